This design comes from an exercise in tuning for small area, a short achievable clock period and few clock cycles per item on the open sky130 flow, not from production work.
At most, simulation tests tie the RTL to the original design; equivalence was not proved.
The runs stand in the order in which they began. Some may have run side by side, so a run need not build on the results above it, and the first need not be the original design.
Not every run is shown, and edits may drop behaviour that the tests do not exercise.
No functional check of the RTL was part of runs 1 to 4 and 16.
Power is estimated from default activity; no workload was simulated.

--- flow/config.mk ---
export PLATFORM = sky130hd
export DESIGN_NAME = bfc_crc
export DESIGN_NICKNAME = bfc_crc
export VERILOG_FILES = /design/flow/design.v
export SDC_FILE = /design/flow/constraint.sdc
export NUM_CORES = 4
export LEC_CHECK = 0
export CAP_MARGIN = 20
export CORE_MARGIN = 2
export CORE_UTILIZATION = 40
export SLEW_MARGIN = 20
--- flow/constraint.sdc ---
create_clock -name core_clock -period 8.0 [get_ports {clk}]
set_input_delay 1.6000 -clock core_clock [delete_from_list [all_inputs] [get_ports {clk}]]
set_output_delay 1.6000 -clock core_clock [all_outputs]
set_load 0.01 [all_outputs]
--- flow/design.v ---
module bfc_crc (
    input  wire        clk,
    input  wire        rst,           
    input  wire        cmd_valid,
    output wire        cmd_ready,
    input  wire [31:0] cmd_hdr,
    input  wire [63:0] cmd_poly,
    input  wire [63:0] cmd_init,
    input  wire [63:0] cmd_embedded,
    input  wire [15:0] cmd_len,
    input  wire        dat_valid,
    output wire        dat_ready,
    input  wire [7:0]  dat_byte,
    output wire        rsp_valid,
    input  wire        rsp_ready,
    output wire [7:0]  rsp_status,
    output wire [63:0] rsp_r0
);
    localparam [7:0] ST_OK        = 8'h00;
    localparam [7:0] ST_WIDTH     = 8'h12;
    localparam [7:0] ST_ILLEGAL   = 8'h61;
    localparam [1:0] S_IDLE  = 2'd0;
    localparam [1:0] S_BYTE  = 2'd1;
    localparam [1:0] S_SHIFT = 2'd2;
    localparam [1:0] S_RESP  = 2'd3;
    reg [1:0]  state;
    reg [63:0] crc;
    reg [63:0] poly;
    reg [63:0] embedded;
    reg [15:0] remaining;
    reg [2:0]  bitcnt;
    reg        verify;
    reg        be;
    reg [7:0]  status;
    wire [6:0] hdr_width = cmd_hdr[22:16];
    wire       hdr_legal = (cmd_hdr & 32'hFB80_FFFE) == 32'h0000_0030;
    wire       width_ok  = (hdr_width != 7'd0) && (hdr_width <= 7'd64);
    reg [63:0] width_mask;
    always @(*) begin
        if (hdr_width >= 7'd64)
            width_mask = {64{1'b1}};
        else
            width_mask = (64'd1 << hdr_width) - 64'd1;
    end
    wire [7:0] hdr_status = !hdr_legal ? ST_ILLEGAL :
                            !width_ok  ? ST_WIDTH   : ST_OK;
    wire [7:0] byte_rev = {dat_byte[0], dat_byte[1], dat_byte[2], dat_byte[3],
                           dat_byte[4], dat_byte[5], dat_byte[6], dat_byte[7]};
    wire [7:0] byte_in  = be ? byte_rev : dat_byte;
    assign cmd_ready = (state == S_IDLE);
    assign dat_ready = (state == S_BYTE) && (remaining != 16'd0);
    assign rsp_valid = (state == S_RESP);
    always @(posedge clk) begin
        if (rst) begin
            state <= S_IDLE;
        end else begin
            case (state)
                S_IDLE: begin
                    if (cmd_valid) begin
                        crc       <= cmd_init & width_mask;
                        poly      <= cmd_poly & width_mask;
                        embedded  <= cmd_embedded;
                        remaining <= cmd_len;
                        verify    <= cmd_hdr[0];
                        be        <= cmd_hdr[26];
                        status    <= hdr_status;
                        state     <= S_BYTE;
                    end
                end
                S_BYTE: begin
                    if (remaining == 16'd0) begin
                        state <= S_RESP;
                    end else if (dat_valid) begin
                        crc       <= crc ^ {56'd0, byte_in};
                        remaining <= remaining - 16'd1;
                        bitcnt    <= 3'd0;
                        state     <= S_SHIFT;
                    end
                end
                S_SHIFT: begin
                    if (crc[0])
                        crc <= (crc >> 1) ^ poly;
                    else
                        crc <= crc >> 1;
                    bitcnt <= bitcnt + 3'd1;
                    if (bitcnt == 3'd7)
                        state <= S_BYTE;
                end
                S_RESP: begin
                    if (rsp_ready)
                        state <= S_IDLE;
                end
            endcase
        end
    end
    assign rsp_status = status;
    assign rsp_r0     = (status != ST_OK) ? 64'd0 :
                        verify ? {63'd0, crc == embedded} : crc;
endmodule
--- flow/run.sh ---
#!/bin/bash
# synth_recipe.tcl (not shown) runs the flow's synth.tcl, then flattens the netlist and writes it again
# the make line also repeats each setting of config.mk as NAME=value (left out here)
make -C /OpenROAD-flow-scripts/flow DESIGN_CONFIG=/design/flow/config.mk WORK_HOME=/design/flow/orfs CLKGATE_MAP_FILE= SYNTH_SCRIPT=/design/flow/synth_recipe.tcl finish
==> results by group, run 1 <==
Worst setup path
  • Critical path data arrival time: 5.60 ns
  • Critical Path Start: cmd_hdr[20]
  • CP Class: input pin to flip-flop
  • CP Capture Type: flip-flop
  • Crit path max fanout: 26
  • RR Startpoint: state[0]$_SDFFE_PP0P_
  • Crit path launch type: input pin
  • Worst Path Required: 8.37 ns

Logic synthesis
  • Cell Area, Synth: 0.0122 mm²
  • Prevailing post-synth register cell: edfxtp_1
  • Post-synthesis compound-gate area fraction: 11.2%
  • Syn. warnings: 1
  • Simple-gate share of the synthesized area: 18.7%
  • Main combinational cell family by area after synthesis: simple AND/OR/NAND/NOR gates
  • Post-synth top area cell: edfxtp_1
  • Largest cells by area after synthesis: edfxtp_1 53%, xnor2_1 6.3%, xor2_1 4.8%
  • XOR/XNOR share of the synthesized area: 11.1%
  • Top-area cell type share of the netlist area: 53.0%
  • Synth cell count leaders: 215 x edfxtp_1, 122 x nand2_1, 87 x xnor2_1
  • Syn Inst Count: 1144
  • Mux share of post-synthesis cell area: 0.750%
  • Post-synthesis adder-cell area fraction: 0.822%
  • Synth unique cells: 72
  • Synthesized flop and latch total: 217
  • Register area share after synthesis: 53.4%
  • Top-count cell post-synth: edfxtp_1
  • Mean area per synthesized cell: 10.6 µm²
  • FFs w/ async S/R, synth: 0%
  • Number of synthesized flops with an enable pin: 215

Detailed routing
  • Remaining antenna violation count: 0
  • Via count: 10100
  • Drc violations: 0
  • Avg WL per Cell: 23.1 µm
  • Starting DRT DRC Count: 961
  • Post-Route WL: 42800 µm
  • Via density: 5.46
  • Initial DRT Pass Iterations: 5

Power and ir drop
  • PwrDens: 248 mW/mm²
  • Peak VDD IR: 0.000143 V
  • Logic gate share of total power: 29.0%
  • Switch Pwr: 1.39 mW
  • Switching portion of total power: 34.0%
  • Clk pwr share: 26.9%
  • Flop pwr share: 44.1%
  • Overall power: 4.10 mW
  • Internal power: 2.70 mW
  • Cell leakage power: 5.70 nW

Clock network
  • TritonCTS Sinks: 217
  • TritonCTS Buffers: 26
  • CTS Buffer Depth: 3
  • Hold_buf cts: 0
  • Clock-pin slew on the worst setup and hold paths: 0.06 ns
  • Clk latency of the worst-skew pair: 0.54 ns
  • CTS tree: done
  • Resize count post-CTS: 0
  • Number of H-tree levels: 1
  • Post-CTS setup buffer count: 0
  • CTS root buf: clkbuf_16

Layout
  • Share of cells above drive strength 1: 5.76%
  • Area delta synth->final: 35.9%
  • Final net count: 1701
  • Final cell count without fillers: 1851

Floorplanning
  • Initial Utilization: 40.8%
  • Die H: 178 µm
  • Core Area: 0.0298 mm²
  • Top-Level Pins: 328
  • Row count: 63
  • Die width: 178 µm
  • Die ar.: 0.0318 mm²

Run
  • Max Cap Viol: 0

Outcome
  • Status: complete, no violations

STA
  • Pins Over Slew Limit: 0
  • Sum Neg Setup Slack: 0 ns
  • Slew headroom: 29.0%
  • Setup-violating endpoint count in the final report: 0
  • RSZ-0062 raised after global routing: no
  • Slew @ Worst Pin: 1.06 ns
  • Max Fclk: 191 MHz
  • Final period util: 65.4%
  • Endpoints failing hold: 0
  • Worst Clk Skew: 0.0121 ns
  • Crit path time final: 5.23 ns

Hold path
  • Worst hold path type: flip-flop to flip-flop
  • Hold path start: state[1]$_SDFFE_PP0P_

Placed design
  • DP Cell Count: 1801
  • Routability congestion estimate: 0.907
  • IO buf count: 324
  • Post-DP HPWL: 30400 µm

GRT
  • Largest net degree at the start of global routing: 77
  • Initial antenna violation count: 0
  • First-pass GRT wire length: 61500 µm
  • Number of global-route vias before repair: 9609
  • Gr ovfl total: 0
  • GRT Total Usage: 26.2%
-- flip-flops by register name, summed over array words and instances, names as in the netlist --
signal,flops
crc,64
embedded,64
poly,64
remaining,16
bitcnt,3
state,2
status,2
be,1
verify,1
-- kinds of logic (layout without fill, tap and decap cells) --
family / Yosys count / in the layout
simple gates: 430 / 430
flops: 217 / 217
compound gates: 206 / 206
xor+xnor: 154 / 154
buf+inv: 119 / 432
mux: 9 / 9
fa+ha+maj: 8 / 8
other cells: 1 / 5
-- layer usage --
| layer | vias up | track usage [%] | wire length [µm] |
|---|---|---|---|
| li1 | 4697 | - | - |
| met1 | 4868 | 38.0 | 18600 |
| met2 | 491 | 40.3 | 19500 |
| met3 | 59 | 3.92 | 3480 |
| met4 | 0 | 8.37 | 1300 |
| met5 | - | 0 | 0 |
-- cell type report --
class / instances / area, µm²
fillers: 2688 / 13300
flip-flops and latches: 217 / 6500
multi-input cells: 810 / 5230
repair buffers: 342 / 3390
clock buffers: 35 / 684
well taps: 390 / 488
inverters: 43 / 161
clock inverters: 12 / 87.6
diodes: 2 / 5.00
-- power by group through the flow --
stage | Sequential (mW) | Clock [mW] | Combinational [mW]
3_3_place_gp | 1.83 | 0 | 1.16
2_1_floorplan | 1.74 | 0 | 0.765
5_1_grt | 1.83 | 1.16 | 1.30
4_1_cts | 1.81 | 1.12 | 1.18
6_report | 1.81 | 1.10 | 1.19
3_5_place_dp | 1.83 | 0 | 1.17
-- worst max-delay path: stages --
cell	delay (ns)
clkdlybuf4s50_1	0.95
nor3_2	1.09
nand2_1	0.27
ha_1	0.27
buf_4	0.21
inv_1	0.32
a31oi_1	0.16
nor3_1	0.33
nor3_1	0.14
o31ai_1	0.24
-- layout by cell type, fill, tap and decap left out, drive strengths merged, types with 7 or more instances in the layout --
master and n:
clkdlybuf4s50 323, edfxtp 215, nand2 123, xnor2 87, and2 84, nor2 70, xor2 67, a21oi 51
inv 42, o21ai 41, clkbuf 35, nor2b 29, nand3 24, o32ai 21, nor3 20, buf 19
o22ai 18, nand4 17, nor4 15, clkinv 12, a31oi 10, o21a 8, mux2i 8, a221oi 8
ha 8, and3 7
-- worst paths after layout --
check	depth (start not counted)	slack [ns]	to
worst max-delay path	10	2.77	crc[58]$_DFFE_PP_
worst max register to register	6	4.85	crc[0]$_DFFE_PP_
worst min register to register	1	0.53	state[1]$_SDFFE_PP0P_
worst min-delay path	1	0.53	state[1]$_SDFFE_PP0P_
-- metrics by stage --
step / area [µm²] / util, % / worst slack, ns / hold WS (ns)
global placement: 15700 / 52.8 / 2.38 / 0.523
global route: 16500 / 55.5 / 2.61 / 0.548
finish: 16500 / 55.5 / 2.77 / 0.531
CTS: 16500 / 55.4 / 2.62 / 0.538
detailed placement: 15700 / 52.8 / 2.08 / 0.524
floorplan: 12200 / - / 0.419 / 0.492
==> run 2: changes to the inputs <==
==> flow/design.v (replaced) <==
module bfc_crc (
    input  wire        clk,
    input  wire        rst,           
    input  wire        cmd_valid,
    output wire        cmd_ready,
    input  wire [31:0] cmd_hdr,
    input  wire [63:0] cmd_poly,
    input  wire [63:0] cmd_init,
    input  wire [63:0] cmd_embedded,
    input  wire [15:0] cmd_len,
    input  wire        dat_valid,
    output wire        dat_ready,
    input  wire [7:0]  dat_byte,
    output wire        rsp_valid,
    input  wire        rsp_ready,
    output wire [7:0]  rsp_status,
    output wire [63:0] rsp_r0
);
    reg        busy;        
    reg        zero;        
    reg [15:0] remaining;
    reg [63:0] crc;
    reg [63:0] poly;        
    reg [63:0] embedded;
    reg [7:1]  coef;        
    reg        be;
    reg        gen_ok;      
    reg        vfy_ok;      
    reg        st_ill;      
    reg        st_wid;      
    reg        xv;          
    reg [7:0]  xb;
    wire [6:0] hdr_width = cmd_hdr[22:16];
    wire       hdr_legal = (cmd_hdr & 32'hFB80_FFFE) == 32'h0000_0030;
    wire       width_ok  = (hdr_width != 7'd0) && (hdr_width <= 7'd64);
    reg [63:0] width_mask;
    always @(*) begin
        if (hdr_width >= 7'd64)
            width_mask = {64{1'b1}};
        else
            width_mask = (64'd1 << hdr_width) - 64'd1;
    end
    wire [63:0] pm = cmd_poly & width_mask;
    reg [7:0] cn;
    integer d, k;
    always @(*) begin
        cn = 8'd1;
        for (d = 1; d < 8; d = d + 1)
            for (k = 0; k < d; k = k + 1)
                cn[d] = cn[d] ^ (pm[k] & cn[d-1-k]);
    end
    assign rsp_valid = busy & zero;
    assign cmd_ready = ~busy | (zero & rsp_ready);
    assign dat_ready = ~xv | (busy & ~zero);
    wire cmd_fire = cmd_valid & cmd_ready;
    wire dat_fire = dat_valid & dat_ready;
    wire rsp_fire = busy & zero & rsp_ready;
    wire consume  = busy & ~zero & xv;
    wire [7:0] xr = be ? {xb[0], xb[1], xb[2], xb[3], xb[4], xb[5], xb[6], xb[7]} : xb;
    wire [7:0] a  = crc[7:0] ^ xr;
    wire [7:0] c  = {coef, 1'b1};
    reg [7:0]  f;
    reg [63:0] nxt;
    integer i, j, b;
    always @(*) begin
        for (j = 0; j < 8; j = j + 1) begin
            f[j] = 1'b0;
            for (i = 0; i <= j; i = i + 1)
                f[j] = f[j] ^ (a[i] & c[j-i]);
        end
        nxt = crc >> 8;
        for (b = 0; b < 64; b = b + 1)
            for (i = 0; i < 8; i = i + 1)
                if (b + 7 - i <= 63)
                    nxt[b] = nxt[b] ^ (f[i] & poly[b+7-i]);
    end
    always @(posedge clk) begin
        if (rst) begin
            busy <= 1'b0;
            xv   <= 1'b0;
        end else begin
            if (cmd_fire)
                busy <= 1'b1;
            else if (rsp_fire)
                busy <= 1'b0;
            if (dat_fire)
                xv <= 1'b1;
            else if (consume)
                xv <= 1'b0;
        end
        if (dat_fire)
            xb <= dat_byte;
        if (cmd_fire) begin
            crc       <= cmd_init & width_mask;
            poly      <= pm;
            coef      <= cn[7:1];
            embedded  <= cmd_embedded;
            remaining <= cmd_len;
            zero      <= (cmd_len == 16'd0);
            be        <= cmd_hdr[26];
            gen_ok    <= hdr_legal & width_ok & ~cmd_hdr[0];
            vfy_ok    <= hdr_legal & width_ok &  cmd_hdr[0];
            st_ill    <= ~hdr_legal;
            st_wid    <= hdr_legal & ~width_ok;
        end else if (consume) begin
            crc       <= nxt;
            remaining <= remaining - 16'd1;
            zero      <= (remaining == 16'd1);
        end
    end
    assign rsp_status = {1'b0, st_ill, st_ill, st_wid, 2'b00, st_wid, st_ill};
    assign rsp_r0     = {crc[63:1] & {63{gen_ok}},
                         gen_ok ? crc[0] : (vfy_ok & (crc == embedded))};
endmodule
==> results by group, run 2 <==
Outcome
  • Status: complete, no violations

Clock network
  • Clock-pin slew on the worst setup and hold paths: 0.06 ns
  • Post-CTS setup buffer count: 0
  • CTS Buffer Depth: 3
  • TritonCTS Sinks: 230
  • CTS tree: done
  • TritonCTS Buffers: 30
  • Clk latency of the worst-skew pair: 0.60 ns
  • CTS root buf: clkbuf_16
  • Resize count post-CTS: 0
  • Number of H-tree levels: 1
  • Hold_buf cts: 0

Placed design
  • Post-Place Worst Slack: 1.53 ns
  • Post-DP HPWL: 48100 µm
  • IO buf count: 324
  • Routability congestion estimate: 0.900

Worst setup path
  • Crit path launch type: input pin
  • Critical path data arrival time: 6.32 ns
  • CP Capture Type: flip-flop
  • Worst Path Required: 8.33 ns
  • CP Class: input pin to flip-flop
  • Crit path max fanout: 22
  • Crit-path slowest cell: clkdlybuf4s50_1
  • Largest stage delay on the critical path: 0.87 ns
  • CP cell instances: clkdlybuf4s50_1 -> nor4_1 -> nand2_1 -> ha_1 -> and4_1 -> nor3b_1 -> ha_1 -> xor2_1 -> xnor2_1 -> xor2_1 -> o22ai_2 -> xnor2_2 -> mux2i_1 -> a22oi_1 -> xnor2_1

GRT
  • Number of global-route vias before repair: 15600
  • First-pass GRT wire length: 96500 µm
  • Met1 global-route usage: 36.0%
  • GR Layer Usage met2: 43.3%
  • Initial antenna violation count: 3
  • GRT Total Usage: 26.4%
  • Grt met3 use: 3.30%
  • Gr ovfl total: 0
  • Largest net degree at the start of global routing: 143
  • Busiest grt layer: met2

Layout
  • Commonest non-fill, non-tap cell in the layout: nand2_1
  • Fill cells: 4369
  • Share of cells above drive strength 1: 3.59%
  • Area delta synth->final: 22.8%
  • Final net count: 2632
  • Commonest non-fill, non-tap cells in the layout: 587 x nand2_1, 496 x xnor2_1, 324 x clkdlybuf4s50_1
  • Biggest regs: crc (64), embedded (64), poly (63)
  • Seq. cell area: 0.00689 mm²
  • Utilization after layout: 49.6%
  • Multi-input gate area: 0.0108 mm²

Floorplanning
  • Die H: 220 µm
  • Initial Utilization: 40.4%
  • Row count: 79
  • Top-Level Pins: 328
  • Die ar.: 0.0486 mm²
  • Core Area: 0.0464 mm²
  • Die width: 220 µm

Logic synthesis
  • Prevailing post-synth register cell: edfxtp_1
  • Synth unique cells: 69
  • Top-area cell type share of the netlist area: 36.5%
  • Synth cell count leaders: 588 x nand2_1, 499 x xnor2_1, 228 x edfxtp_1
  • Top-count cell post-synth: nand2_1
  • Largest cells by area after synthesis: edfxtp_1 37%, xnor2_1 23%, nand2_1 12%
  • Syn Inst Count: 2169
  • FFs w/ async S/R, synth: 0%
  • Post-synth top area cell: edfxtp_1
  • Syn. warnings: 1
  • Synthesized flop and latch total: 230
  • Cell Area, Synth: 0.0187 mm²
  • Number of synthesized flops with an enable pin: 228
  • Mean area per synthesized cell: 8.64 µm²
  • Register area share after synthesis: 36.7%

STA
  • RSZ-0062 raised after global routing: no
  • Slew @ Worst Pin: 1.09 ns
  • Pins Over Slew Limit: 0
  • Max Fclk: 167 MHz
  • Crit path time final: 5.98 ns
  • Endpoints failing hold: 0
  • Slew headroom: 27.2%
  • Worst Clk Skew: 0.0285 ns
  • Setup-violating endpoint count in the final report: 0
  • Final period util: 74.8%
  • Sum Neg Setup Slack: 0 ns
  • Final WS setup: 2.02 ns

Detailed routing
  • Avg WL per Cell: 21.7 µm
  • Post-Route WL: 65200 µm
  • Via count: 15800
  • Via density: 5.27
  • Starting DRT DRC Count: 1544
  • Remaining antenna violation count: 0
  • Initial DRT Pass Iterations: 6
  • Drc violations: 0

Run
  • Max Cap Viol: 0

Hold path
  • Worst hold path type: flip-flop to flip-flop
[run 2: cell count changes in the layout (fill, tap and decap cells not counted), sizes merged, moves of 12 or more]
| cell | change |
|---|---|
| a21oi | -12 |
| and2 | +27 |
| edfxtp | +13 |
| nand2 | +465 |
| nand3 | +35 |
| nor2 | -17 |
| nor2b | -15 |
| o21ai | +53 |
| o32ai | -17 |
| xnor2 | +416 |
[run 2: cell families after synthesis]
group                      after synthesis  synth area share [%]
AOI/OAI and AO/OA                      213                  6.88
xor gates and xnor gates               586                  28.0
adders and majority gates                5                 0.334
buffers and inverters                  208                  5.69
DFF                                    230                  36.7
muxes                                   15                 0.828
other                                    1                0.0200
and+or+nand+nor                        911                  21.5
[run 2: final timing paths]
kind,start,end,slack [ns],depth (start not counted)
hold / removal,busy$_SDFFE_PP0P_,busy$_SDFFE_PP0P_,0.57,2
hold reg to reg,busy$_SDFFE_PP0P_,busy$_SDFFE_PP0P_,0.57,2
setup / recovery,cmd_hdr[17],coef[7]$_DFFE_PP_,2.02,15
setup reg to reg,be$_DFFE_PP_,crc[57]$_DFFE_PP_,3.58,12
[run 2: through the flow]
stage / hold WS [ns] / cells / area (µm²)
floorplan: 0.509 / 2171 / 18800
global placement: 0.539 / 2949 / 22000
detailed placement: 0.562 / 2949 / 22000
CTS: 0.570 / 3004 / 23000
global route: 0.593 / 3005 / 23000
finish: 0.571 / 3005 / 23000
[run 2: critical path, delay by kind of cell]
| kind | cells | cell delay, ns |
|---|---|---|
| AO/OA/AOI/OAI | 2 | 0.24 |
| XOR/XNOR | 5 | 1.01 |
| adder cells (fa/ha/maj) | 2 | 0.58 |
| buffers and inverters | 1 | 0.87 |
| multiplexers | 1 | 0.22 |
| AND/OR/NAND/NOR | 4 | 1.80 |
[run 2: layout make-up]
type,count,share of cell area (%)
Multi-Input combinational cell,1733,47.1
Antenna cell,1,0.0109
Clock buffer,32,3.29
Sequential cell,230,29.9
Inverter,36,0.620
Clock inverter,23,1.06
Timing Repair Buffer,343,14.7
Tap cell,607,3.30
[run 2: metal layers]
layer | vias to the layer above | wire length (µm)
met5 | - | 13
met4 | 2 | 2310
met3 | 107 | 4820
met2 | 637 | 30300
met1 | 7604 | 27700
li1 | 7488 | -
Power of run 2 is not shown: the default activity estimate is doubtful for this run.
==> run 3: changes to the inputs <==
==> flow/design.v (replaced) <==
module bfc_crc (
    input  wire        clk,
    input  wire        rst,           
    input  wire        cmd_valid,
    output wire        cmd_ready,
    input  wire [31:0] cmd_hdr,
    input  wire [63:0] cmd_poly,
    input  wire [63:0] cmd_init,
    input  wire [63:0] cmd_embedded,
    input  wire [15:0] cmd_len,
    input  wire        dat_valid,
    output wire        dat_ready,
    input  wire [7:0]  dat_byte,
    output wire        rsp_valid,
    input  wire        rsp_ready,
    output wire [7:0]  rsp_status,
    output wire [63:0] rsp_r0
);
    reg        s_idle;      
    reg        s_run;       
    reg        s_fin;       
    reg        s_rsp;       
    reg [15:0] remaining;
    reg [63:0] crc;
    reg [63:0] poly;        
    reg [63:0] embedded;
    reg [7:1]  coef;        
    reg        be;
    reg        ok;          
    reg        vfy;         
    reg        st_ill;      
    reg        st_wid;      
    reg        xv;          
    reg [7:0]  xb;
    reg        dat_rdy;
    wire [6:0] hdr_width = cmd_hdr[22:16];
    wire       hdr_legal = (cmd_hdr & 32'hFB80_FFFE) == 32'h0000_0030;
    wire       width_ok  = (hdr_width != 7'd0) && (hdr_width <= 7'd64);
    wire       hdr_ok    = hdr_legal & width_ok;
    reg [63:0] width_mask;
    integer m;
    always @(*)
        for (m = 0; m < 64; m = m + 1)
            width_mask[m] = (hdr_width > m);
    wire [63:0] pm = cmd_poly & width_mask;
    reg [7:0] cn;
    integer d, k;
    always @(*) begin
        cn = 8'd1;
        for (d = 1; d < 8; d = d + 1)
            for (k = 0; k < d; k = k + 1)
                cn[d] = cn[d] ^ (pm[k] & cn[d-1-k]);
    end
    assign cmd_ready = s_idle;
    assign dat_ready = dat_rdy;
    assign rsp_valid = s_rsp;
    wire cmd_fire = cmd_valid & s_idle;
    wire dat_fire = dat_valid & dat_rdy;
    wire rsp_fire = s_rsp & rsp_ready;
    wire consume  = s_run & xv;
    wire last     = consume & (remaining == 16'd1);
    wire len0     = (cmd_len == 16'd0);
    wire hdr_vfy  = hdr_ok & cmd_hdr[0];
    wire n_idle = rst | (s_idle & ~cmd_valid) | rsp_fire;
    wire n_run  = ~rst & ((cmd_fire & ~len0) | (s_run & ~last));
    wire n_fin  = ~rst & ((cmd_fire & len0 & hdr_vfy) | (last & vfy));
    wire n_rsp  = ~rst & ((cmd_fire & len0 & ~hdr_vfy) | (last & ~vfy) | s_fin |
                          (s_rsp & ~rsp_ready));
    wire n_xv   = ~rst & (dat_fire | (xv & ~consume));
    wire [7:0] xr = be ? {xb[0], xb[1], xb[2], xb[3], xb[4], xb[5], xb[6], xb[7]} : xb;
    wire [7:0] a  = crc[7:0] ^ xr;
    wire [7:0] c  = {coef, 1'b1};
    reg [7:0]  f;
    reg [63:0] nxt;
    integer i, j, b;
    always @(*) begin
        for (j = 0; j < 8; j = j + 1) begin
            f[j] = 1'b0;
            for (i = 0; i <= j; i = i + 1)
                f[j] = f[j] ^ (a[i] & c[j-i]);
        end
        nxt = crc >> 8;
        for (b = 0; b < 64; b = b + 1)
            for (i = 0; i < 8; i = i + 1)
                if (b + 7 - i <= 63)
                    nxt[b] = nxt[b] ^ (f[i] & poly[b+7-i]);
    end
    always @(posedge clk) begin
        s_idle  <= n_idle;
        s_run   <= n_run;
        s_fin   <= n_fin;
        s_rsp   <= n_rsp;
        xv      <= n_xv;
        dat_rdy <= rst | ~n_xv | n_run;
        if (dat_fire)
            xb <= dat_byte;
        if (cmd_fire) begin
            poly      <= pm;
            coef      <= cn[7:1];
            embedded  <= cmd_embedded;
            be        <= cmd_hdr[26];
            ok        <= hdr_ok;
            vfy       <= hdr_vfy;
            st_ill    <= ~hdr_legal;
            st_wid    <= hdr_legal & ~width_ok;
        end
        if (cmd_fire)
            remaining <= cmd_len;
        else if (consume)
            remaining <= remaining - 16'd1;
        if (cmd_fire)
            crc <= cmd_init & width_mask & {64{hdr_ok}};
        else if (consume & ok)
            crc <= nxt;
        else if (s_fin)
            crc <= {63'd0, crc == embedded};
    end
    assign rsp_status = {1'b0, st_ill, st_ill, st_wid, 2'b00, st_wid, st_ill};
    assign rsp_r0     = crc;
endmodule
==> results by group, run 3 <==
Worst setup path
  • Largest stage delay on the critical path: 0.72 ns
  • End point of the critical path: coef[7]$_DFFE_PP_
  • FF-to-FF setup slack: 3.00 ns
  • Reg2reg path depth: 11
  • Crit path launch type: input pin
  • Critical Path Start: cmd_hdr[19]
  • Worst Path Required: 8.34 ns
  • Crit-path slowest cell: clkdlybuf4s50_1
  • CP Class: input pin to flip-flop
  • Crit path max fanout: 18
  • CP cell instances: clkdlybuf4s50_1 -> nor2_1 -> nand2_1 -> or3_1 -> o21ai_0 -> inv_1 -> ha_1 -> inv_1 -> and3_1 -> xnor2_1 -> xor2_1 -> nand2_1 -> xnor2_1 -> xnor2_1
  • RR Startpoint: be$_DFFE_PP_
  • CP Capture Type: flip-flop
  • Most used cell, CP: xnor2_1
  • Worst R2R End: crc[8]$_DFFE_PP_
  • Critical path data arrival time: 5.74 ns

STA
  • Final period util: 67.5%
  • Max Fclk: 185 MHz
  • Setup-violating endpoint count in the final report: 0
  • Pins Over Slew Limit: 0
  • Endpoints failing hold: 0
  • RSZ-0062 raised after global routing: no
  • Final WS setup: 2.60 ns
  • Slew @ Worst Pin: 1.15 ns
  • Crit path time final: 5.40 ns
  • Worst Clk Skew: 0.0106 ns
  • Slew headroom: 23.1%
  • Final hold slack: 0.511 ns
  • Sum Neg Setup Slack: 0 ns

Floorplanning
  • Die width: 225 µm
  • Initial Utilization: 40.8%
  • Top-Level Pins: 328
  • Die ar.: 0.0506 mm²
  • Core Area: 0.0479 mm²
  • Row count: 80
  • Die H: 225 µm

Layout
  • Commonest non-fill, non-tap cells in the layout: 512 x nand2_1, 323 x clkdlybuf4s50_1, 287 x xnor2_1
  • Biggest regs: crc (64), embedded (64), poly (63)
  • Share of cells above drive strength 1: 3.48%
  • Commonest non-fill, non-tap cell in the layout: nand2_1
  • Area delta synth->final: 22.6%
  • Final net count: 2619

Clock network
  • Post-CTS setup buffer count: 0
  • TritonCTS Sinks: 233
  • Clk latency of the worst-skew pair: 0.59 ns
  • Hold_buf cts: 0
  • Clock-pin slew on the worst setup and hold paths: 0.06 ns
  • CTS tree: done
  • CTS root buf: clkbuf_16
  • TritonCTS Buffers: 30
  • CTS Buffer Depth: 3
  • Resize count post-CTS: 0
  • Number of H-tree levels: 1

Logic synthesis
  • Cell Area, Synth: 0.0195 mm²
  • Top-area cell type share of the netlist area: 34.9%
  • Prevailing post-synth register cell: edfxtp_1
  • Syn Inst Count: 2177
  • Post-synth top area cell: edfxtp_1
  • Number of synthesized flops with an enable pin: 227
  • Synthesized flop and latch total: 233
  • Synth unique cells: 59
  • Synth cell count leaders: 513 x nand2_1, 289 x xnor2_1, 227 x edfxtp_1
  • Register area share after synthesis: 35.5%
  • FFs w/ async S/R, synth: 0%
  • Syn. warnings: 1
  • Largest cells by area after synthesis: edfxtp_1 35%, xnor2_1 13%, nand2_1 9.9%
  • Mean area per synthesized cell: 8.98 µm²
  • Top-count cell post-synth: nand2_1

Placed design
  • Post-Place Worst Slack: 2.12 ns
  • Routability congestion estimate: 0.946
  • Post-DP HPWL: 51500 µm
  • IO buf count: 324

GRT
  • GRT Total Usage: 28.0%
  • Initial antenna violation count: 5
  • Number of global-route vias before repair: 16200
  • First-pass GRT wire length: 106000 µm
  • Largest net degree at the start of global routing: 79
  • Gr ovfl total: 0

Detailed routing
  • Via count: 17100
  • Remaining antenna violation count: 0
  • Starting DRT DRC Count: 2139
  • Post-Route WL: 72100 µm
  • Via density: 5.68
  • Initial DRT Pass Iterations: 5
  • Drc violations: 0
  • Avg WL per Cell: 24.0 µm

Hold path
  • Worst hold path type: flip-flop to flip-flop

Power and ir drop
  • Cell leakage power: 9.08 nW
  • Peak VDD IR: 0.000175 V
  • Overall power: 6.46 mW
  • PwrDens: 270 mW/mm²

Run
  • Max Cap Viol: 0

Outcome
  • Status: complete, no violations
-- run 3: cell types whose count changed after synthesis, sizes merged, moves of 36 or more --
cell / delta
nand3: -46
a311oi: +54
buf: -77
nor2: +42
nand2: -75
and3: +51
xnor3: +62
xor2: +42
and2: -71
clkbuf: +98
xnor2: -212
a32o: +36
o21a: +63
a21oi: +37
-- run 3: worst min-delay path by stage --
stage | start | endpoint | slack, ns | cells past startpoint
2_1_floorplan | vfy$_DFFE_PP_ | s_fin$_DFF_P_ | 0.49 | 2
3_3_place_gp | s_rsp$_DFF_P_ | s_idle$_DFF_P_ | 0.50 | 1
3_5_place_dp | s_rsp$_DFF_P_ | s_idle$_DFF_P_ | 0.50 | 1
4_1_cts | s_rsp$_DFF_P_ | s_idle$_DFF_P_ | 0.51 | 1
5_1_grt | s_rsp$_DFF_P_ | s_idle$_DFF_P_ | 0.55 | 1
6_report | s_rsp$_DFF_P_ | s_idle$_DFF_P_ | 0.51 | 1
-- run 3: where the power goes --
part	leakage (nW)	internal, mW	total (mW)	switching, mW
Sequential	2.25	1.44	1.59	0.148
Clock	0.455	0.752	1.33	0.577
Combinational	6.37	1.87	3.54	1.68
-- run 3: final cells by class --
cell class	instances	area (µm²)
clock buffer	34	766
timing repair buffer	343	3400
inverter	30	118
antenna	4	10.0
tap	615	769
sequential	233	6940
fill	4468	24000
multi-input combinational	1723	11800
clock inverter	20	175
-- run 3: cell families after synthesis --
logic type	Yosys count	share of synthesized area, %
compound gates	408	14.2
xor+xnor	478	26.3
fa+ha+maj	5	0.320
buf+inv	223	4.60
flops	233	35.5
mux	14	0.800
other cells	1	0.0192
simple gates	815	18.3
-- run 3: metrics by stage --
stage	instance area [µm²]	std cells	util [%]
after floorplan	19500	2179	-
after global placement	23000	2943	47.9
after detailed placement	23000	2943	47.9
after CTS	23900	2997	49.9
after global routing	24000	3001	50.0
final	24000	3002	50.0
-- run 3: routing by layer --
| metal | GRT usage (%) | wire length, µm | share of wire, % | vias to the layer above |
|---|---|---|---|---|
| met2 | 45.2 | 33400 | 46 | 777 |
| met1 | 38.0 | 30000 | 42 | 8280 |
| li1 | - | - | - | 7885 |
| met3 | 4.09 | 5760 | 8.0 | 118 |
| met5 | 0 | 0 | 0 | - |
| met4 | 10.9 | 3000 | 4.2 | 0 |
-- run 3: critical path, delay by kind of cell --
family / cells / cell delay [ns]
buffers and inverters: 3 / 1.01
AOI/OAI and AO/OA: 1 / 0.50
and+or+nand+nor: 5 / 1.40
xor gates and xnor gates: 4 / 0.82
adders and majority gates: 1 / 0.39
==> run 4: changes to the inputs <==
--- a/flow/config.mk
+++ b/flow/config.mk
@@ -8,4 +8,5 @@
 export CAP_MARGIN = 20
 export CORE_MARGIN = 2
 export CORE_UTILIZATION = 40
+export SETUP_SLACK_MARGIN = 4.5
 export SLEW_MARGIN = 20
==> results by group, run 4 <==
Logic synthesis
  • Prevailing post-synth register cell: edfxtp_1
  • Post-synth top area cell: edfxtp_1
  • Top-count cell post-synth: nand2_1
  • FFs w/ async S/R, synth: 0%
  • Syn. warnings: 1
  • Synth unique cells: 59
  • Top-area cell type share of the netlist area: 34.9%
  • Mean area per synthesized cell: 8.98 µm²
  • Cell Area, Synth: 0.0195 mm²
  • Synthesized flop and latch total: 233
  • Synth cell count leaders: 513 x nand2_1, 289 x xnor2_1, 227 x edfxtp_1
  • Number of synthesized flops with an enable pin: 227
  • Register area share after synthesis: 35.5%
  • Largest cells by area after synthesis: edfxtp_1 35%, xnor2_1 13%, nand2_1 9.9%
  • Syn Inst Count: 2177

Layout
  • Fill cells: 3942
  • Utilization after layout: 59.2%
  • Biggest regs: crc (64), embedded (64), poly (63)
  • Share of cells above drive strength 1: 19.6%
  • Seq. cell area: 0.00694 mm²
  • Final net count: 2811
  • Multi-input gate area: 0.0138 mm²
  • Area delta synth->final: 45.2%
  • Final cell count without fillers: 3191
  • Commonest non-fill, non-tap cells in the layout: 460 x nand2_1, 317 x clkdlybuf4s50_1, 227 x edfxtp_1
  • Post-route cell area: 0.0284 mm²
  • Commonest non-fill, non-tap cell in the layout: nand2_1

STA
  • Pins Over Slew Limit: 0
  • Max Fclk: 254 MHz
  • Final period util: 49.2%
  • Crit path time final: 3.94 ns
  • Worst Clk Skew: 0.0260 ns
  • Endpoints failing hold: 0
  • Setup-violating endpoint count in the final report: 0
  • Final WS setup: 4.06 ns
  • RSZ-0062 raised after global routing: yes
  • Slew headroom: 32.4%
  • Sum Neg Setup Slack: 0 ns
  • Slew @ Worst Pin: 1.00 ns

Worst setup path
  • Largest stage delay on the critical path: 0.46 ns
  • Critical path data arrival time: 4.29 ns
  • Reg2reg path depth: 14
  • CP Class: flip-flop to flip-flop
  • Number of buffers and inverters on the critical path: 5
  • Crit path max fanout: 8
  • CP cell instances: buf_6 -> buf_8 -> nor2b_1 -> o21ai_0 -> a311o_2 -> buf_4 -> o211a_4 -> o211ai_1 -> buf_4 -> buf_12 -> and3_1 -> xnor2_1 -> xnor3_1 -> a32o_1
  • Worst Path Required: 8.35 ns
  • Crit path launch type: flip-flop
  • Crit-path slowest cell: a311o_2
  • Most used cell, CP: buf_4
  • Cell family with most CP delay: compound AO/OA/AOI/OAI gates
  • CP Capture Type: flip-flop
  • Critical path depth: 14

Detailed routing
  • Via count: 19500
  • Drc violations: 0
  • Remaining antenna violation count: 0
  • Via density: 6.11
  • Avg WL per Cell: 28.2 µm
  • Starting DRT DRC Count: 2806
  • Initial DRT Pass Iterations: 8
  • Post-Route WL: 89800 µm

Floorplanning
  • Initial Utilization: 40.8%
  • Row count: 80
  • Top-Level Pins: 328
  • Die H: 225 µm
  • Core Area: 0.0479 mm²
  • Die ar.: 0.0506 mm²
  • Die width: 225 µm

GRT
  • Initial antenna violation count: 4
  • First-pass GRT wire length: 123000 µm
  • Largest net degree at the start of global routing: 108
  • Gr ovfl total: 0
  • Number of global-route vias before repair: 17900
  • GRT Total Usage: 33.4%

Clock network
  • Hold_buf cts: 0
  • TritonCTS Sinks: 233
  • Clock-pin slew on the worst setup and hold paths: 0.07 ns
  • TritonCTS Buffers: 30
  • CTS tree: done
  • CTS root buf: clkbuf_16
  • CTS Buffer Depth: 3
  • Number of H-tree levels: 1
  • Clk latency of the worst-skew pair: 0.60 ns

Placed design
  • Post-DP HPWL: 51200 µm
  • DP Cell Count: 2942
  • Dpl cell area: 0.0230 mm²
  • IO buf count: 324
  • Post-Place Worst Slack: 2.34 ns
  • Routability congestion estimate: 0.890

Power and ir drop
  • Peak VDD IR: 0.000200 V
  • PwrDens: 303 mW/mm²
  • Cell leakage power: 11.4 nW

Hold path
  • Worst hold path type: flip-flop to flip-flop
  • Hold Path Stages: 1

Outcome
  • Status: complete, no violations

Run
  • Max Cap Viol: 0
## run 4: cell counts after synthesis
Identical to the previous run, type by type.
## run 4: cell families (layout without fill, tap and decap cells)
family | Yosys count | count (layout) | synth area share [%]
mux | 14 | 14 | 0.800
compound gates | 408 | 414 | 14.2
other cells | 1 | 5 | 0.0192
buf+inv | 223 | 604 | 4.60
fa+ha+maj | 5 | 5 | 0.320
xor+xnor | 478 | 484 | 26.3
flops | 233 | 233 | 35.5
simple gates | 815 | 817 | 18.3
## run 4: metrics by stage
stage	power, mW	hold slack [ns]
detailed placement	5.14	0.514
finish	8.61	0.526
floorplan	4.28	0.490
CTS	7.76	0.530
global route	8.82	0.562
global placement	5.11	0.500
## run 4: power by group
group / leakage (nW) / internal, mW / switching (mW)
combinational: 8.66 / 3.12 / 2.57
sequential: 2.25 / 1.44 / 0.152
clock: 0.452 / 0.742 / 0.573
total: 11.4 / 5.31 / 3.30
## run 4: final cells by class
type | instances | area share (%)
antenna | 2 | 0.0176
clock buffer | 31 | 2.66
clock inverter | 22 | 0.595
inverter | 30 | 0.490
multi-input combinational | 1737 | 48.5
sequential | 233 | 24.5
tap | 615 | 2.71
timing repair buffer | 520 | 20.5
timing repair inverter | 1 | 0.0309
## run 4: per-layer routing
layer  vias up  part of all wire, %  track usage (%)
li1       8292                    -                -
met1      9359                   37             43.4
met2      1488                   43             49.9
met3       368                   12             7.24
met4         2                  8.4             22.2
met5         -                0.014                0
## run 4: worst paths after layout
| path | startpoint | slack, ns | end |
|---|---|---|---|
| worst min-delay path | s_idle$_DFF_P_ | 0.53 | s_idle$_DFF_P_ |
| worst max register to register | be$_DFFE_PP_ | 4.06 | crc[7]$_DFFE_PP_ |
| worst max-delay path | be$_DFFE_PP_ | 4.06 | crc[7]$_DFFE_PP_ |
| worst min register to register | s_idle$_DFF_P_ | 0.53 | s_idle$_DFF_P_ |
## run 4: timing repair
item / in CTS / in global routing
setup buffers: 92 / 65
pin swaps: 88 / 125
gates resized for setup: 233 / 218
setup endpoints to repair: 148 / 107
cloned: 28 / 9
hold endpoints to repair: 0 / 0
==> run 5: changes to the inputs <==
--- a/flow/design.v
+++ b/flow/design.v
@@ -26,31 +26,33 @@
     reg [63:0] embedded;
     reg [7:1]  coef;        
     reg        be;
-    reg        ok;          
+    reg        gen;         
     reg        vfy;         
     reg        st_ill;      
     reg        st_wid;      
     reg        xv;          
-    reg [7:0]  xb;
+    reg [7:0]  xb;          
     reg        dat_rdy;
     wire [6:0] hdr_width = cmd_hdr[22:16];
     wire       hdr_legal = (cmd_hdr & 32'hFB80_FFFE) == 32'h0000_0030;
     wire       width_ok  = (hdr_width != 7'd0) && (hdr_width <= 7'd64);
     wire       hdr_ok    = hdr_legal & width_ok;
+    wire       hdr_vfy   = hdr_ok & cmd_hdr[0];
+    wire       hdr_gen   = hdr_ok & ~cmd_hdr[0];
     reg [63:0] width_mask;
     integer m;
     always @(*)
         for (m = 0; m < 64; m = m + 1)
             width_mask[m] = (hdr_width > m);
     wire [63:0] pm = cmd_poly & width_mask;
-    reg [7:0] cn;
-    integer d, k;
-    always @(*) begin
-        cn = 8'd1;
-        for (d = 1; d < 8; d = d + 1)
-            for (k = 0; k < d; k = k + 1)
-                cn[d] = cn[d] ^ (pm[k] & cn[d-1-k]);
-    end
+    wire [7:1] cn;
+    assign cn[1] = pm[0];
+    assign cn[2] = pm[1] ^ pm[0];
+    assign cn[3] = pm[2] ^ pm[0];
+    assign cn[4] = pm[3] ^ pm[1] ^ pm[0] ^ (pm[0] & pm[1]);
+    assign cn[5] = pm[4] ^ pm[0] ^ (pm[0] & pm[1]) ^ (pm[0] & pm[2]);
+    assign cn[6] = pm[5] ^ pm[2] ^ pm[1] ^ pm[0] ^ (pm[0] & pm[3]) ^ (pm[0] & pm[1]);
+    assign cn[7] = pm[6] ^ pm[0] ^ (pm[1] & pm[2]) ^ (pm[0] & pm[4]);
     assign cmd_ready = s_idle;
     assign dat_ready = dat_rdy;
     assign rsp_valid = s_rsp;
@@ -60,16 +62,17 @@
     wire consume  = s_run & xv;
     wire last     = consume & (remaining == 16'd1);
     wire len0     = (cmd_len == 16'd0);
-    wire hdr_vfy  = hdr_ok & cmd_hdr[0];
     wire n_idle = rst | (s_idle & ~cmd_valid) | rsp_fire;
     wire n_run  = ~rst & ((cmd_fire & ~len0) | (s_run & ~last));
-    wire n_fin  = ~rst & ((cmd_fire & len0 & hdr_vfy) | (last & vfy));
-    wire n_rsp  = ~rst & ((cmd_fire & len0 & ~hdr_vfy) | (last & ~vfy) | s_fin |
+    wire n_fin  = ~rst & ((cmd_fire & len0 & ~hdr_gen) | (last & ~gen));
+    wire n_rsp  = ~rst & ((cmd_fire & len0 & hdr_gen) | (last & gen) | s_fin |
                           (s_rsp & ~rsp_ready));
     wire n_xv   = ~rst & (dat_fire | (xv & ~consume));
-    wire [7:0] xr = be ? {xb[0], xb[1], xb[2], xb[3], xb[4], xb[5], xb[6], xb[7]} : xb;
-    wire [7:0] a  = crc[7:0] ^ xr;
-    wire [7:0] c  = {coef, 1'b1};
+    wire [7:0] dat_rev = {dat_byte[0], dat_byte[1], dat_byte[2], dat_byte[3],
+                          dat_byte[4], dat_byte[5], dat_byte[6], dat_byte[7]};
+    wire [7:0] xb_rev  = {xb[0], xb[1], xb[2], xb[3], xb[4], xb[5], xb[6], xb[7]};
+    wire [7:0] a = crc[7:0] ^ xb;
+    wire [7:0] c = {coef, 1'b1};
     reg [7:0]  f;
     reg [63:0] nxt;
     integer i, j, b;
@@ -91,15 +94,17 @@
         s_fin   <= n_fin;
         s_rsp   <= n_rsp;
         xv      <= n_xv;
-        dat_rdy <= rst | ~n_xv | n_run;
+        dat_rdy <= n_run;
         if (dat_fire)
-            xb <= dat_byte;
+            xb <= be ? dat_rev : dat_byte;
+        else if (cmd_fire & (cmd_hdr[26] ^ be))
+            xb <= xb_rev;
         if (cmd_fire) begin
             poly      <= pm;
-            coef      <= cn[7:1];
+            coef      <= cn;
             embedded  <= cmd_embedded;
             be        <= cmd_hdr[26];
-            ok        <= hdr_ok;
+            gen       <= hdr_gen;
             vfy       <= hdr_vfy;
             st_ill    <= ~hdr_legal;
             st_wid    <= hdr_legal & ~width_ok;
@@ -109,11 +114,11 @@
         else if (consume)
             remaining <= remaining - 16'd1;
         if (cmd_fire)
-            crc <= cmd_init & width_mask & {64{hdr_ok}};
-        else if (consume & ok)
+            crc <= cmd_init & width_mask;
+        else if (consume)
             crc <= nxt;
         else if (s_fin)
-            crc <= {63'd0, crc == embedded};
+            crc <= {63'd0, vfy & (crc == embedded)};
     end
     assign rsp_status = {1'b0, st_ill, st_ill, st_wid, 2'b00, st_wid, st_ill};
     assign rsp_r0     = crc;
==> flow/flow/run.sh (new file) <==
#!/bin/bash
# Standard layout, with plain buf_1 cells (not delay buffers) on the ports
# and a clock tree of smaller buffers without dummy loads.
cp standard.sh standard_sh.txt
cp config.mk config_orig.txt
cat >> config.mk <<'EOC'
export BUFFER_PORTS_ARGS = -buffer_cell sky130_fd_sc_hd__buf_1
export CTS_ARGS = -sink_clustering_enable -repair_clock_nets -dont_use_dummy_load -buf_list {sky130_fd_sc_hd__clkbuf_4 sky130_fd_sc_hd__clkbuf_8}
EOC
bash standard.sh > standard.log 2>&1
==> flow/standard.sh (new file) <==
#!/bin/bash
# synth_recipe.tcl (not shown) runs the flow's synth.tcl, then flattens the netlist and writes it again
# the make line also repeats each setting of config.mk as NAME=value (left out here)
make -C /OpenROAD-flow-scripts/flow DESIGN_CONFIG=/design/flow/config.mk WORK_HOME=/design/flow/orfs CLKGATE_MAP_FILE= SYNTH_SCRIPT=/design/flow/synth_recipe.tcl "${@:-finish}"
--- a/flow/config.mk
+++ b/flow/config.mk
@@ -8,5 +8,7 @@
 export CAP_MARGIN = 20
 export CORE_MARGIN = 2
 export CORE_UTILIZATION = 40
-export SETUP_SLACK_MARGIN = 4.5
+export SETUP_SLACK_MARGIN = 5
 export SLEW_MARGIN = 20
+export BUFFER_PORTS_ARGS = -buffer_cell sky130_fd_sc_hd__buf_1
+export CTS_ARGS = -sink_clustering_enable -repair_clock_nets -dont_use_dummy_load -buf_list {sky130_fd_sc_hd__clkbuf_4 sky130_fd_sc_hd__clkbuf_8}
removed: flow/run.sh
==> results by group, run 5 <==
Clock network
  • Number of H-tree levels: 2
  • CTS Buffer Depth: 3
  • Hold_buf cts: 0
  • Clk latency of the worst-skew pair: 0.62 ns
  • CTS tree: done
  • TritonCTS Sinks: 232
  • TritonCTS Buffers: 44
  • CTS root buf: clkbuf_8
  • Clock-pin slew on the worst setup and hold paths: 0.06 ns

Placed design
  • Routability congestion estimate: 0.901
  • IO buf count: 324
  • Post-DP HPWL: 45100 µm
  • DP Cell Count: 2696
  • Dpl cell area: 0.0195 mm²
  • Post-Place Worst Slack: 3.85 ns

Layout
  • Post-route cell area: 0.0221 mm²
  • Area delta synth->final: 22.8%
  • Utilization after layout: 49.9%
  • Final net count: 2526
  • Fill cells: 4132
  • Commonest non-fill, non-tap cell in the layout: nand2_1
  • Share of cells above drive strength 1: 11.6%
  • Commonest non-fill, non-tap cells in the layout: 435 x nand2_1, 317 x buf_1, 291 x xnor2_1
  • Final cell count without fillers: 2861
  • Biggest regs: crc (64), embedded (64), poly (63)

STA
  • Setup-violating endpoint count in the final report: 0
  • Crit path time final: 3.22 ns
  • Worst Clk Skew: 0.0421 ns
  • Pins Over Slew Limit: 0
  • Max Fclk: 311 MHz
  • Final WS setup: 4.78 ns
  • Slew @ Worst Pin: 0.933 ns
  • Final hold slack: 0.548 ns
  • Endpoints failing hold: 0
  • Sum Neg Setup Slack: 0 ns
  • RSZ-0062 raised after global routing: yes
  • Slew headroom: 37.8%
  • Final period util: 40.2%

Logic synthesis
  • Mean area per synthesized cell: 9.37 µm²
  • Top-area cell type share of the netlist area: 37.8%
  • Number of synthesized flops with an enable pin: 227
  • Synth cell count leaders: 441 x nand2_1, 314 x xnor2_1, 227 x edfxtp_1
  • Cell Area, Synth: 0.0180 mm²
  • Syn Inst Count: 1925
  • FFs w/ async S/R, synth: 0%
  • Top-count cell post-synth: nand2_1
  • Register area share after synthesis: 38.4%
  • Synth unique cells: 54
  • Synthesized flop and latch total: 232
  • Largest cells by area after synthesis: edfxtp_1 38%, xnor2_1 15%, nand2_1 9.2%
  • Prevailing post-synth register cell: edfxtp_1
  • Syn. warnings: 1
  • Post-synth top area cell: edfxtp_1

Hold path
  • Hold endpoint: s_idle$_DFF_P_
  • Hold Path Stages: 1
  • Worst hold path type: flip-flop to flip-flop
  • Hold path start: s_rsp$_DFF_P_

Power and ir drop
  • PwrDens: 301 mW/mm²
  • Peak VDD IR: 0.000191 V
  • Overall power: 6.66 mW
  • Cell leakage power: 8.51 nW

Worst setup path
  • Crit path max fanout: 33
  • Crit path launch type: flip-flop
  • Critical path data arrival time: 3.66 ns
  • Worst R2R End: crc[16]$_DFFE_PP_
  • Reg2reg path depth: 10
  • RR Startpoint: crc[4]$_DFFE_PP_
  • CP Capture Type: flip-flop
  • Worst Path Required: 8.44 ns
  • FF-to-FF setup slack: 4.78 ns
  • CP Class: flip-flop to flip-flop

GRT
  • First-pass GRT wire length: 97800 µm
  • Gr ovfl total: 0
  • Largest net degree at the start of global routing: 85
  • Initial antenna violation count: 4
  • Number of global-route vias before repair: 15200
  • GRT Total Usage: 28.2%

Floorplanning
  • Row count: 77
  • Initial Utilization: 40.7%
  • Die width: 216 µm
  • Core Area: 0.0443 mm²
  • Die H: 216 µm
  • Die ar.: 0.0468 mm²
  • Top-Level Pins: 328

Detailed routing
  • Post-Route WL: 72100 µm
  • Drc violations: 0
  • Via density: 5.69
  • Avg WL per Cell: 25.2 µm
  • Remaining antenna violation count: 0
  • Initial DRT Pass Iterations: 5
  • Via count: 16300
  • Starting DRT DRC Count: 1961

Outcome
  • Status: complete, no violations

Run
  • Max Cap Viol: 0
==> run 5: cell types whose count changed in the layout (fill, tap and decap cells not counted), sizes merged, moves of 27 or more <==
cell / previous run / this run
clkdlybuf4s50: 317 / 0
buf: 192 / 432
nand3: 13 / 158
nand2: 513 / 441
o21a: 66 / 4
and3: 58 / 2
a311oi: 55 / 0
o21ai: 112 / 63
nor2: 95 / 55
a21oi: 76 / 40
a32o: 36 / 0
xor2: 119 / 146
==> run 5: critical path, stage by stage (launching register included) <==
cell	delay (ns)
edfxtp_1	0.53
buf_4	0.21
xnor2_2	0.15
o211a_1	0.24
o211a_1	0.24
o211ai_1	0.27
bufbuf_16	0.40
nand3_1	0.13
xor2_1	0.24
xnor3_1	0.47
o21ai_1	0.13
==> run 5: layout make-up <==
type                       count  area [µm²]  area share [%]
antenna                        3        7.51          0.0339
clock buffer                  44         606            2.74
inverter                      22        93.8           0.424
multi-input combinational   1516       11000            49.5
sequential                   232        6920            31.3
tap                          592         741            3.35
timing repair buffer         452        2820            12.7
==> run 5: metal layers <==
layer	track usage (%)	routed length, µm	vias up
met4	14.3	4520	4
li1	-	-	7132
met2	44.9	32700	1113
met3	6.02	8100	221
met5	0	47	-
met1	36.1	26700	7807
==> run 5: worst max path at each step <==
| stage | start | endpoint | slack (ns) | cells after the start |
|---|---|---|---|---|
| after floorplan | cmd_hdr[21] | coef[4]$_DFFE_PP_ | 4.81 | 9 |
| after global placement | cmd_valid | crc[63]$_DFFE_PP_ | 3.91 | 7 |
| after detailed placement | cmd_valid | crc[26]$_DFFE_PP_ | 3.85 | 5 |
| after CTS | crc[6]$_DFFE_PP_ | crc[57]$_DFFE_PP_ | 4.92 | 9 |
| after global routing | crc[4]$_DFFE_PP_ | crc[17]$_DFFE_PP_ | 4.77 | 10 |
| final | crc[4]$_DFFE_PP_ | crc[16]$_DFFE_PP_ | 4.78 | 10 |
==> run 5: repair_timing <==
| action | 4_1_cts | 5_1_grt |
|---|---|---|
| setup endpoints to repair | 262 | 72 |
| endpoints found under the hold margin | 0 | 0 |
| resized for setup | 73 | 76 |
| setup buffers | 42 | 51 |
| gates cloned | 8 | 17 |
| pin swaps | 16 | 32 |
==> run 5: power by group <==
group | leakage [nW] | internal [mW] | switching [mW]
Combinational | 5.96 | 2.15 | 1.95
Clock | 0.316 | 0.484 | 0.500
Sequential | 2.24 | 1.45 | 0.121
==> run 5: kinds of logic after synthesis <==
family / share of synthesized area [%]
buf+inv: 4.71
mux: 0.500
xor+xnor: 30.7
simple gates: 19.2
compound gates: 6.17
fa+ha+maj: 0.347
other cells: 0.0208
flops: 38.4
Testbench counts for the RTL of run 5, summed over its fixed seeds: cycles 13,393, bytes 12,592.
==> run 6: changes to the inputs <==
--- a/flow/config.mk
+++ b/flow/config.mk
@@ -8,7 +8,7 @@
 export CAP_MARGIN = 20
 export CORE_MARGIN = 2
 export CORE_UTILIZATION = 40
-export SETUP_SLACK_MARGIN = 5
+export SETUP_SLACK_MARGIN = 4.5
 export SLEW_MARGIN = 20
 export BUFFER_PORTS_ARGS = -buffer_cell sky130_fd_sc_hd__buf_1
 export CTS_ARGS = -sink_clustering_enable -repair_clock_nets -dont_use_dummy_load -buf_list {sky130_fd_sc_hd__clkbuf_4 sky130_fd_sc_hd__clkbuf_8}
==> results by group, run 6 <==
Detailed routing
  • Via count: 15100
  • Remaining antenna violation count: 0
  • Avg WL per Cell: 22.8 µm
  • Via density: 5.48
  • Post-Route WL: 62700 µm
  • Drc violations: 0
  • Starting DRT DRC Count: 1529
  • Initial DRT Pass Iterations: 5

Floorplanning
  • Die width: 216 µm
  • Top-Level Pins: 328
  • Core Area: 0.0443 mm²
  • Initial Utilization: 40.7%
  • Die H: 216 µm
  • Row count: 77
  • Die ar.: 0.0468 mm²

Placed design
  • Post-DP HPWL: 44700 µm
  • IO buf count: 324
  • DP Cell Count: 2695
  • Routability congestion estimate: 0.895

Power and ir drop
  • Cell leakage power: 7.56 nW
  • Flop pwr share: 25.9%
  • Clk pwr share: 16.6%
  • Internal power: 3.75 mW
  • PwrDens: 299 mW/mm²
  • Logic gate share of total power: 57.5%
  • Switching portion of total power: 38.3%
  • Peak VDD IR: 0.000193 V
  • Switch Pwr: 2.32 mW

Layout
  • Area delta synth->final: 12.5%
  • Fill cells: 4370
  • Final net count: 2417
  • Ant diodes: 0
  • Commonest non-fill, non-tap cell in the layout: nand2_1
  • Biggest regs: crc (64), embedded (64), poly (63)
  • Share of cells above drive strength 1: 4.78%
  • Commonest non-fill, non-tap cells in the layout: 440 x nand2_1, 321 x buf_1, 309 x xnor2_1
  • Final cell count without fillers: 2749

STA
  • Worst Clk Skew: 0.0557 ns
  • Setup-violating endpoint count in the final report: 0
  • Max Fclk: 296 MHz
  • Crit path time final: 3.38 ns
  • RSZ-0062 raised after global routing: no
  • Sum Neg Setup Slack: 0 ns
  • Slew @ Worst Pin: 1.11 ns
  • Endpoints failing hold: 0
  • Slew headroom: 26.1%
  • Final period util: 42.2%
  • Pins Over Slew Limit: 0

Clock network
  • Clock-pin slew on the worst setup and hold paths: 0.05 ns
  • CTS Buffer Depth: 3
  • TritonCTS Buffers: 46
  • Number of H-tree levels: 2
  • CTS tree: done
  • TritonCTS Sinks: 232
  • Hold_buf cts: 0
  • CTS root buf: clkbuf_8
  • Clk latency of the worst-skew pair: 0.63 ns

Logic synthesis
  • Largest cells by area after synthesis: edfxtp_1 38%, xnor2_1 15%, nand2_1 9.2%
  • Prevailing post-synth register cell: edfxtp_1
  • Number of synthesized flops with an enable pin: 227
  • Mean area per synthesized cell: 9.37 µm²
  • Synth unique cells: 54
  • Simple-gate share of the synthesized area: 19.2%
  • FFs w/ async S/R, synth: 0%
  • Syn. warnings: 1
  • Synth cell count leaders: 441 x nand2_1, 314 x xnor2_1, 227 x edfxtp_1
  • Post-synth top area cell: edfxtp_1
  • Syn Inst Count: 1925
  • Post-synthesis compound-gate area fraction: 6.17%
  • Mux share of post-synthesis cell area: 0.500%
  • Top-count cell post-synth: nand2_1
  • Cell Area, Synth: 0.0180 mm²
  • Main combinational cell family by area after synthesis: XOR/XNOR gates
  • Synthesized flop and latch total: 232
  • Register area share after synthesis: 38.4%
  • XOR/XNOR share of the synthesized area: 30.7%
  • Post-synthesis adder-cell area fraction: 0.347%
  • Top-area cell type share of the netlist area: 37.8%

Worst setup path
  • Number of buffers and inverters on the critical path: 1
  • Crit path launch type: flip-flop
  • Crit path max fanout: 29
  • CP Class: flip-flop to flip-flop
  • CP Capture Type: flip-flop
  • Critical path data arrival time: 3.80 ns
  • Largest stage delay on the critical path: 0.66 ns
  • Crit-path slowest cell: a211oi_2
  • Worst Path Required: 8.42 ns
  • CP cell instances: xnor2_2 -> o211ai_1 -> a211oi_2 -> nor2b_4 -> buf_4 -> nand2_1 -> xnor2_1 -> xnor3_1 -> o21ai_1
  • Cell family with most CP delay: compound AO/OA/AOI/OAI gates

GRT
  • GRT Total Usage: 26.3%
  • Largest net degree at the start of global routing: 95
  • Initial antenna violation count: 0
  • Gr ovfl total: 0
  • First-pass GRT wire length: 91900 µm
  • Number of global-route vias before repair: 14500

Run
  • Max Cap Viol: 0

Outcome
  • Status: complete, no violations

Hold path
  • Worst hold path type: flip-flop to flip-flop
-- run 6: changes by cell type in the layout (fill, tap and decap cells not counted), moves of 5 or more --
cell       change
buf_6         -13
xnor2_2       -11
xnor2_1       +18
clkbuf_16     -15
xnor2_4        -8
nor2_1         +6
nand2_1        +5
buf_12        -15
buf_4         -64
-- run 6: power groups by stage --
stage / clock, mW / sequential, mW / combinational, mW
finish: 1.01 / 1.57 / 3.49
global route: 1.06 / 1.58 / 3.72
CTS: 1.02 / 1.57 / 3.46
detailed placement: 0 / 1.59 / 3.42
global placement: 0 / 1.59 / 3.38
floorplan: 0 / 1.53 / 2.79
-- run 6: layer usage --
layer / up-vias / part of all wire, % / global-route usage (%) / wire length [µm]
met1: 7257 / 41 / 35.4 / 25400
met3: 114 / 8.6 / 3.85 / 5420
met4: 0 / 4.5 / 11.6 / 2800
met2: 775 / 46 / 42.3 / 29100
met5: - / 0 / 0 / 0
li1: 6905 / - / - / -
-- run 6: timing repair --
item	4_1_cts	5_1_grt
setup endpoints to repair	113	63
resized for setup	24	18
gates cloned	2	0
pin swaps	2	0
setup buffers	3	3
-- run 6: worst reg2reg max path: stages, from the launching register on --
cell      delay (ns)
edfxtp_1        0.61
xnor2_2         0.53
o211ai_1        0.21
a211oi_2        0.66
nor2b_4         0.15
buf_4           0.29
nand2_1         0.15
xnor2_1         0.16
xnor3_1         0.30
o21ai_1         0.14
-- run 6: cell families after synthesis --
group                      after synthesis
and+or+nand+nor                        784
xor gates and xnor gates               526
DFF                                    232
buffers and inverters                  185
AOI/OAI and AO/OA                      183
muxes                                    9
adders and majority gates                5
other                                    1
-- run 6: layout make-up --
| class | instances | area (µm²) | share of cell area, % |
|---|---|---|---|
| flip-flops and latches | 232 | 6920 | 34.1 |
| multi-input cells | 1512 | 10500 | 51.7 |
| repair buffers | 345 | 1410 | 6.95 |
| clock buffers | 46 | 633 | 3.12 |
| well taps | 592 | 741 | 3.65 |
| inverters | 22 | 95.1 | 0.469 |
-- run 6: final timing paths --
kind | from | to | slack [ns] | cells past startpoint
hold reg to reg | s_idle$_DFF_P_ | s_idle$_DFF_P_ | 0.58 | 1
setup / recovery | xb[0]$_DFFE_PP_ | crc[9]$_DFFE_PP_ | 4.62 | 9
setup reg to reg | xb[0]$_DFFE_PP_ | crc[9]$_DFFE_PP_ | 4.62 | 9
hold / removal | s_idle$_DFF_P_ | s_idle$_DFF_P_ | 0.58 | 1
-- run 6: through the flow --
step                utilization [%]  hold slack [ns]  power, mW  setup WS [ns]  cell area (µm²)
floorplan                         -            0.472       4.32           4.52            18000
global placement               43.8            0.504       4.97           3.28            19400
detailed placement             43.8            0.509       5.02           3.27            19400
CTS                            45.6            0.541       6.06           4.51            20200
global route                   45.8            0.589       6.36           4.50            20300
finish                         45.8            0.576       6.07           4.62            20300
==> run 7: changes to the inputs <==
--- a/flow/config.mk
+++ b/flow/config.mk
@@ -8,7 +8,7 @@
 export CAP_MARGIN = 20
 export CORE_MARGIN = 2
 export CORE_UTILIZATION = 40
-export SETUP_SLACK_MARGIN = 4.5
+export SETUP_SLACK_MARGIN = 4
 export SLEW_MARGIN = 20
 export BUFFER_PORTS_ARGS = -buffer_cell sky130_fd_sc_hd__buf_1
 export CTS_ARGS = -sink_clustering_enable -repair_clock_nets -dont_use_dummy_load -buf_list {sky130_fd_sc_hd__clkbuf_4 sky130_fd_sc_hd__clkbuf_8}
==> results by group, run 7 <==
Logic synthesis
  • Number of synthesized flops with an enable pin: 227
  • Top-count cell post-synth: nand2_1
  • Syn Inst Count: 1925
  • Prevailing post-synth register cell: edfxtp_1
  • Synthesized flop and latch total: 232
  • Register area share after synthesis: 38.4%
  • Synth unique cells: 54
  • Top-area cell type share of the netlist area: 37.8%
  • FFs w/ async S/R, synth: 0%
  • Syn. warnings: 1
  • Synth cell count leaders: 441 x nand2_1, 314 x xnor2_1, 227 x edfxtp_1
  • Cell Area, Synth: 0.0180 mm²
  • Mean area per synthesized cell: 9.37 µm²
  • Post-synth top area cell: edfxtp_1
  • Largest cells by area after synthesis: edfxtp_1 38%, xnor2_1 15%, nand2_1 9.2%

Detailed routing
  • Drc violations: 0
  • Starting DRT DRC Count: 1536
  • Remaining antenna violation count: 0
  • Avg WL per Cell: 22.9 µm
  • Via density: 5.50
  • Via count: 15100
  • Post-Route WL: 63100 µm
  • Initial DRT Pass Iterations: 6

Outcome
  • Status: complete, no violations

GRT
  • Initial antenna violation count: 3
  • Gr ovfl total: 0
  • Number of global-route vias before repair: 14700
  • First-pass GRT wire length: 93600 µm
  • Largest net degree at the start of global routing: 81
  • GRT Total Usage: 26.7%

Power and ir drop
  • PwrDens: 300 mW/mm²
  • Overall power: 6.06 mW
  • Peak VDD IR: 0.000232 V
  • Cell leakage power: 7.52 nW

Layout
  • Commonest non-fill, non-tap cells in the layout: 440 x nand2_1, 323 x buf_1, 312 x xnor2_1
  • Final net count: 2418
  • Biggest regs: crc (64), embedded (64), poly (63)
  • Fill cells: 4351
  • Share of cells above drive strength 1: 4.49%
  • Area delta synth->final: 12.1%
  • Commonest non-fill, non-tap cell in the layout: nand2_1

Worst setup path
  • Crit path max fanout: 60
  • Crit-path slowest cell: edfxtp_1
  • Largest stage delay on the critical path: 0.70 ns
  • CP Class: flip-flop to flip-flop
  • Critical path data arrival time: 4.27 ns
  • Crit path launch type: flip-flop
  • CP Capture Type: flip-flop
  • CP cell instances: xor2_4 -> buf_4 -> nand2_1 -> xnor2_1 -> xnor2_4 -> buf_6 -> nand2_1 -> xnor2_1 -> xnor3_1 -> o22ai_1
  • Worst Path Required: 8.42 ns

STA
  • Pins Over Slew Limit: 0
  • Max Fclk: 259 MHz
  • Slew @ Worst Pin: 0.990 ns
  • Crit path time final: 3.86 ns
  • RSZ-0062 raised after global routing: yes
  • Setup-violating endpoint count in the final report: 0
  • Final hold slack: 0.547 ns
  • Worst Clk Skew: 0.0834 ns
  • Final period util: 48.2%
  • Sum Neg Setup Slack: 0 ns
  • Endpoints failing hold: 0
  • Slew headroom: 33.9%

Placed design
  • IO buf count: 324
  • Post-DP HPWL: 45000 µm
  • Routability congestion estimate: 0.885

Clock network
  • TritonCTS Buffers: 45
  • TritonCTS Sinks: 232
  • Number of H-tree levels: 2
  • Hold_buf cts: 0
  • Clock-pin slew on the worst setup and hold paths: 0.06 ns
  • CTS root buf: clkbuf_8
  • Clk latency of the worst-skew pair: 0.66 ns
  • CTS Buffer Depth: 3
  • CTS tree: done

Floorplanning
  • Initial Utilization: 40.7%
  • Core Area: 0.0443 mm²
  • Die width: 216 µm
  • Row count: 77
  • Die H: 216 µm
  • Die ar.: 0.0468 mm²
  • Top-Level Pins: 328

Hold path
  • Worst hold path type: flip-flop to flip-flop

Run
  • Max Cap Viol: 0
==> run 7: path summary, 6_finish.rpt <==
check / startpoint / endpoint / slack, ns / cells after the start
worst max register to register: crc[0]$_DFFE_PP_ / crc[36]$_DFFE_PP_ / 4.14 / 10
worst max-delay path: crc[0]$_DFFE_PP_ / crc[36]$_DFFE_PP_ / 4.14 / 10
worst min-delay path: s_idle$_DFF_P_ / s_idle$_DFF_P_ / 0.55 / 1
worst min register to register: s_idle$_DFF_P_ / s_idle$_DFF_P_ / 0.55 / 1
==> run 7: cells by family after synthesis <==
| family | count (synthesis) | share of synthesized area, % |
|---|---|---|
| and+or+nand+nor | 784 | 19.2 |
| xor gates and xnor gates | 526 | 30.7 |
| DFF | 232 | 38.4 |
| buffers and inverters | 185 | 4.71 |
| AOI/OAI and AO/OA | 183 | 6.17 |
| muxes | 9 | 0.500 |
| adders and majority gates | 5 | 0.347 |
| other | 1 | 0.0208 |
==> run 7: worst max-delay path: cells and delay by family (launching register included) <==
kind / cells / cell delay (ns)
and+or+nand+nor: 2 / 0.29
buffers and inverters: 2 / 0.90
DFF: 1 / 0.70
AOI/OAI and AO/OA: 1 / 0.20
xor gates and xnor gates: 5 / 1.45
==> run 7: power breakdown <==
group	total (mW)	switching (mW)	leakage [nW]	internal, mW
Sequential	1.57	0.126	2.24	1.45
Combinational	3.50	1.70	4.96	1.80
Clock	0.984	0.492	0.324	0.492
==> run 7: cell type report <==
class | count | area [µm²] | area share, %
multi-input cells | 1512 | 10400 | 51.5
flip-flops and latches | 232 | 6920 | 34.2
repair buffers | 347 | 1430 | 7.09
well taps | 592 | 741 | 3.66
clock buffers | 45 | 619 | 3.06
inverters | 22 | 90.1 | 0.446
diodes | 2 | 5.00 | 0.0248
==> run 7: per-layer routing <==
layer / part of all wire [%] / track usage [%]
met1: 41 / 35.9
met2: 46 / 42.1
met3: 8.4 / 4.38
met4: 4.7 / 12.6
met5: 0.021 / 0
==> run 7: metrics by stage <==
step	instance area, µm²	worst slack [ns]	util [%]	cells
after floorplan	18000	4.21	-	1927
after global placement	19400	3.08	43.8	2696
after detailed placement	19400	3.03	43.8	2696
after CTS	20100	4.01	45.4	2744
after global routing	20200	3.99	45.6	2750
final	20200	4.14	45.6	2752
==> run 7: repair_timing <==
item / 4_1_cts / 5_1_grt
cloned: 2 / 0
pin swaps: 1 / 0
resized for setup: 10 / 11
setup buffers: 1 / 6
endpoints found under the hold margin: 0 / 0
endpoints found under the setup margin: 115 / 57
==> run 8: changes to the inputs <==
--- a/flow/config.mk
+++ b/flow/config.mk
@@ -8,7 +8,7 @@
 export CAP_MARGIN = 20
 export CORE_MARGIN = 2
 export CORE_UTILIZATION = 40
-export SETUP_SLACK_MARGIN = 4
+export SETUP_SLACK_MARGIN = 4.75
 export SLEW_MARGIN = 20
 export BUFFER_PORTS_ARGS = -buffer_cell sky130_fd_sc_hd__buf_1
 export CTS_ARGS = -sink_clustering_enable -repair_clock_nets -dont_use_dummy_load -buf_list {sky130_fd_sc_hd__clkbuf_4 sky130_fd_sc_hd__clkbuf_8}
==> results by group, run 8 <==
Placed design
  • IO buf count: 324
  • Post-DP HPWL: 44500 µm
  • Routability congestion estimate: 0.917
  • DP Cell Count: 2694

Logic synthesis
  • Top-area cell type share of the netlist area: 37.8%
  • Cell Area, Synth: 0.0180 mm²
  • Largest cells by area after synthesis: edfxtp_1 38%, xnor2_1 15%, nand2_1 9.2%
  • FFs w/ async S/R, synth: 0%
  • Syn Inst Count: 1925
  • Synth cell count leaders: 441 x nand2_1, 314 x xnor2_1, 227 x edfxtp_1
  • Synthesized flop and latch total: 232
  • Register area share after synthesis: 38.4%
  • Syn. warnings: 1
  • Number of synthesized flops with an enable pin: 227
  • Synth unique cells: 54
  • Prevailing post-synth register cell: edfxtp_1
  • Post-synth top area cell: edfxtp_1
  • Top-count cell post-synth: nand2_1
  • Mean area per synthesized cell: 9.37 µm²

Clock network
  • TritonCTS Sinks: 232
  • CTS Buffer Depth: 3
  • Hold_buf cts: 0
  • Clk latency of the worst-skew pair: 0.65 ns
  • TritonCTS Buffers: 44
  • CTS root buf: clkbuf_8
  • Clock-pin slew on the worst setup and hold paths: 0.07 ns
  • CTS tree: done
  • Number of H-tree levels: 2

Floorplanning
  • Row count: 77
  • Die width: 216 µm
  • Die ar.: 0.0468 mm²
  • Core Area: 0.0443 mm²
  • Initial Utilization: 40.7%
  • Top-Level Pins: 328
  • Die H: 216 µm

Detailed routing
  • Post-Route WL: 64400 µm
  • Avg WL per Cell: 23.2 µm
  • Remaining antenna violation count: 0
  • Drc violations: 0
  • Initial DRT Pass Iterations: 6
  • Via count: 15200
  • Starting DRT DRC Count: 1588
  • Via density: 5.49

STA
  • Final period util: 39.9%
  • Endpoints failing hold: 0
  • Slew headroom: 34.7%
  • Pins Over Slew Limit: 0
  • Setup-violating endpoint count in the final report: 0
  • Crit path time final: 3.19 ns
  • RSZ-0062 raised after global routing: yes
  • Sum Neg Setup Slack: 0 ns
  • Max Fclk: 313 MHz
  • Slew @ Worst Pin: 0.980 ns
  • Worst Clk Skew: 0.0754 ns

Worst setup path
  • Crit path max fanout: 34
  • CP Capture Type: flip-flop
  • CP Class: flip-flop to flip-flop
  • Worst Path Required: 8.43 ns
  • Critical path data arrival time: 3.62 ns
  • Reg2reg path depth: 10
  • Crit path launch type: flip-flop

Hold path
  • Worst hold path type: flip-flop to flip-flop
  • Hold Path Stages: 2

Layout
  • Area delta synth->final: 15.2%
  • Final net count: 2445
  • Commonest non-fill, non-tap cell in the layout: nand2_1
  • Share of cells above drive strength 1: 6.68%
  • Fill cells: 4272
  • Commonest non-fill, non-tap cells in the layout: 438 x nand2_1, 317 x buf_1, 308 x xnor2_1
  • Final cell count without fillers: 2778
  • Biggest regs: crc (64), embedded (64), poly (63)

GRT
  • Initial antenna violation count: 2
  • Gr ovfl total: 0
  • Number of global-route vias before repair: 14700
  • Largest net degree at the start of global routing: 78
  • First-pass GRT wire length: 93500 µm
  • GRT Total Usage: 26.6%

Outcome
  • Status: complete, no violations

Power and ir drop
  • PwrDens: 298 mW/mm²
  • Cell leakage power: 7.79 nW
  • Peak VDD IR: 0.000158 V

Run
  • Max Cap Viol: 0
==> run 8: layout make-up <==
class	count	area, µm²	area share (%)
repair inverters	1	8.76	0.0422
repair buffers	373	1770	8.50
well taps	592	741	3.57
multi-input cells	1513	10600	51.2
flip-flops and latches	232	6920	33.3
clock buffers	44	606	2.92
inverters	22	103	0.494
diodes	1	2.50	0.0120
==> run 8: metrics by stage <==
step,hold WS [ns],cell area [µm²],util (%),power [mW],setup slack (ns)
6_report,0.541,20800,46.9,6.20,4.81
5_1_grt,0.568,20800,46.9,6.51,4.73
4_1_cts,0.536,20400,46.1,6.04,4.71
3_5_place_dp,0.505,19400,43.9,4.99,3.12
3_3_place_gp,0.506,19400,43.9,4.93,3.17
2_1_floorplan,0.472,18100,-,4.32,4.75
==> run 8: kinds of logic (layout without fill, tap and decap cells) <==
logic type,count (synthesis),after routing,synth area share (%)
adder cells (fa/ha/maj),5,5,0.347
buffers and inverters,185,440,4.71
XOR/XNOR,526,528,30.7
other,1,4,0.0208
AND/OR/NAND/NOR,784,784,19.2
AO/OA/AOI/OAI,183,184,6.17
multiplexers,9,9,0.500
flip-flops,232,232,38.4
==> run 8: report_power, final <==
| part | leakage, nW | total (mW) | internal, mW | switching [mW] |
|---|---|---|---|---|
| Combinational | 5.24 | 3.65 | 1.90 | 1.74 |
| Sequential | 2.24 | 1.57 | 1.45 | 0.123 |
| Clock | 0.316 | 0.980 | 0.483 | 0.498 |
| Total | 7.79 | 6.20 | 3.83 | 2.36 |
==> run 8: layer usage <==
metal | wire [µm] | vias to the layer above | global-route usage, % | part of all wire (%)
met2 | 29200 | 817 | 42.2 | 45
li1 | - | 6959 | - | -
met4 | 3070 | 0 | 11.2 | 4.8
met1 | 25900 | 7339 | 35.8 | 40
met5 | 0 | - | 0 | 0
met3 | 6290 | 125 | 4.79 | 9.8
==> run 8: critical path, cell delays in order (launching register included) <==
cell and delay, ns:
edfxtp_1 0.55, clkinvlp_4 0.19, buf_4 0.19, o21ai_4 0.44, buf_6 0.38, nand3_1 0.14, xnor2_1 0.16, xnor2_1 0.30
xnor2_1 0.17, xnor3_1 0.24, o22ai_1 0.16
==> run 8: worst paths after layout <==
| check | from | endpoint | slack, ns |
|---|---|---|---|
| worst max-delay path | coef[1]$_DFFE_PP_ | crc[35]$_DFFE_PP_ | 4.81 |
| worst min-delay path | gen$_DFFE_PP_ | s_fin$_DFF_P_ | 0.54 |
| worst max register to register | coef[1]$_DFFE_PP_ | crc[35]$_DFFE_PP_ | 4.81 |
| worst min register to register | gen$_DFFE_PP_ | s_fin$_DFF_P_ | 0.54 |
==> run 8: what timing repair did <==
item | in CTS | in global routing
setup endpoints to repair | 222 | 65
gates resized for setup | 53 | 29
cloned | 3 | 3
pin swaps | 8 | 11
setup buffers | 11 | 22
==> run 9: changes to the inputs <==
==> flow/flow/run.sh (replaced) <==
#!/bin/bash
# Standard layout, with plain buf_1 cells (not delay buffers) on the ports
# and a clock tree of fewer, smaller buffers without dummy loads.
cp standard.sh standard_sh.txt
cp config.mk config_orig.txt
cat >> config.mk <<'EOC'
export BUFFER_PORTS_ARGS = -buffer_cell sky130_fd_sc_hd__buf_1
export CTS_ARGS = -sink_clustering_enable -repair_clock_nets -dont_use_dummy_load -sink_clustering_size 14 -sink_clustering_max_diameter 80 -buf_list {sky130_fd_sc_hd__clkbuf_8}
EOC
bash standard.sh > standard.log 2>&1
==> flow/config.mk (replaced) <==
export PLATFORM = sky130hd
export DESIGN_NAME = bfc_crc
export DESIGN_NICKNAME = bfc_crc
export VERILOG_FILES = /design/flow/design.v
export SDC_FILE = /design/flow/constraint.sdc
export NUM_CORES = 4
export LEC_CHECK = 0
export CAP_MARGIN = 20
export CORE_MARGIN = 2
export CORE_UTILIZATION = 40
export SETUP_SLACK_MARGIN = 4.5
export SLEW_MARGIN = 20
export BUFFER_PORTS_ARGS = -buffer_cell sky130_fd_sc_hd__buf_1
export CTS_ARGS = -sink_clustering_enable -repair_clock_nets -dont_use_dummy_load -sink_clustering_size 14 -sink_clustering_max_diameter 80 -buf_list {sky130_fd_sc_hd__clkbuf_8}
==> results by group, run 9 <==
STA
  • Final period util: 42.6%
  • Max Fclk: 293 MHz
  • Final WS setup: 4.59 ns
  • Sum Neg Setup Slack: 0 ns
  • RSZ-0062 raised after global routing: yes
  • Slew @ Worst Pin: 1.10 ns
  • Slew headroom: 26.7%
  • Pins Over Slew Limit: 0
  • Setup-violating endpoint count in the final report: 0
  • Worst Clk Skew: 0.106 ns
  • Crit path time final: 3.41 ns
  • Endpoints failing hold: 0

Logic synthesis
  • Syn. warnings: 1
  • Register area share after synthesis: 38.4%
  • Largest cells by area after synthesis: edfxtp_1 38%, xnor2_1 15%, nand2_1 9.2%
  • Prevailing post-synth register cell: edfxtp_1
  • Cell Area, Synth: 0.0180 mm²
  • Number of synthesized flops with an enable pin: 227
  • Mean area per synthesized cell: 9.37 µm²
  • Top-area cell type share of the netlist area: 37.8%
  • Synth cell count leaders: 441 x nand2_1, 314 x xnor2_1, 227 x edfxtp_1
  • FFs w/ async S/R, synth: 0%
  • Synth unique cells: 54
  • Post-synth top area cell: edfxtp_1
  • Top-count cell post-synth: nand2_1
  • Synthesized flop and latch total: 232
  • Syn Inst Count: 1925

Placed design
  • Post-Place Worst Slack: 3.27 ns
  • Post-DP HPWL: 44700 µm
  • IO buf count: 324
  • DP Cell Count: 2695
  • Routability congestion estimate: 0.895

Hold path
  • Hold endpoint: s_idle$_DFF_P_
  • Worst hold path type: flip-flop to flip-flop
  • Hold path start: s_idle$_DFF_P_
  • Hold Path Stages: 1

Layout
  • Final cell count without fillers: 2733
  • Area delta synth->final: 11.0%
  • Final net count: 2399
  • Biggest regs: crc (64), embedded (64), poly (63)
  • Commonest non-fill, non-tap cell in the layout: nand2_1
  • Fill cells: 4365
  • Utilization after layout: 45.2%
  • Share of cells above drive strength 1: 3.97%
  • Commonest non-fill, non-tap cells in the layout: 440 x nand2_1, 321 x buf_1, 309 x xnor2_1

Worst setup path
  • CP Class: input pin to flip-flop
  • CP cell instances: buf_1 -> buf_4 -> or2_2 -> nor3_2 -> nand2_1 -> nand2_1 -> inv_1 -> ha_1 -> xor2_2 -> xor2_1 -> xnor2_1
  • Crit path max fanout: 33
  • RR Startpoint: crc[1]$_DFFE_PP_
  • Reg2reg path depth: 9
  • Largest stage delay on the critical path: 0.43 ns
  • CP Capture Type: flip-flop
  • Crit path launch type: input pin
  • Worst Path Required: 8.33 ns
  • Cell family with most CP delay: simple AND/OR/NAND/NOR gates
  • FF-to-FF setup slack: 4.63 ns
  • Crit-path slowest cell: or2_2
  • Critical path data arrival time: 3.74 ns
  • Number of buffers and inverters on the critical path: 3
  • Worst R2R End: crc[13]$_DFFE_PP_
  • Most used cell, CP: nand2_1

Clock network
  • Clock-pin slew on the worst setup and hold paths: 0.09 ns
  • Clk latency of the worst-skew pair: 0.64 ns
  • TritonCTS Sinks: 232
  • CTS root buf: clkbuf_8
  • CTS tree: done
  • CTS Buffer Depth: 3
  • Number of H-tree levels: 1
  • TritonCTS Buffers: 24

GRT
  • Initial antenna violation count: 0
  • First-pass GRT wire length: 91300 µm
  • GRT Total Usage: 26.0%
  • Number of global-route vias before repair: 14400
  • Gr ovfl total: 0
  • Largest net degree at the start of global routing: 95

Detailed routing
  • Via count: 14900
  • Via density: 5.46
  • Post-Route WL: 62300 µm
  • Drc violations: 0
  • Starting DRT DRC Count: 1458
  • Initial DRT Pass Iterations: 6
  • Avg WL per Cell: 22.8 µm
  • Remaining antenna violation count: 0

Power and ir drop
  • Overall power: 5.76 mW
  • Clk pwr share: 12.1%
  • Switching portion of total power: 39.1%
  • Flop pwr share: 27.2%
  • Internal power: 3.51 mW
  • Switch Pwr: 2.25 mW
  • Peak VDD IR: 0.000190 V
  • Cell leakage power: 7.42 nW
  • PwrDens: 288 mW/mm²
  • Logic gate share of total power: 60.7%

Run
  • Max Cap Viol: 0

Floorplanning
  • Core Area: 0.0443 mm²
  • Top-Level Pins: 328
  • Row count: 77
  • Die ar.: 0.0468 mm²
  • Die H: 216 µm
  • Die width: 216 µm
  • Initial Utilization: 40.7%

Outcome
  • Status: complete, no violations
run 9: worst max path at each step:
stage	start	endpoint	cells after the start	slack, ns
2_1_floorplan	cmd_hdr[21]	coef[4]$_DFFE_PP_	9	4.52
3_3_place_gp	cmd_valid	crc[0]$_DFFE_PP_	10	3.28
3_5_place_dp	cmd_valid	crc[0]$_DFFE_PP_	10	3.27
4_1_cts	crc[0]$_DFFE_PP_	crc[13]$_DFFE_PP_	9	4.48
5_1_grt	cmd_hdr[22]	coef[6]$_DFFE_PP_	11	4.46
6_report	cmd_hdr[22]	coef[6]$_DFFE_PP_	11	4.59
run 9: per-layer routing:
metal | GRT usage (%) | share of wire [%] | wire length, µm | vias to the layer above
met5 | 0 | 0 | 0 | -
met4 | 10.4 | 4.5 | 2810 | 0
met3 | 4.28 | 8.5 | 5290 | 102
met2 | 42.0 | 46 | 28800 | 752
met1 | 34.9 | 41 | 25400 | 7214
li1 | - | - | - | 6857
run 9: per-stage QoR:
| step | cell area, µm² | hold slack, ns |
|---|---|---|
| 2_1_floorplan | 18000 | 0.472 |
| 3_3_place_gp | 19400 | 0.504 |
| 3_5_place_dp | 19400 | 0.509 |
| 4_1_cts | 19900 | 0.553 |
| 5_1_grt | 20000 | 0.601 |
| 6_report | 20000 | 0.586 |
run 9: layout make-up:
cell class | instances | area, µm² | area share [%]
Antenna cell | 2 | 5.00 | 0.0250
Sequential cell | 232 | 6920 | 34.5
Clock buffer | 24 | 330 | 1.65
Tap cell | 592 | 741 | 3.70
Timing Repair Buffer | 349 | 1440 | 7.20
Multi-Input combinational cell | 1512 | 10500 | 52.4
Inverter | 22 | 98.8 | 0.494
run 9: repair_timing:
action / in CTS / in global routing
gates cloned: 2 / 0
hold endpoints to repair: 0 / 0
setup buffers: 2 / 8
gates resized for setup: 24 / 18
endpoints found under the setup margin: 113 / 62
hold buffers: 0 / 0
pin swaps: 2 / 2
run 9: power groups by stage:
stage / sequential (mW) / combinational, mW / clock [mW]
after floorplan: 1.53 / 2.79 / 0
after global placement: 1.59 / 3.38 / 0
after detailed placement: 1.59 / 3.42 / 0
after CTS: 1.57 / 3.46 / 0.717
after global routing: 1.58 / 3.72 / 0.748
final: 1.57 / 3.49 / 0.699
run 9: cell families (layout without fill, tap and decap cells):
| group | Yosys count | count (layout) | synth area share (%) |
|---|---|---|---|
| buf+inv | 185 | 395 | 4.71 |
| flops | 232 | 232 | 38.4 |
| simple gates | 784 | 785 | 19.2 |
| xor+xnor | 526 | 527 | 30.7 |
| other cells | 1 | 5 | 0.0208 |
| fa+ha+maj | 5 | 5 | 0.347 |
| compound gates | 183 | 183 | 6.17 |
| mux | 9 | 9 | 0.500 |
==> run 10: changes to the inputs <==
--- a/flow/config.mk
+++ b/flow/config.mk
@@ -8,7 +8,7 @@
 export CAP_MARGIN = 20
 export CORE_MARGIN = 2
 export CORE_UTILIZATION = 40
-export SETUP_SLACK_MARGIN = 4.5
+export SETUP_SLACK_MARGIN = 4.75
 export SLEW_MARGIN = 20
 export BUFFER_PORTS_ARGS = -buffer_cell sky130_fd_sc_hd__buf_1
 export CTS_ARGS = -sink_clustering_enable -repair_clock_nets -dont_use_dummy_load -sink_clustering_size 14 -sink_clustering_max_diameter 80 -buf_list {sky130_fd_sc_hd__clkbuf_8}
==> results by group, run 10 <==
STA
  • Sum Neg Setup Slack: 0 ns
  • Crit path time final: 3.24 ns
  • Slew headroom: 35.2%
  • Setup-violating endpoint count in the final report: 0
  • Endpoints failing hold: 0
  • Worst Clk Skew: 0.100 ns
  • Final hold slack: 0.554 ns
  • Max Fclk: 308 MHz
  • RSZ-0062 raised after global routing: yes
  • Final period util: 40.5%
  • Pins Over Slew Limit: 0
  • Slew @ Worst Pin: 0.973 ns
  • Final WS setup: 4.76 ns

Clock network
  • Number of H-tree levels: 1
  • Hold_buf cts: 0
  • CTS tree: done
  • Clk latency of the worst-skew pair: 0.64 ns
  • CTS Buffer Depth: 3
  • CTS root buf: clkbuf_8
  • TritonCTS Buffers: 23
  • Clock-pin slew on the worst setup and hold paths: 0.10 ns
  • TritonCTS Sinks: 232

Detailed routing
  • Via count: 15200
  • Initial DRT Pass Iterations: 5
  • Via density: 5.49
  • Remaining antenna violation count: 0
  • Drc violations: 0
  • Post-Route WL: 64600 µm
  • Avg WL per Cell: 23.4 µm
  • Starting DRT DRC Count: 1722

Worst setup path
  • Critical path data arrival time: 3.58 ns
  • Cell family with most CP delay: buffers and inverters
  • Most used cell, CP: nand2_1
  • CP Class: input pin to flip-flop
  • FF-to-FF setup slack: 4.82 ns
  • CP cell instances: buf_1 -> nor2_1 -> nand2_1 -> nand2_1 -> inv_1 -> ha_2 -> xor2_2 -> xor2_1 -> xnor2_1
  • CP Capture Type: flip-flop
  • Number of buffers and inverters on the critical path: 2
  • Crit path max fanout: 14
  • Largest stage delay on the critical path: 0.43 ns
  • Crit path launch type: input pin
  • Worst Path Required: 8.34 ns
  • Crit-path slowest cell: buf_1

Logic synthesis
  • Top-count cell post-synth: nand2_1
  • Syn. warnings: 1
  • Synth cell count leaders: 441 x nand2_1, 314 x xnor2_1, 227 x edfxtp_1
  • Largest cells by area after synthesis: edfxtp_1 38%, xnor2_1 15%, nand2_1 9.2%
  • Post-synth top area cell: edfxtp_1
  • Synthesized flop and latch total: 232
  • FFs w/ async S/R, synth: 0%
  • Syn Inst Count: 1925
  • Synth unique cells: 54
  • Register area share after synthesis: 38.4%
  • Mean area per synthesized cell: 9.37 µm²
  • Prevailing post-synth register cell: edfxtp_1
  • Number of synthesized flops with an enable pin: 227
  • Top-area cell type share of the netlist area: 37.8%
  • Cell Area, Synth: 0.0180 mm²

GRT
  • Number of global-route vias before repair: 14500
  • Initial antenna violation count: 2
  • Largest net degree at the start of global routing: 78
  • Gr ovfl total: 0
  • First-pass GRT wire length: 92900 µm
  • GRT Total Usage: 26.3%

Floorplanning
  • Core Area: 0.0443 mm²
  • Top-Level Pins: 328
  • Die ar.: 0.0468 mm²
  • Row count: 77
  • Die width: 216 µm
  • Die H: 216 µm
  • Initial Utilization: 40.7%

Layout
  • Ant diodes: 0
  • Final net count: 2428
  • Commonest non-fill, non-tap cell in the layout: nand2_1
  • Commonest non-fill, non-tap cells in the layout: 438 x nand2_1, 318 x buf_1, 306 x xnor2_1
  • Biggest regs: crc (64), embedded (64), poly (63)
  • Share of cells above drive strength 1: 6.13%
  • Area delta synth->final: 14.0%

Power and ir drop
  • PwrDens: 288 mW/mm²
  • Cell leakage power: 7.68 nW
  • Peak VDD IR: 0.000158 V

Placed design
  • Post-DP HPWL: 44500 µm
  • Routability congestion estimate: 0.917
  • Post-Place Worst Slack: 3.12 ns
  • IO buf count: 324

Outcome
  • Status: complete, no violations

Hold path
  • Worst hold path type: flip-flop to flip-flop

Run
  • Max Cap Viol: 0
run 10: cell types whose count changed in the layout (fill, tap and decap cells not counted), sizes merged:
cell      delta
nor2b        -1
buf         +25
clkbuf       +2
o21ai        +1
diode        -2
clkinvlp     +1
xnor3        +1
run 10: final cells by class:
| type | instances | area (µm²) |
|---|---|---|
| Fill cell | 4305 | 23800 |
| Sequential cell | 232 | 6920 |
| Timing Repair Buffer | 377 | 1810 |
| Inverter | 22 | 103 |
| Timing Repair inverter | 1 | 8.76 |
| Multi-Input combinational cell | 1513 | 10700 |
| Clock buffer | 23 | 317 |
| Tap cell | 592 | 741 |
run 10: path summary, 6_finish.rpt:
kind / startpoint / endpoint / cells past startpoint
hold / removal: s_fin$_DFF_P_ / s_rsp$_DFF_P_ / 2
setup reg to reg: crc[6]$_DFFE_PP_ / crc[57]$_DFFE_PP_ / 9
hold reg to reg: s_fin$_DFF_P_ / s_rsp$_DFF_P_ / 2
setup / recovery: cmd_hdr[17] / coef[6]$_DFFE_PP_ / 9
run 10: layer usage:
layer | wire [µm] | global-route usage, % | share of wire (%)
met1 | 25800 | 35.6 | 40
met2 | 29300 | 41.7 | 45
met3 | 6390 | 5.11 | 9.9
met4 | 3100 | 10.1 | 4.8
met5 | 22 | 0 | 0.034
run 10: kinds of logic after synthesis:
group                      synth area share [%]
other                                    0.0208
and+or+nand+nor                            19.2
AOI/OAI and AO/OA                          6.17
xor gates and xnor gates                   30.7
buffers and inverters                      4.71
adders and majority gates                 0.347
DFF                                        38.4
muxes                                     0.500
run 10: power by group:
| group | internal [mW] | total, mW | switching, mW |
|---|---|---|---|
| combinational | 1.90 | 3.66 | 1.76 |
| sequential | 1.44 | 1.57 | 0.122 |
| clock | 0.256 | 0.697 | 0.441 |
| total | 3.60 | 5.92 | 2.32 |
run 10: worst register-to-register path, stage by stage (launching register included):
cell and delay, ns:
edfxtp_1 0.51, xor2_2 0.23, a211o_1 0.34, a211o_1 0.28, a211o_2 0.39, buf_16 0.21, a311o_1 0.41, a211oi_2 0.26
o21a_1 0.18, o31ai_2 0.05
run 10: metrics by stage:
stage / power, mW / cells / utilization, % / cell area [µm²]
2_1_floorplan: 4.32 / 1927 / - / 18100
3_3_place_gp: 4.93 / 2694 / 43.9 / 19400
3_5_place_dp: 4.99 / 2694 / 43.9 / 19400
4_1_cts: 5.77 / 2734 / 45.5 / 20200
5_1_grt: 6.22 / 2760 / 46.4 / 20600
6_report: 5.92 / 2760 / 46.4 / 20600
run 10: timing repair:
action                                  4_1_cts  5_1_grt
resized for setup                            58       26
setup buffers                                14       21
endpoints found under the setup margin      185       59
endpoints found under the hold margin         0        0
gates cloned                                  3        5
pin swaps                                    10       11
==> run 11: changes to the inputs <==
--- a/flow/config.mk
+++ b/flow/config.mk
@@ -7,7 +7,8 @@
 export LEC_CHECK = 0
 export CAP_MARGIN = 20
 export CORE_MARGIN = 2
-export CORE_UTILIZATION = 40
+export CORE_UTILIZATION = 55
+export PLACE_DENSITY = 0.7
 export SETUP_SLACK_MARGIN = 4.75
 export SLEW_MARGIN = 20
 export BUFFER_PORTS_ARGS = -buffer_cell sky130_fd_sc_hd__buf_1
==> results by group, run 11 <==
Outcome
  • Status: complete, no violations

Run
  • Max Cap Viol: 0

Logic synthesis
  • Mean area per synthesized cell: 9.37 µm²
  • Prevailing post-synth register cell: edfxtp_1
  • Synth unique cells: 54
  • Top-count cell post-synth: nand2_1
  • Synth cell count leaders: 441 x nand2_1, 314 x xnor2_1, 227 x edfxtp_1
  • Register area share after synthesis: 38.4%
  • Syn Inst Count: 1925
  • Top-area cell type share of the netlist area: 37.8%
  • Syn. warnings: 1
  • Post-synth top area cell: edfxtp_1
  • Number of synthesized flops with an enable pin: 227
  • FFs w/ async S/R, synth: 0%
  • Cell Area, Synth: 0.0180 mm²
  • Largest cells by area after synthesis: edfxtp_1 38%, xnor2_1 15%, nand2_1 9.2%
  • Synthesized flop and latch total: 232

Power and ir drop
  • Cell leakage power: 7.79 nW
  • Peak VDD IR: 0.000125 V
  • PwrDens: 287 mW/mm²

STA
  • Worst Clk Skew: 0.0546 ns
  • Pins Over Slew Limit: 0
  • Crit path time final: 3.29 ns
  • Max Fclk: 304 MHz
  • Final WS setup: 4.71 ns
  • RSZ-0062 raised after global routing: yes
  • Slew @ Worst Pin: 0.916 ns
  • Sum Neg Setup Slack: 0 ns
  • Setup-violating endpoint count in the final report: 0
  • Final period util: 41.1%
  • Final hold slack: 0.514 ns
  • Slew headroom: 38.9%
  • Endpoints failing hold: 0

Clock network
  • Clock-pin slew on the worst setup and hold paths: 0.09 ns
  • TritonCTS Sinks: 232
  • CTS tree: done
  • CTS Buffer Depth: 3
  • TritonCTS Buffers: 21
  • Hold_buf cts: 0
  • CTS root buf: clkbuf_8
  • Number of H-tree levels: 1
  • Clk latency of the worst-skew pair: 0.60 ns

Detailed routing
  • Via count: 15800
  • Initial DRT Pass Iterations: 7
  • Drc violations: 0
  • Remaining antenna violation count: 0
  • Post-Route WL: 62100 µm
  • Starting DRT DRC Count: 2311
  • Via density: 6.02
  • Avg WL per Cell: 23.6 µm

Placed design
  • Post-Place Worst Slack: 3.32 ns
  • Post-DP HPWL: 42000 µm
  • IO buf count: 324
  • DP Cell Count: 2546
  • Routability congestion estimate: 0.935

Worst setup path
  • CP Capture Type: flip-flop
  • Worst Path Required: 8.43 ns
  • Crit-path slowest cell: edfxtp_1
  • CP cell instances: clkinvlp_4 -> nor2_2 -> xnor3_4 -> buf_8 -> nand2_1 -> xnor2_1 -> xnor2_1 -> xnor3_1 -> o22ai_1
  • Largest stage delay on the critical path: 0.53 ns
  • Crit path max fanout: 36
  • Critical path data arrival time: 3.72 ns
  • Most used cell, CP: xnor2_1
  • Crit path launch type: flip-flop
  • CP Class: flip-flop to flip-flop

GRT
  • Number of global-route vias before repair: 14800
  • Gr ovfl total: 0
  • Largest net degree at the start of global routing: 102
  • Initial antenna violation count: 2
  • GRT Total Usage: 35.0%
  • First-pass GRT wire length: 89100 µm

Layout
  • Final net count: 2446
  • Utilization after layout: 63.7%
  • Area delta synth->final: 14.4%
  • Ant diodes: 0
  • Commonest non-fill, non-tap cell in the layout: nand2_1
  • Final cell count without fillers: 2628
  • Commonest non-fill, non-tap cells in the layout: 437 x nand2_1, 318 x buf_1, 302 x xnor2_1
  • Share of cells above drive strength 1: 7.32%
  • Biggest regs: crc (64), embedded (64), poly (63)

Floorplanning
  • Initial Utilization: 55.7%
  • Core Area: 0.0324 mm²
  • Die H: 185 µm
  • Top-Level Pins: 328
  • Die width: 185 µm
  • Row count: 66
  • Die ar.: 0.0342 mm²

Hold path
  • Worst hold path type: flip-flop to flip-flop
[run 11: cell counts after synthesis]
No cell type changed its count.
[run 11: repair_timing]
action,4_1_cts,5_1_grt
resized for setup,58,42
pin swaps,14,16
setup endpoints to repair,240,83
setup buffers,21,31
gates cloned,7,2
[run 11: report_power, final]
| group | switching, mW | leakage (nW) | internal (mW) |
|---|---|---|---|
| Clock | 0.429 | 0.151 | 0.235 |
| Combinational | 1.77 | 5.40 | 1.92 |
| Sequential | 0.121 | 2.24 | 1.44 |
[run 11: cell families after synthesis]
kind of cell	share of synthesized area [%]
compound gates	6.17
mux	0.500
simple gates	19.2
flops	38.4
buf+inv	4.71
fa+ha+maj	0.347
other cells	0.0208
xor+xnor	30.7
[run 11: final cells by class]
type / count / area, µm²
flip-flops and latches: 232 / 6920
multi-input cells: 1518 / 10900
repair buffers: 393 / 1870
fillers: 2758 / 11700
inverters: 22 / 103
clock buffers: 21 / 289
well taps: 442 / 553
[run 11: stage by stage]
step | total power [mW] | cell area (µm²)
6_report | 5.91 | 20600
3_3_place_gp | 4.85 | 19300
5_1_grt | 6.17 | 20600
3_5_place_dp | 4.94 | 19300
2_1_floorplan | 4.32 | 18100
4_1_cts | 5.75 | 20100
[run 11: metal layers]
metal	up-vias	routed length, µm	track usage (%)
met5	-	13	0
met4	2	4190	18.3
met3	238	7150	6.21
met2	1116	28000	55.6
met1	7487	22700	45.9
li1	6965	-	-
[run 11: path summary, 6_finish.rpt]
kind,cells past startpoint,slack (ns),from,end
setup / recovery,9,4.71,coef[1]$_DFFE_PP_,crc[53]$_DFFE_PP_
hold / removal,2,0.51,s_fin$_DFF_P_,s_rsp$_DFF_P_
setup reg to reg,9,4.71,coef[1]$_DFFE_PP_,crc[53]$_DFFE_PP_
hold reg to reg,2,0.51,s_fin$_DFF_P_,s_rsp$_DFF_P_
[run 11: critical path, delay by kind of cell (launching register included)]
kind | cells | cell delay [ns]
compound gates | 1 | 0.17
xor+xnor | 4 | 1.21
buf+inv | 2 | 0.68
flops | 1 | 0.53
simple gates | 2 | 0.55
==> run 12: changes to the inputs <==
==> flow/flow/run.sh (replaced) <==
#!/bin/bash
# Standard layout, with plain buf_1 cells (not delay buffers) on the ports
# and a clock tree of fewer, smaller buffers without dummy loads; no
# three-input XOR cells.
cp standard.sh standard_sh.txt
cp config.mk config_orig.txt
cat >> config.mk <<'EOC'
export BUFFER_PORTS_ARGS = -buffer_cell sky130_fd_sc_hd__buf_1
export DONT_USE_CELLS += sky130_fd_sc_hd__xnor3_1 sky130_fd_sc_hd__xnor3_2 sky130_fd_sc_hd__xnor3_4 sky130_fd_sc_hd__xor3_1 sky130_fd_sc_hd__xor3_2 sky130_fd_sc_hd__xor3_4
export CTS_ARGS = -sink_clustering_enable -repair_clock_nets -dont_use_dummy_load -sink_clustering_size 14 -sink_clustering_max_diameter 80 -buf_list {sky130_fd_sc_hd__clkbuf_8}
EOC
bash standard.sh > standard.log 2>&1
--- a/flow/config.mk
+++ b/flow/config.mk
@@ -7,9 +7,9 @@
 export LEC_CHECK = 0
 export CAP_MARGIN = 20
 export CORE_MARGIN = 2
-export CORE_UTILIZATION = 55
-export PLACE_DENSITY = 0.7
+export CORE_UTILIZATION = 40
 export SETUP_SLACK_MARGIN = 4.75
 export SLEW_MARGIN = 20
 export BUFFER_PORTS_ARGS = -buffer_cell sky130_fd_sc_hd__buf_1
+export DONT_USE_CELLS += sky130_fd_sc_hd__xnor3_1 sky130_fd_sc_hd__xnor3_2 sky130_fd_sc_hd__xnor3_4 sky130_fd_sc_hd__xor3_1 sky130_fd_sc_hd__xor3_2 sky130_fd_sc_hd__xor3_4
 export CTS_ARGS = -sink_clustering_enable -repair_clock_nets -dont_use_dummy_load -sink_clustering_size 14 -sink_clustering_max_diameter 80 -buf_list {sky130_fd_sc_hd__clkbuf_8}
==> results by group, run 12 <==
Outcome
  • Status: complete, no violations

Clock network
  • Clock-pin slew on the worst setup and hold paths: 0.11 ns
  • Number of H-tree levels: 1
  • CTS Buffer Depth: 3
  • TritonCTS Sinks: 232
  • CTS root buf: clkbuf_8
  • TritonCTS Buffers: 24
  • Clk latency of the worst-skew pair: 0.64 ns
  • Hold_buf cts: 0
  • CTS tree: done

Power and ir drop
  • Cell leakage power: 6.72 nW
  • Logic gate share of total power: 57.5%
  • Flop pwr share: 29.3%
  • Switching portion of total power: 42.1%
  • Internal power: 3.10 mW
  • PwrDens: 261 mW/mm²
  • Clk pwr share: 13.2%
  • Overall power: 5.34 mW
  • Switch Pwr: 2.25 mW
  • Peak VDD IR: 0.000168 V

Detailed routing
  • Post-Route WL: 66400 µm
  • Drc violations: 0
  • Via count: 16000
  • Avg WL per Cell: 23.5 µm
  • Via density: 5.64
  • Remaining antenna violation count: 0
  • Initial DRT Pass Iterations: 6
  • Starting DRT DRC Count: 1877

Worst setup path
  • Reg2reg path depth: 10
  • Crit path launch type: input pin
  • Worst R2R End: crc[50]$_DFFE_PP_
  • Critical path data arrival time: 3.71 ns
  • FF-to-FF setup slack: 4.75 ns
  • CP Class: input pin to flip-flop
  • Worst Path Required: 8.40 ns
  • RR Startpoint: crc[3]$_DFFE_PP_
  • CP Capture Type: flip-flop
  • Crit path max fanout: 14

Layout
  • Share of cells above drive strength 1: 5.65%
  • Commonest non-fill, non-tap cells in the layout: 481 x xnor2_1, 333 x nand2_1, 323 x buf_1
  • Seq. cell area: 0.00692 mm²
  • Multi-input gate area: 0.0104 mm²
  • Fill cells: 4136
  • Commonest non-fill, non-tap cell in the layout: xnor2_1
  • Final net count: 2507
  • Biggest regs: crc (64), embedded (64), poly (63)
  • Area delta synth->final: 16.1%

Placed design
  • Post-Place Worst Slack: 3.27 ns
  • IO buf count: 324
  • Post-DP HPWL: 44600 µm
  • Routability congestion estimate: 0.907

Hold path
  • Hold path start: s_rsp$_DFF_P_
  • Hold endpoint: s_idle$_DFF_P_
  • Hold Path Stages: 1
  • Worst hold path type: flip-flop to flip-flop

Floorplanning
  • Row count: 76
  • Initial Utilization: 40.7%
  • Die width: 214 µm
  • Die H: 214 µm
  • Top-Level Pins: 328
  • Core Area: 0.0433 mm²
  • Die ar.: 0.0457 mm²

Logic synthesis
  • Synthesized flop and latch total: 232
  • Syn Inst Count: 1959
  • Number of synthesized flops with an enable pin: 227
  • Top-area cell type share of the netlist area: 38.7%
  • Top-count cell post-synth: xnor2_1
  • Prevailing post-synth register cell: edfxtp_1
  • Synth cell count leaders: 490 x xnor2_1, 336 x nand2_1, 227 x edfxtp_1
  • FFs w/ async S/R, synth: 0%
  • Post-synth top area cell: edfxtp_1
  • Largest cells by area after synthesis: edfxtp_1 39%, xnor2_1 24%, nand2_1 7.2%
  • Mean area per synthesized cell: 9.00 µm²
  • Register area share after synthesis: 39.3%
  • Synth unique cells: 50
  • Syn. warnings: 1
  • Cell Area, Synth: 0.0176 mm²

GRT
  • Gr ovfl total: 0
  • First-pass GRT wire length: 93000 µm
  • GRT Total Usage: 27.2%
  • Largest net degree at the start of global routing: 94
  • Number of global-route vias before repair: 14900
  • Initial antenna violation count: 3

STA
  • Max Fclk: 303 MHz
  • Slew @ Worst Pin: 0.918 ns
  • Final WS setup: 4.69 ns
  • Sum Neg Setup Slack: 0 ns
  • Pins Over Slew Limit: 0
  • Endpoints failing hold: 0
  • RSZ-0062 raised after global routing: yes
  • Setup-violating endpoint count in the final report: 0
  • Crit path time final: 3.31 ns
  • Worst Clk Skew: 0.0926 ns
  • Slew headroom: 38.8%
  • Final period util: 41.3%

Run
  • Max Cap Viol: 0
run 12: cell types whose count changed in the layout (fill, tap and decap cells not counted), moves of 22 or more:
cell,change
buf_4,-22
nand2_1,-104
o21ai_0,+88
o21ai_1,+37
xnor2_1,+179
xnor3_1,-60
xor2_1,-50
run 12: cells by family (layout without fill, tap and decap cells):
logic type | after synthesis | count (layout) | synth area share [%]
mux | 8 | 8 | 0.454
compound gates | 307 | 307 | 9.78
simple gates | 676 | 677 | 17.4
other cells | 1 | 4 | 0.0213
buf+inv | 145 | 429 | 3.60
fa+ha+maj | 5 | 5 | 0.355
flops | 232 | 232 | 39.3
xor+xnor | 585 | 586 | 29.2
run 12: what timing repair did:
item | in CTS | in global routing
gates resized for setup | 38 | 57
pin swaps | 2 | 29
endpoints found under the setup margin | 170 | 97
setup buffers | 6 | 22
gates cloned | 2 | 10
run 12: layout make-up:
type,count,share of cell area [%]
Antenna cell,1,0.0122
Clock buffer,24,1.61
Inverter,22,0.532
Multi-Input combinational cell,1586,50.8
Sequential cell,232,33.8
Tap cell,585,3.58
Timing Repair Buffer,383,9.68
run 12: how the worst max path moves through the flow:
stage               cells after the start  slack, ns            start                end
floorplan                               4       4.75        cmd_valid       be$_DFFE_PP_
CTS                                     6       4.73        cmd_valid  crc[24]$_DFFE_PP_
detailed placement                      6       3.27        cmd_valid  crc[27]$_DFFE_PP_
finish                                  7       4.69      cmd_hdr[17]  coef[5]$_DFFE_PP_
global placement                        6       3.37        cmd_valid  crc[27]$_DFFE_PP_
global route                           12       4.68  xb[0]$_DFFE_PP_   crc[1]$_DFFE_PP_
run 12: routing by layer:
layer / share of wire (%) / global-route usage, %
met4: 5.4 / 12.6
met1: 40 / 36.4
met5: 0.045 / 0
met2: 45 / 42.5
met3: 9.8 / 5.27
run 12: power by group through the flow:
stage	Sequential, mW	Clock [mW]	Combinational (mW)
after CTS	1.56	0.723	2.88
after global placement	1.59	0	2.76
after detailed placement	1.59	0	2.79
after floorplan	1.55	0	2.24
after global routing	1.57	0.760	3.29
final	1.56	0.708	3.07
run 12: critical path: stages:
cell and delay (ns):
buf_1 0.28, o21ai_0 0.55, nand2_1 0.31, and2_1 0.30, ha_1 0.31, xnor2_1 0.25
xnor2_1 0.10
run 12: stage by stage:
step / cell area (µm²) / utilization, % / cells / hold slack, ns
after floorplan: 17700 / - / 1961 / 0.472
after global placement: 19300 / 44.6 / 2768 / 0.505
after detailed placement: 19300 / 44.6 / 2768 / 0.524
after CTS: 19900 / 46.0 / 2800 / 0.544
after global routing: 20500 / 47.3 / 2833 / 0.570
final: 20500 / 47.3 / 2833 / 0.537
==> run 13: changes to the inputs <==
==> flow/flow/run.sh (replaced) <==
#!/bin/bash
# Standard layout, with plain buf_1 cells (not delay buffers) on the ports
# and a clock tree of fewer, smaller buffers without dummy loads.
cp standard.sh standard_sh.txt
cp config.mk config_orig.txt
cat >> config.mk <<'EOC'
export BUFFER_PORTS_ARGS = -buffer_cell sky130_fd_sc_hd__buf_1
export CTS_ARGS = -sink_clustering_enable -repair_clock_nets -dont_use_dummy_load -sink_clustering_size 14 -sink_clustering_max_diameter 80 -buf_list {sky130_fd_sc_hd__clkbuf_8}
EOC
bash standard.sh > standard.log 2>&1
==> flow/config.mk (replaced) <==
export PLATFORM = sky130hd
export DESIGN_NAME = bfc_crc
export DESIGN_NICKNAME = bfc_crc
export VERILOG_FILES = /design/flow/design.v
export SDC_FILE = /design/flow/constraint.sdc
export NUM_CORES = 4
export LEC_CHECK = 0
export CAP_MARGIN = 20
export CORE_MARGIN = 2
export CORE_UTILIZATION = 40
export GPL_TIMING_DRIVEN = 1
export SETUP_SLACK_MARGIN = 4.75
export SLEW_MARGIN = 20
export BUFFER_PORTS_ARGS = -buffer_cell sky130_fd_sc_hd__buf_1
export CTS_ARGS = -sink_clustering_enable -repair_clock_nets -dont_use_dummy_load -sink_clustering_size 14 -sink_clustering_max_diameter 80 -buf_list {sky130_fd_sc_hd__clkbuf_8}
==> results by group, run 13 <==
Logic synthesis
  • Register area share after synthesis: 38.4%
  • Syn Inst Count: 1925
  • Number of synthesized flops with an enable pin: 227
  • Synth unique cells: 54
  • Post-synth top area cell: edfxtp_1
  • Largest cells by area after synthesis: edfxtp_1 38%, xnor2_1 15%, nand2_1 9.2%
  • Cell Area, Synth: 0.0180 mm²
  • Top-count cell post-synth: nand2_1
  • Top-area cell type share of the netlist area: 37.8%
  • FFs w/ async S/R, synth: 0%
  • Mean area per synthesized cell: 9.37 µm²
  • Prevailing post-synth register cell: edfxtp_1
  • Synthesized flop and latch total: 232
  • Syn. warnings: 1
  • Synth cell count leaders: 441 x nand2_1, 314 x xnor2_1, 227 x edfxtp_1

STA
  • RSZ-0062 raised after global routing: yes
  • Slew headroom: 35.2%
  • Pins Over Slew Limit: 0
  • Final WS setup: 4.76 ns
  • Max Fclk: 308 MHz
  • Setup-violating endpoint count in the final report: 0
  • Slew @ Worst Pin: 0.973 ns
  • Crit path time final: 3.24 ns
  • Endpoints failing hold: 0
  • Worst Clk Skew: 0.100 ns
  • Sum Neg Setup Slack: 0 ns
  • Final period util: 40.5%

GRT
  • Initial antenna violation count: 2
  • GRT Total Usage: 26.3%
  • Gr ovfl total: 0
  • Number of global-route vias before repair: 14500
  • First-pass GRT wire length: 92900 µm
  • Largest net degree at the start of global routing: 78

Power and ir drop
  • Cell leakage power: 7.68 nW
  • Internal power: 3.60 mW
  • Logic gate share of total power: 61.8%
  • Flop pwr share: 26.5%
  • PwrDens: 288 mW/mm²
  • Overall power: 5.92 mW
  • Switch Pwr: 2.32 mW
  • Clk pwr share: 11.8%
  • Peak VDD IR: 0.000158 V
  • Switching portion of total power: 39.2%

Clock network
  • Clock-pin slew on the worst setup and hold paths: 0.10 ns
  • Hold_buf cts: 0
  • Number of H-tree levels: 1
  • TritonCTS Buffers: 23
  • CTS Buffer Depth: 3
  • TritonCTS Sinks: 232
  • CTS root buf: clkbuf_8
  • Clk latency of the worst-skew pair: 0.64 ns
  • CTS tree: done

Layout
  • Post-route cell area: 0.0206 mm²
  • Share of cells above drive strength 1: 6.13%
  • Commonest non-fill, non-tap cell in the layout: nand2_1
  • Biggest regs: crc (64), embedded (64), poly (63)
  • Final cell count without fillers: 2760
  • Area delta synth->final: 14.0%
  • Fill cells: 4305
  • Ant diodes: 0
  • Commonest non-fill, non-tap cells in the layout: 438 x nand2_1, 318 x buf_1, 306 x xnor2_1
  • Final net count: 2428

Worst setup path
  • CP Class: input pin to flip-flop
  • CP cell instances: buf_1 -> nor2_1 -> nand2_1 -> nand2_1 -> inv_1 -> ha_2 -> xor2_2 -> xor2_1 -> xnor2_1
  • RR Startpoint: crc[6]$_DFFE_PP_
  • Worst R2R End: crc[57]$_DFFE_PP_
  • Crit path max fanout: 14
  • Critical path data arrival time: 3.58 ns
  • Reg2reg path depth: 9
  • Worst Path Required: 8.34 ns
  • FF-to-FF setup slack: 4.82 ns
  • Largest stage delay on the critical path: 0.43 ns
  • CP Capture Type: flip-flop
  • Most used cell, CP: nand2_1
  • Crit-path slowest cell: buf_1
  • Cell family with most CP delay: buffers and inverters
  • Critical Path Start: cmd_hdr[17]
  • Crit path launch type: input pin
  • Number of buffers and inverters on the critical path: 2

Placed design
  • Dpl cell area: 0.0194 mm²
  • IO buf count: 324
  • Post-DP HPWL: 44500 µm
  • DP Cell Count: 2694
  • Routability congestion estimate: 0.917
  • Post-Place Worst Slack: 3.12 ns

Floorplanning
  • Row count: 77
  • Die H: 216 µm
  • Die width: 216 µm
  • Core Area: 0.0443 mm²
  • Initial Utilization: 40.7%
  • Die ar.: 0.0468 mm²
  • Top-Level Pins: 328

Detailed routing
  • Via density: 5.49
  • Initial DRT Pass Iterations: 5
  • Remaining antenna violation count: 0
  • Drc violations: 0
  • Avg WL per Cell: 23.4 µm
  • Via count: 15200
  • Starting DRT DRC Count: 1722
  • Post-Route WL: 64600 µm

Hold path
  • Hold endpoint: s_rsp$_DFF_P_
  • Hold path start: s_fin$_DFF_P_
  • Worst hold path type: flip-flop to flip-flop
  • Hold Path Stages: 2

Outcome
  • Status: complete, no violations

Run
  • Max Cap Viol: 0
## run 13: changes by cell type after synthesis, sizes merged, moves of 4 or more
cell	previous run	this run
xnor2	490	314
xor2	95	146
nand2	336	441
o21ai	188	62
clkbuf	84	79
xnor3	0	65
nor2	50	55
buf	39	84
and2	30	26
## run 13: worst max-delay path by stage
stage,end,depth (start not counted)
2_1_floorplan,be$_DFFE_PP_,4
3_3_place_gp,crc[0]$_DFFE_PP_,10
3_5_place_dp,crc[0]$_DFFE_PP_,10
4_1_cts,crc[3]$_DFFE_PP_,9
5_1_grt,coef[6]$_DFFE_PP_,11
6_report,coef[6]$_DFFE_PP_,9
## run 13: power by group through the flow
| stage | clock [mW] | sequential [mW] | combinational (mW) |
|---|---|---|---|
| CTS | 0.711 | 1.57 | 3.49 |
| global placement | 0 | 1.59 | 3.34 |
| detailed placement | 0 | 1.59 | 3.39 |
| finish | 0.697 | 1.57 | 3.66 |
| global route | 0.751 | 1.58 | 3.89 |
| floorplan | 0 | 1.53 | 2.79 |
## run 13: routing by layer
layer  vias to the layer above  share of wire, %  global-route usage, %  wire length [µm]
met5                         -             0.034                      0                22
met4                         4               4.8                   10.1              3100
met3                       127               9.9                   5.11              6390
met2                       816                45                   41.7             29300
met1                      7288                40                   35.6             25800
li1                       6924                 -                      -                 -
## run 13: layout make-up
class,instances,area (µm²),area share (%)
Timing Repair Buffer,377,1810,8.82
Sequential cell,232,6920,33.6
Inverter,22,103,0.499
Clock buffer,23,317,1.54
Multi-Input combinational cell,1513,10700,51.8
Tap cell,592,741,3.60
Timing Repair inverter,1,8.76,0.0426
## run 13: worst reg2reg max path: cells and delay by family (launching register included)
family / cells / cell delay, ns
compound gates: 7 / 1.91
flops: 1 / 0.51
xor+xnor: 1 / 0.23
buf+inv: 1 / 0.21
## run 13: metrics by stage
stage,hold WS [ns],utilization (%)
2_1_floorplan,0.472,-
3_3_place_gp,0.506,43.9
3_5_place_dp,0.505,43.9
4_1_cts,0.552,45.5
5_1_grt,0.588,46.4
6_report,0.554,46.4
## run 13: kinds of logic (layout without fill, tap and decap cells)
family | after synthesis | count (layout) | synth area share (%)
buf+inv | 185 | 423 | 4.71
other cells | 1 | 3 | 0.0208
compound gates | 183 | 184 | 6.17
xor+xnor | 526 | 528 | 30.7
flops | 232 | 232 | 38.4
mux | 9 | 9 | 0.500
fa+ha+maj | 5 | 5 | 0.347
simple gates | 784 | 784 | 19.2
## run 13: repair_timing
item                       4_1_cts  5_1_grt
setup buffers                   14       21
gates resized for setup         58       26
setup endpoints to repair      185       59
gates cloned                     3        5
pin swaps                       10       11
==> run 14: changes to the inputs <==
--- a/flow/config.mk
+++ b/flow/config.mk
@@ -8,8 +8,7 @@
 export CAP_MARGIN = 20
 export CORE_MARGIN = 2
 export CORE_UTILIZATION = 40
-export GPL_TIMING_DRIVEN = 1
-export SETUP_SLACK_MARGIN = 4.75
+export SETUP_SLACK_MARGIN = 4.9
 export SLEW_MARGIN = 20
 export BUFFER_PORTS_ARGS = -buffer_cell sky130_fd_sc_hd__buf_1
 export CTS_ARGS = -sink_clustering_enable -repair_clock_nets -dont_use_dummy_load -sink_clustering_size 14 -sink_clustering_max_diameter 80 -buf_list {sky130_fd_sc_hd__clkbuf_8}
==> results by group, run 14 <==
Clock network
  • Clock-pin slew on the worst setup and hold paths: 0.12 ns
  • CTS Buffer Depth: 3
  • Number of H-tree levels: 1
  • TritonCTS Buffers: 23
  • CTS tree: done
  • CTS root buf: clkbuf_8
  • TritonCTS Sinks: 232
  • Clk latency of the worst-skew pair: 0.65 ns

Detailed routing
  • Post-Route WL: 73700 µm
  • Avg WL per Cell: 25.5 µm
  • Via density: 5.71
  • Via count: 16500
  • Initial DRT Pass Iterations: 5
  • Remaining antenna violation count: 0
  • Drc violations: 0
  • Starting DRT DRC Count: 1999

Placed design
  • Post-Place Worst Slack: 3.45 ns
  • Dpl cell area: 0.0195 mm²
  • IO buf count: 324
  • Post-DP HPWL: 44900 µm
  • Routability congestion estimate: 0.894

STA
  • Pins Over Slew Limit: 0
  • RSZ-0062 raised after global routing: yes
  • Max Fclk: 311 MHz
  • Worst Clk Skew: 0.0952 ns
  • Final WS setup: 4.78 ns
  • Sum Neg Setup Slack: 0 ns
  • Final hold slack: 0.553 ns
  • Crit path time final: 3.22 ns
  • Slew @ Worst Pin: 0.979 ns
  • Final period util: 40.2%
  • Endpoints failing hold: 0
  • Slew headroom: 34.7%
  • Setup-violating endpoint count in the final report: 0

Layout
  • Biggest regs: crc (64), embedded (64), poly (63)
  • Post-route cell area: 0.0231 mm²
  • Commonest non-fill, non-tap cell in the layout: nand2_1
  • Utilization after layout: 52.2%
  • Fill cells: 4043
  • Area delta synth->final: 28.4%
  • Multi-input gate area: 0.0115 mm²
  • Final net count: 2562
  • Seq. cell area: 0.00692 mm²
  • Commonest non-fill, non-tap cells in the layout: 425 x nand2_1, 315 x buf_1, 269 x xnor2_1
  • Share of cells above drive strength 1: 16.5%

GRT
  • GRT Total Usage: 28.9%
  • First-pass GRT wire length: 100000 µm
  • Gr ovfl total: 0
  • Largest net degree at the start of global routing: 93
  • Number of global-route vias before repair: 15200
  • Initial antenna violation count: 3

Logic synthesis
  • Top-count cell post-synth: nand2_1
  • Syn Inst Count: 1925
  • Prevailing post-synth register cell: edfxtp_1
  • Number of synthesized flops with an enable pin: 227
  • Largest cells by area after synthesis: edfxtp_1 38%, xnor2_1 15%, nand2_1 9.2%
  • Mean area per synthesized cell: 9.37 µm²
  • Post-synth top area cell: edfxtp_1
  • Top-area cell type share of the netlist area: 37.8%
  • Cell Area, Synth: 0.0180 mm²
  • FFs w/ async S/R, synth: 0%
  • Register area share after synthesis: 38.4%
  • Synth cell count leaders: 441 x nand2_1, 314 x xnor2_1, 227 x edfxtp_1
  • Syn. warnings: 1
  • Synth unique cells: 54
  • Synthesized flop and latch total: 232

Power and ir drop
  • PwrDens: 301 mW/mm²
  • Peak VDD IR: 0.000168 V
  • Cell leakage power: 8.98 nW

Floorplanning
  • Die width: 216 µm
  • Die H: 216 µm
  • Top-Level Pins: 328
  • Row count: 77
  • Initial Utilization: 40.7%
  • Core Area: 0.0443 mm²
  • Die ar.: 0.0468 mm²

Worst setup path
  • CP Capture Type: output port
  • Crit path launch type: flip-flop
  • Crit path max fanout: 2
  • Worst Path Required: 6.40 ns
  • Critical path data arrival time: 1.62 ns
  • CP Class: flip-flop to output port

Hold path
  • Worst hold path type: flip-flop to flip-flop

Outcome
  • Status: complete, no violations

Run
  • Max Cap Viol: 0
==> run 14: layout make-up <==
class,count,share of cell area [%]
Timing Repair Buffer,510,15.4
Multi-Input combinational cell,1515,49.7
Inverter,22,0.427
Antenna cell,2,0.0216
Tap cell,592,3.20
Sequential cell,232,29.9
Clock buffer,23,1.37
==> run 14: layer usage <==
layer  vias to the layer above  wire (µm)  global-route usage [%]
met3                       255       8480                    6.37
met2                      1151      32700                    45.1
met5                         -         17                       0
li1                       7194          -                       -
met1                      7929      27500                    37.5
met4                         2       5010                    15.2
==> run 14: report_power, final <==
| group | total, mW | switching (mW) | internal (mW) |
|---|---|---|---|
| clock network | 0.696 | 0.441 | 0.256 |
| registers | 1.57 | 0.126 | 1.44 |
| logic | 4.70 | 2.20 | 2.50 |
| total | 6.97 | 2.77 | 4.20 |
==> run 14: worst max-delay path, cell delays in order, from the launching register on <==
cell and delay (ns):
edfxtp_1 0.54, buf_4 0.20, buf_6 0.11, buf_6 0.11
==> run 14: cells by family (layout without fill, tap and decap cells) <==
| group | count (synthesis) | after routing | share of synthesized area [%] |
|---|---|---|---|
| adder cells (fa/ha/maj) | 5 | 5 | 0.347 |
| AO/OA/AOI/OAI | 183 | 184 | 6.17 |
| multiplexers | 9 | 9 | 0.500 |
| XOR/XNOR | 526 | 529 | 30.7 |
| other | 1 | 5 | 0.0208 |
| AND/OR/NAND/NOR | 784 | 785 | 19.2 |
| buffers and inverters | 185 | 555 | 4.71 |
| flip-flops | 232 | 232 | 38.4 |
==> run 14: final timing paths <==
| path | depth (start not counted) | endpoint | from | slack, ns |
|---|---|---|---|---|
| worst max-delay path | 3 | rsp_r0[3] | crc[3]$_DFFE_PP_ | 4.78 |
| worst min-delay path | 1 | s_idle$_DFF_P_ | s_rsp$_DFF_P_ | 0.55 |
| worst max register to register | 9 | crc[57]$_DFFE_PP_ | crc[6]$_DFFE_PP_ | 4.81 |
| worst min register to register | 1 | s_idle$_DFF_P_ | s_rsp$_DFF_P_ | 0.55 |
==> run 14: metrics by stage <==
stage | std cells | power [mW]
final | 2896 | 6.97
after global routing | 2894 | 7.20
after CTS | 2789 | 6.21
after detailed placement | 2695 | 4.99
after global placement | 2695 | 4.94
after floorplan | 1927 | 4.32
==> run 14: repair_timing <==
action / 4_1_cts / 5_1_grt
gates cloned: 21 / 11
pin swaps: 44 / 135
setup buffers: 50 / 93
hold buffers: 0 / 0
endpoints found under the hold margin: 0 / 0
setup endpoints to repair: 255 / 83
gates resized for setup: 95 / 200
==> run 15: changes to the inputs <==
--- a/flow/config.mk
+++ b/flow/config.mk
@@ -8,7 +8,7 @@
 export CAP_MARGIN = 20
 export CORE_MARGIN = 2
 export CORE_UTILIZATION = 40
-export SETUP_SLACK_MARGIN = 4.9
+export SETUP_SLACK_MARGIN = 4.6
 export SLEW_MARGIN = 20
 export BUFFER_PORTS_ARGS = -buffer_cell sky130_fd_sc_hd__buf_1
 export CTS_ARGS = -sink_clustering_enable -repair_clock_nets -dont_use_dummy_load -sink_clustering_size 14 -sink_clustering_max_diameter 80 -buf_list {sky130_fd_sc_hd__clkbuf_8}
==> results by group, run 15 <==
Outcome
  • Status: complete, no violations

Floorplanning
  • Die H: 216 µm
  • Die ar.: 0.0468 mm²
  • Core Area: 0.0443 mm²
  • Top-Level Pins: 328
  • Initial Utilization: 40.7%
  • Row count: 77
  • Die width: 216 µm

Layout
  • Utilization after layout: 45.4%
  • Final net count: 2401
  • Share of cells above drive strength 1: 4.34%
  • Commonest non-fill, non-tap cells in the layout: 439 x nand2_1, 319 x buf_1, 308 x xnor2_1
  • Area delta synth->final: 11.6%
  • Biggest regs: crc (64), embedded (64), poly (63)
  • Fill cells: 4395
  • Commonest non-fill, non-tap cell in the layout: nand2_1

Worst setup path
  • Crit path launch type: flip-flop
  • Crit-path slowest cell: edfxtp_1
  • Worst Path Required: 8.31 ns
  • Cell family with most CP delay: compound AO/OA/AOI/OAI gates
  • CP cell instances: xor2_4 -> clkbuf_8 -> and3_1 -> a211o_1 -> a211o_2 -> buf_8 -> a311o_1 -> o211a_1 -> nor3_1 -> o31ai_2
  • Critical path data arrival time: 3.61 ns
  • FF-to-FF setup slack: 4.70 ns
  • CP Class: flip-flop to flip-flop
  • Largest stage delay on the critical path: 0.49 ns
  • Number of buffers and inverters on the critical path: 2
  • CP Capture Type: flip-flop
  • Crit path max fanout: 65

Logic synthesis
  • Number of synthesized flops with an enable pin: 227
  • Syn Inst Count: 1925
  • Mean area per synthesized cell: 9.37 µm²
  • Largest cells by area after synthesis: edfxtp_1 38%, xnor2_1 15%, nand2_1 9.2%
  • Prevailing post-synth register cell: edfxtp_1
  • Cell Area, Synth: 0.0180 mm²
  • Top-count cell post-synth: nand2_1
  • Syn. warnings: 1
  • Synthesized flop and latch total: 232
  • FFs w/ async S/R, synth: 0%
  • Post-synth top area cell: edfxtp_1
  • Top-area cell type share of the netlist area: 37.8%
  • Register area share after synthesis: 38.4%
  • Synth unique cells: 54
  • Synth cell count leaders: 441 x nand2_1, 314 x xnor2_1, 227 x edfxtp_1

GRT
  • Gr ovfl total: 0
  • First-pass GRT wire length: 92000 µm
  • Number of global-route vias before repair: 14300
  • Initial antenna violation count: 4
  • Largest net degree at the start of global routing: 90
  • GRT Total Usage: 26.2%

STA
  • Final hold slack: 0.545 ns
  • Pins Over Slew Limit: 0
  • Final period util: 41.3%
  • Setup-violating endpoint count in the final report: 0
  • RSZ-0062 raised after global routing: no
  • Slew headroom: 35.7%
  • Endpoints failing hold: 0
  • Crit path time final: 3.30 ns
  • Worst Clk Skew: 0.0393 ns
  • Slew @ Worst Pin: 0.965 ns
  • Max Fclk: 303 MHz
  • Sum Neg Setup Slack: 0 ns

Clock network
  • TritonCTS Buffers: 22
  • Clock-pin slew on the worst setup and hold paths: 0.10 ns
  • Clk latency of the worst-skew pair: 0.60 ns
  • CTS root buf: clkbuf_8
  • TritonCTS Sinks: 232
  • CTS Buffer Depth: 3
  • Number of H-tree levels: 1
  • CTS tree: done
  • Hold_buf cts: 0

Placed design
  • IO buf count: 324
  • Routability congestion estimate: 0.891
  • Post-DP HPWL: 44900 µm

Power and ir drop
  • Logic gate share of total power: 60.7%
  • Switching portion of total power: 38.8%
  • Flop pwr share: 27.4%
  • Switch Pwr: 2.22 mW
  • Clk pwr share: 11.9%
  • Cell leakage power: 7.48 nW
  • Internal power: 3.50 mW
  • Peak VDD IR: 0.000208 V
  • PwrDens: 284 mW/mm²

Detailed routing
  • Post-Route WL: 62700 µm
  • Remaining antenna violation count: 0
  • Via count: 14900
  • Via density: 5.45
  • Starting DRT DRC Count: 1482
  • Initial DRT Pass Iterations: 5
  • Avg WL per Cell: 22.9 µm
  • Drc violations: 0

Run
  • Max Cap Viol: 0

Hold path
  • Worst hold path type: flip-flop to flip-flop
-- run 15: final timing paths --
path	start	cells after the start	endpoint
setup / recovery	crc[0]$_DFFE_PP_	10	crc[57]$_DFFE_PP_
hold / removal	gen$_DFFE_PP_	2	s_fin$_DFF_P_
setup reg to reg	crc[0]$_DFFE_PP_	10	crc[57]$_DFFE_PP_
hold reg to reg	gen$_DFFE_PP_	2	s_fin$_DFF_P_
-- run 15: area by class of cell --
cell class                      count  area (µm²)  area share (%)
Tap cell                          592         741            3.68
Antenna cell                        2        5.00          0.0249
Timing Repair Buffer              353        1510            7.52
Clock buffer                       22         303            1.50
Multi-Input combinational cell   1512       10600            52.4
Inverter                           22        98.8           0.491
Sequential cell                   232        6920            34.4
-- run 15: cell families (layout without fill, tap and decap cells) --
kind of cell,Yosys count,in the layout,synth area share (%)
AO/OA/AOI/OAI,183,183,6.17
XOR/XNOR,526,527,30.7
adder cells (fa/ha/maj),5,5,0.347
buffers and inverters,185,397,4.71
flip-flops,232,232,38.4
multiplexers,9,9,0.500
other,1,5,0.0208
AND/OR/NAND/NOR,784,785,19.2
-- run 15: power by group through the flow --
stage                     Sequential [mW]  Combinational, mW  Clock (mW)
after detailed placement             1.59               3.38           0
after floorplan                      1.53               2.79           0
final                                1.57               3.47       0.679
after global placement               1.60               3.32           0
after CTS                            1.57               3.44       0.701
after global routing                 1.58               3.71       0.735
-- run 15: timing repair --
action	4_1_cts	5_1_grt
endpoints found under the setup margin	132	63
endpoints found under the hold margin	0	0
gates resized for setup	37	22
setup buffers	4	9
pin swaps	3	7
cloned	2	0
-- run 15: worst register-to-register path, cell delays in order, from the launching register on --
cell and delay (ns):
edfxtp_1 0.49, xor2_4 0.22, clkbuf_8 0.26, and3_1 0.27, a211o_1 0.26, a211o_2 0.32
buf_8 0.26, a311o_1 0.48, o211a_1 0.15, nor3_1 0.23, o31ai_2 0.09
-- run 15: metrics by stage --
step	cells	power, mW	setup WS (ns)	area, µm²
final	2735	5.72	4.70	20100
after global routing	2733	6.03	4.60	20100
after CTS	2724	5.71	4.46	19900
after detailed placement	2696	4.98	3.06	19400
after global placement	2696	4.92	3.11	19400
after floorplan	1927	4.32	4.65	18100
-- run 15: routing by layer --
layer  GRT usage (%)  wire [µm]
met2            42.5      29100
met5               0          9
met1            35.3      25500
met4            9.38       2500
met3            4.24       5610
==> run 16: changes to the inputs <==
--- a/flow/design.v
+++ b/flow/design.v
@@ -68,6 +68,10 @@
     wire n_rsp  = ~rst & ((cmd_fire & len0 & hdr_gen) | (last & gen) | s_fin |
                           (s_rsp & ~rsp_ready));
     wire n_xv   = ~rst & (dat_fire | (xv & ~consume));
+    wire ld_sel   = cmd_fire;
+    wire nxt_sel  = ~cmd_fire & consume;
+    wire fin_sel  = ~cmd_fire & s_fin;
+    wire hold_sel = ~cmd_fire & ~consume & ~s_fin;
     wire [7:0] dat_rev = {dat_byte[0], dat_byte[1], dat_byte[2], dat_byte[3],
                           dat_byte[4], dat_byte[5], dat_byte[6], dat_byte[7]};
     wire [7:0] xb_rev  = {xb[0], xb[1], xb[2], xb[3], xb[4], xb[5], xb[6], xb[7]};
@@ -113,12 +117,10 @@
             remaining <= cmd_len;
         else if (consume)
             remaining <= remaining - 16'd1;
-        if (cmd_fire)
-            crc <= cmd_init & width_mask;
-        else if (consume)
-            crc <= nxt;
-        else if (s_fin)
-            crc <= {63'd0, vfy & (crc == embedded)};
+        crc <= ({64{ld_sel}}  & cmd_init & width_mask) |
+               ({64{nxt_sel}} & nxt) |
+               ({64{fin_sel}} & {63'd0, vfy & (crc == embedded)}) |
+               ({64{hold_sel}} & crc);
     end
     assign rsp_status = {1'b0, st_ill, st_ill, st_wid, 2'b00, st_wid, st_ill};
     assign rsp_r0     = crc;
==> results by group, run 16 <==
Outcome
  • Status: complete, no violations

Clock network
  • Hold_buf cts: 0
  • TritonCTS Buffers: 24
  • CTS Buffer Depth: 3
  • Clk latency of the worst-skew pair: 0.61 ns
  • CTS root buf: clkbuf_8
  • TritonCTS Sinks: 232
  • Number of H-tree levels: 1
  • Clock-pin slew on the worst setup and hold paths: 0.10 ns
  • CTS tree: done

STA
  • Setup-violating endpoint count in the final report: 0
  • Endpoints failing hold: 0
  • Sum Neg Setup Slack: 0 ns
  • Crit path time final: 3.30 ns
  • Max Fclk: 303 MHz
  • Pins Over Slew Limit: 0
  • Final hold slack: 0.534 ns
  • Slew headroom: 29.2%
  • RSZ-0062 raised after global routing: no
  • Slew @ Worst Pin: 1.05 ns
  • Final WS setup: 4.70 ns
  • Final period util: 41.2%
  • Worst Clk Skew: 0.0430 ns

Power and ir drop
  • Peak VDD IR: 0.000249 V
  • Overall power: 8.85 mW
  • Cell leakage power: 7.49 nW
  • PwrDens: 448 mW/mm²

Detailed routing
  • Drc violations: 0
  • Starting DRT DRC Count: 1442
  • Initial DRT Pass Iterations: 5
  • Via density: 5.49
  • Post-Route WL: 64600 µm
  • Via count: 15100
  • Avg WL per Cell: 23.5 µm
  • Remaining antenna violation count: 0

Floorplanning
  • Core Area: 0.0434 mm²
  • Row count: 76
  • Initial Utilization: 40.7%
  • Die H: 214 µm
  • Die width: 214 µm
  • Top-Level Pins: 328
  • Die ar.: 0.0458 mm²

Logic synthesis
  • Cell Area, Synth: 0.0177 mm²
  • Top-count cell post-synth: nand2_1
  • FFs w/ async S/R, synth: 0%
  • Synthesized flop and latch total: 232
  • Synth unique cells: 55
  • Synth cell count leaders: 474 x nand2_1, 297 x xnor2_1, 163 x edfxtp_1
  • Post-synth top area cell: edfxtp_1
  • Syn. warnings: 1
  • Post-synthesis compound-gate area fraction: 7.44%
  • Largest cells by area after synthesis: edfxtp_1 28%, xnor2_1 15%, nand2_1 10%
  • Mean area per synthesized cell: 9.05 µm²
  • Syn Inst Count: 1950
  • Simple-gate share of the synthesized area: 19.8%
  • Top-area cell type share of the netlist area: 27.7%
  • Prevailing post-synth register cell: edfxtp_1
  • Mux share of post-synthesis cell area: 0.454%
  • Post-synthesis adder-cell area fraction: 0.354%
  • Register area share after synthesis: 35.6%
  • Main combinational cell family by area after synthesis: XOR/XNOR gates
  • XOR/XNOR share of the synthesized area: 31.6%
  • Number of synthesized flops with an enable pin: 163

Hold path
  • Hold Path Stages: 1
  • Worst hold path type: flip-flop to flip-flop

Layout
  • Share of cells above drive strength 1: 5.09%
  • Biggest regs: crc (64), embedded (64), poly (63)
  • Commonest non-fill, non-tap cell in the layout: nand2_1
  • Post-route cell area: 0.0197 mm²
  • Multi-input gate area: 0.0108 mm²
  • Fill cells: 4344
  • Area delta synth->final: 11.8%
  • Final net count: 2422
  • Utilization after layout: 45.5%
  • Final cell count without fillers: 2750
  • Seq. cell area: 0.00628 mm²
  • Commonest non-fill, non-tap cells in the layout: 469 x nand2_1, 323 x buf_1, 292 x xnor2_1

Placed design
  • IO buf count: 324
  • Post-Place Worst Slack: 3.40 ns
  • Post-DP HPWL: 45200 µm
  • DP Cell Count: 2709
  • Dpl cell area: 0.0191 mm²
  • Routability congestion estimate: 0.889

GRT
  • Gr ovfl total: 0
  • Largest net degree at the start of global routing: 123
  • Number of global-route vias before repair: 14800
  • GRT Total Usage: 27.1%
  • Initial antenna violation count: 8
  • First-pass GRT wire length: 93800 µm

Worst setup path
  • CP Capture Type: flip-flop
  • Critical Path Start: cmd_hdr[20]
  • End point of the critical path: coef[5]$_DFFE_PP_
  • Crit path max fanout: 19
  • Crit path launch type: input pin
  • Worst Path Required: 8.38 ns
  • RR Startpoint: xb[1]$_DFFE_PP_
  • FF-to-FF setup slack: 4.74 ns
  • Critical path data arrival time: 3.68 ns
  • Reg2reg path depth: 9
  • Worst R2R End: crc[10]$_DFF_P_
  • CP Class: input pin to flip-flop

Run
  • Max Cap Viol: 0
-- run 16: cell type report --
class,instances,share of cell area (%)
antenna,3,0.0380
clock buffer,24,1.67
tap,585,3.71
sequential,232,31.8
inverter,20,0.513
multi-input combinational,1536,54.6
timing repair buffer,350,7.69
-- run 16: worst min path at each step --
stage	slack [ns]	from	endpoint
2_1_floorplan	0.48	xv$_DFF_P_	xv$_DFF_P_
3_3_place_gp	0.51	s_idle$_DFF_P_	s_idle$_DFF_P_
3_5_place_dp	0.51	s_idle$_DFF_P_	s_idle$_DFF_P_
4_1_cts	0.54	s_idle$_DFF_P_	s_idle$_DFF_P_
5_1_grt	0.55	s_idle$_DFF_P_	s_idle$_DFF_P_
6_report	0.53	s_idle$_DFF_P_	s_idle$_DFF_P_
-- run 16: critical path, cell delays in order --
cell     delay, ns
buf_1         0.32
or3_4         0.52
nor2_4        0.28
nand2_1       0.14
and2_1        0.22
ha_1          0.30
xnor2_1       0.19
xnor2_1       0.09
-- run 16: cells by family after synthesis --
group,Yosys count
and+or+nand+nor,792
xor gates and xnor gates,528
DFF,232
AOI/OAI and AO/OA,196
buffers and inverters,188
muxes,8
adders and majority gates,5
other,1
-- run 16: report_power, final --
part	total, mW	internal (mW)	switching (mW)
clock network	0.704	0.267	0.437
registers	1.73	1.44	0.292
logic	6.42	3.32	3.11
-- run 16: layer usage --
metal	track usage [%]	up-vias	wire length (µm)
met5	0	-	68
met4	9.88	10	2570
met3	8.47	124	6930
met2	43.1	792	29200
met1	34.9	7239	25800
li1	-	6935	-
-- run 16: repair_timing --
item,CTS,global route
setup buffers,4,5
endpoints found under the hold margin,0,0
gates cloned,4,1
gates resized for setup,13,18
pin swaps,2,2
endpoints found under the setup margin,64,123
==> run 17: changes to the inputs <==
--- a/flow/design.v
+++ b/flow/design.v
@@ -99,12 +99,12 @@
         s_rsp   <= n_rsp;
         xv      <= n_xv;
         dat_rdy <= n_run;
-        if (dat_fire)
-            xb <= be ? dat_rev : dat_byte;
-        else if (cmd_fire & (cmd_hdr[26] ^ be))
-            xb <= xb_rev;
+        xb <= ({8{dat_fire & ~be}} & dat_byte) |
+              ({8{dat_fire &  be}} & dat_rev) |
+              ({8{~dat_fire & cmd_fire & (cmd_hdr[26] ^ be)}} & xb_rev) |
+              ({8{~dat_fire & ~(cmd_fire & (cmd_hdr[26] ^ be))}} & xb);
+        poly <= ({64{cmd_fire}} & pm) | ({64{~cmd_fire}} & poly);
         if (cmd_fire) begin
-            poly      <= pm;
             coef      <= cn;
             embedded  <= cmd_embedded;
             be        <= cmd_hdr[26];
@@ -113,10 +113,9 @@
             st_ill    <= ~hdr_legal;
             st_wid    <= hdr_legal & ~width_ok;
         end
-        if (cmd_fire)
-            remaining <= cmd_len;
-        else if (consume)
-            remaining <= remaining - 16'd1;
+        remaining <= ({16{cmd_fire}} & cmd_len) |
+                     ({16{~cmd_fire & consume}} & (remaining - 16'd1)) |
+                     ({16{~cmd_fire & ~consume}} & remaining);
         crc <= ({64{ld_sel}}  & cmd_init & width_mask) |
                ({64{nxt_sel}} & nxt) |
                ({64{fin_sel}} & {63'd0, vfy & (crc == embedded)}) |
--- a/flow/config.mk
+++ b/flow/config.mk
@@ -8,7 +8,7 @@
 export CAP_MARGIN = 20
 export CORE_MARGIN = 2
 export CORE_UTILIZATION = 40
-export SETUP_SLACK_MARGIN = 4.6
+export SETUP_SLACK_MARGIN = 4.75
 export SLEW_MARGIN = 20
 export BUFFER_PORTS_ARGS = -buffer_cell sky130_fd_sc_hd__buf_1
 export CTS_ARGS = -sink_clustering_enable -repair_clock_nets -dont_use_dummy_load -sink_clustering_size 14 -sink_clustering_max_diameter 80 -buf_list {sky130_fd_sc_hd__clkbuf_8}
==> results by group, run 17 <==
Floorplanning
  • Top-Level Pins: 328
  • Die width: 213 µm
  • Row count: 76
  • Initial Utilization: 40.5%
  • Die ar.: 0.0455 mm²
  • Core Area: 0.0432 mm²
  • Die H: 213 µm

Logic synthesis
  • Register area share after synthesis: 34.5%
  • Syn. warnings: 1
  • Post-synth top area cell: edfxtp_1
  • Synth unique cells: 59
  • Synthesized flop and latch total: 232
  • Top-area cell type share of the netlist area: 23.8%
  • Cell Area, Synth: 0.0175 mm²
  • Syn Inst Count: 1950
  • Mean area per synthesized cell: 8.98 µm²
  • FFs w/ async S/R, synth: 0%
  • Prevailing post-synth register cell: edfxtp_1
  • Largest cells by area after synthesis: edfxtp_1 24%, xnor2_1 15%, dfxtp_1 11%
  • Number of synthesized flops with an enable pin: 139
  • Top-count cell post-synth: nand2_1
  • Synth cell count leaders: 477 x nand2_1, 294 x xnor2_1, 160 x xor2_1

STA
  • Setup-violating endpoint count in the final report: 0
  • RSZ-0062 raised after global routing: yes
  • Pins Over Slew Limit: 0
  • Sum Neg Setup Slack: 0 ns
  • Final WS setup: 4.73 ns
  • Endpoints failing hold: 0
  • Max Fclk: 306 MHz
  • Worst Clk Skew: 0.0389 ns
  • Crit path time final: 3.27 ns
  • Slew @ Worst Pin: 0.937 ns
  • Final period util: 40.8%
  • Slew headroom: 37.6%

Detailed routing
  • Starting DRT DRC Count: 1780
  • Drc violations: 0
  • Post-Route WL: 64700 µm
  • Avg WL per Cell: 23.6 µm
  • Remaining antenna violation count: 0
  • Initial DRT Pass Iterations: 7
  • Via count: 15000
  • Via density: 5.49

Layout
  • Fill cells: 4283
  • Area delta synth->final: 11.2%
  • Commonest non-fill, non-tap cells in the layout: 475 x nand2_1, 322 x buf_1, 289 x xnor2_1
  • Commonest non-fill, non-tap cell in the layout: nand2_1
  • Utilization after layout: 45.1%
  • Post-route cell area: 0.0195 mm²
  • Share of cells above drive strength 1: 4.18%
  • Final net count: 2411

Worst setup path
  • Crit-path slowest cell: o21ai_0
  • RR Startpoint: crc[0]$_DFF_P_
  • Critical path data arrival time: 3.63 ns
  • CP Class: input pin to flip-flop
  • Most used cell, CP: xnor2_1
  • CP Capture Type: flip-flop
  • Crit path max fanout: 10
  • CP cell instances: buf_1 -> o21ai_0 -> nand2_1 -> and2_1 -> ha_4 -> xnor2_1 -> xnor2_1
  • Crit path launch type: input pin
  • Largest stage delay on the critical path: 0.78 ns
  • Worst Path Required: 8.37 ns
  • Critical Path Start: cmd_hdr[16]

Clock network
  • Number of H-tree levels: 1
  • CTS tree: done
  • Clock-pin slew on the worst setup and hold paths: 0.10 ns
  • TritonCTS Sinks: 232
  • Hold_buf cts: 0
  • Clk latency of the worst-skew pair: 0.62 ns
  • TritonCTS Buffers: 22
  • CTS root buf: clkbuf_8
  • CTS Buffer Depth: 3

Run
  • Max Cap Viol: 0

GRT
  • GRT Total Usage: 28.0%
  • Gr ovfl total: 0
  • Largest net degree at the start of global routing: 82
  • Number of global-route vias before repair: 14400
  • Initial antenna violation count: 3
  • First-pass GRT wire length: 94000 µm

Placed design
  • Post-Place Worst Slack: 3.64 ns
  • IO buf count: 324
  • Dpl cell area: 0.0189 mm²
  • Post-DP HPWL: 45200 µm
  • Routability congestion estimate: 0.889

Outcome
  • Status: complete, no violations

Hold path
  • Hold path start: remaining[4]$_DFF_P_
  • Worst hold path type: flip-flop to flip-flop
run 17: path summary, 6_finish.rpt:
kind / slack (ns) / endpoint / depth (start not counted)
max: 4.73 / coef[5]$_DFFE_PP_ / 7
min: 0.49 / remaining[4]$_DFF_P_ / 2
min reg2reg: 0.49 / remaining[4]$_DFF_P_ / 2
max reg2reg: 4.77 / crc[0]$_DFF_P_ / 10
run 17: cells by family (layout without fill, tap and decap cells):
| logic type | after synthesis | count (layout) | share of synthesized area, % |
|---|---|---|---|
| compound gates | 205 | 205 | 7.90 |
| buf+inv | 187 | 385 | 5.15 |
| xor+xnor | 526 | 527 | 31.9 |
| simple gates | 786 | 786 | 19.8 |
| mux | 8 | 8 | 0.457 |
| other cells | 1 | 7 | 0.0214 |
| flops | 232 | 232 | 34.5 |
| fa+ha+maj | 5 | 5 | 0.357 |
run 17: area by class of cell:
type,count,area [µm²],area share (%)
Multi-Input combinational cell,1534,10800,55.5
Sequential cell,232,6040,31.0
Timing Repair Buffer,345,1480,7.62
Tap cell,585,732,3.76
Clock buffer,22,303,1.56
Inverter,17,90.1,0.463
Antenna cell,4,10.0,0.0514
Timing Repair inverter,1,8.76,0.0450
run 17: routing by layer:
metal  vias to the layer above  track usage [%]  part of all wire (%)
li1                       6919                -                     -
met1                      7287             37.5                    41
met2                       746             46.1                    47
met4                         0             9.20                   3.6
met5                         -                0                     0
met3                        86             4.57                   8.9
run 17: metrics by stage:
stage / instances / hold WS [ns]
floorplan: 1952 / 0.463
global placement: 2709 / 0.483
detailed placement: 2709 / 0.484
CTS: 2735 / 0.498
global route: 2737 / 0.542
finish: 2740 / 0.491
run 17: critical path, delay by kind of cell:
| family | cells | cell delay, ns |
|---|---|---|
| xor+xnor | 2 | 0.29 |
| simple gates | 2 | 0.52 |
| compound gates | 1 | 0.78 |
| buf+inv | 1 | 0.22 |
| fa+ha+maj | 1 | 0.22 |
run 17: what timing repair did:
action | 4_1_cts | 5_1_grt
setup buffers | 1 | 1
gates cloned | 3 | 0
pin swaps | 1 | 1
endpoints found under the setup margin | 126 | 41
gates resized for setup | 27 | 21
Testbench counts for the RTL of run 17, summed over its fixed seeds: cycles 13,393, bytes 12,592.
Power of run 17 is not shown: the default activity estimate is doubtful for this run.
==> run 18: changes to the inputs <==
--- a/flow/config.mk
+++ b/flow/config.mk
@@ -8,7 +8,7 @@
 export CAP_MARGIN = 20
 export CORE_MARGIN = 2
 export CORE_UTILIZATION = 40
-export SETUP_SLACK_MARGIN = 4.75
+export SETUP_SLACK_MARGIN = 4.6
 export SLEW_MARGIN = 20
 export BUFFER_PORTS_ARGS = -buffer_cell sky130_fd_sc_hd__buf_1
 export CTS_ARGS = -sink_clustering_enable -repair_clock_nets -dont_use_dummy_load -sink_clustering_size 14 -sink_clustering_max_diameter 80 -buf_list {sky130_fd_sc_hd__clkbuf_8}
==> results by group, run 18 <==
Detailed routing
  • Via count: 14800
  • Via density: 5.41
  • Post-Route WL: 61600 µm
  • Avg WL per Cell: 22.5 µm
  • Remaining antenna violation count: 0
  • Drc violations: 0
  • Initial DRT Pass Iterations: 6
  • Starting DRT DRC Count: 1359

Floorplanning
  • Core Area: 0.0432 mm²
  • Initial Utilization: 40.5%
  • Top-Level Pins: 328
  • Die width: 213 µm
  • Die ar.: 0.0455 mm²
  • Die H: 213 µm
  • Row count: 76

Placed design
  • Routability congestion estimate: 0.883
  • Dpl cell area: 0.0189 mm²
  • Post-DP HPWL: 44300 µm
  • IO buf count: 324
  • DP Cell Count: 2707
  • Post-Place Worst Slack: 3.77 ns

Logic synthesis
  • Synth unique cells: 59
  • Prevailing post-synth register cell: edfxtp_1
  • Register area share after synthesis: 34.5%
  • Synthesized flop and latch total: 232
  • Post-synth top area cell: edfxtp_1
  • Synth cell count leaders: 477 x nand2_1, 294 x xnor2_1, 160 x xor2_1
  • Top-count cell post-synth: nand2_1
  • Number of synthesized flops with an enable pin: 139
  • FFs w/ async S/R, synth: 0%
  • Syn Inst Count: 1950
  • Cell Area, Synth: 0.0175 mm²
  • Top-area cell type share of the netlist area: 23.8%
  • Mean area per synthesized cell: 8.98 µm²
  • Syn. warnings: 1
  • Largest cells by area after synthesis: edfxtp_1 24%, xnor2_1 15%, dfxtp_1 11%

Clock network
  • TritonCTS Sinks: 232
  • CTS Buffer Depth: 3
  • Clock-pin slew on the worst setup and hold paths: 0.10 ns
  • Hold_buf cts: 0
  • TritonCTS Buffers: 24
  • Number of H-tree levels: 1
  • CTS tree: done
  • Clk latency of the worst-skew pair: 0.62 ns
  • CTS root buf: clkbuf_8

GRT
  • Largest net degree at the start of global routing: 181
  • Number of global-route vias before repair: 14000
  • GR Layer Usage met2: 43.1%
  • Initial antenna violation count: 3
  • Met1 global-route usage: 36.7%
  • Grt met3 use: 3.90%
  • Busiest grt layer: met2
  • Gr ovfl total: 0
  • First-pass GRT wire length: 90100 µm
  • GRT Total Usage: 26.7%

Worst setup path
  • Critical Path Start: cmd_hdr[17]
  • Crit path launch type: input pin
  • CP Capture Type: flip-flop
  • RR Startpoint: crc[0]$_DFF_P_
  • Critical path data arrival time: 3.64 ns
  • CP Class: input pin to flip-flop
  • Worst Path Required: 8.37 ns
  • Crit path max fanout: 11
  • End point of the critical path: coef[5]$_DFFE_PP_
  • FF-to-FF setup slack: 4.75 ns
  • Reg2reg path depth: 10
  • Worst R2R End: crc[58]$_DFF_P_

Hold path
  • Hold path start: remaining[4]$_DFF_P_
  • Worst hold path type: flip-flop to flip-flop

STA
  • RSZ-0062 raised after global routing: no
  • Crit path time final: 3.27 ns
  • Final WS setup: 4.73 ns
  • Slew headroom: 37.0%
  • Endpoints failing hold: 0
  • Setup-violating endpoint count in the final report: 0
  • Final period util: 40.8%
  • Sum Neg Setup Slack: 0 ns
  • Max Fclk: 306 MHz
  • Pins Over Slew Limit: 0
  • Slew @ Worst Pin: 0.941 ns
  • Worst Clk Skew: 0.0712 ns

Layout
  • Final cell count without fillers: 2736
  • Post-route cell area: 0.0193 mm²
  • Share of cells above drive strength 1: 3.58%
  • Commonest non-fill, non-tap cell in the layout: nand2_1
  • Final net count: 2408
  • Commonest non-fill, non-tap cells in the layout: 475 x nand2_1, 322 x buf_1, 293 x xnor2_1
  • Area delta synth->final: 10.4%

Outcome
  • Status: complete, no violations

Run
  • Max Cap Viol: 0
-- run 18: cell counts after synthesis --
No cell type changed its count.
-- run 18: final cells by class --
type | instances | area (µm²)
tap | 585 | 732
antenna | 3 | 7.51
inverter | 17 | 90.1
multi-input combinational | 1533 | 10700
fill | 4368 | 23800
clock buffer | 24 | 330
timing repair buffer | 341 | 1410
sequential | 232 | 6040
timing repair inverter | 1 | 11.3
-- run 18: cells by family (layout without fill, tap and decap cells) --
logic type	after synthesis	in the layout	share of synthesized area [%]
AND/OR/NAND/NOR	786	786	19.8
flip-flops	232	232	34.5
multiplexers	8	8	0.457
buffers and inverters	187	383	5.15
XOR/XNOR	526	526	31.9
AO/OA/AOI/OAI	205	205	7.90
other	1	6	0.0214
adder cells (fa/ha/maj)	5	5	0.357
-- run 18: critical path, cell delays in order --
cell and delay (ns):
buf_1 0.23, o21ai_0 0.75, nand2_1 0.24, and2_1 0.25, ha_1 0.29, xnor2_1 0.20
xnor2_1 0.08
-- run 18: worst min-delay path by stage --
stage / endpoint / cells after the start / slack (ns)
finish: remaining[4]$_DFF_P_ / 2 / 0.51
detailed placement: remaining[4]$_DFF_P_ / 2 / 0.49
floorplan: remaining[4]$_DFF_P_ / 2 / 0.46
CTS: remaining[4]$_DFF_P_ / 2 / 0.51
global route: remaining[4]$_DFF_P_ / 2 / 0.56
global placement: remaining[4]$_DFF_P_ / 2 / 0.49
-- run 18: timing repair --
action,CTS,global route
cloned,0,1
setup buffers,0,1
gates resized for setup,12,16
pin swaps,0,1
endpoints found under the setup margin,96,98
-- run 18: metal layers --
metal  vias up  part of all wire [%]  wire, µm
li1       6920                     -         -
met1      7100                    42     25700
met4         2                   3.3      2060
met2       680                    46     28600
met3        94                   8.5      5240
met5         -                 0.026        16
-- run 18: through the flow --
| stage | util (%) | hold slack (ns) |
|---|---|---|
| floorplan | - | 0.463 |
| global placement | 43.7 | 0.488 |
| detailed placement | 43.7 | 0.491 |
| CTS | 44.6 | 0.511 |
| global route | 44.8 | 0.558 |
| finish | 44.8 | 0.510 |
Power of run 18 is not shown: the default activity estimate is doubtful for this run.
==> run 19: changes to the inputs <==
--- a/flow/design.v
+++ b/flow/design.v
@@ -72,6 +72,7 @@
     wire nxt_sel  = ~cmd_fire & consume;
     wire fin_sel  = ~cmd_fire & s_fin;
     wire hold_sel = ~cmd_fire & ~consume & ~s_fin;
+    wire keep     = s_run | s_fin | s_rsp | (s_idle & ~cmd_valid);
     wire [7:0] dat_rev = {dat_byte[0], dat_byte[1], dat_byte[2], dat_byte[3],
                           dat_byte[4], dat_byte[5], dat_byte[6], dat_byte[7]};
     wire [7:0] xb_rev  = {xb[0], xb[1], xb[2], xb[3], xb[4], xb[5], xb[6], xb[7]};
@@ -103,10 +104,10 @@
               ({8{dat_fire &  be}} & dat_rev) |
               ({8{~dat_fire & cmd_fire & (cmd_hdr[26] ^ be)}} & xb_rev) |
               ({8{~dat_fire & ~(cmd_fire & (cmd_hdr[26] ^ be))}} & xb);
-        poly <= ({64{cmd_fire}} & pm) | ({64{~cmd_fire}} & poly);
+        poly     <= ({64{cmd_fire}} & pm)           | ({64{keep}} & poly);
+        embedded <= ({64{cmd_fire}} & cmd_embedded) | ({64{keep}} & embedded);
+        coef     <= ({7{cmd_fire}}  & cn)           | ({7{keep}}  & coef);
         if (cmd_fire) begin
-            coef      <= cn;
-            embedded  <= cmd_embedded;
             be        <= cmd_hdr[26];
             gen       <= hdr_gen;
             vfy       <= hdr_vfy;
==> results by group, run 19 <==
Detailed routing
  • Remaining antenna violation count: 0
  • Initial DRT Pass Iterations: 6
  • Via count: 16100
  • Drc violations: 0
  • Via density: 5.77
  • Avg WL per Cell: 24.2 µm
  • Post-Route WL: 67400 µm
  • Starting DRT DRC Count: 1746

Worst setup path
  • FF-to-FF setup slack: 4.69 ns
  • Crit path launch type: flip-flop
  • Worst Path Required: 8.56 ns
  • Worst R2R End: crc[31]$_DFF_P_
  • Reg2reg path depth: 10
  • CP Class: flip-flop to flip-flop
  • CP Capture Type: flip-flop
  • Crit path max fanout: 64
  • RR Startpoint: crc[0]$_DFF_P_
  • Critical path data arrival time: 3.87 ns

Hold path
  • Hold endpoint: poly[0]$_DFF_P_
  • Worst hold path type: flip-flop to flip-flop
  • Hold Path Stages: 2
  • Hold path start: poly[0]$_DFF_P_

Logic synthesis
  • Prevailing post-synth register cell: dfxtp_1
  • Synth unique cells: 54
  • Post-synth top area cell: dfxtp_1
  • Top-count cell post-synth: nand2_1
  • Synth cell count leaders: 421 x nand2_1, 298 x xnor2_1, 228 x dfxtp_1
  • Cell Area, Synth: 0.0170 mm²
  • Synthesized flop and latch total: 233
  • FFs w/ async S/R, synth: 0%
  • Number of synthesized flops with an enable pin: 5
  • Register area share after synthesis: 27.7%
  • Mean area per synthesized cell: 8.21 µm²
  • Syn. warnings: 1
  • Top-area cell type share of the netlist area: 26.8%
  • Syn Inst Count: 2073
  • Largest cells by area after synthesis: dfxtp_1 27%, xnor2_1 15%, nand2_1 9.3%

Floorplanning
  • Die width: 210 µm
  • Row count: 75
  • Initial Utilization: 40.6%
  • Top-Level Pins: 328
  • Die H: 210 µm
  • Core Area: 0.0419 mm²
  • Die ar.: 0.0442 mm²

Power and ir drop
  • PwrDens: 416 mW/mm²
  • Peak VDD IR: 0.000415 V
  • Overall power: 7.82 mW
  • Cell leakage power: 7.19 nW

STA
  • Pins Over Slew Limit: 0
  • Final period util: 41.4%
  • Slew @ Worst Pin: 0.934 ns
  • Setup-violating endpoint count in the final report: 0
  • RSZ-0062 raised after global routing: no
  • Endpoints failing hold: 0
  • Final hold slack: 0.470 ns
  • Max Fclk: 302 MHz
  • Crit path time final: 3.31 ns
  • Worst Clk Skew: 0.0807 ns
  • Slew headroom: 37.7%
  • Sum Neg Setup Slack: 0 ns
  • Final WS setup: 4.69 ns

Clock network
  • TritonCTS Sinks: 233
  • TritonCTS Buffers: 23
  • Number of H-tree levels: 1
  • Clk latency of the worst-skew pair: 0.63 ns
  • CTS Buffer Depth: 3
  • Clock-pin slew on the worst setup and hold paths: 0.11 ns
  • CTS tree: done
  • CTS root buf: clkbuf_8

Layout
  • Commonest non-fill, non-tap cell in the layout: nand2_1
  • Share of cells above drive strength 1: 3.65%
  • Commonest non-fill, non-tap cells in the layout: 418 x nand2_1, 321 x buf_1, 294 x xnor2_1
  • Biggest regs: crc (64), embedded (64), poly (64)
  • Final net count: 2506
  • Area delta synth->final: 10.5%
  • Post-route cell area: 0.0188 mm²

GRT
  • Initial antenna violation count: 4
  • Number of global-route vias before repair: 15200
  • First-pass GRT wire length: 97700 µm
  • Gr ovfl total: 0
  • Largest net degree at the start of global routing: 78
  • GRT Total Usage: 29.3%

Run
  • Max Cap Viol: 0

Placed design
  • Post-Place Worst Slack: 3.15 ns
  • IO buf count: 324
  • Dpl cell area: 0.0183 mm²
  • Routability congestion estimate: 0.893
  • Post-DP HPWL: 48300 µm

Outcome
  • Status: complete, no violations
[run 19: area by class of cell]
cell class / instances / area (µm²)
fillers: 4236 / 23200
diodes: 3 / 7.51
repair buffers: 342 / 1420
clock buffers: 23 / 317
multi-input cells: 1633 / 11600
flip-flops and latches: 233 / 4720
well taps: 539 / 674
inverters: 15 / 68.8
[run 19: metal layers]
layer | part of all wire [%] | vias to the layer above | track usage (%)
li1 | - | 7343 | -
met2 | 45 | 833 | 47.1
met1 | 41 | 7805 | 39.3
met5 | 0.019 | - | 0
met3 | 10 | 117 | 6.57
met4 | 3.3 | 2 | 8.76
[run 19: worst max-delay path, stage by stage (launching register included)]
cell      delay, ns
dfxtp_2        0.49
xor2_4         0.30
buf_8          0.34
a21oi_1        0.15
o211ai_1       0.35
a211o_2        0.23
buf_12         0.32
nand3_1        0.14
xor2_1         0.19
xnor3_1        0.53
o21ai_1        0.15
[run 19: what timing repair did]
action	in CTS	in global routing
gates resized for setup	22	17
hold buffers	0	0
hold endpoints to repair	0	0
setup endpoints to repair	111	66
pin swaps	1	1
setup buffers	1	0
cloned	1	1
[run 19: worst max-delay path by stage]
stage / startpoint / endpoint / slack [ns] / cells after the start
floorplan: cmd_hdr[18] / coef[6]$_DFF_P_ / 4.58 / 12
global placement: cmd_valid / xb[5]$_DFF_P_ / 3.26 / 8
detailed placement: cmd_valid / xb[0]$_DFF_P_ / 3.15 / 8
CTS: crc[0]$_DFF_P_ / crc[16]$_DFF_P_ / 4.59 / 10
global route: crc[0]$_DFF_P_ / crc[0]$_DFF_P_ / 4.60 / 10
finish: crc[0]$_DFF_P_ / crc[31]$_DFF_P_ / 4.69 / 10
[run 19: cell families (layout without fill, tap and decap cells)]
kind of cell | count (synthesis) | after routing | share of synthesized area (%)
AND/OR/NAND/NOR | 685 | 686 | 17.2
XOR/XNOR | 528 | 529 | 32.7
AO/OA/AOI/OAI | 402 | 402 | 16.3
flip-flops | 233 | 233 | 27.7
buffers and inverters | 211 | 380 | 5.24
multiplexers | 8 | 8 | 0.471
adder cells (fa/ha/maj) | 5 | 5 | 0.368
other | 1 | 6 | 0.0220
[run 19: through the flow]
step	util, %	cells
floorplan	-	2075
global placement	43.6	2759
global route	44.8	2788
CTS	44.6	2784
finish	44.8	2788
detailed placement	43.6	2759
[run 19: power breakdown]
part | internal (mW) | switching [mW]
logic | 2.48 | 2.90
clock network | 0.256 | 0.439
registers | 1.35 | 0.402
total | 4.08 | 3.74
Testbench counts for the RTL of run 19, summed over its fixed seeds: cycles 13,393, bytes 12,592.
==> run 20: changes to the inputs <==
==> flow/flow/run.sh (replaced) <==
#!/bin/bash
# Standard layout, with plain buf_1 cells (not delay buffers) on the ports
# and a clock tree of fewer, smaller buffers without dummy loads; no
# three-input XOR cells.
cp standard.sh standard_sh.txt
cp config.mk config_orig.txt
cat >> config.mk <<'EOC'
export BUFFER_PORTS_ARGS = -buffer_cell sky130_fd_sc_hd__buf_1
export DONT_USE_CELLS += sky130_fd_sc_hd__xnor3_1 sky130_fd_sc_hd__xnor3_2 sky130_fd_sc_hd__xnor3_4 sky130_fd_sc_hd__xor3_1 sky130_fd_sc_hd__xor3_2 sky130_fd_sc_hd__xor3_4
export CTS_ARGS = -sink_clustering_enable -repair_clock_nets -dont_use_dummy_load -sink_clustering_size 14 -sink_clustering_max_diameter 80 -buf_list {sky130_fd_sc_hd__clkbuf_8}
EOC
bash standard.sh > standard.log 2>&1
--- a/flow/config.mk
+++ b/flow/config.mk
@@ -11,4 +11,5 @@
 export SETUP_SLACK_MARGIN = 4.6
 export SLEW_MARGIN = 20
 export BUFFER_PORTS_ARGS = -buffer_cell sky130_fd_sc_hd__buf_1
+export DONT_USE_CELLS += sky130_fd_sc_hd__xnor3_1 sky130_fd_sc_hd__xnor3_2 sky130_fd_sc_hd__xnor3_4 sky130_fd_sc_hd__xor3_1 sky130_fd_sc_hd__xor3_2 sky130_fd_sc_hd__xor3_4
 export CTS_ARGS = -sink_clustering_enable -repair_clock_nets -dont_use_dummy_load -sink_clustering_size 14 -sink_clustering_max_diameter 80 -buf_list {sky130_fd_sc_hd__clkbuf_8}
==> results by group, run 20 <==
Logic synthesis
  • Synth unique cells: 54
  • Synth cell count leaders: 478 x xnor2_1, 306 x nand2_1, 228 x dfxtp_1
  • Post-synth top area cell: dfxtp_1
  • Largest cells by area after synthesis: dfxtp_1 27%, xnor2_1 25%, nand2_1 6.8%
  • Top-area cell type share of the netlist area: 26.9%
  • FFs w/ async S/R, synth: 0%
  • Synthesized flop and latch total: 233
  • Syn Inst Count: 2168
  • Prevailing post-synth register cell: dfxtp_1
  • Syn. warnings: 1
  • Top-count cell post-synth: xnor2_1
  • Number of synthesized flops with an enable pin: 5
  • Register area share after synthesis: 27.7%
  • Mean area per synthesized cell: 7.84 µm²
  • Cell Area, Synth: 0.0170 mm²

Worst setup path
  • CP cell instances: buf_2 -> or2_4 -> nor3_4 -> nand2_1 -> nand2_1 -> inv_1 -> ha_2 -> xor2_1 -> xnor2_1 -> xnor2_1 -> o21ai_0
  • Number of buffers and inverters on the critical path: 2
  • Crit path launch type: input pin
  • CP Class: input pin to flip-flop
  • Worst Path Required: 8.43 ns
  • CP Capture Type: flip-flop
  • Critical path data arrival time: 3.68 ns
  • Crit path max fanout: 24
  • Cell family with most CP delay: simple AND/OR/NAND/NOR gates
  • Crit-path slowest cell: or2_4
  • Largest stage delay on the critical path: 0.35 ns
  • FF-to-FF setup slack: 4.76 ns

STA
  • Endpoints failing hold: 0
  • Setup-violating endpoint count in the final report: 0
  • RSZ-0062 raised after global routing: no
  • Crit path time final: 3.25 ns
  • Slew headroom: 30.7%
  • Max Fclk: 307 MHz
  • Pins Over Slew Limit: 0
  • Slew @ Worst Pin: 1.04 ns
  • Worst Clk Skew: 0.106 ns
  • Sum Neg Setup Slack: 0 ns
  • Final period util: 40.7%

Placed design
  • Routability congestion estimate: 0.923
  • Post-DP HPWL: 48900 µm
  • IO buf count: 324

GRT
  • Initial antenna violation count: 3
  • Gr ovfl total: 0
  • First-pass GRT wire length: 102000 µm
  • Number of global-route vias before repair: 15900
  • Largest net degree at the start of global routing: 79
  • GRT Total Usage: 30.5%

Power and ir drop
  • Internal power: 3.46 mW
  • Overall power: 7.03 mW
  • Flop pwr share: 24.4%
  • Cell leakage power: 6.30 nW
  • Switching portion of total power: 50.8%
  • PwrDens: 375 mW/mm²
  • Clk pwr share: 10.0%
  • Switch Pwr: 3.57 mW
  • Logic gate share of total power: 65.5%
  • Peak VDD IR: 0.000289 V

Run
  • Max Cap Viol: 0

Floorplanning
  • Core Area: 0.0419 mm²
  • Die H: 210 µm
  • Initial Utilization: 40.5%
  • Top-Level Pins: 328
  • Die ar.: 0.0441 mm²
  • Row count: 75
  • Die width: 210 µm

Layout
  • Share of cells above drive strength 1: 3.64%
  • Biggest regs: crc (64), embedded (64), poly (64)
  • Area delta synth->final: 10.4%
  • Commonest non-fill, non-tap cells in the layout: 474 x xnor2_1, 322 x buf_1, 303 x nand2_1
  • Final net count: 2598
  • Commonest non-fill, non-tap cell in the layout: xnor2_1

Detailed routing
  • Avg WL per Cell: 24.3 µm
  • Via density: 5.87
  • Drc violations: 0
  • Starting DRT DRC Count: 2216
  • Post-Route WL: 69800 µm
  • Remaining antenna violation count: 0
  • Via count: 16900
  • Initial DRT Pass Iterations: 6

Clock network
  • Clock-pin slew on the worst setup and hold paths: 0.09 ns
  • CTS Buffer Depth: 3
  • Clk latency of the worst-skew pair: 0.66 ns
  • CTS tree: done
  • TritonCTS Sinks: 233
  • TritonCTS Buffers: 23
  • CTS root buf: clkbuf_8
  • Number of H-tree levels: 1
  • Hold_buf cts: 0

Hold path
  • Worst hold path type: flip-flop to flip-flop

Outcome
  • Status: complete, no violations
[run 20: cell count changes in the layout (fill, tap and decap cells not counted), sizes merged, moves of 3 or more]
cell,before,now
nand2,421,306
nor3,6,9
o211ai,5,14
xnor2,298,479
o21ai,115,229
xor2,164,109
inv,13,16
buf,340,350
a211oi,4,10
xnor3,66,0
[run 20: stage by stage]
step | hold slack [ns] | cell area, µm² | cells | utilization [%] | setup slack (ns)
after floorplan | 0.425 | 17000 | 2170 | - | 4.64
after global placement | 0.458 | 18300 | 2846 | 43.5 | 3.77
after detailed placement | 0.451 | 18300 | 2846 | 43.5 | 3.69
after CTS | 0.476 | 18700 | 2872 | 44.5 | 4.64
after global routing | 0.513 | 18700 | 2878 | 44.7 | 4.61
final | 0.476 | 18800 | 2879 | 44.7 | 4.75
[run 20: logic make-up after synthesis]
family | share of synthesized area, %
fa+ha+maj | 0.368
simple gates | 14.9
flops | 27.7
compound gates | 20.7
xor+xnor | 30.4
mux | 0.471
other cells | 0.0221
buf+inv | 5.49
[run 20: power by group through the flow]
stage	logic (mW)	registers [mW]	clock network, mW
3_3_place_gp	4.40	1.72	0
3_5_place_dp	4.44	1.72	0
5_1_grt	4.88	1.73	0.747
6_report	4.60	1.72	0.706
2_1_floorplan	3.49	1.54	0
4_1_cts	4.50	1.70	0.714
[run 20: final cells by class]
| cell class | count | area, µm² |
|---|---|---|
| antenna | 2 | 5.00 |
| fill | 4305 | 23200 |
| timing repair buffer | 351 | 1470 |
| inverter | 16 | 62.6 |
| clock buffer | 23 | 317 |
| multi-input combinational | 1715 | 11500 |
| sequential | 233 | 4720 |
| tap | 539 | 674 |
[run 20: path summary, 6_finish.rpt]
path,depth (start not counted),startpoint,endpoint
setup / recovery,11,cmd_hdr[21],coef[6]$_DFF_P_
hold / removal,2,coef[7]$_DFF_P_,coef[7]$_DFF_P_
setup reg to reg,10,xb[0]$_DFF_P_,crc[26]$_DFF_P_
hold reg to reg,2,coef[7]$_DFF_P_,coef[7]$_DFF_P_
[run 20: timing repair]
item / 4_1_cts / 5_1_grt
pin swaps: 1 / 3
setup endpoints to repair: 67 / 57
gates resized for setup: 17 / 16
gates cloned: 1 / 0
setup buffers: 2 / 5
[run 20: worst min-delay path: stages, from the launching register on]
cell and delay (ns):
dfxtp_1 0.33, nand2_1 0.05, o21ai_0 0.06
[run 20: routing by layer]
layer / GRT usage (%) / vias up / part of all wire (%)
met1: 41.2 / 8087 / 41
met4: 11.3 / 2 / 4.2
met5: 0 / - / 0.016
li1: - / 7705 / -
met2: 47.3 / 955 / 44
met3: 7.08 / 147 / 11
==> run 21: changes to the inputs <==
==> flow/flow/run.sh (replaced) <==
#!/bin/bash
# Standard layout, with plain buf_1 cells (not delay buffers) on the ports
# and a clock tree of fewer, smaller buffers without dummy loads.
cp standard.sh standard_sh.txt
cp config.mk config_orig.txt
cat >> config.mk <<'EOC'
export BUFFER_PORTS_ARGS = -buffer_cell sky130_fd_sc_hd__buf_1
export CTS_ARGS = -sink_clustering_enable -repair_clock_nets -dont_use_dummy_load -sink_clustering_size 14 -sink_clustering_max_diameter 80 -buf_list {sky130_fd_sc_hd__clkbuf_8}
EOC
bash standard.sh > standard.log 2>&1
==> flow/config.mk (replaced) <==
export PLATFORM = sky130hd
export DESIGN_NAME = bfc_crc
export DESIGN_NICKNAME = bfc_crc
export VERILOG_FILES = /design/flow/design.v
export SDC_FILE = /design/flow/constraint.sdc
export NUM_CORES = 4
export LEC_CHECK = 0
export CAP_MARGIN = 20
export CORE_MARGIN = 2
export CORE_UTILIZATION = 40
export SETUP_SLACK_MARGIN = 4.75
export SLEW_MARGIN = 20
export BUFFER_PORTS_ARGS = -buffer_cell sky130_fd_sc_hd__buf_1
export CTS_ARGS = -sink_clustering_enable -repair_clock_nets -dont_use_dummy_load -sink_clustering_size 14 -sink_clustering_max_diameter 80 -buf_list {sky130_fd_sc_hd__clkbuf_8}
==> results by group, run 21 <==
Hold path
  • Worst hold path type: flip-flop to flip-flop
  • Hold path start: poly[0]$_DFF_P_

Power and ir drop
  • Cell leakage power: 7.21 nW
  • Logic gate share of total power: 68.6%
  • Internal power: 4.09 mW
  • Flop pwr share: 22.5%
  • Switching portion of total power: 47.7%
  • Switch Pwr: 3.73 mW
  • Clk pwr share: 8.9%
  • PwrDens: 415 mW/mm²
  • Overall power: 7.82 mW
  • Peak VDD IR: 0.000348 V

GRT
  • Largest net degree at the start of global routing: 84
  • Initial antenna violation count: 3
  • First-pass GRT wire length: 98400 µm
  • Number of global-route vias before repair: 15100
  • Gr ovfl total: 0
  • GRT Total Usage: 29.7%

Worst setup path
  • CP Class: input pin to flip-flop
  • Number of buffers and inverters on the critical path: 2
  • Cell family with most CP delay: simple AND/OR/NAND/NOR gates
  • CP cell instances: buf_1 -> or2_2 -> nor2_4 -> nand2_2 -> nand2_4 -> inv_2 -> ha_4 -> xor2_1 -> xnor2_1 -> xnor2_1 -> o21ai_0
  • Crit-path slowest cell: or2_2
  • Critical path data arrival time: 3.61 ns
  • Largest stage delay on the critical path: 0.47 ns
  • Crit path launch type: input pin
  • Worst Path Required: 8.45 ns
  • RR Startpoint: crc[1]$_DFF_P_
  • Crit path max fanout: 12
  • Critical Path Start: cmd_hdr[17]
  • Most used cell, CP: xnor2_1
  • CP Capture Type: flip-flop

Logic synthesis
  • Top-area cell type share of the netlist area: 26.8%
  • Top-count cell post-synth: nand2_1
  • Mean area per synthesized cell: 8.21 µm²
  • Cell Area, Synth: 0.0170 mm²
  • FFs w/ async S/R, synth: 0%
  • Synthesized flop and latch total: 233
  • Largest cells by area after synthesis: dfxtp_1 27%, xnor2_1 15%, nand2_1 9.3%
  • Synth unique cells: 54
  • Post-synth top area cell: dfxtp_1
  • Register area share after synthesis: 27.7%
  • Synth cell count leaders: 421 x nand2_1, 298 x xnor2_1, 228 x dfxtp_1
  • Prevailing post-synth register cell: dfxtp_1
  • Number of synthesized flops with an enable pin: 5
  • Syn. warnings: 1
  • Syn Inst Count: 2073

STA
  • Crit path time final: 3.16 ns
  • Sum Neg Setup Slack: 0 ns
  • Setup-violating endpoint count in the final report: 0
  • Max Fclk: 316 MHz
  • Slew @ Worst Pin: 0.914 ns
  • RSZ-0062 raised after global routing: no
  • Final period util: 39.5%
  • Worst Clk Skew: 0.101 ns
  • Final WS setup: 4.84 ns
  • Endpoints failing hold: 0
  • Final hold slack: 0.483 ns
  • Slew headroom: 39.1%
  • Pins Over Slew Limit: 0

Detailed routing
  • Post-Route WL: 67500 µm
  • Remaining antenna violation count: 0
  • Initial DRT Pass Iterations: 5
  • Starting DRT DRC Count: 1936
  • Via count: 16000
  • Avg WL per Cell: 24.2 µm
  • Drc violations: 0
  • Via density: 5.75

Layout
  • Commonest non-fill, non-tap cell in the layout: nand2_1
  • Biggest regs: crc (64), embedded (64), poly (64)
  • Share of cells above drive strength 1: 3.91%
  • Commonest non-fill, non-tap cells in the layout: 418 x nand2_1, 320 x buf_1, 294 x xnor2_1
  • Area delta synth->final: 10.9%
  • Fill cells: 4196
  • Final net count: 2509
  • Post-route cell area: 0.0189 mm²

Clock network
  • Clock-pin slew on the worst setup and hold paths: 0.10 ns
  • Clk latency of the worst-skew pair: 0.63 ns
  • TritonCTS Sinks: 233
  • CTS tree: done
  • CTS Buffer Depth: 3
  • CTS root buf: clkbuf_8
  • Number of H-tree levels: 1
  • TritonCTS Buffers: 23

Placed design
  • Post-DP HPWL: 48700 µm
  • Dpl cell area: 0.0183 mm²
  • IO buf count: 324
  • Routability congestion estimate: 0.895
  • Post-Place Worst Slack: 3.61 ns

Floorplanning
  • Core Area: 0.0419 mm²
  • Row count: 75
  • Die ar.: 0.0442 mm²
  • Initial Utilization: 40.6%
  • Die H: 210 µm
  • Die width: 210 µm
  • Top-Level Pins: 328

Run
  • Max Cap Viol: 0

Outcome
  • Status: complete, no violations
## run 21: changes by cell type after synthesis, moves of 5 or more
cell / delta
a211oi_1: -5
buf_1: +8
clkbuf_1: -23
nand2_1: +115
o211ai_1: -9
o21ai_0: -84
o21ai_1: -30
xnor2_1: -180
xnor3_1: +65
xor2_1: +56
## run 21: cells by family after synthesis
group | after synthesis | synth area share (%)
compound gates | 402 | 16.3
xor+xnor | 528 | 32.7
fa+ha+maj | 5 | 0.368
buf+inv | 211 | 5.24
flops | 233 | 27.7
mux | 8 | 0.471
other cells | 1 | 0.0220
simple gates | 685 | 17.2
## run 21: worst paths after layout
check                    end  slack [ns]  depth (start not counted)
max          coef[6]$_DFF_P_        4.84                         11
max reg2reg  crc[31]$_DFF_P_        4.88                          9
min reg2reg  poly[0]$_DFF_P_        0.48                          2
min          poly[0]$_DFF_P_        0.48                          2
## run 21: metal layers
metal	vias to the layer above	GRT usage (%)	part of all wire [%]
li1	7365	-	-
met1	7772	40.1	42
met2	804	46.7	45
met3	103	6.82	9.8
met4	0	10.2	3.7
met5	-	0	0
## run 21: what timing repair did
action,in CTS,in global routing
hold endpoints to repair,0,0
setup buffers,1,3
pin swaps,2,2
cloned,2,1
gates resized for setup,27,19
hold buffers,0,0
setup endpoints to repair,146,61
## run 21: power groups by stage
| stage | clock (mW) | sequential (mW) | combinational (mW) |
|---|---|---|---|
| finish | 0.696 | 1.76 | 5.36 |
| CTS | 0.707 | 1.73 | 5.31 |
| detailed placement | 0 | 1.75 | 5.24 |
| global route | 0.740 | 1.77 | 5.69 |
| global placement | 0 | 1.75 | 5.19 |
| floorplan | 0 | 1.54 | 4.14 |
## run 21: stage by stage
step           cells  utilization, %
2_1_floorplan   2075               -
3_5_place_dp    2758            43.7
6_report        2791            45.0
3_3_place_gp    2758            43.7
4_1_cts         2784            44.7
5_1_grt         2791            45.0
## run 21: final cells by class
cell class	count	area, µm²	area share, %
diodes	3	7.51	0.0398
clock buffers	23	317	1.68
inverters	15	61.3	0.325
multi-input cells	1634	11600	61.7
flip-flops and latches	233	4720	25.0
well taps	539	674	3.58
repair buffers	344	1440	7.63
## run 21: worst reg2reg max path: stages (launching register included)
cell and delay, ns:
dfxtp_1 0.57, xor2_4 0.21, a211o_1 0.35, a211o_1 0.35
a211o_2 0.34, buf_12 0.23, nand3_1 0.18, xor2_1 0.15
xnor3_1 0.54, o21ai_1 0.17
==> run 22: changes to the inputs <==
==> flow/flow/run.sh (replaced) <==
#!/bin/bash
# Standard layout, with plain buf_1 cells (not delay buffers) on the ports
# and a clock tree of fewer, smaller buffers without dummy loads; no
# three-input XOR cells.
cp standard.sh standard_sh.txt
cp config.mk config_orig.txt
cat >> config.mk <<'EOC'
export BUFFER_PORTS_ARGS = -buffer_cell sky130_fd_sc_hd__buf_1
export DONT_USE_CELLS += sky130_fd_sc_hd__xnor3_1 sky130_fd_sc_hd__xnor3_2 sky130_fd_sc_hd__xnor3_4 sky130_fd_sc_hd__xor3_1 sky130_fd_sc_hd__xor3_2 sky130_fd_sc_hd__xor3_4
export CTS_ARGS = -sink_clustering_enable -repair_clock_nets -dont_use_dummy_load -sink_clustering_size 14 -sink_clustering_max_diameter 80 -buf_list {sky130_fd_sc_hd__clkbuf_8}
EOC
bash standard.sh > standard.log 2>&1
--- a/flow/config.mk
+++ b/flow/config.mk
@@ -11,4 +11,5 @@
 export SETUP_SLACK_MARGIN = 4.75
 export SLEW_MARGIN = 20
 export BUFFER_PORTS_ARGS = -buffer_cell sky130_fd_sc_hd__buf_1
+export DONT_USE_CELLS += sky130_fd_sc_hd__xnor3_1 sky130_fd_sc_hd__xnor3_2 sky130_fd_sc_hd__xnor3_4 sky130_fd_sc_hd__xor3_1 sky130_fd_sc_hd__xor3_2 sky130_fd_sc_hd__xor3_4
 export CTS_ARGS = -sink_clustering_enable -repair_clock_nets -dont_use_dummy_load -sink_clustering_size 14 -sink_clustering_max_diameter 80 -buf_list {sky130_fd_sc_hd__clkbuf_8}
==> results by group, run 22 <==
Outcome
  • Status: complete, no violations

Layout
  • Biggest regs: crc (64), embedded (64), poly (64)
  • Fill cells: 4249
  • Final net count: 2598
  • Share of cells above drive strength 1: 3.93%
  • Commonest non-fill, non-tap cells in the layout: 474 x xnor2_1, 322 x buf_1, 301 x nand2_1
  • Commonest non-fill, non-tap cell in the layout: xnor2_1
  • Seq. cell area: 0.00472 mm²
  • Multi-input gate area: 0.0115 mm²
  • Area delta synth->final: 10.9%

Floorplanning
  • Core Area: 0.0419 mm²
  • Die H: 210 µm
  • Top-Level Pins: 328
  • Row count: 75
  • Initial Utilization: 40.5%
  • Die ar.: 0.0441 mm²
  • Die width: 210 µm

Placed design
  • Post-DP HPWL: 49000 µm
  • IO buf count: 324
  • Routability congestion estimate: 0.917

GRT
  • First-pass GRT wire length: 101000 µm
  • GRT Total Usage: 30.2%
  • Gr ovfl total: 0
  • Initial antenna violation count: 6
  • Number of global-route vias before repair: 15900
  • Largest net degree at the start of global routing: 89

Run
  • Max Cap Viol: 0

Detailed routing
  • Post-Route WL: 68800 µm
  • Remaining antenna violation count: 0
  • Avg WL per Cell: 23.9 µm
  • Starting DRT DRC Count: 2054
  • Drc violations: 0
  • Via count: 16800
  • Initial DRT Pass Iterations: 6
  • Via density: 5.83

STA
  • Endpoints failing hold: 0
  • Crit path time final: 3.13 ns
  • Final hold slack: 0.468 ns
  • Slew @ Worst Pin: 1.15 ns
  • Setup-violating endpoint count in the final report: 0
  • Sum Neg Setup Slack: 0 ns
  • Slew headroom: 22.3%
  • Max Fclk: 320 MHz
  • Pins Over Slew Limit: 0
  • Worst Clk Skew: 0.0945 ns
  • RSZ-0062 raised after global routing: no
  • Final period util: 39.1%

Worst setup path
  • Worst Path Required: 8.55 ns
  • Crit path launch type: input pin
  • Reg2reg path depth: 10
  • Critical path data arrival time: 3.68 ns
  • Crit path max fanout: 65
  • CP Class: input pin to flip-flop
  • CP Capture Type: flip-flop

Logic synthesis
  • Syn Inst Count: 2168
  • Mean area per synthesized cell: 7.84 µm²
  • Number of synthesized flops with an enable pin: 5
  • FFs w/ async S/R, synth: 0%
  • Syn. warnings: 1
  • Cell Area, Synth: 0.0170 mm²
  • Top-area cell type share of the netlist area: 26.9%
  • Synthesized flop and latch total: 233
  • Top-count cell post-synth: xnor2_1
  • Synth cell count leaders: 478 x xnor2_1, 306 x nand2_1, 228 x dfxtp_1
  • Post-synth top area cell: dfxtp_1
  • Prevailing post-synth register cell: dfxtp_1
  • Synth unique cells: 54
  • Register area share after synthesis: 27.7%
  • Largest cells by area after synthesis: dfxtp_1 27%, xnor2_1 25%, nand2_1 6.8%

Clock network
  • TritonCTS Buffers: 23
  • TritonCTS Sinks: 233
  • CTS root buf: clkbuf_8
  • CTS Buffer Depth: 3
  • Clock-pin slew on the worst setup and hold paths: 0.10 ns
  • Clk latency of the worst-skew pair: 0.63 ns
  • CTS tree: done
  • Number of H-tree levels: 1

Hold path
  • Worst hold path type: flip-flop to flip-flop
  • Hold Path Stages: 2

Power and ir drop
  • Cell leakage power: 6.32 nW
  • PwrDens: 371 mW/mm²
  • Internal power: 3.50 mW
  • Switching portion of total power: 50.0%
  • Flop pwr share: 24.5%
  • Switch Pwr: 3.50 mW
  • Clk pwr share: 9.9%
  • Peak VDD IR: 0.000326 V
  • Logic gate share of total power: 65.6%
-- run 22: cell types whose count changed in the layout (fill, tap and decap cells not counted), moves of 28 or more --
cell	delta
o21ai_0	+85
xnor2_1	+180
o21ai_1	+28
xor2_1	-55
nand2_1	-117
xnor3_1	-62
-- run 22: metal layers --
layer | part of all wire, % | global-route usage [%] | routed length (µm) | up-vias
met5 | 0.041 | 0 | 28 | -
met4 | 4.0 | 11.1 | 2720 | 4
met2 | 44 | 47.4 | 30400 | 957
met1 | 42 | 41.7 | 29100 | 7985
li1 | - | - | - | 7722
met3 | 9.4 | 4.78 | 6480 | 135
-- run 22: final timing paths --
kind | startpoint | slack [ns] | to
setup / recovery | cmd_valid | 4.87 | crc[58]$_DFF_P_
hold / removal | poly[0]$_DFF_P_ | 0.47 | poly[0]$_DFF_P_
setup reg to reg | crc[4]$_DFF_P_ | 4.91 | crc[51]$_DFF_P_
hold reg to reg | poly[0]$_DFF_P_ | 0.47 | poly[0]$_DFF_P_
-- run 22: repair_timing --
action	4_1_cts	5_1_grt
setup buffers	2	4
resized for setup	18	36
hold buffers	0	0
gates cloned	1	0
pin swaps	1	2
endpoints found under the setup margin	73	119
-- run 22: cell type report --
cell class | count | share of cell area (%)
antenna | 4 | 0.0531
clock buffer | 23 | 1.68
inverter | 16 | 0.358
multi-input combinational | 1715 | 61.2
sequential | 233 | 25.1
tap | 539 | 3.58
timing repair buffer | 351 | 8.07
-- run 22: metrics by stage --
stage | instance area [µm²] | util, % | std cells | setup WS, ns | power [mW]
floorplan | 17000 | - | 2170 | 4.75 | 5.03
global placement | 18300 | 43.6 | 2847 | 3.80 | 6.10
detailed placement | 18300 | 43.6 | 2847 | 3.73 | 6.14
CTS | 18700 | 44.6 | 2873 | 4.75 | 6.89
global route | 18800 | 44.9 | 2880 | 4.75 | 7.38
finish | 18800 | 44.9 | 2881 | 4.87 | 6.99
-- run 22: cells by family after synthesis --
group / Yosys count / share of synthesized area (%)
muxes: 8 / 0.471
adders and majority gates: 5 / 0.368
and+or+nand+nor: 574 / 14.9
AOI/OAI and AO/OA: 537 / 20.7
DFF: 233 / 27.7
xor gates and xnor gates: 587 / 30.4
buffers and inverters: 223 / 5.49
other: 1 / 0.0221
-- run 22: power groups by stage --
stage	Sequential, mW	Clock (mW)	Combinational, mW
2_1_floorplan	1.54	0	3.49
3_3_place_gp	1.72	0	4.38
3_5_place_dp	1.72	0	4.42
4_1_cts	1.70	0.710	4.48
5_1_grt	1.73	0.740	4.91
6_report	1.71	0.693	4.59
-- run 22: critical path, cell delays in order --
cell and delay, ns:
buf_1 0.10, nand2_2 0.07, buf_6 0.40, nand2_1 0.18, nor2_4 0.11, buf_4 0.70
a22oi_1 0.31, o21ai_1 0.16
==> run 23: changes to the inputs <==
--- a/flow/config.mk
+++ b/flow/config.mk
@@ -8,7 +8,7 @@
 export CAP_MARGIN = 20
 export CORE_MARGIN = 2
 export CORE_UTILIZATION = 40
-export SETUP_SLACK_MARGIN = 4.75
+export SETUP_SLACK_MARGIN = 4.85
 export SLEW_MARGIN = 20
 export BUFFER_PORTS_ARGS = -buffer_cell sky130_fd_sc_hd__buf_1
 export DONT_USE_CELLS += sky130_fd_sc_hd__xnor3_1 sky130_fd_sc_hd__xnor3_2 sky130_fd_sc_hd__xnor3_4 sky130_fd_sc_hd__xor3_1 sky130_fd_sc_hd__xor3_2 sky130_fd_sc_hd__xor3_4
==> results by group, run 23 <==
Logic synthesis
  • Post-synth top area cell: dfxtp_1
  • Top-area cell type share of the netlist area: 26.9%
  • Prevailing post-synth register cell: dfxtp_1
  • Register area share after synthesis: 27.7%
  • Synth unique cells: 54
  • FFs w/ async S/R, synth: 0%
  • Synthesized flop and latch total: 233
  • Synth cell count leaders: 478 x xnor2_1, 306 x nand2_1, 228 x dfxtp_1
  • Syn. warnings: 1
  • Syn Inst Count: 2168
  • Largest cells by area after synthesis: dfxtp_1 27%, xnor2_1 25%, nand2_1 6.8%
  • Top-count cell post-synth: xnor2_1
  • Mean area per synthesized cell: 7.84 µm²
  • Cell Area, Synth: 0.0170 mm²
  • Number of synthesized flops with an enable pin: 5

Detailed routing
  • Starting DRT DRC Count: 2181
  • Initial DRT Pass Iterations: 6
  • Post-Route WL: 68500 µm
  • Drc violations: 0
  • Avg WL per Cell: 23.8 µm
  • Remaining antenna violation count: 0
  • Via count: 16900
  • Via density: 5.89

Clock network
  • Hold_buf cts: 0
  • CTS tree: done
  • TritonCTS Sinks: 233
  • Clk latency of the worst-skew pair: 0.61 ns
  • Number of H-tree levels: 1
  • TritonCTS Buffers: 21
  • CTS root buf: clkbuf_8
  • Clock-pin slew on the worst setup and hold paths: 0.11 ns
  • CTS Buffer Depth: 3

Placed design
  • Dpl cell area: 0.0183 mm²
  • IO buf count: 324
  • Post-DP HPWL: 48500 µm
  • Routability congestion estimate: 0.949
  • Post-Place Worst Slack: 4.00 ns

GRT
  • GR Layer Usage met2: 46.5%
  • First-pass GRT wire length: 101000 µm
  • Largest net degree at the start of global routing: 70
  • Gr ovfl total: 0
  • GRT Total Usage: 29.9%
  • Grt met3 use: 5.08%
  • Busiest grt layer: met2
  • Initial antenna violation count: 5
  • Met1 global-route usage: 42.2%
  • Number of global-route vias before repair: 15700

Layout
  • Biggest regs: crc (64), embedded (64), poly (64)
  • Area delta synth->final: 11.0%
  • Commonest non-fill, non-tap cell in the layout: xnor2_1
  • Utilization after layout: 45.0%
  • Share of cells above drive strength 1: 4.11%
  • Final net count: 2595
  • Commonest non-fill, non-tap cells in the layout: 474 x xnor2_1, 319 x buf_1, 301 x nand2_1
  • Post-route cell area: 0.0189 mm²

Power and ir drop
  • Cell leakage power: 6.33 nW
  • Clk pwr share: 9.6%
  • PwrDens: 371 mW/mm²
  • Logic gate share of total power: 66.0%
  • Peak VDD IR: 0.000256 V
  • Flop pwr share: 24.4%
  • Switch Pwr: 3.50 mW
  • Internal power: 3.50 mW
  • Switching portion of total power: 50.0%

STA
  • Final period util: 39.5%
  • Final WS setup: 4.84 ns
  • Slew @ Worst Pin: 1.34 ns
  • Pins Over Slew Limit: 0
  • Sum Neg Setup Slack: 0 ns
  • RSZ-0062 raised after global routing: yes
  • Setup-violating endpoint count in the final report: 0
  • Endpoints failing hold: 0
  • Worst Clk Skew: 0.0466 ns
  • Max Fclk: 317 MHz
  • Crit path time final: 3.16 ns
  • Slew headroom: 9.83%

Worst setup path
  • Reg2reg path depth: 5
  • Worst R2R End: crc[0]$_DFF_P_
  • RR Startpoint: crc[41]$_DFF_P_
  • FF-to-FF setup slack: 4.84 ns
  • End point of the critical path: crc[0]$_DFF_P_
  • Crit path launch type: flip-flop
  • Critical path data arrival time: 3.66 ns
  • CP Class: flip-flop to flip-flop
  • Critical Path Start: crc[41]$_DFF_P_
  • Crit path max fanout: 4
  • Worst Path Required: 8.50 ns
  • CP Capture Type: flip-flop

Hold path
  • Worst hold path type: flip-flop to flip-flop
  • Hold path start: coef[7]$_DFF_P_

Floorplanning
  • Core Area: 0.0419 mm²
  • Die H: 210 µm
  • Die ar.: 0.0441 mm²
  • Initial Utilization: 40.5%
  • Die width: 210 µm
  • Top-Level Pins: 328
  • Row count: 75

Run
  • Max Cap Viol: 0

Outcome
  • Status: complete, no violations
==> run 23: cell counts after synthesis <==
Identical to the previous run, type by type.
==> run 23: kinds of logic (layout without fill, tap and decap cells) <==
group	after synthesis	count (layout)	share of synthesized area, %
AND/OR/NAND/NOR	574	574	14.9
adder cells (fa/ha/maj)	5	5	0.368
XOR/XNOR	587	587	30.4
other	1	5	0.0221
AO/OA/AOI/OAI	537	537	20.7
multiplexers	8	8	0.471
flip-flops	233	233	27.7
buffers and inverters	223	388	5.49
==> run 23: repair_timing <==
action | in CTS | in global routing
pin swaps | 1 | 4
endpoints found under the setup margin | 117 | 128
resized for setup | 40 | 32
setup buffers | 1 | 7
gates cloned | 0 | 1
endpoints found under the hold margin | 0 | 0
==> run 23: worst min path at each step <==
| stage | end | slack (ns) | cells past startpoint |
|---|---|---|---|
| after floorplan | poly[0]$_DFF_P_ | 0.42 | 2 |
| after global placement | coef[7]$_DFF_P_ | 0.45 | 2 |
| after detailed placement | coef[7]$_DFF_P_ | 0.46 | 2 |
| after CTS | coef[7]$_DFF_P_ | 0.48 | 2 |
| after global routing | coef[7]$_DFF_P_ | 0.50 | 2 |
| final | coef[7]$_DFF_P_ | 0.48 | 2 |
==> run 23: layer usage <==
layer  share of wire [%]  vias up
met4                 3.7        6
met3                 9.9      126
li1                    -     7696
met1                  42     8101
met5               0.060        -
met2                  44     1019
==> run 23: cell type report <==
type                       count  area [µm²]
multi-input combinational   1714       11500
timing repair buffer         351        1580
antenna                        2        5.00
inverter                      16        67.6
sequential                   233        4720
clock buffer                  21         289
fill                        4281       23100
tap                          539         674
==> run 23: per-stage QoR <==
stage | total power [mW] | hold WS, ns | cells
finish | 7.00 | 0.476 | 2876
global route | 7.39 | 0.501 | 2875
CTS | 6.87 | 0.476 | 2866
detailed placement | 6.13 | 0.457 | 2844
global placement | 6.08 | 0.452 | 2844
floorplan | 5.03 | 0.425 | 2170
==> run 23: critical path: stages (launching register included) <==
cell and delay, ns:
dfxtp_1 0.41, xnor2_1 0.77, nand4_1 0.63, nor4_1 0.85, nand3_1 0.25, o211ai_2 0.13
==> run 23: power groups by stage <==
stage | Combinational (mW) | Sequential (mW) | Clock, mW
after floorplan | 3.49 | 1.54 | 0
after global placement | 4.37 | 1.72 | 0
after detailed placement | 4.41 | 1.72 | 0
after CTS | 4.50 | 1.69 | 0.673
after global routing | 4.95 | 1.72 | 0.715
final | 4.62 | 1.71 | 0.669
==> run 24: changes to the inputs <==
==> flow/flow/run.sh (replaced) <==
#!/bin/bash
# Standard layout, with plain buf_1 cells (not delay buffers) on the ports
# and a clock tree of fewer, smaller buffers without dummy loads.
cp standard.sh standard_sh.txt
cp config.mk config_orig.txt
cat >> config.mk <<'EOC'
export BUFFER_PORTS_ARGS = -buffer_cell sky130_fd_sc_hd__buf_1
export CTS_ARGS = -sink_clustering_enable -repair_clock_nets -dont_use_dummy_load -sink_clustering_size 14 -sink_clustering_max_diameter 80 -buf_list {sky130_fd_sc_hd__clkbuf_8}
EOC
bash standard.sh > standard.log 2>&1
--- a/flow/config.mk
+++ b/flow/config.mk
@@ -11,5 +11,4 @@
 export SETUP_SLACK_MARGIN = 4.85
 export SLEW_MARGIN = 20
 export BUFFER_PORTS_ARGS = -buffer_cell sky130_fd_sc_hd__buf_1
-export DONT_USE_CELLS += sky130_fd_sc_hd__xnor3_1 sky130_fd_sc_hd__xnor3_2 sky130_fd_sc_hd__xnor3_4 sky130_fd_sc_hd__xor3_1 sky130_fd_sc_hd__xor3_2 sky130_fd_sc_hd__xor3_4
 export CTS_ARGS = -sink_clustering_enable -repair_clock_nets -dont_use_dummy_load -sink_clustering_size 14 -sink_clustering_max_diameter 80 -buf_list {sky130_fd_sc_hd__clkbuf_8}
==> results by group, run 24 <==
Detailed routing
  • Via count: 16200
  • Drc violations: 0
  • Initial DRT Pass Iterations: 6
  • Via density: 5.81
  • Remaining antenna violation count: 0
  • Avg WL per Cell: 24.8 µm
  • Post-Route WL: 69300 µm
  • Starting DRT DRC Count: 1873

Worst setup path
  • Number of buffers and inverters on the critical path: 1
  • Cell family with most CP delay: flip-flops
  • Critical path data arrival time: 1.52 ns
  • Crit-path slowest cell: dfxtp_1
  • CP Class: flip-flop to output port
  • Worst Path Required: 6.40 ns
  • Largest stage delay on the critical path: 0.69 ns
  • Crit path launch type: flip-flop
  • CP cell instances: buf_1
  • CP Capture Type: output port
  • Crit path max fanout: 4

STA
  • Endpoints failing hold: 0
  • RSZ-0062 raised after global routing: yes
  • Final WS setup: 4.88 ns
  • Final period util: 39.1%
  • Max Fclk: 320 MHz
  • Slew headroom: 36.7%
  • Crit path time final: 3.12 ns
  • Setup-violating endpoint count in the final report: 0
  • Sum Neg Setup Slack: 0 ns
  • Final hold slack: 0.481 ns
  • Worst Clk Skew: 0.0798 ns
  • Slew @ Worst Pin: 0.949 ns
  • Pins Over Slew Limit: 0

Layout
  • Multi-input gate area: 0.0116 mm²
  • Commonest non-fill, non-tap cell in the layout: nand2_1
  • Biggest regs: crc (64), embedded (64), poly (64)
  • Post-route cell area: 0.0190 mm²
  • Commonest non-fill, non-tap cells in the layout: 417 x nand2_1, 320 x buf_1, 292 x xnor2_1
  • Area delta synth->final: 11.8%
  • Seq. cell area: 0.00472 mm²
  • Share of cells above drive strength 1: 4.30%
  • Final net count: 2514
  • Fill cells: 4200

Logic synthesis
  • Syn. warnings: 1
  • Post-synth top area cell: dfxtp_1
  • Mean area per synthesized cell: 8.21 µm²
  • Simple-gate share of the synthesized area: 17.2%
  • FFs w/ async S/R, synth: 0%
  • Synth unique cells: 54
  • Prevailing post-synth register cell: dfxtp_1
  • Cell Area, Synth: 0.0170 mm²
  • Synthesized flop and latch total: 233
  • Syn Inst Count: 2073
  • Number of synthesized flops with an enable pin: 5
  • Main combinational cell family by area after synthesis: XOR/XNOR gates
  • Top-count cell post-synth: nand2_1
  • Post-synthesis adder-cell area fraction: 0.368%
  • Post-synthesis compound-gate area fraction: 16.3%
  • Synth cell count leaders: 421 x nand2_1, 298 x xnor2_1, 228 x dfxtp_1
  • XOR/XNOR share of the synthesized area: 32.7%
  • Register area share after synthesis: 27.7%
  • Largest cells by area after synthesis: dfxtp_1 27%, xnor2_1 15%, nand2_1 9.3%
  • Top-area cell type share of the netlist area: 26.8%
  • Mux share of post-synthesis cell area: 0.471%

Floorplanning
  • Row count: 75
  • Initial Utilization: 40.6%
  • Die H: 210 µm
  • Top-Level Pins: 328
  • Die ar.: 0.0442 mm²
  • Die width: 210 µm
  • Core Area: 0.0419 mm²

Clock network
  • CTS root buf: clkbuf_8
  • Clock-pin slew on the worst setup and hold paths: 0.11 ns
  • Hold_buf cts: 0
  • TritonCTS Buffers: 24
  • Number of H-tree levels: 1
  • CTS tree: done
  • CTS Buffer Depth: 3
  • TritonCTS Sinks: 233
  • Clk latency of the worst-skew pair: 0.62 ns

GRT
  • Gr ovfl total: 0
  • Number of global-route vias before repair: 15600
  • Largest net degree at the start of global routing: 100
  • Met1 global-route usage: 42.5%
  • GRT Total Usage: 30.6%
  • Grt met3 use: 6.54%
  • First-pass GRT wire length: 102000 µm
  • Busiest grt layer: met2
  • GR Layer Usage met2: 46.8%
  • Initial antenna violation count: 2

Power and ir drop
  • Cell leakage power: 7.28 nW
  • Peak VDD IR: 0.000373 V
  • PwrDens: 414 mW/mm²
  • Overall power: 7.86 mW

Placed design
  • Dpl cell area: 0.0183 mm²
  • Routability congestion estimate: 0.901
  • Post-DP HPWL: 49100 µm
  • Post-Place Worst Slack: 3.67 ns
  • IO buf count: 324

Hold path
  • Worst hold path type: flip-flop to flip-flop

Run
  • Max Cap Viol: 0

Outcome
  • Status: complete, no violations
run 24: cell count changes after synthesis, moves of 3 or more:
cell / change
o211ai_1: -9
nand2_1: +115
xor2_1: +56
a211oi_1: -5
o21ai_0: -84
clkbuf_1: -23
xnor3_1: +65
buf_2: +3
xnor2_1: -180
o21ai_1: -30
inv_1: -3
buf_1: +8
run 24: final cells by class:
class,instances,share of cell area (%)
Inverter,15,0.342
Tap cell,539,3.55
Antenna cell,3,0.0395
Clock buffer,24,1.74
Sequential cell,233,24.8
Multi-Input combinational cell,1633,61.3
Timing Repair Buffer,349,8.24
run 24: worst paths after layout:
path	from	to	slack [ns]	cells past startpoint
setup reg to reg	xb[0]$_DFF_P_	crc[29]$_DFF_P_	4.92	11
hold reg to reg	coef[7]$_DFF_P_	coef[7]$_DFF_P_	0.48	2
hold / removal	coef[7]$_DFF_P_	coef[7]$_DFF_P_	0.48	2
setup / recovery	crc[44]$_DFF_P_	rsp_r0[44]	4.88	1
run 24: metal layers:
metal	vias to the layer above	routed length (µm)	part of all wire, %
li1	7365	-	-
met1	7840	29100	42
met2	908	30100	44
met3	127	7210	10
met4	0	2800	4.0
met5	-	0	0
run 24: logic make-up (layout without fill, tap and decap cells):
logic type,Yosys count,in the layout
XOR/XNOR,528,529
multiplexers,8,8
other,1,6
AO/OA/AOI/OAI,402,402
flip-flops,233,233
adder cells (fa/ha/maj),5,5
AND/OR/NAND/NOR,685,686
buffers and inverters,211,388
run 24: through the flow:
| stage | util (%) | instances |
|---|---|---|
| after floorplan | - | 2075 |
| after global placement | 43.7 | 2760 |
| after detailed placement | 43.7 | 2760 |
| after CTS | 44.9 | 2788 |
| after global routing | 45.3 | 2795 |
| final | 45.3 | 2796 |
run 24: worst reg2reg max path, cell delays in order (launching register included):
cell	delay, ns
dfxtp_4	0.40
xor2_4	0.20
buf_12	0.14
buf_12	0.15
nand3_2	0.09
buf_4	0.59
nand3_1	0.20
xnor2_1	0.23
xnor2_1	0.10
xnor2_1	0.50
xnor3_1	0.30
o21ai_1	0.11
run 24: power breakdown:
group          leakage, nW  internal [mW]  switching, mW
logic                 5.16           2.56           2.82
clock network        0.173          0.267          0.452
registers             1.95           1.35          0.414
total                 7.28           4.18           3.69
run 24: timing repair:
| item | in CTS | in global routing |
|---|---|---|
| setup buffers | 2 | 4 |
| pin swaps | 2 | 3 |
| gates resized for setup | 38 | 23 |
| setup endpoints to repair | 80 | 60 |
| cloned | 2 | 1 |
==> run 25: changes to the inputs <==
--- a/flow/config.mk
+++ b/flow/config.mk
@@ -8,7 +8,7 @@
 export CAP_MARGIN = 20
 export CORE_MARGIN = 2
 export CORE_UTILIZATION = 40
-export SETUP_SLACK_MARGIN = 4.85
+export SETUP_SLACK_MARGIN = 5
 export SLEW_MARGIN = 20
 export BUFFER_PORTS_ARGS = -buffer_cell sky130_fd_sc_hd__buf_1
 export CTS_ARGS = -sink_clustering_enable -repair_clock_nets -dont_use_dummy_load -sink_clustering_size 14 -sink_clustering_max_diameter 80 -buf_list {sky130_fd_sc_hd__clkbuf_8}
==> results by group, run 25 <==
Outcome
  • Status: complete, no violations

Clock network
  • CTS root buf: clkbuf_8
  • CTS tree: done
  • Number of H-tree levels: 1
  • Clock-pin slew on the worst setup and hold paths: 0.10 ns
  • CTS Buffer Depth: 3
  • TritonCTS Buffers: 22
  • Hold_buf cts: 0
  • Clk latency of the worst-skew pair: 0.64 ns
  • TritonCTS Sinks: 233

GRT
  • Largest net degree at the start of global routing: 103
  • GRT Total Usage: 30.6%
  • Grt met3 use: 6.63%
  • Gr ovfl total: 0
  • Busiest grt layer: met2
  • GR Layer Usage met2: 47.2%
  • Initial antenna violation count: 3
  • Number of global-route vias before repair: 15300
  • First-pass GRT wire length: 101000 µm
  • Met1 global-route usage: 41.8%

Layout
  • Area delta synth->final: 15.1%
  • Biggest regs: crc (64), embedded (64), poly (64)
  • Commonest non-fill, non-tap cells in the layout: 416 x nand2_1, 318 x buf_1, 288 x xnor2_1
  • Final cell count without fillers: 2817
  • Final net count: 2534
  • Commonest non-fill, non-tap cell in the layout: nand2_1
  • Share of cells above drive strength 1: 7.12%

Worst setup path
  • Crit-path slowest cell: dfxtp_1
  • Crit path max fanout: 4
  • Cell family with most CP delay: flip-flops
  • CP Class: flip-flop to output port
  • Number of buffers and inverters on the critical path: 1
  • Worst Path Required: 6.40 ns
  • CP cell instances: buf_1
  • Critical path data arrival time: 1.41 ns
  • Largest stage delay on the critical path: 0.65 ns
  • CP Capture Type: output port
  • Crit path launch type: flip-flop

Hold path
  • Worst hold path type: flip-flop to flip-flop

Logic synthesis
  • Top-area cell type share of the netlist area: 26.8%
  • Register area share after synthesis: 27.7%
  • Synth unique cells: 54
  • Syn Inst Count: 2073
  • Mean area per synthesized cell: 8.21 µm²
  • FFs w/ async S/R, synth: 0%
  • Simple-gate share of the synthesized area: 17.2%
  • Post-synth top area cell: dfxtp_1
  • Syn. warnings: 1
  • Number of synthesized flops with an enable pin: 5
  • Cell Area, Synth: 0.0170 mm²
  • Prevailing post-synth register cell: dfxtp_1
  • Top-count cell post-synth: nand2_1
  • XOR/XNOR share of the synthesized area: 32.7%
  • Main combinational cell family by area after synthesis: XOR/XNOR gates
  • Post-synthesis compound-gate area fraction: 16.3%
  • Largest cells by area after synthesis: dfxtp_1 27%, xnor2_1 15%, nand2_1 9.3%
  • Mux share of post-synthesis cell area: 0.471%
  • Post-synthesis adder-cell area fraction: 0.368%
  • Synthesized flop and latch total: 233
  • Synth cell count leaders: 421 x nand2_1, 298 x xnor2_1, 228 x dfxtp_1

STA
  • Max Fclk: 332 MHz
  • Worst Clk Skew: 0.112 ns
  • Slew @ Worst Pin: 0.913 ns
  • Slew headroom: 39.1%
  • RSZ-0062 raised after global routing: yes
  • Crit path time final: 3.01 ns
  • Final period util: 37.6%
  • Endpoints failing hold: 0
  • Setup-violating endpoint count in the final report: 0
  • Pins Over Slew Limit: 0
  • Sum Neg Setup Slack: 0 ns

Detailed routing
  • Avg WL per Cell: 25.2 µm
  • Drc violations: 0
  • Remaining antenna violation count: 0
  • Initial DRT Pass Iterations: 6
  • Post-Route WL: 71000 µm
  • Via density: 5.83
  • Starting DRT DRC Count: 2180
  • Via count: 16400

Power and ir drop
  • Switching portion of total power: 48.1%
  • PwrDens: 435 mW/mm²
  • Logic gate share of total power: 71.3%
  • Peak VDD IR: 0.000314 V
  • Clk pwr share: 7.9%
  • Switch Pwr: 4.09 mW
  • Cell leakage power: 7.51 nW
  • Flop pwr share: 20.9%
  • Internal power: 4.42 mW

Floorplanning
  • Die ar.: 0.0442 mm²
  • Die H: 210 µm
  • Row count: 75
  • Die width: 210 µm
  • Top-Level Pins: 328
  • Core Area: 0.0419 mm²
  • Initial Utilization: 40.6%

Placed design
  • DP Cell Count: 2757
  • IO buf count: 324
  • Post-DP HPWL: 49000 µm
  • Routability congestion estimate: 0.937

Run
  • Max Cap Viol: 0
[run 25: cell counts after synthesis]
No cell type changed its count.
[run 25: through the flow]
stage	worst slack [ns]	area, µm²	utilization, %	total power, mW	hold slack (ns)
after global placement	3.87	18300	43.7	6.96	0.467
after detailed placement	3.84	18300	43.7	7.01	0.457
after CTS	5.00	19100	45.6	8.06	0.482
after floorplan	4.65	17100	-	5.68	0.425
after global routing	4.98	19600	46.7	8.84	0.510
final	4.99	19600	46.7	8.52	0.475
[run 25: worst reg2reg max path, delay by kind of cell (launching register included)]
| kind | cells | cell delay (ns) |
|---|---|---|
| AO/OA/AOI/OAI | 4 | 1.19 |
| XOR/XNOR | 3 | 0.80 |
| flip-flops | 1 | 0.40 |
| AND/OR/NAND/NOR | 1 | 0.13 |
| buffers and inverters | 2 | 0.34 |
[run 25: cell type report]
type | count | area (µm²)
antenna | 4 | 10.0
multi-input combinational | 1639 | 12000
timing repair buffer | 365 | 1800
fill | 4127 | 22400
inverter | 15 | 65.1
clock buffer | 22 | 303
sequential | 233 | 4770
tap | 539 | 674
[run 25: what timing repair did]
action | 4_1_cts | 5_1_grt
resized for setup | 74 | 61
setup buffers | 10 | 12
pin swaps | 8 | 14
setup endpoints to repair | 205 | 90
cloned | 7 | 5
[run 25: final timing paths]
check	slack, ns	from	endpoint	cells past startpoint
hold reg to reg	0.48	poly[0]$_DFF_P_	poly[0]$_DFF_P_	2
setup reg to reg	5.06	crc[1]$_DFF_P_	crc[1]$_DFF_P_	10
setup / recovery	4.99	crc[37]$_DFF_P_	rsp_r0[37]	1
hold / removal	0.48	poly[0]$_DFF_P_	poly[0]$_DFF_P_	2
[run 25: power by group through the flow]
stage	Sequential, mW	Clock [mW]	Combinational, mW
after floorplan	1.54	0	4.14
after global placement	1.75	0	5.21
after global routing	1.79	0.716	6.34
final	1.78	0.671	6.07
after detailed placement	1.75	0	5.25
after CTS	1.75	0.680	5.63
[run 25: cells by family (layout without fill, tap and decap cells)]
| logic type | Yosys count | count (layout) |
|---|---|---|
| AO/OA/AOI/OAI | 402 | 402 |
| XOR/XNOR | 528 | 535 |
| multiplexers | 8 | 8 |
| other | 1 | 7 |
| buffers and inverters | 211 | 402 |
| adder cells (fa/ha/maj) | 5 | 5 |
| AND/OR/NAND/NOR | 685 | 686 |
| flip-flops | 233 | 233 |
[run 25: layer usage]
metal | routed length, µm | vias up
met5 | 0 | -
met4 | 3160 | 0
met3 | 7970 | 148
met2 | 31300 | 1005
met1 | 28600 | 7857
li1 | - | 7411

re-timing with driven ports:
The flow's constraints put no driver on any port. The routed layouts listed below were extracted and timed again, unchanged, in two steps. Step 1 sets driving cells, clkbuf_16 on the clock port and buf_2 on the other inputs (assumed; they add their load-dependent delay and slew). Step 2 adds t to the input delays and takes it off the output delays; t is the mean of the earliest and latest rising clock arrival at the registers after step 1. Input paths then give back, and output paths get back, about the clock's delay inside the block. Slacks: ideal / step 1 / step 2; pairs: ideal / step 1.
| run | t, ns | setup WS [ns] | worst hold slack (ns) | worst register clock-pin slew, ns |
|---|---|---|---|---|
| run 1 | 0.585 | 2.770 / 2.771 / 2.186 | 0.531 / 0.531 / 0.531 | 0.06 / 0.06 |
| run 2 | 0.645 | 2.015 / 2.018 / 1.373 | 0.571 / 0.571 / 0.571 | 0.06 / 0.06 |
| run 3 | 0.643 | 2.598 / 2.594 / 1.951 | 0.511 / 0.511 / 0.511 | 0.06 / 0.06 |
| run 4 | 0.647 | 4.062 / 4.062 / 3.711 | 0.526 / 0.526 / 0.526 | 0.07 / 0.07 |
| run 5 | 0.648 | 4.782 / 4.782 / 4.383 | 0.548 / 0.548 / 0.548 | 0.07 / 0.07 |
| run 6 | 0.654 | 4.625 / 4.625 / 3.979 | 0.576 / 0.576 / 0.576 | 0.06 / 0.06 |
| run 7 | 0.669 | 4.145 / 4.145 / 3.497 | 0.547 / 0.547 / 0.547 | 0.07 / 0.07 |
| run 8 | 0.665 | 4.807 / 4.807 / 4.200 | 0.541 / 0.541 / 0.541 | 0.07 / 0.07 |
| run 9 | 0.645 | 4.589 / 4.620 / 3.975 | 0.586 / 0.586 / 0.586 | 0.10 / 0.10 |
| run 10 | 0.645 | 4.758 / 4.708 / 4.063 | 0.554 / 0.554 / 0.554 | 0.10 / 0.10 |
| run 11 | 0.625 | 4.711 / 4.711 / 4.190 | 0.514 / 0.514 / 0.514 | 0.11 / 0.11 |
| run 12 | 0.639 | 4.695 / 4.667 / 4.027 | 0.537 / 0.537 / 0.537 | 0.11 / 0.11 |
| run 13 | 0.645 | 4.758 / 4.708 / 4.063 | 0.554 / 0.554 / 0.554 | 0.10 / 0.10 |
| run 14 | 0.650 | 4.785 / 4.733 / 4.268 | 0.553 / 0.553 / 0.553 | 0.12 / 0.12 |
| run 15 | 0.637 | 4.699 / 4.699 / 4.082 | 0.545 / 0.545 / 0.545 | 0.10 / 0.10 |
| run 16 | 0.647 | 4.702 / 4.694 / 4.047 | 0.534 / 0.534 / 0.534 | 0.10 / 0.10 |
| run 17 | 0.656 | 4.734 / 4.712 / 4.056 | 0.491 / 0.491 / 0.491 | 0.11 / 0.11 |
| run 18 | 0.645 | 4.733 / 4.732 / 4.087 | 0.510 / 0.510 / 0.510 | 0.10 / 0.10 |
| run 19 | 0.641 | 4.687 / 4.687 / 4.087 | 0.470 / 0.470 / 0.470 | 0.11 / 0.11 |
| run 20 | 0.655 | 4.748 / 4.760 / 4.116 | 0.476 / 0.476 / 0.476 | 0.11 / 0.11 |
| run 21 | 0.639 | 4.840 / 4.822 / 4.184 | 0.483 / 0.483 / 0.483 | 0.11 / 0.11 |
| run 22 | 0.637 | 4.874 / 4.860 / 4.243 | 0.468 / 0.468 / 0.468 | 0.10 / 0.10 |
| run 23 | 0.637 | 4.842 / 4.842 / 4.302 | 0.476 / 0.476 / 0.476 | 0.11 / 0.11 |
| run 24 | 0.641 | 4.875 / 4.822 / 4.333 | 0.481 / 0.481 / 0.481 | 0.11 / 0.11 |
| run 25 | 0.644 | 4.992 / 4.934 / 4.459 | 0.475 / 0.475 / 0.475 | 0.11 / 0.11 |
After both steps every run listed still meets setup and hold.
